What follows belongs to an exercise in optimizing a design on an open flow for small area, a short achievable clock period and few clock cycles; a production flow would make more cautious choices. The RTL was checked by simulation tests, not by an equivalence proof against the original design. The runs stand in the order in which they began. Some may have run side by side, so a run need not build on the results above it, and the first need not be the original design. Not every run is shown, and edits may drop behaviour that the tests do not exercise. No activity file was given, so power comes from the tool's default toggle rates.

$ cat run.sh
#!/bin/bash
# synth_recipe.tcl (not shown) runs the flow's synth.tcl, then flattens the netlist and writes it again
# the make line also repeats each setting of config.mk as NAME=value (left out here)
make -C /OpenROAD-flow-scripts/flow DESIGN_CONFIG=/design/flow/config.mk WORK_HOME=/design/flow/orfs CLKGATE_MAP_FILE= SYNTH_SCRIPT=/design/flow/synth_recipe.tcl finish
$ cat config.mk
export PLATFORM = sky130hd
export DESIGN_NAME = msrcc
export DESIGN_NICKNAME = msrcc
export VERILOG_FILES = /design/flow/design.v
export SDC_FILE = /design/flow/constraint.sdc
export NUM_CORES = 4
export LEC_CHECK = 0
export CAP_MARGIN = 20
export CORE_MARGIN = 2
export CORE_UTILIZATION = 40
export PLACE_DENSITY = 0.6
export SETUP_SLACK_MARGIN = 0.3
export SLEW_MARGIN = 20
$ cat design.v
module msrcc_xform (
    input  wire [2:0] fn,
    input  wire       w7,       
    input  wire [7:0] x,
    output reg        ok,
    output reg  [7:0] y,
    output reg        rxp,
    output reg        pmis
);
    localparam FN_UNPK = 3'd1;
    localparam FN_PACK = 3'd2;
    localparam FN_TOA  = 3'd3;
    localparam FN_FRA  = 3'd4;
    localparam FN_DEC  = 3'd5;
    localparam FN_ENC  = 3'd6;
    wire [7:0] off  = w7 ? 8'h20 : 8'h30;    
    wire [7:0] dmax = w7 ? 8'h3F : 8'h0F;    
    wire [7:0] rev_x  = {x[0], x[1], x[2], x[3], x[4], x[5], x[6], x[7]};
    wire [7:0] shr_x  = w7 ? (rev_x >> 1) : (rev_x >> 3);
    wire [7:0] unp_d  = shr_x & dmax;
    wire       unp_p  = w7 ? shr_x[6] : shr_x[4];
    wire       unp_mis = unp_p ^ (^unp_d);
    wire [8:0] toa_sum  = {1'b0, x} + {1'b0, off};
    wire [7:0] fra_diff = x - off;
    wire       fra_ok   = (x >= off);
    wire [7:0] pk_v   = (fn == FN_ENC) ? fra_diff : x;
    wire       pk_ok  = (pk_v <= dmax);
    wire       pk_par = ^pk_v;
    wire [7:0] pk_w   = w7 ? (pk_v | {1'b0, pk_par, 6'b0}) : (pk_v | {3'b0, pk_par, 4'b0});
    wire [7:0] pk_shl = w7 ? (pk_w << 1) : (pk_w << 3);
    wire [7:0] pk_raw = {pk_shl[0], pk_shl[1], pk_shl[2], pk_shl[3],
                         pk_shl[4], pk_shl[5], pk_shl[6], pk_shl[7]};
    always @(*) begin
        ok   = 1'b1;
        y    = 8'h00;
        rxp  = 1'b0;
        pmis = 1'b0;
        case (fn)
            FN_UNPK: begin
                y    = unp_d;
                rxp  = unp_p;
                pmis = unp_mis;
            end
            FN_PACK: begin
                ok = pk_ok;
                y  = pk_raw;
            end
            FN_TOA: begin
                ok = ~toa_sum[8];
                y  = toa_sum[7:0];
            end
            FN_FRA: begin
                ok = fra_ok;
                y  = fra_diff;
            end
            FN_DEC: begin
                y    = unp_d + off;
                rxp  = unp_p;
                pmis = unp_mis;
            end
            FN_ENC: begin
                ok = fra_ok & pk_ok;
                y  = pk_raw;
            end
            default: ok = 1'b0;
        endcase
    end
endmodule
module msrcc (
    input  wire       clk,
    input  wire       rst,           
    input  wire       bus_valid,
    input  wire       bus_we,
    input  wire [9:0] bus_addr,
    input  wire [7:0] bus_wdata,
    output reg        bus_ready,
    output reg  [7:0] bus_rdata
);
    localparam A_CMD    = 10'h000;
    localparam A_STATUS = 10'h001;
    localparam A_DIN    = 10'h002;
    localparam A_DOUT   = 10'h003;
    localparam A_LEN    = 10'h004;
    localparam A_OLEN   = 10'h005;
    localparam A_EIDX   = 10'h006;
    localparam FN_DEC   = 3'd5;
    localparam S_IDLE = 2'd0;    
    localparam S_ACK  = 2'd1;    
    localparam S_RUN  = 2'd2;    
    reg [1:0] state;
    reg [7:0] cmd_r;
    reg [7:0] status_r;
    reg [7:0] din_r;
    reg [7:0] dout_r;
    reg [7:0] len_r;
    reg [7:0] olen_r;
    reg [7:0] eidx_r;
    reg [7:0] ibuf [0:255];
    reg [7:0] obuf [0:255];
    reg [2:0] run_fn;
    reg       run_w7;
    reg [7:0] run_idx;
    reg [7:0] run_n;
    reg       run_rxp;
    reg       run_pmis;
    wire [7:0] wcmd      = bus_wdata;
    wire [2:0] wcmd_fn   = wcmd[6:4];
    wire       wcmd_ill  = wcmd[3] | (wcmd_fn == 3'd0) | (wcmd_fn == 3'd7);
    wire       wcmd_badw = (wcmd[2:0] != 3'd5) & (wcmd[2:0] != 3'd7);
    wire       wcmd_buf  = wcmd[7];
    wire       wcmd_w7   = (wcmd[2:0] == 3'd7);
    wire       imm_ok, imm_rxp, imm_pmis;
    wire [7:0] imm_y;
    msrcc_xform u_imm (
        .fn(wcmd_fn), .w7(wcmd_w7), .x(din_r),
        .ok(imm_ok), .y(imm_y), .rxp(imm_rxp), .pmis(imm_pmis)
    );
    wire       el_ok, el_rxp, el_pmis;
    wire [7:0] el_y;
    msrcc_xform u_el (
        .fn(run_fn), .w7(run_w7), .x(ibuf[run_idx]),
        .ok(el_ok), .y(el_y), .rxp(el_rxp), .pmis(el_pmis)
    );
    reg [7:0] rd_mux;
    always @(*) begin
        case (bus_addr[9:8])
            2'd0: begin
                case (bus_addr)
                    A_CMD:    rd_mux = cmd_r;
                    A_STATUS: rd_mux = status_r;
                    A_DIN:    rd_mux = din_r;
                    A_DOUT:   rd_mux = dout_r;
                    A_LEN:    rd_mux = len_r;
                    A_OLEN:   rd_mux = olen_r;
                    A_EIDX:   rd_mux = eidx_r;
                    default:  rd_mux = 8'h00;
                endcase
            end
            2'd1:    rd_mux = ibuf[bus_addr[7:0]];
            2'd2:    rd_mux = obuf[bus_addr[7:0]];
            default: rd_mux = 8'h00;
        endcase
    end
    wire ibuf_we = (state == S_IDLE) & bus_valid & bus_we & (bus_addr[9:8] == 2'd1);
    always @(posedge clk) begin
        if (ibuf_we)
            ibuf[bus_addr[7:0]] <= bus_wdata;
    end
    wire run_done   = (run_idx == run_n);
    wire obuf_we_el = (state == S_RUN) & ~run_done & el_ok;
    wire obuf_we_nul = (state == S_RUN) & run_done & (run_fn == FN_DEC);
    always @(posedge clk) begin
        if (obuf_we_el)
            obuf[run_idx] <= el_y;
        else if (obuf_we_nul)
            obuf[run_n] <= 8'h00;
    end
    always @(posedge clk) begin
        if (rst) begin
            state     <= S_IDLE;
            bus_ready <= 1'b0;
            bus_rdata <= 8'h00;
            cmd_r     <= 8'h00;
            status_r  <= 8'h00;
            din_r     <= 8'h00;
            dout_r    <= 8'h00;
            len_r     <= 8'h00;
            olen_r    <= 8'h00;
            eidx_r    <= 8'h00;
            run_fn    <= 3'd0;
            run_w7    <= 1'b0;
            run_idx   <= 8'h00;
            run_n     <= 8'h00;
            run_rxp   <= 1'b0;
            run_pmis  <= 1'b0;
        end else begin
            case (state)
                S_IDLE: begin
                    if (bus_valid) begin
                        if (!bus_we) begin
                            bus_rdata <= rd_mux;
                            bus_ready <= 1'b1;
                            state     <= S_ACK;
                        end else if (bus_addr == A_CMD) begin
                            cmd_r  <= wcmd;
                            eidx_r <= 8'h00;
                            if (wcmd_ill) begin
                                status_r  <= 8'h05;
                                bus_ready <= 1'b1;
                                state     <= S_ACK;
                            end else if (wcmd_badw) begin
                                status_r  <= 8'h09;
                                bus_ready <= 1'b1;
                                state     <= S_ACK;
                            end else if (!wcmd_buf) begin
                                if (imm_ok) begin
                                    dout_r   <= imm_y;
                                    status_r <= {2'b00, imm_pmis, imm_rxp, 4'b0000};
                                end else begin
                                    status_r <= 8'h0D;
                                end
                                bus_ready <= 1'b1;
                                state     <= S_ACK;
                            end else begin
                                run_fn   <= wcmd_fn;
                                run_w7   <= wcmd_w7;
                                run_idx  <= 8'h00;
                                run_n    <= len_r;
                                run_rxp  <= 1'b0;
                                run_pmis <= 1'b0;
                                state    <= S_RUN;
                            end
                        end else begin
                            if (bus_addr == A_DIN) din_r <= bus_wdata;
                            if (bus_addr == A_LEN) len_r <= bus_wdata;
                            bus_ready <= 1'b1;
                            state     <= S_ACK;
                        end
                    end
                end
                S_ACK: begin
                    bus_ready <= 1'b0;
                    state     <= S_IDLE;
                end
                S_RUN: begin
                    if (run_done) begin
                        olen_r    <= run_n;
                        status_r  <= {2'b00, run_pmis, run_rxp, 4'b0000};
                        eidx_r    <= 8'h00;
                        bus_ready <= 1'b1;
                        state     <= S_ACK;
                    end else if (!el_ok) begin
                        status_r  <= 8'h0D;
                        eidx_r    <= run_idx;
                        bus_ready <= 1'b1;
                        state     <= S_ACK;
                    end else begin
                        run_rxp  <= el_rxp;
                        run_pmis <= run_pmis | el_pmis;
                        run_idx  <= run_idx + 8'd1;
                    end
                end
                default: begin
                    bus_ready <= 1'b0;
                    state     <= S_IDLE;
                end
            endcase
        end
    end
endmodule
$ cat constraint.sdc
create_clock -name core_clock -period 8.0 [get_ports {clk}]
set_input_delay 1.6000 -clock core_clock [delete_from_list [all_inputs] [get_ports {clk}]]
set_output_delay 1.6000 -clock core_clock [all_outputs]
set_load 0.01 [all_outputs]
==> results_tabular.tex, run 1 <==
\begin{tabular}{lr}
\hline
Metric & Value \\
\hline
\multicolumn{2}{l}{\textbf{Worst setup path}} \\
\quad Largest driver fanout on the critical path & 29 \\
\quad Buf/Inv on CP & 5 \\
\quad Required time at the worst-slack endpoint & just under 9000 ps \\
\quad Category of the worst setup path launch point & flip-flop \\
\quad Cell with the biggest individual delay on the critical path & nor3\_1 \\
\quad Largest stage delay on the critical path & 820 ps \\
\quad Reg-to-reg setup timing slack & 510 ps \\
\quad Crit-path leading delay family & simple AND/OR/NAND/NOR gates \\
\quad Cell count along the critical path & 21 \\
\quad Timing endpoint of the critical path & obuf[238][6]\$\_DFFE\_PP\_ \\
\quad Cell depth of the worst flop-to-flop path & 21 \\
\quad Endpoint type of the worst setup path & flip-flop \\
\quad Setup CP Type & flip-flop to flip-flop \\
\quad Endpoint of the lowest-slack register-to-register path & obuf[238][6]\$\_DFFE\_PP\_ \\
\quad List of cells traversed by the critical path & buf\_12 > buf\_4 > buf\_4 > mux4\_2 > mux4\_2 > nor3\_1 > nor4\_1 > nand4\_1 > nor3\_1 > ha\_1 > and4\_1 > o21ai\_0 > o21ai\_0 > a21oi\_1 > nand4\_1 > or4\_1 > o211a\_1 > a21oi\_4 > buf\_12 > buf\_4 > nor3\_1 \\
\quad Signal arrival time at the worst endpoint & approximately 8200 ps \\
\multicolumn{2}{l}{\textbf{Layout}} \\
\quad Most common cell after layout, fill and taps aside & edfxtp\_1 \\
\quad Commonest non-fill, non-tap cells in the layout & edfxtp\_1, mux4\_2, buf\_4 \\
\quad Final nets & between 9000 and 10000 \\
\quad Area growth, synth to finish & 13.8\% \\
\quad Fraction of layout instances using a drive strength above 1 & 0.359 \\
\quad Final non-filler cell area & 207000 um2 \\
\quad Cell Count, Final, Fillers Out & 15500 \\
\multicolumn{2}{l}{\textbf{Timing}} \\
\quad Number of slew-limit violations in the final report & 0 \\
\quad Final setup violation count & 0 \\
\quad Final critical-path required period & 7490 ps \\
\quad Hold Slack & 467 ps \\
\quad Worst clock skew on the final layout & 46.3 ps \\
\quad Final clock period utilization by the worst path & 0.937 \\
\quad Setup repair after global routing missed its margin & false \\
\quad Max-slew headroom at the worst pin & 0.133 \\
\quad Post-route setup TNS & 0 ps \\
\quad Final count of hold timing violations & 0 \\
\quad Maximum clock rate & about 130 MHz \\
\quad PnR worst setup slack & 508 ps \\
\quad Slew of the pin with the lowest slew margin & 1290 ps \\
\multicolumn{2}{l}{\textbf{Synthesis}} \\
\quad Async set or reset register ratio after synthesis & 0 \\
\quad Synthesized-area fraction occupied by adder cells & 0.00186 \\
\quad Synthesized netlist net count & 8745 \\
\quad Synth Warn \# & 2 \\
\quad Number of flops mapped to enable cells by yosys & 4096 \\
\quad Parity-gate share of the synthesized area counting xor and xnor cells & 0.00166 \\
\quad Post-Syn Instances & around 8700 \\
\quad Count of unique library cells instantiated by Yosys & between 80 and 90 \\
\quad Area fraction in and, or, nand and nor cells after synthesis & 0.0333 \\
\quad Seq/Total Area, Yosys & 0.686 \\
\quad Post-synth design cell area & $\sim$180000 um2 \\
\quad Multiplexer area fraction after synthesis & 0.242 \\
\quad Main combinational cell family by area after synthesis & multiplexers \\
\quad Primary FF master, synth & edfxtp\_1 \\
\quad Average cell area after synthesis & between 20 and 25 um2 \\
\quad Flip-flop and latch count after synthesis & 4190 \\
\quad Complex-gate fraction of the synthesized area & 0.0161 \\
\multicolumn{2}{l}{\textbf{Global routing}} \\
\quad Total global routing track utilization & 0.245 \\
\quad Met2 global-route usage & 0.381 \\
\quad Remaining global-route overflow & 0 \\
\quad Largest net degree at the start of global routing & 162 \\
\quad Met1 demand-to-capacity share in global routing & 0.341 \\
\quad Vias in the first global route & 98700 \\
\quad Gr busiest metal & met2 \\
\quad Initial antenna violation count & 29 \\
\quad Met3 Resource Use GR & 0.0506 \\
\quad First-pass GRT wire length & roughly 800 mm \\
\multicolumn{2}{l}{\textbf{Place}} \\
\quad Number of buffers inserted by port buffering & 30 \\
\quad Final Wtd Congestion & 0.921 \\
\quad \# placed instances & approximately 15000 \\
\quad Worst Setup Slack post-DPL & about 420 ps \\
\quad Standard cell area after detailed placement & about 190000 um2 \\
\quad Hpwl dp & 372 mm \\
\multicolumn{2}{l}{\textbf{CTS}} \\
\quad Clk Latency, worst-skew pair & 1000 ps \\
\quad Root buffer cell & clkbuf\_16 \\
\quad Clock tree sinks & 4190 \\
\quad Largest buffer count on any clock path & 4 \\
\quad Clk pin slew, worst setup/hold paths & roughly 60 ps \\
\quad Maximum level of the CTS H-tree & 5 \\
\quad Total CTS buffers & 413 \\
\quad Clock tree from TritonCTS & done \\
\multicolumn{2}{l}{\textbf{Floorplan}} \\
\quad Initial Util & 0.402 \\
\quad Die boundary height & just under 700 um \\
\quad Die W & 678 um \\
\quad Number of ports placed on the die boundary & 31 \\
\quad Core area & 453000 um2 \\
\quad Number of cell rows & 247 \\
\quad Die area & 460000 um2 \\
\multicolumn{2}{l}{\textbf{Power and ir drop}} \\
\quad Max rail drop VDD & 0.177 mV \\
\quad Net load switching power & 9.52 mW \\
\quad Static Leak & roughly 63 nW \\
\quad Cell internal pwr & 35.9 mW \\
\quad Clk network pwr share & 0.437 \\
\quad Comb power frac & 0.037 \\
\quad Switching share of power & 0.210 \\
\quad Sequential power share & 0.526 \\
\quad Power density of the placed cells & about 220 nW/um2 \\
\multicolumn{2}{l}{\textbf{Status}} \\
\quad Run status & complete, no violations \\
\multicolumn{2}{l}{\textbf{Job}} \\
\quad Max-cap violations & 0 \\
\multicolumn{2}{l}{\textbf{Route}} \\
\quad DR DRC count & 0 \\
\quad Routed via count & 99200 \\
\quad Detailed-route wire length per cell & 37.0 um \\
\quad Initial DRC count & 14600 \\
\quad Detailed-route wire length & between 500 and 600 mm \\
\quad Routed vias/inst & between 6 and 7 \\
\quad Number of nets with antenna violations after routing & 0 \\
\quad Total iterations of the first detailed-routing run & 6 \\
\multicolumn{2}{l}{\textbf{Min path}} \\
\quad Path type of the worst min-delay path & flip-flop to flip-flop \\
\hline
\end{tabular}
## flip-flops by register name, indices dropped and copies added (netlist names), named ones only
signal	cells
run_w7	1
run_pmis	1
run_idx	8
bus_rdata	8
run_fn	3
bus_ready	1
state	2
cmd_r	8
eidx_r	8
ibuf	2048
olen_r	8
run_n	8
dout_r	8
len_r	8
run_rxp	1
obuf	2048
status_r	5
din_r	8
## metrics by stage
step | util | total power [mW]
final | 0.457 | 45.4
after global routing | 0.457 | 46.5
after CTS | 0.457 | 45.6
after detailed placement | 0.427 | 26.0
after global placement | 0.426 | 26.0
after floorplan | - | 25.3
## what timing repair did
action	CTS	global route
hold buffers	0	0
endpoints found under the setup margin	0	1747
setup buffers	0	1
gates resized for setup	0	2
## layer usage
layer / up-vias / share of wire
met5: - / 0.000059
met4: 6 / 0.046
met2: 6470 / 0.47
met1: 53300 / 0.38
met3: 1102 / 0.10
li1: 38300 / -
## cells in the mapped netlist, types with 9 or more instances
master       n  area (um2)
xnor2_1     15         131
ha_1        27         338
and2_1      13        81.3
buf_1       67         251
buf_4       91         683
buf_6       34         383
a221oi_1    13         114
nor3_1     169         846
and3_1      10        62.6
o21ai_0     60         300
nand3_1     66         330
buf_2      177         886
a41oi_1      9        78.8
nand2_1    295        1110
a31oi_1     24         150
nand3b_1    14         105
inv_1       34         128
edfxtp_1  4096      123000
nand2b_1    34         213
nor2b_1     38         238
o211ai_1    15         113
nor4_1      87         544
nor3b_1     22         165
a22oi_1     84         631
dfxtp_1     94        1880
mux4_2    1854       41800
a211oi_1    16         120
a22o_1      12         105
xor2_1      17         149
clkbuf_1   273        1020
mux2i_1    185        1850
nand4_1     17         106
nor2_1     414        1550
mux2_2      35         394
o22ai_1     18         113
nor4b_1     54         473
a21oi_1     93         465
## power by group through the flow
stage          combinational [mW]  clock, mW  sequential (mW)
6_report                     1.66       19.8             23.9
5_1_grt                      1.71       20.9             23.9
4_1_cts                      1.65       20.0             23.9
2_1_floorplan               0.917          0             24.4
3_3_place_gp                 1.63          0             24.4
3_5_place_dp                 1.65          0             24.4
## worst min-delay path, cell delays in order (launching register included)
cell and delay, ps:
dfxtp_1 310, nand2_1 50, a21oi_1 60
## layout make-up
| cell class | instances | area (um2) |
|---|---|---|
| Timing Repair Buffer | 679 | 6180 |
| Tap cell | 5976 | 7480 |
| Fill cell | 37300 | 246000 |
| Antenna cell | 15 | 37.5 |
| Clock buffer | 503 | 10900 |
| Clock inverter | 256 | 2740 |
| Multi-Input combinational cell | 3823 | 54700 |
| Sequential cell | 4190 | 125000 |
| Inverter | 39 | 149 |
## worst min path at each step
stage / depth (start not counted) / slack [ps] / startpoint / to
3_3_place_gp: 2 / 440 / cmd_r[1]$_SDFFE_PP0P_ / cmd_r[1]$_SDFFE_PP0P_
6_report: 2 / 470 / cmd_r[5]$_SDFFE_PP0P_ / cmd_r[5]$_SDFFE_PP0P_
4_1_cts: 2 / 460 / cmd_r[1]$_SDFFE_PP0P_ / cmd_r[1]$_SDFFE_PP0P_
3_5_place_dp: 2 / 450 / cmd_r[1]$_SDFFE_PP0P_ / cmd_r[1]$_SDFFE_PP0P_
5_1_grt: 2 / 500 / cmd_r[4]$_SDFFE_PP0P_ / cmd_r[4]$_SDFFE_PP0P_
2_1_floorplan: 2 / 430 / run_pmis$_SDFFE_PP0N_ / run_pmis$_SDFFE_PP0N_
## logic make-up (layout without fill, tap and decap cells)
family                     Yosys count  count (layout)
muxes                             2074            2074
other                                0              15
AOI/OAI and AO/OA                  427             427
adders and majority gates           27              27
DFF                               4190            4190
and+or+nand+nor                   1262            1262
xor gates and xnor gates            33              33
buffers and inverters              683            1477
Testbench counts, summed over its fixed seeds: cycles 142,218.
==> inputs of run 2 (changes only) <==
==> design.v (replaced) <==
module msrcc_mode (
    input  wire [2:0]  fn,
    input  wire        w7,
    output wire [19:0] sel
);
    wire unp = (fn == 3'd1), pck = (fn == 3'd2), toa = (fn == 3'd3);
    wire fra = (fn == 3'd4), dec = (fn == 3'd5), enc = (fn == 3'd6);
    wire w5 = ~w7;
    assign sel[0]  = (unp | dec) & w5;       
    assign sel[1]  = (unp | dec) & w7;       
    assign sel[2]  = (pck | enc) & w5;       
    assign sel[3]  = pck & w7;               
    assign sel[4]  = enc & w7;               
    assign sel[5]  = toa | fra;              
    assign sel[6]  = dec & w5;               
    assign sel[7]  = dec & w7;               
    assign sel[8]  = unp & w7;               
    assign sel[9]  = toa & w5;               
    assign sel[10] = toa & w7;               
    assign sel[11] = fra & w5;               
    assign sel[12] = fra & w7;               
    assign sel[13] = pck & w5;               
    assign sel[14] = enc & w5;               
    assign sel[15] = w7;                     
    assign sel[16] = unp | dec;              
    assign sel[17] = pck | toa | fra | enc;  
    assign sel[18] = dec;
    assign sel[19] = 1'b0;
endmodule
module msrcc_xform (
    input  wire [7:0]  x,
    input  wire [19:0] sel,
    output wire [7:0]  y,
    output wire        ok,
    output wire        pm
);
    wire d5 = sel[0], d7 = sel[1], k5 = sel[2], p7 = sel[3], e7 = sel[4], af = sel[5];
    wire dec5 = sel[6], dec7 = sel[7], u7 = sel[8];
    wire a5 = sel[9], a7 = sel[10], f5 = sel[11], f7 = sel[12];
    wire ok_p5 = sel[13], ok_e5 = sel[14], w7 = sel[15];
    wire p4  = x[0] ^ x[1] ^ x[2] ^ x[3];
    wire p6  = p4 ^ x[4] ^ x[5];
    wire pe7 = p4 ^ x[4] ^ x[6];
    wire c54 = x[5] | x[4];
    wire n54 = x[5] & x[4];
    assign y[0] = (d5 & x[4]) | (d7 & x[6]) | (k5 & p4) | (p7 & p6) | (e7 & pe7) | (af & x[0]);
    assign y[1] = ((d5 | k5) & x[3]) | ((d7 | p7) & x[5]) | (e7 & x[6]) | (af & x[1]);
    assign y[2] = ((d5 | k5 | af) & x[2]) | ((d7 | p7 | e7) & x[4]);
    assign y[3] = ((d5 | k5) & x[1]) | ((d7 | p7 | e7 | af) & x[3]);
    assign y[4] = dec5 | ((d7 | p7 | e7) & x[2]) | (k5 & x[0]) |
                  ((a5 | f5) & ~x[4]) | ((a7 | f7) & x[4]);
    assign y[5] = dec5 | ((u7 | p7 | e7) & x[1]) | (dec7 & ~x[1]) |
                  (a5 & ~(x[5] ^ x[4])) | (f5 & (x[5] ^ x[4])) | ((a7 | f7) & ~x[5]);
    assign y[6] = (dec7 & x[1]) | ((p7 | e7) & x[0]) |
                  (a5 & (x[6] ^ c54)) | (a7 & (x[6] ^ x[5])) |
                  (f5 & ~(x[6] ^ n54)) | (f7 & ~(x[6] ^ x[5]));
    assign y[7] = (a5 & (x[7] ^ (x[6] & c54))) | (a7 & (x[7] ^ (x[6] & x[5]))) |
                  (f5 & ~(x[7] ^ (x[6] | n54))) | (f7 & ~(x[7] ^ (x[6] | x[5])));
    assign ok = (ok_p5 & ~(x[7] | x[6] | x[5] | x[4])) |
                (ok_e5 & ~x[7] & ~x[6] & x[5] & x[4]) |
                (p7 & ~(x[7] | x[6])) |
                (e7 & ~x[7] & (x[6] ^ x[5])) |
                (a5 & ~(x[7] & x[6] & c54)) |
                (a7 & ~(x[7] & x[6] & x[5])) |
                (f5 & (x[7] | x[6] | n54)) |
                (f7 & (x[7] | x[6] | x[5]));
    assign pm = x[0] ^ x[1] ^ x[2] ^ x[3] ^ x[4] ^ (w7 & (x[5] ^ x[6]));
endmodule
module msrcc (
    input  wire       clk,
    input  wire       rst,           
    input  wire       bus_valid,
    input  wire       bus_we,
    input  wire [9:0] bus_addr,
    input  wire [7:0] bus_wdata,
    output reg        bus_ready,
    output reg  [7:0] bus_rdata
);
    localparam PB = 3;               
    localparam P  = 1 << PB;         
    localparam TB = 8 - PB;
    localparam T  = 1 << TB;         
    localparam A_CMD    = 10'h000;
    localparam A_STATUS = 10'h001;
    localparam A_DIN    = 10'h002;
    localparam A_DOUT   = 10'h003;
    localparam A_LEN    = 10'h004;
    localparam A_OLEN   = 10'h005;
    localparam A_EIDX   = 10'h006;
    reg [7:0] cmd_r;
    reg [7:0] status_r;
    reg [7:0] din_r;
    reg [7:0] dout_r;
    reg [7:0] len_r;
    reg [7:0] olen_r;
    reg [7:0] eidx_r;
    reg [PB-1:0] g;                  
    reg [TB-1:0] cs;                 
    wire [7:0]   cur = {cs, g};      
    reg          run;                
    reg          chk;                
    reg [PB-1:0] cnt;                
    reg  [19:0]  run_sel;            
    wire         rf_dec = run_sel[18];
    wire         rf_pd  = run_sel[16];   
    reg [7:0]    run_n;              
    reg [7:0]    lim;                
    reg [7:0]    nm1;                
    reg          acc_pmis;
    reg          acc_rxp;
    wire cpass = run & chk;
    wire wpass = run & ~chk;
    wire pass_end = (cnt == P - 1);
    wire done = wpass & pass_end;
    wire [7:0] wcmd      = bus_wdata;
    wire [2:0] wcmd_fn   = wcmd[6:4];
    wire       wcmd_ill  = wcmd[3] | (wcmd_fn == 3'd0) | (wcmd_fn == 3'd7);
    wire       wcmd_badw = (wcmd[2:0] != 3'd5) & (wcmd[2:0] != 3'd7);
    wire       wcmd_buf  = wcmd[7];
    wire       wcmd_w7   = wcmd[1];
    wire acc_wr  = bus_valid & bus_we & ~run;
    wire acc_rd  = bus_valid & ~bus_we & ~run;
    wire a_cmd   = (bus_addr == A_CMD);
    wire a_bufr  = bus_addr[9] ^ bus_addr[8];
    wire a_ibuf  = (bus_addr[9:8] == 2'd1);
    wire cmd_go  = acc_wr & a_cmd & ~wcmd_ill & ~wcmd_badw & wcmd_buf;
    wire ibuf_wr = acc_wr & a_ibuf & (bus_addr[PB-1:0] == g);
    wire rd_hit  = (bus_addr[7:0] == cur);
    wire [19:0] wsel;
    msrcc_mode u_mode (.fn(wcmd_fn), .w7(wcmd_w7), .sel(wsel));
    wire       imm_okx, imm_pm;
    wire [7:0] imm_y;
    msrcc_xform u_imm (.x(din_r), .sel(wsel), .y(imm_y), .ok(imm_okx), .pm(imm_pm));
    wire imm_ok   = imm_okx | wsel[16];
    wire imm_rxp  = wsel[16] & din_r[0];
    wire imm_pmis = wsel[16] & imm_pm;
    wire glt   = (g < lim[PB-1:0]);
    wire geq   = (g == lim[PB-1:0]);
    wire gm1eq = (g == nm1[PB-1:0]);
    wire [T-1:0] lim_oh = {{(T-1){1'b0}}, 1'b1} << lim[7:PB];
    wire [T-1:0] nm1_oh = {{(T-1){1'b0}}, 1'b1} << nm1[7:PB];
    wire [T-1:0] lim_gt;
    assign lim_gt[T-1] = 1'b0;
    genvar q;
    generate
        for (q = 0; q < T - 1; q = q + 1) begin : th
            assign lim_gt[q] = lim_gt[q+1] | lim_oh[q+1];
        end
    endgenerate
    wire [8*T-1:0] inext, onext;
    reg  [7:0]     pf_i, pf_o;
    wire [T-1:0]   fvec, pvec, rvec;
    genvar s;
    generate
        for (s = 0; s < T; s = s + 1) begin : rg
            reg  [8*P-1:0] ir;
            reg  [8*P-1:0] orb;
            wire [7:0] it = ir[7:0];
            wire [7:0] ot = orb[7:0];
            wire       ok_s, pm_s;
            wire [7:0] y_s;
            msrcc_xform u_x (.x(it), .sel(run_sel), .y(y_s), .ok(ok_s), .pm(pm_s));
            wire hi_lt = lim_gt[s];
            wire hi_eq = lim_oh[s];
            wire lt    = hi_lt | (hi_eq & glt);       
            wire eq    = hi_eq & geq;                 
            wire eqm1  = nm1_oh[s] & gm1eq;    
            wire iwe   = ibuf_wr & (bus_addr[7:PB] == s);
            wire wlt   = wpass & lt;                       
            wire keep  = ~(wpass & (lt | (rf_dec & eq)));  
            always @(posedge clk) begin
                ir  <= {(iwe ? bus_wdata : it), ir[8*P-1:8]};
                orb <= {(({8{wlt}} & y_s) | ({8{keep}} & ot)), orb[8*P-1:8]};
            end
            assign inext[8*s +: 8] = ir[15:8];
            assign onext[8*s +: 8] = orb[15:8];
            assign fvec[s] = cpass & lt & ~ok_s;
            assign pvec[s] = lt & pm_s;
            assign rvec[s] = eqm1 & it[0];
        end
    endgenerate
    reg [TB-1:0] fidx;
    integer k;
    always @(*) begin
        fidx = {TB{1'b0}};
        for (k = T - 1; k >= 0; k = k - 1)
            if (fvec[k]) fidx = k[TB-1:0];
    end
    wire fany = |fvec;
    wire pmis_fin = acc_pmis | ((|pvec) & rf_pd);
    wire rxp_fin  = acc_rxp | ((|rvec) & rf_pd & (run_n != 8'd0));
    function [7:0] aim;
        input [7:0]    e;
        input [PB-1:0] gg;
        input [PB-1:0] dmin;
        reg   [PB-1:0] r;
        begin
            r   = e[PB-1:0] - gg - dmin;
            aim = e - ({5'd0, dmin} + {{(8-PB){1'b0}}, r}) + 8'd1;
        end
    endfunction
    wire [7:0] cur_inc  = cur + 8'd1;
    wire [7:0] aim_miss = aim(bus_addr[7:0], g, 2);
    wire [7:0] rd_dist  = bus_addr[7:0] - cur;    
    wire [7:0] aim_out  = aim(8'h00, g, 3);
    reg [7:0] reg_rd;
    always @(*) begin
        case (bus_addr)
            A_CMD:    reg_rd = cmd_r;
            A_STATUS: reg_rd = status_r;
            A_DIN:    reg_rd = din_r;
            A_DOUT:   reg_rd = dout_r;
            A_LEN:    reg_rd = len_r;
            A_OLEN:   reg_rd = olen_r;
            A_EIDX:   reg_rd = eidx_r;
            default:  reg_rd = 8'h00;
        endcase
    end
    wire [TB-1:0] cs_nx = done ? aim_out[7:PB] : cur_inc[7:PB];
    always @(posedge clk) begin
        pf_i <= inext[8*cs_nx +: 8];
        pf_o <= onext[8*cs_nx +: 8];
    end
    always @(*) begin
        case (bus_addr[9:8])
            2'd1:    bus_rdata = pf_i;
            2'd2:    bus_rdata = pf_o;
            default: bus_rdata = reg_rd;
        endcase
    end
    always @(*) begin
        if (run)
            bus_ready = done;
        else if (bus_we)
            bus_ready = a_cmd ? ~(wcmd_buf & ~wcmd_ill & ~wcmd_badw)
                              : (~a_ibuf | (bus_addr[PB-1:0] == g));
        else
            bus_ready = ~a_bufr | rd_hit;
    end
    always @(posedge clk) begin
        if (rst) begin
            g        <= {PB{1'b0}};
            cs       <= {TB{1'b0}};
            cmd_r    <= 8'h00;
            status_r <= 8'h00;
            din_r    <= 8'h00;
            dout_r   <= 8'h00;
            len_r    <= 8'h00;
            olen_r   <= 8'h00;
            eidx_r   <= 8'h00;
            run      <= 1'b0;
            chk      <= 1'b0;
            cnt      <= {PB{1'b0}};
            run_sel  <= 20'd0;
            run_n    <= 8'h00;
            lim      <= 8'h00;
            nm1      <= 8'h00;
            acc_pmis <= 1'b0;
            acc_rxp  <= 1'b0;
        end else begin
            g  <= g + 1'b1;
            cs <= cur_inc[7:PB];
            if (acc_rd & a_bufr & (rd_dist > P + 1))
                cs <= aim_miss[7:PB];
            if (acc_wr) begin
                if (a_cmd) begin
                    cmd_r  <= wcmd;
                    eidx_r <= 8'h00;
                    if (wcmd_ill) begin
                        status_r <= 8'h05;
                    end else if (wcmd_badw) begin
                        status_r <= 8'h09;
                    end else if (!wcmd_buf) begin
                        if (imm_ok) begin
                            dout_r   <= imm_y;
                            status_r <= {2'b00, imm_pmis, imm_rxp, 4'b0000};
                        end else begin
                            status_r <= 8'h0D;
                        end
                    end else begin
                        run      <= 1'b1;
                        chk      <= wsel[17];
                        cnt      <= {PB{1'b0}};
                        run_sel  <= wsel;
                        run_n    <= len_r;
                        lim      <= len_r;
                        nm1      <= len_r - 8'd1;
                        acc_pmis <= 1'b0;
                        acc_rxp  <= 1'b0;
                    end
                end
                if (bus_addr == A_DIN) din_r <= bus_wdata;
                if (bus_addr == A_LEN) len_r <= bus_wdata;
            end
            if (run) begin
                cnt <= cnt + 1'b1;
                if (cpass) begin
                    if (fany)
                        lim <= {fidx, g};
                    if (pass_end)
                        chk <= 1'b0;
                end else begin
                    acc_pmis <= pmis_fin;
                    acc_rxp  <= rxp_fin;
                    if (pass_end) begin
                        run <= 1'b0;
                        cs  <= aim_out[7:PB];
                        if (lim != run_n) begin
                            status_r <= 8'h0D;
                            eidx_r   <= lim;
                        end else begin
                            olen_r   <= run_n;
                            status_r <= {2'b00, pmis_fin, rxp_fin, 4'b0000};
                            eidx_r   <= 8'h00;
                        end
                    end
                end
            end
        end
    end
endmodule
--- a/config.mk
+++ b/config.mk
@@ -9,5 +9,7 @@
 export CORE_MARGIN = 2
 export CORE_UTILIZATION = 40
+export CTS_BUF_LIST = sky130_fd_sc_hd__clkbuf_8
+export CTS_CLUSTER_SIZE = 20
 export PLACE_DENSITY = 0.6
-export SETUP_SLACK_MARGIN = 0.3
+export SETUP_SLACK_MARGIN = 3.8
 export SLEW_MARGIN = 20
==> run 2 against run 1 <==
Effect of this change:
- still clean on timing, DRC and antenna
- setup slack improved by 2500 ps
- non-clock buffer count decreased by 413
- clock skew increased by 45 ps
- combinational power decreased by 48%
- first-iteration DRC count decreased by 43%
- worst hold slack got worse by 200 ps
- synthesized area decreased by 36%
- critical path type is now input port to output port
- largest cell class unchanged
==> results_tabular.tex, run 2 <==
\begin{tabular}{lr}
\hline
Metric & Value \\
\hline
\multicolumn{2}{l}{\textbf{Timing}} \\
\quad PnR worst setup slack & 3030 ps (was 508 ps) \\
\quad Final clock period utilization by the worst path & 0.621 (was 0.937) \\
\quad Worst clock skew on the final layout & 90.9 ps (was 46.3 ps) \\
\quad Number of slew-limit violations in the final report & 0 (unchanged) \\
\quad Slew of the pin with the lowest slew margin & 1350 ps (was 1290 ps) \\
\quad Setup repair after global routing missed its margin & true (was false) \\
\quad Maximum clock rate & 201 MHz (was 133 MHz) \\
\quad Max-slew headroom at the worst pin & 0.0999 (was 0.133) \\
\quad Final critical-path required period & 4970 ps (was 7490 ps) \\
\quad Final count of hold timing violations & 0 (unchanged) \\
\quad Post-route setup TNS & 0 ps (unchanged) \\
\quad Final setup violation count & 0 (unchanged) \\
\quad Hold Slack & 266 ps (was 467 ps) \\
\multicolumn{2}{l}{\textbf{Synthesis}} \\
\quad Post-synth design cell area & 116000 um2 (was 182000 um2) \\
\quad Average cell area after synthesis & 12.6 um2 (was 20.9 um2) \\
\quad Flip-flop and latch count after synthesis & 4225 (was 4190) \\
\quad Synthesized netlist net count & 9449 (was 8745) \\
\quad Most numerous cell in the Yosys netlist & dfxtp\_1 (was edfxtp\_1) \\
\quad Synth Warn \# & 1 (was 2) \\
\quad Cell type contributing the most total cell area after synthesis & dfxtp\_1 (was edfxtp\_1) \\
\quad Primary FF master, synth & dfxtp\_1 (was edfxtp\_1) \\
\quad Async set or reset register ratio after synthesis & 0 (unchanged) \\
\quad Proportion of netlist area held by the largest area contributor & 0.731 (was 0.676) \\
\quad Synth top area cells & dfxtp\_1, nand2\_1, ha\_1 (was edfxtp\_1, mux4\_2, dfxtp\_1) \\
\quad Post-Syn Instances & 9206 (was 8696) \\
\quad Most common library cells after synthesis & dfxtp\_1, nand2\_1, clkbuf\_1 (was edfxtp\_1, mux4\_2, nor2\_1) \\
\quad Count of unique library cells instantiated by Yosys & 95 (was 85) \\
\quad Seq/Total Area, Yosys & 0.731 (was 0.686) \\
\quad Number of flops mapped to enable cells by yosys & 0 (was 4096) \\
\multicolumn{2}{l}{\textbf{Power and ir drop}} \\
\quad Static Leak & 53.7 nW (was 62.6 nW) \\
\quad Max rail drop VDD & 0.207 mV (was 0.177 mV) \\
\quad Power density of the placed cells & 292 nW/um2 (was 219 nW/um2) \\
\quad PnR Total Power & 39.2 mW (was 45.4 mW) \\
\multicolumn{2}{l}{\textbf{Global routing}} \\
\quad Total global routing track utilization & 0.234 (was 0.245) \\
\quad First-pass GRT wire length & 495 mm (was 801 mm) \\
\quad Remaining global-route overflow & 0 (unchanged) \\
\quad Initial antenna violation count & 31 (was 29) \\
\quad Largest net degree at the start of global routing & 90 (was 162) \\
\quad Vias in the first global route & 70000 (was 98700) \\
\multicolumn{2}{l}{\textbf{Floorplan}} \\
\quad Core area & 288000 um2 (was 453000 um2) \\
\quad Initial Util & 0.402 (about the same) \\
\quad Number of ports placed on the die boundary & 31 (unchanged) \\
\quad Die area & 293000 um2 (was 460000 um2) \\
\quad Die W & 542 um (was 678 um) \\
\quad Number of cell rows & 197 (was 247) \\
\quad Die boundary height & 542 um (was 678 um) \\
\multicolumn{2}{l}{\textbf{Worst setup path}} \\
\quad Startpoint of the worst-slack reg-to-reg timing path & cnt[0]\$\_SDFFE\_PP0P\_ \\
\quad Signal arrival time at the worst endpoint & 3370 ps (was 8160 ps) \\
\quad Largest stage delay on the critical path & 550 ps (was 820 ps) \\
\quad Endpoint type of the worst setup path & output port (was flip-flop) \\
\quad List of cells traversed by the critical path & buf\_8 > inv\_6 > ha\_4 > nand4\_1 > buf\_6 > or4\_4 > a31oi\_1 > a21oi\_1 > o21ai\_2 > buf\_2 (was buf\_12 > buf\_4 > buf\_4 > mux4\_2 > mux4\_2 > nor3\_1 > nor4\_1 > nand4\_1 > nor3\_1 > ha\_1 > and4\_1 > o21ai\_0 > o21ai\_0 > a21oi\_1 > nand4\_1 > or4\_1 > o211a\_1 > a21oi\_4 > buf\_12 > buf\_4 > nor3\_1) \\
\quad Cell with the biggest individual delay on the critical path & or4\_4 (was nor3\_1) \\
\quad Largest driver fanout on the critical path & 6 (was 29) \\
\quad Origin of the worst setup path & bus\_addr[8] \\
\quad Category of the worst setup path launch point & input port (was flip-flop) \\
\quad Crit-path leading delay family & simple AND/OR/NAND/NOR gates (unchanged) \\
\quad Required time at the worst-slack endpoint & 6400 ps (was 8670 ps) \\
\quad Buf/Inv on CP & 4 (was 5) \\
\quad Setup CP Type & input port to output port (was flip-flop to flip-flop) \\
\quad Endpoint of the lowest-slack register-to-register path & pf\_o[6]\$\_DFF\_P\_ (was obuf[238][6]\$\_DFFE\_PP\_) \\
\quad Reg-to-reg setup timing slack & 3760 ps (was 510 ps) \\
\quad Cell depth of the worst flop-to-flop path & 12 (was 21) \\
\multicolumn{2}{l}{\textbf{Route}} \\
\quad Routed via count & 71900 (was 99200) \\
\quad Routed vias/inst & 5.21 (was 6.41) \\
\quad Detailed-route wire length & 353 mm (was 572 mm) \\
\quad DR DRC count & 0 (unchanged) \\
\quad Number of nets with antenna violations after routing & 0 (unchanged) \\
\quad Total iterations of the first detailed-routing run & 10 (was 6) \\
\quad Initial DRC count & 8323 (was 14600) \\
\quad Detailed-route wire length per cell & 25.6 um (was 37.0 um) \\
\multicolumn{2}{l}{\textbf{Layout}} \\
\quad Final nets & 9814 (was 9195) \\
\quad Fraction of layout instances using a drive strength above 1 & 0.153 (was 0.359) \\
\quad Most common cell after layout, fill and taps aside & dfxtp\_1 (was edfxtp\_1) \\
\quad Count of fill cells added during filler insertion & 25700 (was 37300) \\
\quad Commonest non-fill, non-tap cells in the layout & dfxtp\_1, nand2\_1, clkbuf\_8 (was edfxtp\_1, mux4\_2, buf\_4) \\
\quad Area growth, synth to finish & 16.1\% (was 13.8\%) \\
\multicolumn{2}{l}{\textbf{CTS}} \\
\quad Clock tree sinks & 4225 (was 4190) \\
\quad Clk pin slew, worst setup/hold paths & 60 ps (about the same) \\
\quad Maximum level of the CTS H-tree & 6 (was 5) \\
\quad Largest buffer count on any clock path & 4 (unchanged) \\
\quad Clock tree from TritonCTS & done (unchanged) \\
\quad Clk Latency, worst-skew pair & 1070 ps (was 1000 ps) \\
\quad Root buffer cell & clkbuf\_8 (was clkbuf\_16) \\
\quad Total CTS buffers & 617 (was 413) \\
\quad Count of hold buffers inserted by post-cts repair & 0 (unchanged) \\
\multicolumn{2}{l}{\textbf{Place}} \\
\quad Final Wtd Congestion & 0.993 (was 0.921) \\
\quad Hpwl dp & 231 mm (was 372 mm) \\
\quad Number of buffers inserted by port buffering & 30 (unchanged) \\
\quad Worst Setup Slack post-DPL & 1310 ps (was 421 ps) \\
\multicolumn{2}{l}{\textbf{Min path}} \\
\quad Startpoint of the lowest-slack hold path & rg[6].ir[49]\$\_DFF\_P\_ (was cmd\_r[5]\$\_SDFFE\_PP0P\_) \\
\quad Cell count of the worst hold path & 0 (was 2) \\
\quad Endpoint with the worst hold slack & rg[6].ir[41]\$\_DFF\_P\_ (was cmd\_r[5]\$\_SDFFE\_PP0P\_) \\
\quad Path type of the worst min-delay path & flip-flop to flip-flop (unchanged) \\
\multicolumn{2}{l}{\textbf{Status}} \\
\quad Run status & complete, no violations (unchanged) \\
\multicolumn{2}{l}{\textbf{Job}} \\
\quad Max-cap violations & 0 (unchanged) \\
\hline
\end{tabular}
## run 2: cell types whose count changed after synthesis, sizes merged, moves of 214 or more
cell    previous run  this run
a21oi             94       308
buf              371        87
dfxtp             94      4225
edfxtp          4096         0
mux4            1854         1
nand2            296       886
o21ai             63       427
xnor2             15       264
## run 2: routing by layer
| layer | GRT usage | vias up | routed length (um) | share of wire |
|---|---|---|---|---|
| li1 | - | 32200 | - | - |
| met1 | 0.308 | 35200 | 149000 | 0.42 |
| met2 | 0.350 | 3607 | 153000 | 0.43 |
| met3 | 0.0591 | 919 | 31900 | 0.090 |
| met4 | 0.126 | 10 | 19700 | 0.056 |
| met5 | 0 | - | 68 | 0.00019 |
## run 2: logic make-up (layout without fill, tap and decap cells)
kind of cell	count (synthesis)	after routing	synth area share
muxes	247	247	0.0233
DFF	4225	4225	0.731
adders and majority gates	221	221	0.0240
other	0	18	0
xor gates and xnor gates	397	397	0.0302
buffers and inverters	769	1576	0.0257
and+or+nand+nor	1561	1561	0.0603
AOI/OAI and AO/OA	1786	1789	0.105
## run 2: repair_timing
action | CTS | global route
setup buffers | 41 | 12
gates resized for setup | 202 | 45
endpoints found under the setup margin | 297 | 42
cloned | 3 | 1
pin swaps | 21 | 21
## run 2: how the worst max path moves through the flow
stage                    to  slack (ps)  cells past startpoint
2_1_floorplan  bus_rdata[0]        3230                      9
4_1_cts           bus_ready        3010                     11
5_1_grt           bus_ready        3010                     11
3_5_place_dp      bus_ready        1310                      8
6_report          bus_ready        3030                     10
3_3_place_gp      bus_ready        1290                      8
## run 2: metrics by stage
stage | util | instances | area, um2
floorplan | - | 9206 | 116000
global placement | 0.418 | 12700 | 120000
detailed placement | 0.418 | 12700 | 120000
CTS | 0.465 | 13800 | 134000
global route | 0.466 | 13800 | 134000
finish | 0.466 | 13800 | 134000
## run 2: area by class of cell
cell class	instances	area, um2	share of cell area
flip-flops and latches	4225	84600	0.631
multi-input cells	4215	29100	0.217
clock buffers	765	10500	0.0784
well taps	3781	4730	0.0352
repair buffers	266	2240	0.0167
clock inverters	299	2020	0.0151
inverters	246	938	0.00699
diodes	18	45.0	0.000336
## run 2: worst register-to-register path: stages (launching register included)
cell      delay (ps)
dfxtp_1          320
ha_1             200
ha_1             290
nand2_4          200
buf_12           230
nand2_1          170
xnor2_4          180
buf_4            170
a32o_2           550
a211oi_1         830
a311oi_1         130
a211oi_2         730
nor4_1           100
## run 2: power by group
| part | switching (mW) | internal [mW] |
|---|---|---|
| clock network | 7.97 | 9.24 |
| registers | 0.0524 | 21.1 |
| logic | 0.642 | 0.228 |
Testbench counts for the RTL of run 2, summed over its fixed seeds: cycles 64,968.
==> inputs of run 3 (changes only) <==
--- a/design.v
+++ b/design.v
@@ -40,9 +40,9 @@
     wire ok_p5 = sel[13], ok_e5 = sel[14], w7 = sel[15];
     wire p4  = x[0] ^ x[1] ^ x[2] ^ x[3];
-    wire p6  = p4 ^ x[4] ^ x[5];
-    wire pe7 = p4 ^ x[4] ^ x[6];
+    wire q   = p4 ^ x[4];
+    wire m7  = (p7 & x[5]) | (e7 & x[6]);
     wire c54 = x[5] | x[4];
     wire n54 = x[5] & x[4];
-    assign y[0] = (d5 & x[4]) | (d7 & x[6]) | (k5 & p4) | (p7 & p6) | (e7 & pe7) | (af & x[0]);
+    assign y[0] = (d5 & x[4]) | (d7 & x[6]) | (k5 & p4) | ((p7 | e7) & (q ^ m7)) | (af & x[0]);
     assign y[1] = ((d5 | k5) & x[3]) | ((d7 | p7) & x[5]) | (e7 & x[6]) | (af & x[1]);
     assign y[2] = ((d5 | k5 | af) & x[2]) | ((d7 | p7 | e7) & x[4]);
@@ -65,5 +65,5 @@
                 (f5 & (x[7] | x[6] | n54)) |
                 (f7 & (x[7] | x[6] | x[5]));
-    assign pm = x[0] ^ x[1] ^ x[2] ^ x[3] ^ x[4] ^ (w7 & (x[5] ^ x[6]));
+    assign pm = q ^ (w7 & (x[5] ^ x[6]));
 endmodule
 module msrcc (
@@ -109,4 +109,20 @@
     reg          acc_pmis;
     reg          acc_rxp;
+    reg  [8:0] sq;
+    reg  [7:0] okb;
+    wire [7:0] wv = bus_wdata;
+    wire [7:0] okv = {
+        ~wv[7] & (wv[6] ^ wv[5]),                         
+        wv[7] | wv[6] | wv[5],                            
+        ~(wv[7] & wv[6] & wv[5]),                         
+        ~(wv[7] | wv[6]),                                 
+        (wv[7:4] == 4'b0011),                             
+        wv[7] | wv[6] | (wv[5] & wv[4]),                  
+        ~(wv[7] & wv[6] & (wv[5] | wv[4])),               
+        (wv[7:4] == 4'b0000)                              
+    };
+    wire [1:0] wfi = (wcmd_fn == 3'd2) ? 2'd0 : (wcmd_fn == 3'd3) ? 2'd1 :
+                     (wcmd_fn == 3'd4) ? 2'd2 : 2'd3;
+    wire       skip_chk = ({1'b0, len_r} <= sq) & okb[{wcmd_w7, wfi}];
     wire cpass = run & chk;
     wire wpass = run & ~chk;
@@ -258,5 +274,18 @@
             acc_pmis <= 1'b0;
             acc_rxp  <= 1'b0;
+            sq       <= 9'd0;
+            okb      <= 8'h00;
         end else begin
+            if (ibuf_wr) begin
+                if (bus_addr[7:0] == 8'd0) begin
+                    sq  <= 9'd1;
+                    okb <= okv;
+                end else if ({1'b0, bus_addr[7:0]} == sq) begin
+                    sq  <= sq + 9'd1;
+                    okb <= okb & okv;
+                end else if ({1'b0, bus_addr[7:0]} < sq) begin
+                    okb <= okb & okv;
+                end
+            end
             g  <= g + 1'b1;
             cs <= cur_inc[7:PB];
@@ -280,5 +309,5 @@
                     end else begin
                         run      <= 1'b1;
-                        chk      <= wsel[17];
+                        chk      <= wsel[17] & ~skip_chk;
                         cnt      <= {PB{1'b0}};
                         run_sel  <= wsel;
==> run 3 against run 2 <==
Effect of this change:
- still clean
- clock-buffer cell count is 4 lower
- final area up 1.1%
- flip-flop and latch count is 17 higher
- highest routed layer unchanged
==> results_tabular.tex, run 3 <==
\begin{tabular}{lr}
\hline
Metric & Value \\
\hline
\multicolumn{2}{l}{\textbf{Min path}} \\
\quad Path type of the worst min-delay path & flip-flop to flip-flop (unchanged) \\
\quad Startpoint of the lowest-slack hold path & rg[23].orb[18]\$\_DFF\_P\_ (was rg[6].ir[49]\$\_DFF\_P\_) \\
\multicolumn{2}{l}{\textbf{CTS}} \\
\quad Maximum level of the CTS H-tree & 6 (unchanged) \\
\quad Clock tree from TritonCTS & done (unchanged) \\
\quad Clk Latency, worst-skew pair & 1120 ps (was 1070 ps) \\
\quad Count of hold buffers inserted by post-cts repair & 0 (unchanged) \\
\quad Root buffer cell & clkbuf\_8 (unchanged) \\
\quad Total CTS buffers & 625 (was 617) \\
\quad Largest buffer count on any clock path & 4 (unchanged) \\
\quad Clk pin slew, worst setup/hold paths & 60 ps (about the same) \\
\quad Clock tree sinks & 4242 (was 4225) \\
\multicolumn{2}{l}{\textbf{Timing}} \\
\quad Final count of hold timing violations & 0 (unchanged) \\
\quad Final critical-path required period & 5340 ps (was 4970 ps) \\
\quad Worst clock skew on the final layout & 100 ps (was 90.9 ps) \\
\quad Slew of the pin with the lowest slew margin & 1280 ps (was 1350 ps) \\
\quad Post-route setup TNS & 0 ps (unchanged) \\
\quad Final clock period utilization by the worst path & 0.667 (was 0.621) \\
\quad Max-slew headroom at the worst pin & 0.139 (was 0.0999) \\
\quad Setup repair after global routing missed its margin & true (unchanged) \\
\quad Maximum clock rate & 187 MHz (was 201 MHz) \\
\quad Final setup violation count & 0 (unchanged) \\
\quad Number of slew-limit violations in the final report & 0 (unchanged) \\
\quad Hold Slack & 256 ps (was 266 ps) \\
\multicolumn{2}{l}{\textbf{Floorplan}} \\
\quad Core area & 291000 um2 (was 288000 um2) \\
\quad Die W & 545 um (was 542 um) \\
\quad Number of cell rows & 198 (was 197) \\
\quad Initial Util & 0.402 (about the same) \\
\quad Die boundary height & 545 um (was 542 um) \\
\quad Die area & 297000 um2 (was 293000 um2) \\
\quad Number of ports placed on the die boundary & 31 (unchanged) \\
\multicolumn{2}{l}{\textbf{Synthesis}} \\
\quad Count of unique library cells instantiated by Yosys & 92 (was 95) \\
\quad Most common library cells after synthesis & dfxtp\_1, nand2\_1, o21ai\_0 (was dfxtp\_1, nand2\_1, clkbuf\_1) \\
\quad Async set or reset register ratio after synthesis & 0 (unchanged) \\
\quad Synthesized netlist net count & 9718 (was 9449) \\
\quad Post-Syn Instances & 9457 (was 9206) \\
\quad Seq/Total Area, Yosys & 0.724 (was 0.731) \\
\quad Most numerous cell in the Yosys netlist & dfxtp\_1 (unchanged) \\
\quad Flip-flop and latch count after synthesis & 4242 (was 4225) \\
\quad Number of flops mapped to enable cells by yosys & 0 (unchanged) \\
\quad Primary FF master, synth & dfxtp\_1 (unchanged) \\
\quad Synth top area cells & dfxtp\_1, nand2\_1, ha\_1 (unchanged) \\
\quad Average cell area after synthesis & 12.4 um2 (was 12.6 um2) \\
\quad Proportion of netlist area held by the largest area contributor & 0.724 (was 0.731) \\
\quad Synth Warn \# & 1 (unchanged) \\
\quad Cell type contributing the most total cell area after synthesis & dfxtp\_1 (unchanged) \\
\quad Post-synth design cell area & 117000 um2 (was 116000 um2) \\
\multicolumn{2}{l}{\textbf{Layout}} \\
\quad Commonest non-fill, non-tap cells in the layout & dfxtp\_1, nand2\_1, clkbuf\_8 (unchanged) \\
\quad Count of fill cells added during filler insertion & 26200 (was 25700) \\
\quad Area growth, synth to finish & 15.7\% (was 16.1\%) \\
\quad Cell Count, Final, Fillers Out & 14100 (was 13800) \\
\quad Final nets & 10000 (was 9814) \\
\quad Fraction of layout instances using a drive strength above 1 & 0.140 (was 0.153) \\
\quad Most common cell after layout, fill and taps aside & dfxtp\_1 (unchanged) \\
\multicolumn{2}{l}{\textbf{Power and ir drop}} \\
\quad Max rail drop VDD & 0.186 mV (was 0.207 mV) \\
\quad Cell internal pwr & 30.7 mW (was 30.5 mW) \\
\quad Clk network pwr share & 0.443 (was 0.439) \\
\quad Sequential power share & 0.537 (was 0.539) \\
\quad Switching share of power & 0.223 (was 0.221) \\
\quad Static Leak & 54.1 nW (was 53.7 nW) \\
\quad PnR Total Power & 39.4 mW (was 39.2 mW) \\
\quad Net load switching power & 8.79 mW (was 8.66 mW) \\
\quad Power density of the placed cells & 291 nW/um2 (was 292 nW/um2) \\
\quad Comb power frac & 0.020 (was 0.022) \\
\multicolumn{2}{l}{\textbf{Global routing}} \\
\quad First-pass GRT wire length & 502 mm (was 495 mm) \\
\quad Remaining global-route overflow & 0 (unchanged) \\
\quad Largest net degree at the start of global routing & 113 (was 90) \\
\quad Total global routing track utilization & 0.231 (was 0.234) \\
\quad Vias in the first global route & 71400 (was 70000) \\
\quad Initial antenna violation count & 25 (was 31) \\
\multicolumn{2}{l}{\textbf{Worst setup path}} \\
\quad Required time at the worst-slack endpoint & 6400 ps (about the same) \\
\quad Category of the worst setup path launch point & input port (unchanged) \\
\quad Largest driver fanout on the critical path & 6 (unchanged) \\
\quad Cell with the biggest individual delay on the critical path & or3\_4 (was or4\_4) \\
\quad Endpoint type of the worst setup path & output port (unchanged) \\
\quad Startpoint of the worst-slack reg-to-reg timing path & lim[2]\$\_SDFF\_PP0\_ (was cnt[0]\$\_SDFFE\_PP0P\_) \\
\quad Largest stage delay on the critical path & 380 ps (was 550 ps) \\
\quad Origin of the worst setup path & bus\_addr[4] (was bus\_addr[8]) \\
\quad List of cells traversed by the critical path & buf\_8 > or2\_4 > nor4\_4 > nand2\_2 > or3\_4 > nor2\_4 > buf\_6 > a22oi\_2 > nand2\_2 > a221oi\_4 > o21ai\_4 > buf\_6 (was buf\_8 > inv\_6 > ha\_4 > nand4\_1 > buf\_6 > or4\_4 > a31oi\_1 > a21oi\_1 > o21ai\_2 > buf\_2) \\
\quad Crit-path leading delay family & simple AND/OR/NAND/NOR gates (unchanged) \\
\quad Signal arrival time at the worst endpoint & 3740 ps (was 3370 ps) \\
\quad Buf/Inv on CP & 3 (was 4) \\
\quad Reg-to-reg setup timing slack & 3720 ps (was 3760 ps) \\
\quad Setup CP Type & input port to output port (unchanged) \\
\multicolumn{2}{l}{\textbf{Place}} \\
\quad Hpwl dp & 233 mm (was 231 mm) \\
\quad Final Wtd Congestion & 0.954 (was 0.993) \\
\quad \# placed instances & 13000 (was 12700) \\
\quad Number of buffers inserted by port buffering & 30 (unchanged) \\
\multicolumn{2}{l}{\textbf{Route}} \\
\quad Detailed-route wire length & 356 mm (was 353 mm) \\
\quad Number of nets with antenna violations after routing & 0 (unchanged) \\
\quad Routed via count & 73300 (was 71900) \\
\quad Routed vias/inst & 5.18 (was 5.21) \\
\quad DR DRC count & 0 (unchanged) \\
\quad Initial DRC count & 8846 (was 8323) \\
\quad Total iterations of the first detailed-routing run & 7 (was 10) \\
\quad Detailed-route wire length per cell & 25.2 um (was 25.6 um) \\
\multicolumn{2}{l}{\textbf{Job}} \\
\quad Max-cap violations & 0 (unchanged) \\
\multicolumn{2}{l}{\textbf{Status}} \\
\quad Run status & complete, no violations (unchanged) \\
\hline
\end{tabular}
[run 3: cell families (layout without fill, tap and decap cells)]
logic type,after synthesis,count (layout),share of synthesized area
multiplexers,244,244,0.0228
AO/OA/AOI/OAI,1923,1923,0.111
adder cells (fa/ha/maj),239,239,0.0256
AND/OR/NAND/NOR,1687,1687,0.0639
other,0,15,0
XOR/XNOR,332,332,0.0271
buffers and inverters,790,1560,0.0256
flip-flops,4242,4242,0.724
[run 3: area by class of cell]
class | count | area (um2) | area share
Inverter | 257 | 973 | 0.00717
Sequential cell | 4242 | 85000 | 0.626
Tap cell | 3900 | 4880 | 0.0360
Antenna cell | 15 | 37.5 | 0.000277
Timing Repair Buffer | 219 | 1920 | 0.0141
Multi-Input combinational cell | 4425 | 30100 | 0.222
Clock inverter | 323 | 2280 | 0.0168
Clock buffer | 761 | 10500 | 0.0772
[run 3: path summary, 6_finish.rpt]
kind	endpoint	cells after the start
max reg2reg	lim[5]$_SDFF_PP0_	11
min	rg[23].orb[10]$_DFF_P_	0
max	bus_rdata[4]	12
min reg2reg	rg[23].orb[10]$_DFF_P_	0
[run 3: worst reg2reg max path: stages, from the launching register on]
cell	delay (ps)
dfxtp_1	390
inv_1	110
ha_1	280
or2_2	350
o221ai_2	540
nand2_1	460
nor4_1	820
nand4b_1	260
a2111oi_0	140
o21ai_1	540
nand4b_1	180
a21oi_1	140
[run 3: per-stage QoR]
step | utilization | setup WS, ps | instance area [um2]
final | 0.466 | 2660 | 136000
after global routing | 0.466 | 2620 | 136000
after CTS | 0.465 | 2520 | 135000
after detailed placement | 0.418 | 1180 | 122000
after global placement | 0.418 | 1070 | 122000
after floorplan | - | 3040 | 117000
[run 3: power groups by stage]
stage                     clock network (mW)  registers, mW  logic (mW)
final                                   17.5           21.2       0.795
after global routing                    18.8           21.2       0.809
after CTS                               17.8           21.2       0.753
after detailed placement                   0           21.6       0.716
after global placement                     0           21.7       0.713
after floorplan                            0           21.6       0.342
[run 3: timing repair]
item | 4_1_cts | 5_1_grt
resized for setup | 208 | 49
gates cloned | 1 | 2
setup buffers | 27 | 5
endpoints found under the setup margin | 100 | 57
pin swaps | 34 | 16
[run 3: routing by layer]
layer	track usage	vias up	part of all wire
met5	0	-	0.00016
met4	0.118	8	0.052
met3	0.0504	882	0.088
met2	0.342	3712	0.43
met1	0.316	35600	0.43
li1	-	33100	-
Testbench counts for the RTL of run 3, summed over its fixed seeds: cycles 63,184.
==> inputs of run 4 (changes only) <==
--- a/design.v
+++ b/design.v
@@ -100,4 +100,6 @@
     reg          run;                
     reg          chk;                
+    reg [7:0]    scn_e;              
+    reg [2:0]    run_fi;             
     reg [PB-1:0] cnt;                
     reg  [19:0]  run_sel;            
@@ -106,27 +108,44 @@
     reg [7:0]    run_n;              
     reg [7:0]    lim;                
-    reg [7:0]    nm1;                
     reg          acc_pmis;
     reg          acc_rxp;
     reg  [8:0] sq;
     reg  [7:0] okb;
-    wire [7:0] wv = bus_wdata;
-    wire [7:0] okv = {
-        ~wv[7] & (wv[6] ^ wv[5]),                         
-        wv[7] | wv[6] | wv[5],                            
-        ~(wv[7] & wv[6] & wv[5]),                         
-        ~(wv[7] | wv[6]),                                 
-        (wv[7:4] == 4'b0011),                             
-        wv[7] | wv[6] | (wv[5] & wv[4]),                  
-        ~(wv[7] & wv[6] & (wv[5] | wv[4])),               
-        (wv[7:4] == 4'b0000)                              
-    };
+    reg        pmacc5, pmacc7, lastrx, pmv;
+    wire       pm5v = ^bus_wdata[4:0];
+    wire       pm7v = ^bus_wdata[6:0];
+    function [7:0] okvec;
+        input [7:0] v;
+        okvec = {
+            ~v[7] & (v[6] ^ v[5]),                        
+            v[7] | v[6] | v[5],                           
+            ~(v[7] & v[6] & v[5]),                        
+            ~(v[7] | v[6]),                               
+            (v[7:4] == 4'b0011),                          
+            v[7] | v[6] | (v[5] & v[4]),                  
+            ~(v[7] & v[6] & (v[5] | v[4])),               
+            (v[7:4] == 4'b0000)                           
+        };
+    endfunction
+    wire [7:0] okv = okvec(bus_wdata);
     wire [1:0] wfi = (wcmd_fn == 3'd2) ? 2'd0 : (wcmd_fn == 3'd3) ? 2'd1 :
                      (wcmd_fn == 3'd4) ? 2'd2 : 2'd3;
     wire       skip_chk = ({1'b0, len_r} <= sq) & okb[{wcmd_w7, wfi}];
-    wire cpass = run & chk;
+    wire       pd_known = pmv & ({1'b0, len_r} == sq);
+    wire       cmd_pd   = (wcmd_fn == 3'd1) | (wcmd_fn == 3'd5);
+    wire       bg_go    = cmd_pd ? pd_known : skip_chk;
+    wire [7:0] bg_status = cmd_pd ? {2'b00, (wcmd_w7 ? pmacc7 : pmacc5), lastrx & (len_r != 8'd0), 4'b0000}
+                                  : 8'h00;
+    reg        hold;                 
+    reg        bg;                   
+    reg        hold_bg;              
+    reg        lastbuf;              
+    reg  [9:0] ra;                   
+    reg  [7:0] rdat;                 
+    wire       busy = (run & ~bg) | hold;
     wire wpass = run & ~chk;
     wire pass_end = (cnt == P - 1);
-    wire done = wpass & pass_end;
+    wire done_any = wpass & pass_end;
+    wire done = done_any & ~bg;      
     wire [7:0] wcmd      = bus_wdata;
     wire [2:0] wcmd_fn   = wcmd[6:4];
@@ -135,12 +154,14 @@
     wire       wcmd_buf  = wcmd[7];
     wire       wcmd_w7   = wcmd[1];
-    wire acc_wr  = bus_valid & bus_we & ~run;
-    wire acc_rd  = bus_valid & ~bus_we & ~run;
+    wire acc_wr  = bus_valid & bus_we & ~busy;
+    wire acc_rd  = bus_valid & ~bus_we & ~busy;
     wire a_cmd   = (bus_addr == A_CMD);
     wire a_bufr  = bus_addr[9] ^ bus_addr[8];
     wire a_ibuf  = (bus_addr[9:8] == 2'd1);
-    wire cmd_go  = acc_wr & a_cmd & ~wcmd_ill & ~wcmd_badw & wcmd_buf;
+    wire cmd_ex  = acc_wr & a_cmd & ~run;
+    wire cmd_go  = cmd_ex & ~wcmd_ill & ~wcmd_badw & wcmd_buf;
     wire ibuf_wr = acc_wr & a_ibuf & (bus_addr[PB-1:0] == g);
     wire rd_hit  = (bus_addr[7:0] == cur);
+    wire ra_hit  = (bus_addr == ra);
     wire [19:0] wsel;
     msrcc_mode u_mode (.fn(wcmd_fn), .w7(wcmd_w7), .sel(wsel));
@@ -153,7 +174,5 @@
     wire glt   = (g < lim[PB-1:0]);
     wire geq   = (g == lim[PB-1:0]);
-    wire gm1eq = (g == nm1[PB-1:0]);
     wire [T-1:0] lim_oh = {{(T-1){1'b0}}, 1'b1} << lim[7:PB];
-    wire [T-1:0] nm1_oh = {{(T-1){1'b0}}, 1'b1} << nm1[7:PB];
     wire [T-1:0] lim_gt;
     assign lim_gt[T-1] = 1'b0;
@@ -166,5 +185,4 @@
     wire [8*T-1:0] inext, onext;
     reg  [7:0]     pf_i, pf_o;
-    wire [T-1:0]   fvec, pvec, rvec;
     genvar s;
     generate
@@ -174,12 +192,10 @@
             wire [7:0] it = ir[7:0];
             wire [7:0] ot = orb[7:0];
-            wire       ok_s, pm_s;
             wire [7:0] y_s;
-            msrcc_xform u_x (.x(it), .sel(run_sel), .y(y_s), .ok(ok_s), .pm(pm_s));
+            msrcc_xform u_x (.x(it), .sel(run_sel), .y(y_s), .ok(), .pm());
             wire hi_lt = lim_gt[s];
             wire hi_eq = lim_oh[s];
             wire lt    = hi_lt | (hi_eq & glt);       
             wire eq    = hi_eq & geq;                 
-            wire eqm1  = nm1_oh[s] & gm1eq;    
             wire iwe   = ibuf_wr & (bus_addr[7:PB] == s);
             wire wlt   = wpass & lt;                       
@@ -191,19 +207,13 @@
             assign inext[8*s +: 8] = ir[15:8];
             assign onext[8*s +: 8] = orb[15:8];
-            assign fvec[s] = cpass & lt & ~ok_s;
-            assign pvec[s] = lt & pm_s;
-            assign rvec[s] = eqm1 & it[0];
         end
     endgenerate
-    reg [TB-1:0] fidx;
-    integer k;
-    always @(*) begin
-        fidx = {TB{1'b0}};
-        for (k = T - 1; k >= 0; k = k - 1)
-            if (fvec[k]) fidx = k[TB-1:0];
-    end
-    wire fany = |fvec;
-    wire pmis_fin = acc_pmis | ((|pvec) & rf_pd);
-    wire rxp_fin  = acc_rxp | ((|rvec) & rf_pd & (run_n != 8'd0));
+    wire chk_here = chk & (cur == scn_e) & (scn_e != run_n);
+    wire chk_end  = chk & (scn_e == run_n);
+    wire [7:0] chk_okv = okvec(pf_i);
+    wire chk_fail = chk_here & ~chk_okv[run_fi] & ~rf_pd;
+    wire chk_pm   = run_sel[15] ? ^pf_i[6:0] : ^pf_i[4:0];
+    wire pmis_fin = acc_pmis & rf_pd;
+    wire rxp_fin  = acc_rxp & rf_pd;
     function [7:0] aim;
         input [7:0]    e;
@@ -220,21 +230,62 @@
     wire [7:0] rd_dist  = bus_addr[7:0] - cur;    
     wire [7:0] aim_out  = aim(8'h00, g, 3);
-    reg [7:0] reg_rd;
+    wire [7:0] aim_chk  = aim(8'h00, g, 2);
+    function [7:0] regval;
+        input [9:0] a;
+        begin
+            case (a)
+                A_CMD:    regval = cmd_r;
+                A_STATUS: regval = status_r;
+                A_DIN:    regval = din_r;
+                A_DOUT:   regval = dout_r;
+                A_LEN:    regval = len_r;
+                A_OLEN:   regval = olen_r;
+                A_EIDX:   regval = eidx_r;
+                default:  regval = 8'h00;
+            endcase
+        end
+    endfunction
+    wire [TB-1:0] cs_nx = (done | hold_bg) ? aim_out[7:PB] : cur_inc[7:PB];
+    wire [7:0]    e_nx  = {cs_nx, g + 1'b1};           
+    wire [7:0]    i_nx  = inext[8*cs_nx +: 8];
+    wire [7:0]    o_nx  = onext[8*cs_nx +: 8];
+    wire          wp_nx = run & bg & ~pass_end;
+    wire [7:0]    f_y;
+    wire          f_ok, f_pm;
+    msrcc_xform u_fwd (.x(i_nx), .sel(run_sel), .y(f_y), .ok(f_ok), .pm(f_pm));
+    always @(posedge clk) begin
+        pf_i <= i_nx;
+        if (wp_nx & (e_nx < lim))
+            pf_o <= f_y;
+        else if (wp_nx & rf_dec & (e_nx == lim))
+            pf_o <= 8'h00;
+        else
+            pf_o <= o_nx;
+    end
+    wire [7:0] status_fin = (lim != run_n) ? 8'h0D : {2'b00, pmis_fin, rxp_fin, 4'b0000};
+    reg [9:0] ra_nx;
     always @(*) begin
-        case (bus_addr)
-            A_CMD:    reg_rd = cmd_r;
-            A_STATUS: reg_rd = status_r;
-            A_DIN:    reg_rd = din_r;
-            A_DOUT:   reg_rd = dout_r;
-            A_LEN:    reg_rd = len_r;
-            A_OLEN:   reg_rd = olen_r;
-            A_EIDX:   reg_rd = eidx_r;
-            default:  reg_rd = 8'h00;
-        endcase
+        ra_nx = ra;
+        if (acc_rd & ~a_bufr & ~ra_hit)
+            ra_nx = bus_addr;
+        if (acc_rd & ra_hit & (ra == A_STATUS))
+            ra_nx = lastbuf ? A_OLEN : A_DOUT;
+        if (hold | done)
+            ra_nx = A_STATUS;
     end
-    wire [TB-1:0] cs_nx = done ? aim_out[7:PB] : cur_inc[7:PB];
     always @(posedge clk) begin
-        pf_i <= inext[8*cs_nx +: 8];
-        pf_o <= onext[8*cs_nx +: 8];
+        if (rst) begin
+            ra   <= A_CMD;
+            rdat <= 8'h00;
+        end else begin
+            ra <= ra_nx;
+            if (done)
+                rdat <= status_fin;
+            else if (acc_wr & ((bus_addr == A_CMD) | (bus_addr == A_DIN) | (bus_addr == A_LEN)) &
+                     (bus_addr == ra_nx))
+                rdat <= bus_wdata;
+            else
+                rdat <= regval(ra_nx);
+        end
     end
     always @(*) begin
@@ -242,15 +293,11 @@
             2'd1:    bus_rdata = pf_i;
             2'd2:    bus_rdata = pf_o;
-            default: bus_rdata = reg_rd;
+            default: bus_rdata = rdat;
         endcase
     end
     always @(*) begin
-        if (run)
-            bus_ready = done;
-        else if (bus_we)
-            bus_ready = a_cmd ? ~(wcmd_buf & ~wcmd_ill & ~wcmd_badw)
-                              : (~a_ibuf | (bus_addr[PB-1:0] == g));
-        else
-            bus_ready = ~a_bufr | rd_hit;
+        bus_ready = (busy & (hold | done)) |
+                    (bus_we & ~a_cmd & (~a_ibuf | (bus_addr[PB-1:0] == g))) |
+                    (~bus_we & (ra_hit | (a_bufr & rd_hit)));
     end
     always @(posedge clk) begin
@@ -267,23 +314,42 @@
             run      <= 1'b0;
             chk      <= 1'b0;
+            scn_e    <= 8'h00;
+            run_fi   <= 3'd0;
             cnt      <= {PB{1'b0}};
             run_sel  <= 20'd0;
             run_n    <= 8'h00;
             lim      <= 8'h00;
-            nm1      <= 8'h00;
             acc_pmis <= 1'b0;
             acc_rxp  <= 1'b0;
             sq       <= 9'd0;
             okb      <= 8'h00;
+            pmacc5   <= 1'b0;
+            pmacc7   <= 1'b0;
+            lastrx   <= 1'b0;
+            pmv      <= 1'b0;
+            bg       <= 1'b0;
+            hold_bg  <= 1'b0;
+            hold     <= 1'b0;
+            lastbuf  <= 1'b0;
         end else begin
+            hold    <= 1'b0;
+            hold_bg <= 1'b0;
             if (ibuf_wr) begin
                 if (bus_addr[7:0] == 8'd0) begin
-                    sq  <= 9'd1;
-                    okb <= okv;
+                    sq     <= 9'd1;
+                    okb    <= okv;
+                    pmacc5 <= pm5v;
+                    pmacc7 <= pm7v;
+                    lastrx <= bus_wdata[0];
+                    pmv    <= 1'b1;
                 end else if ({1'b0, bus_addr[7:0]} == sq) begin
-                    sq  <= sq + 9'd1;
-                    okb <= okb & okv;
+                    sq     <= sq + 9'd1;
+                    okb    <= okb & okv;
+                    pmacc5 <= pmacc5 | pm5v;
+                    pmacc7 <= pmacc7 | pm7v;
+                    lastrx <= bus_wdata[0];
                 end else if ({1'b0, bus_addr[7:0]} < sq) begin
-                    okb <= okb & okv;
+                    okb    <= okb & okv;
+                    pmv    <= 1'b0;
                 end
             end
@@ -292,8 +358,13 @@
             if (acc_rd & a_bufr & (rd_dist > P + 1))
                 cs <= aim_miss[7:PB];
+            if (hold_bg)
+                cs <= aim_out[7:PB];
             if (acc_wr) begin
-                if (a_cmd) begin
-                    cmd_r  <= wcmd;
-                    eidx_r <= 8'h00;
+                if (cmd_ex) begin
+                    cmd_r   <= wcmd;
+                    eidx_r  <= 8'h00;
+                    hold    <= ~cmd_go | bg_go;
+                    hold_bg <= cmd_go & bg_go;
+                    lastbuf <= cmd_go;
                     if (wcmd_ill) begin
                         status_r <= 8'h05;
@@ -309,10 +380,17 @@
                     end else begin
                         run      <= 1'b1;
-                        chk      <= wsel[17] & ~skip_chk;
+                        chk      <= ~bg_go;
+                        scn_e    <= 8'h00;
+                        run_fi   <= {wcmd_w7, wfi};
+                        cs       <= aim_chk[7:PB];
+                        bg       <= bg_go;
+                        if (bg_go) begin
+                            status_r <= bg_status;
+                            olen_r   <= len_r;
+                        end
                         cnt      <= {PB{1'b0}};
                         run_sel  <= wsel;
                         run_n    <= len_r;
                         lim      <= len_r;
-                        nm1      <= len_r - 8'd1;
                         acc_pmis <= 1'b0;
                         acc_rxp  <= 1'b0;
@@ -324,21 +402,28 @@
             if (run) begin
                 cnt <= cnt + 1'b1;
-                if (cpass) begin
-                    if (fany)
-                        lim <= {fidx, g};
-                    if (pass_end)
+                if (chk) begin
+                    cnt <= {PB{1'b0}};
+                    if (chk_end)
                         chk <= 1'b0;
+                    if (chk_fail) begin
+                        lim <= scn_e;
+                        chk <= 1'b0;
+                    end else if (chk_here) begin
+                        scn_e    <= scn_e + 8'd1;
+                        acc_pmis <= acc_pmis | chk_pm;
+                        acc_rxp  <= pf_i[0];
+                    end
                 end else begin
-                    acc_pmis <= pmis_fin;
-                    acc_rxp  <= rxp_fin;
                     if (pass_end) begin
                         run <= 1'b0;
+                        bg  <= 1'b0;
+                    end
+                    if (done) begin
                         cs  <= aim_out[7:PB];
+                        status_r <= status_fin;
                         if (lim != run_n) begin
-                            status_r <= 8'h0D;
                             eidx_r   <= lim;
                         end else begin
                             olen_r   <= run_n;
-                            status_r <= {2'b00, pmis_fin, rxp_fin, 4'b0000};
                             eidx_r   <= 8'h00;
                         end
--- a/config.mk
+++ b/config.mk
@@ -9,6 +9,6 @@
 export CORE_MARGIN = 2
 export CORE_UTILIZATION = 40
-export CTS_BUF_LIST = sky130_fd_sc_hd__clkbuf_8
-export CTS_CLUSTER_SIZE = 20
+export CTS_CLUSTER_DIAMETER = 50
+export CTS_CLUSTER_SIZE = 24
 export PLACE_DENSITY = 0.6
 export SETUP_SLACK_MARGIN = 3.8
==> run 4 against run 3 <==
Effect of this change:
- critical path depth is 3 lower
- utilization decreased by 0.12 points
- cell count decreased by 6.5%
- still clean
- sequential share of layout area is 1.8 points higher
- worst hold slack improved by 34 ps
==> results_tabular.tex, run 4 <==
\begin{tabular}{lr}
\hline
Metric & Value \\
\hline
\multicolumn{2}{l}{\textbf{Global routing}} \\
\quad Vias in the first global route & 65300 (was 71400) \\
\quad Initial antenna violation count & 34 (was 25) \\
\quad Largest net degree at the start of global routing & 77 (was 113) \\
\quad Total global routing track utilization & 0.227 (was 0.231) \\
\quad Remaining global-route overflow & 0 (unchanged) \\
\quad First-pass GRT wire length & 477 mm (was 502 mm) \\
\multicolumn{2}{l}{\textbf{Floorplan}} \\
\quad Die boundary height & 540 um (was 545 um) \\
\quad Initial Util & 0.403 (was 0.402) \\
\quad Core area & 286000 um2 (was 291000 um2) \\
\quad Number of ports placed on the die boundary & 31 (unchanged) \\
\quad Die W & 540 um (was 545 um) \\
\quad Number of cell rows & 196 (was 198) \\
\quad Die area & 292000 um2 (was 297000 um2) \\
\multicolumn{2}{l}{\textbf{Worst setup path}} \\
\quad Endpoint of the lowest-slack register-to-register path & pf\_o[0]\$\_DFF\_P\_ (was lim[5]\$\_SDFF\_PP0\_) \\
\quad Most frequent cell on the critical path & buf\_6 \\
\quad Category of the worst setup path launch point & input port (unchanged) \\
\quad Setup CP Type & input port to output port (unchanged) \\
\quad Startpoint of the worst-slack reg-to-reg timing path & g[0]\$\_SDFF\_PP0\_ (was lim[2]\$\_SDFF\_PP0\_) \\
\quad Largest driver fanout on the critical path & 5 (was 6) \\
\quad Origin of the worst setup path & bus\_addr[9] (was bus\_addr[4]) \\
\quad Largest stage delay on the critical path & 310 ps (was 380 ps) \\
\quad Cell with the biggest individual delay on the critical path & o41ai\_4 (was or3\_4) \\
\quad Cell depth of the worst flop-to-flop path & 16 (was 11) \\
\quad List of cells traversed by the critical path & buf\_12 > clkinvlp\_4 > ha\_4 > buf\_6 > nand4\_1 > o41ai\_4 > o21ai\_1 > nand2\_1 > buf\_6 (was buf\_8 > or2\_4 > nor4\_4 > nand2\_2 > or3\_4 > nor2\_4 > buf\_6 > a22oi\_2 > nand2\_2 > a221oi\_4 > o21ai\_4 > buf\_6) \\
\quad Endpoint type of the worst setup path & output port (unchanged) \\
\quad Required time at the worst-slack endpoint & 6400 ps (about the same) \\
\quad Signal arrival time at the worst endpoint & 2940 ps (was 3740 ps) \\
\quad Reg-to-reg setup timing slack & 3700 ps (was 3720 ps) \\
\multicolumn{2}{l}{\textbf{Route}} \\
\quad Total iterations of the first detailed-routing run & 9 (was 7) \\
\quad DR DRC count & 0 (unchanged) \\
\quad Initial DRC count & 8213 (was 8846) \\
\quad Number of nets with antenna violations after routing & 0 (unchanged) \\
\quad Routed vias/inst & 5.19 (was 5.18) \\
\quad Detailed-route wire length & 346 mm (was 356 mm) \\
\quad Detailed-route wire length per cell & 26.1 um (was 25.2 um) \\
\quad Routed via count & 68600 (was 73300) \\
\multicolumn{2}{l}{\textbf{Power and ir drop}} \\
\quad Power density of the placed cells & 290 nW/um2 (was 291 nW/um2) \\
\quad Max rail drop VDD & 0.212 mV (was 0.186 mV) \\
\quad Static Leak & 52.2 nW (was 54.1 nW) \\
\multicolumn{2}{l}{\textbf{Layout}} \\
\quad Commonest non-fill, non-tap cells in the layout & dfxtp\_1, nand2\_1, o21ai\_0 (was dfxtp\_1, nand2\_1, clkbuf\_8) \\
\quad Most common cell after layout, fill and taps aside & dfxtp\_1 (unchanged) \\
\quad Area growth, synth to finish & 15.3\% (was 15.7\%) \\
\quad Final non-filler cell area & 133000 um2 (was 136000 um2) \\
\quad Count of fill cells added during filler insertion & 25100 (was 26200) \\
\quad Post-Route Utilization & 0.464 (was 0.466) \\
\quad Multi-input gate area & 28200 um2 (was 30100 um2) \\
\quad Register cell area after layout & 85500 um2 (was 85000 um2) \\
\quad Fraction of layout instances using a drive strength above 1 & 0.124 (was 0.140) \\
\quad Final nets & 9526 (was 10000) \\
\multicolumn{2}{l}{\textbf{Synthesis}} \\
\quad Most common library cells after synthesis & dfxtp\_1, nand2\_1, o21ai\_0 (unchanged) \\
\quad Flip-flop and latch count after synthesis & 4268 (was 4242) \\
\quad Primary FF master, synth & dfxtp\_1 (unchanged) \\
\quad Most numerous cell in the Yosys netlist & dfxtp\_1 (unchanged) \\
\quad Number of flops mapped to enable cells by yosys & 0 (unchanged) \\
\quad Synthesized netlist net count & 9371 (was 9718) \\
\quad Synth top area cells & dfxtp\_1, nand2\_1, ha\_1 (unchanged) \\
\quad Async set or reset register ratio after synthesis & 0 (unchanged) \\
\quad Post-Syn Instances & 9083 (was 9457) \\
\quad Synth Warn \# & 1 (unchanged) \\
\quad Proportion of netlist area held by the largest area contributor & 0.742 (was 0.724) \\
\quad Cell type contributing the most total cell area after synthesis & dfxtp\_1 (unchanged) \\
\quad Average cell area after synthesis & 12.7 um2 (was 12.4 um2) \\
\quad Post-synth design cell area & 115000 um2 (was 117000 um2) \\
\quad Count of unique library cells instantiated by Yosys & 97 (was 92) \\
\quad Seq/Total Area, Yosys & 0.742 (was 0.724) \\
\multicolumn{2}{l}{\textbf{Min path}} \\
\quad Path type of the worst min-delay path & flip-flop to flip-flop (unchanged) \\
\quad Cell count of the worst hold path & 0 (unchanged) \\
\quad Endpoint with the worst hold slack & rg[10].ir[28]\$\_DFF\_P\_ (was rg[23].orb[10]\$\_DFF\_P\_) \\
\quad Startpoint of the lowest-slack hold path & rg[10].ir[36]\$\_DFF\_P\_ (was rg[23].orb[18]\$\_DFF\_P\_) \\
\multicolumn{2}{l}{\textbf{Timing}} \\
\quad Maximum clock rate & 220 MHz (was 187 MHz) \\
\quad Final count of hold timing violations & 0 (unchanged) \\
\quad Final critical-path required period & 4540 ps (was 5340 ps) \\
\quad Final setup violation count & 0 (unchanged) \\
\quad Max-slew headroom at the worst pin & 0.169 (was 0.139) \\
\quad Worst clock skew on the final layout & 68.7 ps (was 100 ps) \\
\quad Slew of the pin with the lowest slew margin & 1240 ps (was 1280 ps) \\
\quad Number of slew-limit violations in the final report & 0 (unchanged) \\
\quad Final clock period utilization by the worst path & 0.568 (was 0.667) \\
\quad Hold Slack & 290 ps (was 256 ps) \\
\quad Post-route setup TNS & 0 ps (unchanged) \\
\quad Setup repair after global routing missed its margin & true (unchanged) \\
\multicolumn{2}{l}{\textbf{Place}} \\
\quad Final Wtd Congestion & 0.921 (was 0.954) \\
\quad Number of buffers inserted by port buffering & 30 (unchanged) \\
\quad Standard cell area after detailed placement & 120000 um2 (was 122000 um2) \\
\quad Hpwl dp & 221 mm (was 233 mm) \\
\multicolumn{2}{l}{\textbf{CTS}} \\
\quad Root buffer cell & clkbuf\_16 (was clkbuf\_8) \\
\quad Clk Latency, worst-skew pair & 910 ps (was 1120 ps) \\
\quad Largest buffer count on any clock path & 4 (unchanged) \\
\quad Maximum level of the CTS H-tree & 5 (was 6) \\
\quad Clock tree from TritonCTS & done (unchanged) \\
\quad Clk pin slew, worst setup/hold paths & 90 ps (was 60 ps) \\
\quad Clock tree sinks & 4268 (was 4242) \\
\quad Total CTS buffers & 301 (was 625) \\
\multicolumn{2}{l}{\textbf{Status}} \\
\quad Run status & complete, no violations (unchanged) \\
\multicolumn{2}{l}{\textbf{Job}} \\
\quad Max-cap violations & 0 (unchanged) \\
\hline
\end{tabular}
==> run 4: cell types whose count changed in the layout (fill, tap and decap cells not counted), moves of 42 or more <==
cell,delta
xnor2_1,+47
clkbuf_8,-749
clkbuf_16,+312
clkinv_2,-42
a221oi_1,-50
o21ai_0,-54
inv_1,-198
a22o_1,+89
a211oi_1,-174
nor3_1,-96
nand3_1,+112
and2_1,-84
nand2_1,+47
a21o_1,-92
==> run 4: worst max-delay path by stage <==
| stage | cells past startpoint | end | slack (ps) |
|---|---|---|---|
| global route | 9 | bus_ready | 3360 |
| floorplan | 25 | pf_o[0]$_DFF_P_ | 3650 |
| global placement | 13 | rdat[4]$_SDFF_PP0_ | 1550 |
| finish | 9 | bus_ready | 3460 |
| CTS | 10 | bus_ready | 3290 |
| detailed placement | 13 | rdat[4]$_SDFF_PP0_ | 1660 |
==> run 4: layout make-up <==
cell class	count	share of cell area
Clock buffer	332	0.0596
Antenna cell	14	0.000264
Timing Repair inverter	4	0.000349
Timing Repair Buffer	295	0.0217
Tap cell	3762	0.0355
Clock inverter	185	0.0182
Multi-Input combinational cell	4108	0.212
Inverter	260	0.00801
Sequential cell	4268	0.644
==> run 4: cell families (layout without fill, tap and decap cells) <==
logic type	count (synthesis)	in the layout	synth area share
fa+ha+maj	266	266	0.0290
simple gates	1655	1655	0.0621
flops	4268	4268	0.742
compound gates	1581	1581	0.0917
mux	229	229	0.0217
other cells	0	14	0
xor+xnor	377	377	0.0291
buf+inv	707	1076	0.0242
==> run 4: power by group <==
part           total [mW]  internal [mW]  leakage, nW  switching [mW]
Clock                16.0           7.86         5.01            8.09
Sequential           21.3           21.3         34.4          0.0816
Combinational        1.21          0.392         12.8           0.813
==> run 4: metal layers <==
| layer | track usage | vias up | wire, um |
|---|---|---|---|
| met1 | 0.313 | 33500 | 150000 |
| met2 | 0.340 | 3382 | 147000 |
| met4 | 0.100 | 10 | 17100 |
| li1 | - | 30900 | - |
| met3 | 0.0516 | 856 | 32100 |
| met5 | 0 | - | 66 |
==> run 4: stage by stage <==
step | cells | worst slack, ps | power, mW
2_1_floorplan | 9083 | 3650 | 22.3
3_3_place_gp | 12600 | 1550 | 22.8
3_5_place_dp | 12600 | 1660 | 22.8
4_1_cts | 13200 | 3290 | 38.6
5_1_grt | 13200 | 3360 | 39.6
6_report | 13200 | 3460 | 38.5
==> run 4: timing repair <==
action                     in CTS  in global routing
gates resized for setup       239                131
hold buffers                    0                  0
setup endpoints to repair     340                 50
hold endpoints to repair        0                  0
gates cloned                    8                  7
setup buffers                  82                 48
pin swaps                      40                 42
==> run 4: critical path: cells and delay by family <==
kind | cells | cell delay (ps)
buf+inv | 4 | 430
compound gates | 2 | 400
fa+ha+maj | 1 | 300
simple gates | 2 | 210
Testbench counts for the RTL of run 4, summed over its fixed seeds: cycles 60,489.
==> inputs of run 5 (changes only) <==
--- a/config.mk
+++ b/config.mk
@@ -9,6 +9,6 @@
 export CORE_MARGIN = 2
 export CORE_UTILIZATION = 40
-export CTS_CLUSTER_DIAMETER = 50
-export CTS_CLUSTER_SIZE = 24
+export CTS_CLUSTER_DIAMETER = 70
+export CTS_CLUSTER_SIZE = 32
 export PLACE_DENSITY = 0.6
 export SETUP_SLACK_MARGIN = 3.8
==> run 5 against run 4 <==
Effect of this change:
- worst hold slack about the same
- setup slack got worse by 81 ps
- utilization decreased by 1.5 points
- critical path type unchanged
==> results_tabular.tex, run 5 <==
\begin{tabular}{lr}
\hline
Metric & Value \\
\hline
\multicolumn{2}{l}{\textbf{CTS}} \\
\quad Total CTS buffers & 179 (was 301) \\
\quad Clock tree sinks & 4268 (unchanged) \\
\quad Clk Latency, worst-skew pair & 930 ps (was 910 ps) \\
\quad Root buffer cell & clkbuf\_16 (unchanged) \\
\quad Maximum level of the CTS H-tree & 4 (was 5) \\
\quad Clk pin slew, worst setup/hold paths & 110 ps (was 90 ps) \\
\quad Largest buffer count on any clock path & 4 (unchanged) \\
\quad Clock tree from TritonCTS & done (unchanged) \\
\multicolumn{2}{l}{\textbf{Timing}} \\
\quad Final clock period utilization by the worst path & 0.578 (was 0.568) \\
\quad Final setup violation count & 0 (unchanged) \\
\quad Worst clock skew on the final layout & 73.3 ps (was 68.7 ps) \\
\quad Final count of hold timing violations & 0 (unchanged) \\
\quad Slew of the pin with the lowest slew margin & 1230 ps (was 1240 ps) \\
\quad Post-route setup TNS & 0 ps (unchanged) \\
\quad PnR worst setup slack & 3380 ps (was 3460 ps) \\
\quad Setup repair after global routing missed its margin & true (unchanged) \\
\quad Final critical-path required period & 4620 ps (was 4540 ps) \\
\quad Max-slew headroom at the worst pin & 0.177 (was 0.169) \\
\quad Maximum clock rate & 216 MHz (was 220 MHz) \\
\quad Number of slew-limit violations in the final report & 0 (unchanged) \\
\multicolumn{2}{l}{\textbf{Layout}} \\
\quad Final nets & 9425 (was 9526) \\
\quad Post-Route Utilization & 0.449 (was 0.464) \\
\quad Cell Count, Final, Fillers Out & 13000 (was 13200) \\
\quad Commonest non-fill, non-tap cells in the layout & dfxtp\_1, nand2\_1, o21ai\_0 (unchanged) \\
\quad Fraction of layout instances using a drive strength above 1 & 0.103 (was 0.124) \\
\quad Area growth, synth to finish & 11.5\% (was 15.3\%) \\
\quad Most common cell after layout, fill and taps aside & dfxtp\_1 (unchanged) \\
\multicolumn{2}{l}{\textbf{Power and ir drop}} \\
\quad Max rail drop VDD & 0.216 mV (was 0.212 mV) \\
\quad Static Leak & 50.0 nW (was 52.2 nW) \\
\quad Power density of the placed cells & 263 nW/um2 (was 290 nW/um2) \\
\quad PnR Total Power & 33.7 mW (was 38.5 mW) \\
\multicolumn{2}{l}{\textbf{Worst setup path}} \\
\quad Timing endpoint of the critical path & bus\_ready (unchanged) \\
\quad Signal arrival time at the worst endpoint & 3020 ps (was 2940 ps) \\
\quad Largest driver fanout on the critical path & 4 (was 5) \\
\quad Endpoint type of the worst setup path & output port (unchanged) \\
\quad Required time at the worst-slack endpoint & 6400 ps (about the same) \\
\quad Origin of the worst setup path & bus\_addr[9] (unchanged) \\
\quad Category of the worst setup path launch point & input port (unchanged) \\
\quad Cell depth of the worst flop-to-flop path & 16 (unchanged) \\
\quad Startpoint of the worst-slack reg-to-reg timing path & g[0]\$\_SDFF\_PP0\_ (unchanged) \\
\quad Setup CP Type & input port to output port (unchanged) \\
\quad Reg-to-reg setup timing slack & 3800 ps (was 3700 ps) \\
\quad Endpoint of the lowest-slack register-to-register path & pf\_o[0]\$\_DFF\_P\_ (unchanged) \\
\multicolumn{2}{l}{\textbf{Synthesis}} \\
\quad Cell type contributing the most total cell area after synthesis & dfxtp\_1 (unchanged) \\
\quad Count of unique library cells instantiated by Yosys & 97 (unchanged) \\
\quad Synth Warn \# & 1 (unchanged) \\
\quad Average cell area after synthesis & 12.7 um2 (unchanged) \\
\quad Most numerous cell in the Yosys netlist & dfxtp\_1 (unchanged) \\
\quad Flip-flop and latch count after synthesis & 4268 (unchanged) \\
\quad Synthesized netlist net count & 9371 (unchanged) \\
\quad Seq/Total Area, Yosys & 0.742 (unchanged) \\
\quad Primary FF master, synth & dfxtp\_1 (unchanged) \\
\quad Synth top area cells & dfxtp\_1, nand2\_1, ha\_1 (unchanged) \\
\quad Async set or reset register ratio after synthesis & 0 (unchanged) \\
\quad Post-synth design cell area & 115000 um2 (unchanged) \\
\quad Number of flops mapped to enable cells by yosys & 0 (unchanged) \\
\quad Post-Syn Instances & 9083 (unchanged) \\
\quad Most common library cells after synthesis & dfxtp\_1, nand2\_1, o21ai\_0 (unchanged) \\
\quad Proportion of netlist area held by the largest area contributor & 0.742 (unchanged) \\
\multicolumn{2}{l}{\textbf{Floorplan}} \\
\quad Die area & 292000 um2 (unchanged) \\
\quad Die W & 540 um (unchanged) \\
\quad Initial Util & 0.403 (unchanged) \\
\quad Die boundary height & 540 um (unchanged) \\
\quad Number of cell rows & 196 (unchanged) \\
\quad Core area & 286000 um2 (unchanged) \\
\quad Number of ports placed on the die boundary & 31 (unchanged) \\
\multicolumn{2}{l}{\textbf{Place}} \\
\quad Number of buffers inserted by port buffering & 30 (unchanged) \\
\quad Final Wtd Congestion & 0.921 (unchanged) \\
\quad \# placed instances & 12600 (unchanged) \\
\quad Worst Setup Slack post-DPL & 1660 ps (unchanged) \\
\quad Hpwl dp & 221 mm (unchanged) \\
\multicolumn{2}{l}{\textbf{Job}} \\
\quad Max-cap violations & 0 (unchanged) \\
\multicolumn{2}{l}{\textbf{Route}} \\
\quad Total iterations of the first detailed-routing run & 7 (was 9) \\
\quad DR DRC count & 0 (unchanged) \\
\quad Number of nets with antenna violations after routing & 0 (unchanged) \\
\quad Initial DRC count & 8392 (was 8213) \\
\quad Detailed-route wire length per cell & 26.5 um (was 26.1 um) \\
\quad Routed vias/inst & 5.21 (was 5.19) \\
\quad Detailed-route wire length & 345 mm (was 346 mm) \\
\quad Routed via count & 67700 (was 68600) \\
\multicolumn{2}{l}{\textbf{Min path}} \\
\quad Startpoint of the lowest-slack hold path & rg[11].ir[51]\$\_DFF\_P\_ (was rg[10].ir[36]\$\_DFF\_P\_) \\
\quad Path type of the worst min-delay path & flip-flop to flip-flop (unchanged) \\
\multicolumn{2}{l}{\textbf{Global routing}} \\
\quad Total global routing track utilization & 0.226 (was 0.227) \\
\quad First-pass GRT wire length & 474 mm (was 477 mm) \\
\quad Vias in the first global route & 64100 (was 65300) \\
\quad Initial antenna violation count & 29 (was 34) \\
\quad Remaining global-route overflow & 0 (unchanged) \\
\quad Largest net degree at the start of global routing & 77 (unchanged) \\
\multicolumn{2}{l}{\textbf{Status}} \\
\quad Run status & complete, no violations (unchanged) \\
\hline
\end{tabular}
-- run 5: cell type report --
type	instances	area [um2]
inverters	260	1060
repair buffers	314	3140
well taps	3762	4710
fillers	25500	157000
clock buffers	200	4700
repair inverters	6	78.8
clock inverters	57	802
multi-input cells	4108	28300
diodes	14	35.0
flip-flops and latches	4268	85500
-- run 5: cells by family (layout without fill, tap and decap cells) --
kind of cell / count (synthesis) / after routing / synth area share
multiplexers: 229 / 229 / 0.0217
AO/OA/AOI/OAI: 1581 / 1581 / 0.0917
flip-flops: 4268 / 4268 / 0.742
other: 0 / 14 / 0
XOR/XNOR: 377 / 377 / 0.0291
buffers and inverters: 707 / 837 / 0.0242
adder cells (fa/ha/maj): 266 / 266 / 0.0290
AND/OR/NAND/NOR: 1655 / 1655 / 0.0621
-- run 5: report_power, final --
| group | switching (mW) | internal (mW) |
|---|---|---|
| Combinational | 0.834 | 0.412 |
| Clock | 6.59 | 4.51 |
| Sequential | 0.0800 | 21.3 |
-- run 5: metrics by stage --
| stage | hold slack (ps) | area (um2) |
|---|---|---|
| detailed placement | 312 | 120000 |
| global placement | 309 | 120000 |
| CTS | 279 | 127000 |
| global route | 289 | 128000 |
| floorplan | 310 | 116000 |
| finish | 289 | 128000 |
-- run 5: worst min path at each step --
stage                     depth (start not counted)                     end  slack (ps)
final                                             0   rg[11].ir[43]$_DFF_P_         290
after global placement                            0    rg[3].ir[17]$_DFF_P_         310
after global routing                              0    rg[8].ir[33]$_DFF_P_         290
after detailed placement                          0  rg[14].orb[10]$_DFF_P_         310
after CTS                                         0   rg[8].orb[54]$_DFF_P_         280
after floorplan                                   0    rg[0].ir[10]$_DFF_P_         310
-- run 5: layer usage --
layer  GRT usage  vias to the layer above  part of all wire
met1       0.313                    33100              0.43
met4      0.0985                       10             0.046
met2       0.339                     3262              0.43
li1            -                    30600                 -
met3      0.0516                      775             0.093
met5           0                        -           0.00021
-- run 5: what timing repair did --
action / 4_1_cts / 5_1_grt
resized for setup: 274 / 124
pin swaps: 55 / 62
gates cloned: 14 / 7
endpoints found under the setup margin: 336 / 38
hold buffers: 0 / 0
setup buffers: 109 / 36
hold endpoints to repair: 0 / 0
-- run 5: worst max-delay path: stages --
cell,delay (ps)
buf_12,110
buf_4,150
xor2_1,170
nor4_2,280
nand4_1,290
o41ai_4,120
o21ai_1,110
nand2_1,90
buf_6,110
==> inputs of run 6 (changes only) <==
--- a/design.v
+++ b/design.v
@@ -98,4 +98,7 @@
     reg [TB-1:0] cs;                 
     wire [7:0]   cur = {cs, g};      
+    reg  [TB-1:0] csn;               
+    reg  [PB-1:0] gn;                
+    reg  [TB-1:0] cs_d;
     reg          run;                
     reg          chk;                
@@ -138,4 +141,5 @@
                                   : 8'h00;
     reg        hold;                 
+    reg        hold_c;               
     reg        bg;                   
     reg        hold_bg;              
@@ -161,6 +165,7 @@
     wire cmd_ex  = acc_wr & a_cmd & ~run;
     wire cmd_go  = cmd_ex & ~wcmd_ill & ~wcmd_badw & wcmd_buf;
-    wire ibuf_wr = acc_wr & a_ibuf & (bus_addr[PB-1:0] == g);
-    wire rd_hit  = (bus_addr[7:0] == cur);
+    wire lo_hit  = (bus_addr[PB-1:0] == ~gn);
+    wire ibuf_wr = acc_wr & a_ibuf & lo_hit;
+    wire rd_hit  = (bus_addr[7:0] == ~{csn, gn});
     wire ra_hit  = (bus_addr == ra);
     wire [19:0] wsel;
@@ -271,5 +276,5 @@
         if (acc_rd & ra_hit & (ra == A_STATUS))
             ra_nx = lastbuf ? A_OLEN : A_DOUT;
-        if (hold | done)
+        if (hold_c | done)
             ra_nx = A_STATUS;
     end
@@ -298,11 +303,24 @@
     always @(*) begin
         bus_ready = (busy & (hold | done)) |
-                    (bus_we & ~a_cmd & (~a_ibuf | (bus_addr[PB-1:0] == g))) |
+                    (bus_we & (bus_addr[9] | (bus_addr[8] & lo_hit))) |
                     (~bus_we & (ra_hit | (a_bufr & rd_hit)));
     end
+    always @(*) begin
+        cs_d = cur_inc[7:PB];
+        if (acc_rd & a_bufr & (rd_dist > P + 1))
+            cs_d = aim_miss[7:PB];
+        if (hold_bg)
+            cs_d = aim_out[7:PB];
+        if (cmd_go)
+            cs_d = aim_chk[7:PB];
+        if (done)
+            cs_d = aim_out[7:PB];
+    end
     always @(posedge clk) begin
         if (rst) begin
             g        <= {PB{1'b0}};
             cs       <= {TB{1'b0}};
+            csn      <= {TB{1'b1}};
+            gn       <= {PB{1'b1}};
             cmd_r    <= 8'h00;
             status_r <= 8'h00;
@@ -331,7 +349,9 @@
             hold_bg  <= 1'b0;
             hold     <= 1'b0;
+            hold_c   <= 1'b0;
             lastbuf  <= 1'b0;
         end else begin
             hold    <= 1'b0;
+            hold_c  <= 1'b0;
             hold_bg <= 1'b0;
             if (ibuf_wr) begin
@@ -355,11 +375,12 @@
             end
             g  <= g + 1'b1;
-            cs <= cur_inc[7:PB];
-            if (acc_rd & a_bufr & (rd_dist > P + 1))
-                cs <= aim_miss[7:PB];
-            if (hold_bg)
-                cs <= aim_out[7:PB];
+            gn <= ~(g + 1'b1);
+            cs  <= cs_d;
+            csn <= ~cs_d;
             if (acc_wr) begin
+                if (bus_addr[9:8] == 2'd0)
+                    hold <= ~a_cmd;
                 if (cmd_ex) begin
+                    hold_c  <= ~cmd_go | bg_go;
                     cmd_r   <= wcmd;
                     eidx_r  <= 8'h00;
@@ -383,5 +404,4 @@
                         scn_e    <= 8'h00;
                         run_fi   <= {wcmd_w7, wfi};
-                        cs       <= aim_chk[7:PB];
                         bg       <= bg_go;
                         if (bg_go) begin
@@ -420,5 +440,4 @@
                     end
                     if (done) begin
-                        cs  <= aim_out[7:PB];
                         status_r <= status_fin;
                         if (lim != run_n) begin
--- a/config.mk
+++ b/config.mk
@@ -9,6 +9,6 @@
 export CORE_MARGIN = 2
 export CORE_UTILIZATION = 40
-export CTS_CLUSTER_DIAMETER = 70
-export CTS_CLUSTER_SIZE = 32
+export CTS_CLUSTER_DIAMETER = 60
+export CTS_CLUSTER_SIZE = 28
 export PLACE_DENSITY = 0.6
 export SETUP_SLACK_MARGIN = 3.8
==> run 6 against run 5 <==
Effect of this change:
- still clean on timing, DRC and antenna
- worst hold slack got worse by 11 ps
- via count up 1.3%
- sequential power is essentially flat
- non-clock buffer count is 6 lower
- clock-buffer cell count is 25 higher
- utilization is 0.25 points higher
- sequential share of layout area fell by 0.62 points
- cell count grew 0.98%
- clock power is 13% higher
- critical path type unchanged
- largest cell class unchanged
- highest routed layer unchanged
==> results_tabular.tex, run 6 <==
\begin{tabular}{lr}
\hline
Metric & Value \\
\hline
\multicolumn{2}{l}{\textbf{Status}} \\
\quad Run status & complete, no violations (unchanged) \\
\multicolumn{2}{l}{\textbf{Layout}} \\
\quad Commonest non-fill, non-tap cells in the layout & dfxtp\_1, nand2\_1, o21ai\_0 (unchanged) \\
\quad Register cell area after layout & 85700 um2 (was 85500 um2) \\
\quad Fraction of layout instances using a drive strength above 1 & 0.109 (was 0.103) \\
\quad Most common cell after layout, fill and taps aside & dfxtp\_1 (unchanged) \\
\quad Multi-input gate area & 28100 um2 (was 28300 um2) \\
\quad Final nets & 9504 (was 9425) \\
\quad Area growth, synth to finish & 12.7\% (was 11.5\%) \\
\quad Count of fill cells added during filler insertion & 25900 (was 25500) \\
\multicolumn{2}{l}{\textbf{CTS}} \\
\quad Count of hold buffers inserted by post-cts repair & 0 (unchanged) \\
\quad Clock tree sinks & 4277 (was 4268) \\
\quad Root buffer cell & clkbuf\_16 (unchanged) \\
\quad Clk Latency, worst-skew pair & 930 ps (about the same) \\
\quad Clock tree from TritonCTS & done (unchanged) \\
\quad Clk pin slew, worst setup/hold paths & 100 ps (was 110 ps) \\
\quad Largest buffer count on any clock path & 4 (unchanged) \\
\quad Maximum level of the CTS H-tree & 4 (unchanged) \\
\quad Total CTS buffers & 211 (was 179) \\
\multicolumn{2}{l}{\textbf{Floorplan}} \\
\quad Number of cell rows & 197 (was 196) \\
\quad Number of ports placed on the die boundary & 31 (unchanged) \\
\quad Die boundary height & 541 um (was 540 um) \\
\quad Die area & 292000 um2 (about the same) \\
\quad Die W & 541 um (was 540 um) \\
\quad Core area & 287000 um2 (was 286000 um2) \\
\quad Initial Util & 0.401 (was 0.403) \\
\multicolumn{2}{l}{\textbf{Timing}} \\
\quad Post-route setup TNS & 0 ps (unchanged) \\
\quad Worst clock skew on the final layout & 73.1 ps (was 73.3 ps) \\
\quad Final clock period utilization by the worst path & 0.572 (was 0.578) \\
\quad Final setup violation count & 0 (unchanged) \\
\quad Setup repair after global routing missed its margin & true (unchanged) \\
\quad Number of slew-limit violations in the final report & 0 (unchanged) \\
\quad Final critical-path required period & 4570 ps (was 4620 ps) \\
\quad Slew of the pin with the lowest slew margin & 1170 ps (was 1230 ps) \\
\quad Maximum clock rate & 219 MHz (was 216 MHz) \\
\quad Max-slew headroom at the worst pin & 0.210 (was 0.177) \\
\quad Final count of hold timing violations & 0 (unchanged) \\
\multicolumn{2}{l}{\textbf{Synthesis}} \\
\quad Most numerous cell in the Yosys netlist & dfxtp\_1 (unchanged) \\
\quad Synth Warn \# & 1 (unchanged) \\
\quad Primary FF master, synth & dfxtp\_1 (unchanged) \\
\quad Seq/Total Area, Yosys & 0.743 (was 0.742) \\
\quad Average cell area after synthesis & 12.6 um2 (was 12.7 um2) \\
\quad Most common library cells after synthesis & dfxtp\_1, nand2\_1, o21ai\_0 (unchanged) \\
\quad Proportion of netlist area held by the largest area contributor & 0.743 (was 0.742) \\
\quad Synthesized netlist net count & 9411 (was 9371) \\
\quad Async set or reset register ratio after synthesis & 0 (unchanged) \\
\quad Flip-flop and latch count after synthesis & 4277 (was 4268) \\
\quad Synth top area cells & dfxtp\_1, nand2\_1, ha\_1 (unchanged) \\
\quad Number of flops mapped to enable cells by yosys & 0 (unchanged) \\
\quad Cell type contributing the most total cell area after synthesis & dfxtp\_1 (unchanged) \\
\quad Post-synth design cell area & 115000 um2 (about the same) \\
\quad Count of unique library cells instantiated by Yosys & 96 (was 97) \\
\quad Post-Syn Instances & 9123 (was 9083) \\
\multicolumn{2}{l}{\textbf{Power and ir drop}} \\
\quad Max rail drop VDD & 0.234 mV (was 0.216 mV) \\
\quad PnR Total Power & 35.1 mW (was 33.7 mW) \\
\quad Static Leak & 51.4 nW (was 50.0 nW) \\
\quad Power density of the placed cells & 270 nW/um2 (was 263 nW/um2) \\
\multicolumn{2}{l}{\textbf{Min path}} \\
\quad Path type of the worst min-delay path & flip-flop to flip-flop (unchanged) \\
\quad Startpoint of the lowest-slack hold path & rg[5].ir[30]\$\_DFF\_P\_ (was rg[11].ir[51]\$\_DFF\_P\_) \\
\multicolumn{2}{l}{\textbf{Worst setup path}} \\
\quad Category of the worst setup path launch point & input port (unchanged) \\
\quad Largest driver fanout on the critical path & 10 (was 4) \\
\quad Origin of the worst setup path & bus\_addr[1] (was bus\_addr[9]) \\
\quad Setup CP Type & input port to output port (unchanged) \\
\quad Cell with the biggest individual delay on the critical path & or3\_4 (was nand4\_1) \\
\quad List of cells traversed by the critical path & buf\_4 > xnor2\_4 > nor3\_4 > and4\_1 > nor3\_2 > a21oi\_1 > or3\_4 > buf\_6 (was buf\_12 > buf\_4 > xor2\_1 > nor4\_2 > nand4\_1 > o41ai\_4 > o21ai\_1 > nand2\_1 > buf\_6) \\
\quad Largest stage delay on the critical path & 330 ps (was 290 ps) \\
\quad Startpoint of the worst-slack reg-to-reg timing path & g[1]\$\_SDFF\_PP0\_ (was g[0]\$\_SDFF\_PP0\_) \\
\quad Required time at the worst-slack endpoint & 6400 ps (about the same) \\
\quad Signal arrival time at the worst endpoint & 2970 ps (was 3020 ps) \\
\quad Endpoint type of the worst setup path & output port (unchanged) \\
\multicolumn{2}{l}{\textbf{Route}} \\
\quad DR DRC count & 0 (unchanged) \\
\quad Routed via count & 68500 (was 67700) \\
\quad Detailed-route wire length per cell & 27.2 um (was 26.5 um) \\
\quad Detailed-route wire length & 357 mm (was 345 mm) \\
\quad Number of nets with antenna violations after routing & 0 (unchanged) \\
\quad Total iterations of the first detailed-routing run & 9 (was 7) \\
\quad Routed vias/inst & 5.23 (was 5.21) \\
\quad Initial DRC count & 9102 (was 8392) \\
\multicolumn{2}{l}{\textbf{Place}} \\
\quad Number of buffers inserted by port buffering & 30 (unchanged) \\
\quad Hpwl dp & 223 mm (was 221 mm) \\
\quad Final Wtd Congestion & 0.928 (was 0.921) \\
\multicolumn{2}{l}{\textbf{Global routing}} \\
\quad Remaining global-route overflow & 0 (unchanged) \\
\quad Total global routing track utilization & 0.235 (was 0.226) \\
\quad Vias in the first global route & 64800 (was 64100) \\
\quad First-pass GRT wire length & 490 mm (was 474 mm) \\
\quad Largest net degree at the start of global routing & 74 (was 77) \\
\quad Initial antenna violation count & 21 (was 29) \\
\multicolumn{2}{l}{\textbf{Job}} \\
\quad Max-cap violations & 0 (unchanged) \\
\hline
\end{tabular}
[run 6: final timing paths]
check	to	slack, ps	cells past startpoint
worst max-delay path	bus_ready	3430	8
worst min-delay path	rg[5].ir[22]$_DFF_P_	280	0
worst max register to register	pf_o[0]$_DFF_P_	3650	19
worst min register to register	rg[5].ir[22]$_DFF_P_	280	0
[run 6: kinds of logic after synthesis]
group,count (synthesis),synth area share
compound gates,1470,0.0833
xor+xnor,374,0.0289
fa+ha+maj,266,0.0290
buf+inv,692,0.0233
flops,4277,0.743
mux,267,0.0250
simple gates,1777,0.0673
[run 6: where the power goes]
group / leakage [nW] / internal [mW] / switching, mW
clock network: 3.31 / 5.46 / 7.02
logic: 13.6 / 0.417 / 0.815
registers: 34.5 / 21.3 / 0.0461
total: 51.4 / 27.2 / 7.88
[run 6: final cells by class]
class	instances	area share
antenna	15	0.000289
clock inverter	92	0.0108
inverter	260	0.00810
multi-input combinational	4154	0.217
timing repair inverter	4	0.000308
sequential	4277	0.660
timing repair buffer	308	0.0253
tap	3781	0.0364
clock buffer	225	0.0419
[run 6: what timing repair did]
item | CTS | global route
hold endpoints to repair | 0 | 0
setup buffers | 91 | 47
pin swaps | 55 | 56
endpoints found under the setup margin | 239 | 92
resized for setup | 277 | 109
cloned | 21 | 4
[run 6: worst max-delay path: cells and delay by family]
kind	cells	cell delay [ps]
and+or+nand+nor	4	780
AOI/OAI and AO/OA	1	60
buffers and inverters	2	320
xor gates and xnor gates	1	210
[run 6: metrics by stage]
stage               utilization  hold slack [ps]  instance area, um2  worst slack (ps)  std cells
CTS                       0.448              279              129000              3430      13000
global route              0.452              287              130000              3350      13100
global placement          0.417              309              120000              1790      12600
floorplan                     -              310              115000              3600       9123
finish                    0.452              278              130000              3430      13100
detailed placement        0.417              312              120000              1780      12600
[run 6: layer usage]
metal	wire length (um)	vias to the layer above	GRT usage
met2	150000	3392	0.348
met5	139	-	0
met1	155000	33600	0.325
met4	21200	12	0.120
met3	31400	920	0.0493
li1	-	30600	-
Testbench counts for the RTL of run 6, summed over its fixed seeds: cycles 60,930.
==> inputs of run 7 (changes only) <==
--- a/design.v
+++ b/design.v
@@ -146,5 +146,4 @@
     reg        lastbuf;              
     reg  [9:0] ra;                   
-    reg  [7:0] rdat;                 
     wire       busy = (run & ~bg) | hold;
     wire wpass = run & ~chk;
@@ -167,6 +166,9 @@
     wire lo_hit  = (bus_addr[PB-1:0] == ~gn);
     wire ibuf_wr = acc_wr & a_ibuf & lo_hit;
-    wire rd_hit  = (bus_addr[7:0] == ~{csn, gn});
-    wire ra_hit  = (bus_addr == ra);
+    reg  [9:0] pan;
+    reg  [7:0] rq;
+    reg        mc;                   
+    reg        cr;                   
+    wire p_hit   = (bus_addr == ~pan);
     wire [19:0] wsel;
     msrcc_mode u_mode (.fn(wcmd_fn), .w7(wcmd_w7), .sel(wsel));
@@ -189,5 +191,4 @@
     endgenerate
     wire [8*T-1:0] inext, onext;
-    reg  [7:0]     pf_i, pf_o;
     genvar s;
     generate
@@ -214,9 +215,9 @@
         end
     endgenerate
-    wire chk_here = chk & (cur == scn_e) & (scn_e != run_n);
+    wire chk_here = chk & mc & ~cr & (cur == scn_e) & (scn_e != run_n);
     wire chk_end  = chk & (scn_e == run_n);
-    wire [7:0] chk_okv = okvec(pf_i);
+    wire [7:0] chk_okv = okvec(rq);
     wire chk_fail = chk_here & ~chk_okv[run_fi] & ~rf_pd;
-    wire chk_pm   = run_sel[15] ? ^pf_i[6:0] : ^pf_i[4:0];
+    wire chk_pm   = run_sel[15] ? ^rq[6:0] : ^rq[4:0];
     wire pmis_fin = acc_pmis & rf_pd;
     wire rxp_fin  = acc_rxp & rf_pd;
@@ -259,54 +260,69 @@
     wire          f_ok, f_pm;
     msrcc_xform u_fwd (.x(i_nx), .sel(run_sel), .y(f_y), .ok(f_ok), .pm(f_pm));
-    always @(posedge clk) begin
-        pf_i <= i_nx;
-        if (wp_nx & (e_nx < lim))
-            pf_o <= f_y;
-        else if (wp_nx & rf_dec & (e_nx == lim))
-            pf_o <= 8'h00;
-        else
-            pf_o <= o_nx;
-    end
+    wire [7:0]    o_fw  = (wp_nx & (e_nx < lim))           ? f_y   :
+                          (wp_nx & rf_dec & (e_nx == lim)) ? 8'h00 : o_nx;
     wire [7:0] status_fin = (lim != run_n) ? 8'h0D : {2'b00, pmis_fin, rxp_fin, 4'b0000};
     reg [9:0] ra_nx;
+    reg       mc_nx, cr_nx;
     always @(*) begin
-        ra_nx = ra;
-        if (acc_rd & ~a_bufr & ~ra_hit)
-            ra_nx = bus_addr;
-        if (acc_rd & ra_hit & (ra == A_STATUS))
+        ra_nx  = ra;
+        mc_nx  = mc;
+        cr_nx  = cr;
+        if (acc_rd & ~p_hit) begin
+            if (a_bufr) begin
+                mc_nx = 1'b1;
+                cr_nx = bus_addr[9];
+            end else begin
+                mc_nx = 1'b0;
+                ra_nx = bus_addr;
+            end
+        end
+        if (acc_rd & p_hit & ~mc & (ra == A_STATUS))
             ra_nx = lastbuf ? A_OLEN : A_DOUT;
-        if (hold_c | done)
+        if (acc_rd & p_hit & ~mc & (ra == A_OLEN) & lastbuf) begin
+            mc_nx = 1'b1;
+            cr_nx = 1'b1;
+        end
+        if (cmd_go) begin
+            mc_nx = 1'b1;
+            cr_nx = 1'b0;
+        end
+        if (hold_c | done) begin
+            mc_nx = 1'b0;
             ra_nx = A_STATUS;
+        end
     end
     always @(posedge clk) begin
         if (rst) begin
-            ra   <= A_CMD;
-            rdat <= 8'h00;
+            ra  <= A_CMD;
+            mc  <= 1'b0;
+            cr  <= 1'b0;
+            rq  <= 8'h00;
+            pan <= 10'h3FF;
         end else begin
-            ra <= ra_nx;
+            ra  <= ra_nx;
+            mc  <= mc_nx;
+            cr  <= cr_nx;
+            pan <= ~(mc_nx ? {cr_nx, ~cr_nx, cs_d, g + 1'b1} : ra_nx);
             if (done)
-                rdat <= status_fin;
+                rq <= status_fin;
+            else if (mc_nx)
+                rq <= cr_nx ? o_fw : i_nx;
             else if (acc_wr & ((bus_addr == A_CMD) | (bus_addr == A_DIN) | (bus_addr == A_LEN)) &
                      (bus_addr == ra_nx))
-                rdat <= bus_wdata;
+                rq <= bus_wdata;
             else
-                rdat <= regval(ra_nx);
+                rq <= regval(ra_nx);
         end
     end
-    always @(*) begin
-        case (bus_addr[9:8])
-            2'd1:    bus_rdata = pf_i;
-            2'd2:    bus_rdata = pf_o;
-            default: bus_rdata = rdat;
-        endcase
-    end
+    always @(*) bus_rdata = rq;
     always @(*) begin
         bus_ready = (busy & (hold | done)) |
                     (bus_we & (bus_addr[9] | (bus_addr[8] & lo_hit))) |
-                    (~bus_we & (ra_hit | (a_bufr & rd_hit)));
+                    (~bus_we & p_hit);
     end
     always @(*) begin
         cs_d = cur_inc[7:PB];
-        if (acc_rd & a_bufr & (rd_dist > P + 1))
+        if (acc_rd & a_bufr & ~p_hit & (rd_dist > P + 1))
             cs_d = aim_miss[7:PB];
         if (hold_bg)
@@ -432,5 +448,5 @@
                         scn_e    <= scn_e + 8'd1;
                         acc_pmis <= acc_pmis | chk_pm;
-                        acc_rxp  <= pf_i[0];
+                        acc_rxp  <= rq[0];
                     end
                 end else begin
--- a/config.mk
+++ b/config.mk
@@ -9,6 +9,6 @@
 export CORE_MARGIN = 2
 export CORE_UTILIZATION = 40
-export CTS_CLUSTER_DIAMETER = 60
-export CTS_CLUSTER_SIZE = 28
+export CTS_CLUSTER_DIAMETER = 65
+export CTS_CLUSTER_SIZE = 30
 export PLACE_DENSITY = 0.6
 export SETUP_SLACK_MARGIN = 3.8
==> run 7 against run 6 <==
Effect of this change:
- via count fell by 0.75%
- sequential share of layout area rose by 0.62 points
- register-to-register slack got worse by 320 ps
- cell count fell by 0.54%
- total power fell by 2.5%
- maximum frequency fell by 2.1%
- critical path type is now flip-flop to flip-flop
==> results_tabular.tex, run 7 <==
\begin{tabular}{lr}
\hline
Metric & Value \\
\hline
\multicolumn{2}{l}{\textbf{Status}} \\
\quad Run status & complete, no violations (unchanged) \\
\multicolumn{2}{l}{\textbf{Global routing}} \\
\quad Total global routing track utilization & 0.233 (was 0.235) \\
\quad Remaining global-route overflow & 0 (unchanged) \\
\quad First-pass GRT wire length & 487 mm (was 490 mm) \\
\quad Vias in the first global route & 64400 (was 64800) \\
\quad Largest net degree at the start of global routing & 68 (was 74) \\
\quad Initial antenna violation count & 28 (was 21) \\
\multicolumn{2}{l}{\textbf{Worst setup path}} \\
\quad List of cells traversed by the critical path & buf\_8 > ha\_4 > xnor3\_2 > a211oi\_4 > a21o\_4 > buf\_12 > mux2i\_2 > mux4\_2 > nand2\_2 > nand3\_4 > nand3\_4 > inv\_4 > ha\_4 > inv\_4 > ha\_4 > buf\_4 > a221oi\_2 > o31ai\_2 > a221oi\_4 > nor3\_1 (was buf\_4 > xnor2\_4 > nor3\_4 > and4\_1 > nor3\_2 > a21oi\_1 > or3\_4 > buf\_6) \\
\quad Endpoint type of the worst setup path & flip-flop (was output port) \\
\quad Setup CP Type & flip-flop to flip-flop (was input port to output port) \\
\quad Category of the worst setup path launch point & flip-flop (was input port) \\
\quad Signal arrival time at the worst endpoint & 5470 ps (was 2970 ps) \\
\quad Required time at the worst-slack endpoint & 8800 ps (was 6400 ps) \\
\quad Most frequent cell on the critical path & ha\_4 \\
\quad Cell with the biggest individual delay on the critical path & mux2i\_2 (was or3\_4) \\
\quad Largest stage delay on the critical path & 470 ps (was 330 ps) \\
\quad Largest driver fanout on the critical path & 5 (was 10) \\
\multicolumn{2}{l}{\textbf{Timing}} \\
\quad Number of slew-limit violations in the final report & 0 (unchanged) \\
\quad Maximum clock rate & 214 MHz (was 219 MHz) \\
\quad Final clock period utilization by the worst path & 0.584 (was 0.572) \\
\quad Worst clock skew on the final layout & 86.8 ps (was 73.1 ps) \\
\quad Slew of the pin with the lowest slew margin & 1240 ps (was 1170 ps) \\
\quad Final count of hold timing violations & 0 (unchanged) \\
\quad Final critical-path required period & 4670 ps (was 4570 ps) \\
\quad Post-route setup TNS & 0 ps (unchanged) \\
\quad Final setup violation count & 0 (unchanged) \\
\quad Setup repair after global routing missed its margin & true (unchanged) \\
\quad Max-slew headroom at the worst pin & 0.173 (was 0.210) \\
\multicolumn{2}{l}{\textbf{Synthesis}} \\
\quad Async set or reset register ratio after synthesis & 0 (unchanged) \\
\quad Flip-flop and latch count after synthesis & 4268 (was 4277) \\
\quad Synthesized netlist net count & 9456 (was 9411) \\
\quad Synth Warn \# & 1 (unchanged) \\
\quad Seq/Total Area, Yosys & 0.741 (was 0.743) \\
\quad Most numerous cell in the Yosys netlist & dfxtp\_1 (unchanged) \\
\quad Cell type contributing the most total cell area after synthesis & dfxtp\_1 (unchanged) \\
\quad Average cell area after synthesis & 12.6 um2 (about the same) \\
\quad Proportion of netlist area held by the largest area contributor & 0.741 (was 0.743) \\
\quad Count of unique library cells instantiated by Yosys & 89 (was 96) \\
\quad Synth top area cells & dfxtp\_1, nand2\_1, ha\_1 (unchanged) \\
\quad Primary FF master, synth & dfxtp\_1 (unchanged) \\
\quad Number of flops mapped to enable cells by yosys & 0 (unchanged) \\
\quad Post-Syn Instances & 9169 (was 9123) \\
\quad Post-synth design cell area & 115000 um2 (about the same) \\
\quad Most common library cells after synthesis & dfxtp\_1, nand2\_1, o21ai\_0 (unchanged) \\
\multicolumn{2}{l}{\textbf{Layout}} \\
\quad Final nets & 9454 (was 9504) \\
\quad Commonest non-fill, non-tap cells in the layout & dfxtp\_1, nand2\_1, o21ai\_0 (unchanged) \\
\quad Count of fill cells added during filler insertion & 25900 (about the same) \\
\quad Cell Count, Final, Fillers Out & 13000 (was 13100) \\
\quad Most common cell after layout, fill and taps aside & dfxtp\_1 (unchanged) \\
\quad Area growth, synth to finish & 11.3\% (was 12.7\%) \\
\quad Multi-input gate area & 28200 um2 (was 28100 um2) \\
\quad Fraction of layout instances using a drive strength above 1 & 0.0900 (was 0.109) \\
\quad Register cell area after layout & 85500 um2 (was 85700 um2) \\
\multicolumn{2}{l}{\textbf{Route}} \\
\quad Total iterations of the first detailed-routing run & 9 (unchanged) \\
\quad Initial DRC count & 8555 (was 9102) \\
\quad Detailed-route wire length & 351 mm (was 357 mm) \\
\quad Routed vias/inst & 5.21 (was 5.23) \\
\quad Routed via count & 68000 (was 68500) \\
\quad Detailed-route wire length per cell & 26.9 um (was 27.2 um) \\
\quad Number of nets with antenna violations after routing & 0 (unchanged) \\
\quad DR DRC count & 0 (unchanged) \\
\multicolumn{2}{l}{\textbf{CTS}} \\
\quad Root buffer cell & clkbuf\_16 (unchanged) \\
\quad Largest buffer count on any clock path & 4 (unchanged) \\
\quad Maximum level of the CTS H-tree & 4 (unchanged) \\
\quad Total CTS buffers & 195 (was 211) \\
\quad Clk pin slew, worst setup/hold paths & 100 ps (about the same) \\
\quad Count of hold buffers inserted by post-cts repair & 0 (unchanged) \\
\quad Clock tree from TritonCTS & done (unchanged) \\
\quad Clock tree sinks & 4268 (was 4277) \\
\quad Clk Latency, worst-skew pair & 940 ps (was 930 ps) \\
\multicolumn{2}{l}{\textbf{Floorplan}} \\
\quad Die boundary height & 541 um (about the same) \\
\quad Number of cell rows & 197 (unchanged) \\
\quad Number of ports placed on the die boundary & 31 (unchanged) \\
\quad Initial Util & 0.401 (about the same) \\
\quad Die W & 541 um (about the same) \\
\quad Core area & 287000 um2 (unchanged) \\
\quad Die area & 293000 um2 (was 292000 um2) \\
\multicolumn{2}{l}{\textbf{Place}} \\
\quad \# placed instances & 12600 (about the same) \\
\quad Final Wtd Congestion & 0.919 (was 0.928) \\
\quad Hpwl dp & 230 mm (was 223 mm) \\
\quad Number of buffers inserted by port buffering & 30 (unchanged) \\
\multicolumn{2}{l}{\textbf{Power and ir drop}} \\
\quad Max rail drop VDD & 0.163 mV (was 0.234 mV) \\
\quad Static Leak & 49.4 nW (was 51.4 nW) \\
\quad Power density of the placed cells & 266 nW/um2 (was 270 nW/um2) \\
\multicolumn{2}{l}{\textbf{Min path}} \\
\quad Path type of the worst min-delay path & flip-flop to flip-flop (unchanged) \\
\multicolumn{2}{l}{\textbf{Job}} \\
\quad Max-cap violations & 0 (unchanged) \\
\hline
\end{tabular}
[run 7: path summary, 6_finish.rpt]
kind	to	cells after the start	slack [ps]	startpoint
min	rg[5].orb[23]$_DFF_P_	0	250	rg[5].orb[31]$_DFF_P_
min reg2reg	rg[5].orb[23]$_DFF_P_	0	250	rg[5].orb[31]$_DFF_P_
max reg2reg	rq[7]$_SDFF_PP0_	20	3330	g[0]$_SDFF_PP0_
max	rq[7]$_SDFF_PP0_	20	3330	g[0]$_SDFF_PP0_
[run 7: logic make-up after synthesis]
| family | count (synthesis) | synth area share |
|---|---|---|
| buffers and inverters | 742 | 0.0258 |
| and+or+nand+nor | 1728 | 0.0639 |
| DFF | 4268 | 0.741 |
| xor gates and xnor gates | 372 | 0.0286 |
| muxes | 225 | 0.0212 |
| adders and majority gates | 265 | 0.0288 |
| AOI/OAI and AO/OA | 1569 | 0.0909 |
[run 7: worst max-delay path: cells and delay by family (launching register included)]
kind,cells,cell delay [ps]
adders and majority gates,3,440
DFF,1,380
buffers and inverters,5,600
AOI/OAI and AO/OA,5,1280
xor gates and xnor gates,1,420
and+or+nand+nor,4,550
muxes,2,850
[run 7: final cells by class]
cell class | count | share of cell area
diodes | 11 | 0.000215
multi-input cells | 4163 | 0.220
clock inverters | 75 | 0.00982
clock buffers | 208 | 0.0391
flip-flops and latches | 4268 | 0.666
well taps | 3781 | 0.0369
repair inverters | 4 | 0.000410
repair buffers | 255 | 0.0193
inverters | 280 | 0.00859
[run 7: repair_timing]
action,CTS,global route
pin swaps,53,32
gates cloned,15,0
gates resized for setup,291,62
endpoints found under the setup margin,193,45
endpoints found under the hold margin,0,0
setup buffers,84,13
[run 7: metrics by stage]
stage | instance area, um2 | total power, mW | hold WS (ps) | setup slack, ps | util
floorplan | 115000 | 22.2 | 310 | 3460 | -
global placement | 120000 | 22.6 | 309 | 1320 | 0.416
detailed placement | 120000 | 22.6 | 312 | 1240 | 0.416
CTS | 128000 | 34.3 | 253 | 3500 | 0.445
global route | 128000 | 35.2 | 242 | 3370 | 0.446
finish | 128000 | 34.2 | 250 | 3330 | 0.446
[run 7: metal layers]
layer | up-vias | share of wire | track usage
li1 | 30700 | - | -
met1 | 33500 | 0.44 | 0.324
met2 | 3099 | 0.42 | 0.347
met3 | 799 | 0.081 | 0.0418
met4 | 14 | 0.056 | 0.117
met5 | - | 0.00025 | 0
[run 7: report_power, final]
part / leakage [nW] / internal (mW) / switching [mW] / total (mW)
registers: 34.4 / 21.3 / 0.0318 / 21.3
logic: 12.0 / 0.313 / 0.679 / 0.992
clock network: 3.03 / 5.02 / 6.88 / 11.9
Testbench counts for the RTL of run 7, summed over its fixed seeds: cycles 60,930.
==> inputs of run 8 (changes only) <==
--- a/design.v
+++ b/design.v
@@ -319,5 +319,6 @@
     always @(*) begin
         bus_ready = (busy & (hold | done)) |
-                    (bus_we & (bus_addr[9] | (bus_addr[8] & lo_hit))) |
+                    (bus_we & (bus_addr[9] | (bus_addr[8] & lo_hit) |
+                               (~bus_addr[8] & (bus_addr[2] | bus_addr[1])))) |
                     (~bus_we & p_hit);
     end
@@ -395,5 +396,5 @@
             csn <= ~cs_d;
             if (acc_wr) begin
-                if (bus_addr[9:8] == 2'd0)
+                if ((bus_addr[9:8] == 2'd0) & ~bus_addr[2] & ~bus_addr[1])
                     hold <= ~a_cmd;
                 if (cmd_ex) begin
--- a/config.mk
+++ b/config.mk
@@ -8,8 +8,8 @@
 export CAP_MARGIN = 20
 export CORE_MARGIN = 2
-export CORE_UTILIZATION = 40
+export CORE_UTILIZATION = 55
 export CTS_CLUSTER_DIAMETER = 65
 export CTS_CLUSTER_SIZE = 30
-export PLACE_DENSITY = 0.6
+export PLACE_DENSITY = 0.7
 export SETUP_SLACK_MARGIN = 3.8
 export SLEW_MARGIN = 20
==> run 8 against run 7 <==
Effect of this change:
- routed wire length down 2.4%
- combinational power is essentially flat
- sequential power barely moved
- cell count shrank 7.1%
- first-iteration DRC count grew 8.1%
- still clean on timing, DRC and antenna
- die area is 27% lower
- highest routed layer unchanged
- final area fell by 1.3%
==> results_tabular.tex, run 8 <==
\begin{tabular}{lr}
\hline
Metric & Value \\
\hline
\multicolumn{2}{l}{\textbf{Place}} \\
\quad Hpwl dp & 222 mm (was 230 mm) \\
\quad Final Wtd Congestion & 0.962 (was 0.919) \\
\quad Number of buffers inserted by port buffering & 30 (unchanged) \\
\quad Standard cell area after detailed placement & 119000 um2 (was 120000 um2) \\
\multicolumn{2}{l}{\textbf{Route}} \\
\quad Detailed-route wire length per cell & 28.2 um (was 26.9 um) \\
\quad Total iterations of the first detailed-routing run & 11 (was 9) \\
\quad Detailed-route wire length & 342 mm (was 351 mm) \\
\quad Number of nets with antenna violations after routing & 0 (unchanged) \\
\quad DR DRC count & 0 (unchanged) \\
\quad Routed via count & 69300 (was 68000) \\
\quad Routed vias/inst & 5.72 (was 5.21) \\
\quad Initial DRC count & 9246 (was 8555) \\
\multicolumn{2}{l}{\textbf{Synthesis}} \\
\quad Number of flops mapped to enable cells by yosys & 0 (unchanged) \\
\quad Count of unique library cells instantiated by Yosys & 92 (was 89) \\
\quad Synth Warn \# & 1 (unchanged) \\
\quad Synthesized netlist net count & 9483 (was 9456) \\
\quad Flip-flop and latch count after synthesis & 4268 (unchanged) \\
\quad Most numerous cell in the Yosys netlist & dfxtp\_1 (unchanged) \\
\quad Average cell area after synthesis & 12.5 um2 (was 12.6 um2) \\
\quad Most common library cells after synthesis & dfxtp\_1, nand2\_1, o21ai\_0 (unchanged) \\
\quad Primary FF master, synth & dfxtp\_1 (unchanged) \\
\quad Async set or reset register ratio after synthesis & 0 (unchanged) \\
\quad Seq/Total Area, Yosys & 0.741 (about the same) \\
\quad Synth top area cells & dfxtp\_1, nand2\_1, ha\_1 (unchanged) \\
\quad Cell type contributing the most total cell area after synthesis & dfxtp\_1 (unchanged) \\
\quad Proportion of netlist area held by the largest area contributor & 0.741 (about the same) \\
\quad Post-Syn Instances & 9196 (was 9169) \\
\quad Post-synth design cell area & 115000 um2 (about the same) \\
\multicolumn{2}{l}{\textbf{Timing}} \\
\quad Post-route setup TNS & 0 ps (unchanged) \\
\quad Final clock period utilization by the worst path & 0.580 (was 0.584) \\
\quad Number of slew-limit violations in the final report & 0 (unchanged) \\
\quad Setup repair after global routing missed its margin & true (unchanged) \\
\quad Worst clock skew on the final layout & 51.0 ps (was 86.8 ps) \\
\quad Maximum clock rate & 216 MHz (was 214 MHz) \\
\quad Final setup violation count & 0 (unchanged) \\
\quad Final count of hold timing violations & 0 (unchanged) \\
\quad Max-slew headroom at the worst pin & 0.198 (was 0.173) \\
\quad Final critical-path required period & 4640 ps (was 4670 ps) \\
\quad Slew of the pin with the lowest slew margin & 1190 ps (was 1240 ps) \\
\multicolumn{2}{l}{\textbf{Floorplan}} \\
\quad Number of ports placed on the die boundary & 31 (unchanged) \\
\quad Number of cell rows & 168 (was 197) \\
\quad Initial Util & 0.552 (was 0.401) \\
\quad Die boundary height & 462 um (was 541 um) \\
\quad Die W & 462 um (was 541 um) \\
\quad Core area & 209000 um2 (was 287000 um2) \\
\quad Die area & 213000 um2 (was 293000 um2) \\
\multicolumn{2}{l}{\textbf{Min path}} \\
\quad Path type of the worst min-delay path & flip-flop to flip-flop (unchanged) \\
\multicolumn{2}{l}{\textbf{CTS}} \\
\quad Root buffer cell & clkbuf\_16 (unchanged) \\
\quad Largest buffer count on any clock path & 3 (was 4) \\
\quad Clk pin slew, worst setup/hold paths & 110 ps (was 100 ps) \\
\quad Clk Latency, worst-skew pair & 910 ps (was 940 ps) \\
\quad Total CTS buffers & 185 (was 195) \\
\quad Maximum level of the CTS H-tree & 4 (unchanged) \\
\quad Clock tree sinks & 4268 (unchanged) \\
\quad Count of hold buffers inserted by post-cts repair & 0 (unchanged) \\
\quad Clock tree from TritonCTS & done (unchanged) \\
\multicolumn{2}{l}{\textbf{Layout}} \\
\quad Commonest non-fill, non-tap cells in the layout & dfxtp\_1, nand2\_1, o21ai\_0 (unchanged) \\
\quad Final non-filler cell area & 127000 um2 (was 128000 um2) \\
\quad Most common cell after layout, fill and taps aside & dfxtp\_1 (unchanged) \\
\quad Fraction of layout instances using a drive strength above 1 & 0.0921 (was 0.0900) \\
\quad Area growth, synth to finish & 9.83\% (was 11.3\%) \\
\quad Final nets & 9496 (was 9454) \\
\multicolumn{2}{l}{\textbf{Power and ir drop}} \\
\quad Max rail drop VDD & 0.263 mV (was 0.163 mV) \\
\quad Static Leak & 49.6 nW (was 49.4 nW) \\
\quad Power density of the placed cells & 267 nW/um2 (was 266 nW/um2) \\
\multicolumn{2}{l}{\textbf{Global routing}} \\
\quad First-pass GRT wire length & 475 mm (was 487 mm) \\
\quad Remaining global-route overflow & 0 (unchanged) \\
\quad Total global routing track utilization & 0.315 (was 0.233) \\
\quad Vias in the first global route & 64800 (was 64400) \\
\quad Initial antenna violation count & 34 (was 28) \\
\quad Largest net degree at the start of global routing & 70 (was 68) \\
\multicolumn{2}{l}{\textbf{Worst setup path}} \\
\quad Category of the worst setup path launch point & flip-flop (unchanged) \\
\quad Signal arrival time at the worst endpoint & 5410 ps (was 5470 ps) \\
\quad List of cells traversed by the critical path & buf\_4 > ha\_4 > nand3\_4 > xnor2\_2 > buf\_12 > o21ai\_4 > bufinv\_16 > buf\_12 > buf\_6 > nand2\_1 > and3\_1 > a311oi\_1 > a311oi\_2 > o31ai\_1 > o31ai\_1 > a22oi\_2 > a211oi\_1 (was buf\_8 > ha\_4 > xnor3\_2 > a211oi\_4 > a21o\_4 > buf\_12 > mux2i\_2 > mux4\_2 > nand2\_2 > nand3\_4 > nand3\_4 > inv\_4 > ha\_4 > inv\_4 > ha\_4 > buf\_4 > a221oi\_2 > o31ai\_2 > a221oi\_4 > nor3\_1) \\
\quad Endpoint type of the worst setup path & flip-flop (unchanged) \\
\quad Largest driver fanout on the critical path & 35 (was 5) \\
\quad Cell with the biggest individual delay on the critical path & a311oi\_1 (was mux2i\_2) \\
\quad Largest stage delay on the critical path & 680 ps (was 470 ps) \\
\quad Required time at the worst-slack endpoint & 8770 ps (was 8800 ps) \\
\quad Setup CP Type & flip-flop to flip-flop (unchanged) \\
\multicolumn{2}{l}{\textbf{Status}} \\
\quad Run status & complete, no violations (unchanged) \\
\multicolumn{2}{l}{\textbf{Job}} \\
\quad Max-cap violations & 0 (unchanged) \\
\hline
\end{tabular}
==> run 8: cell count changes after synthesis, sizes merged, moves of 17 or more <==
cell / before / now
clkbuf: 358 / 317
a21oi: 275 / 321
a311oi: 43 / 12
nand2: 1019 / 1037
nand3: 195 / 268
mux2i: 145 / 114
nor2: 258 / 219
a22o: 115 / 81
nand2b: 31 / 14
a22oi: 98 / 118
mux2: 72 / 142
==> run 8: cell families after synthesis <==
group | share of synthesized area
mux | 0.0247
fa+ha+maj | 0.0288
buf+inv | 0.0244
simple gates | 0.0649
flops | 0.741
xor+xnor | 0.0287
compound gates | 0.0878
==> run 8: metal layers <==
metal	track usage	wire (um)	up-vias
met4	0.168	20000	10
met3	0.0786	36100	967
met1	0.449	148000	33600
met2	0.439	138000	3989
li1	-	-	30700
met5	0	70	-
==> run 8: where the power goes <==
group	internal (mW)	leakage, nW	switching [mW]	total (mW)
clock network	4.75	2.88	6.75	11.5
registers	21.3	34.4	0.0339	21.3
logic	0.312	12.3	0.707	1.02
==> run 8: timing repair <==
action	CTS	global route
cloned	11	0
pin swaps	47	8
endpoints found under the setup margin	203	56
setup buffers	92	1
gates resized for setup	227	25
==> run 8: path summary, 6_finish.rpt <==
check	start	end	slack (ps)	cells past startpoint
max	g[1]$_SDFF_PP0_	rq[7]$_SDFF_PP0_	3360	17
min	rg[6].orb[50]$_DFF_P_	rg[6].orb[42]$_DFF_P_	300	0
max reg2reg	g[1]$_SDFF_PP0_	rq[7]$_SDFF_PP0_	3360	17
min reg2reg	rg[6].orb[50]$_DFF_P_	rg[6].orb[42]$_DFF_P_	300	0
==> run 8: cell type report <==
| class | count | area [um2] |
|---|---|---|
| Fill cell | 16400 | 82200 |
| Sequential cell | 4268 | 85500 |
| Timing Repair inverter | 5 | 45.0 |
| Inverter | 285 | 1150 |
| Clock buffer | 198 | 4800 |
| Antenna cell | 23 | 57.6 |
| Multi-Input combinational cell | 4208 | 28100 |
| Clock inverter | 67 | 1150 |
| Timing Repair Buffer | 256 | 2430 |
| Tap cell | 2805 | 3510 |
==> run 8: per-stage QoR <==
| step | power [mW] | hold WS, ps | utilization | std cells | setup slack (ps) |
|---|---|---|---|---|---|
| 6_report | 33.8 | 304 | 0.606 | 12100 | 3360 |
| 5_1_grt | 34.7 | 307 | 0.606 | 12100 | 3370 |
| 4_1_cts | 33.9 | 310 | 0.606 | 12100 | 3460 |
| 3_5_place_dp | 22.6 | 312 | 0.568 | 11700 | 1420 |
| 3_3_place_gp | 22.6 | 310 | 0.568 | 11700 | 1310 |
| 2_1_floorplan | 22.2 | 310 | - | 9196 | 3560 |
==> run 8: worst max-delay path: cells and delay by family, from the launching register on <==
kind | cells | cell delay (ps)
adder cells (fa/ha/maj) | 1 | 170
flip-flops | 1 | 450
AND/OR/NAND/NOR | 3 | 530
XOR/XNOR | 1 | 220
AO/OA/AOI/OAI | 7 | 2090
buffers and inverters | 5 | 1010
Testbench counts for the RTL of run 8, summed over its fixed seeds: cycles 60,489.
==> inputs of run 9 (changes only) <==
--- a/design.v
+++ b/design.v
@@ -190,5 +190,5 @@
         end
     endgenerate
-    wire [8*T-1:0] inext, onext;
+    wire [8*T-1:0] inext2, onext2;
     genvar s;
     generate
@@ -211,6 +211,6 @@
                 orb <= {(({8{wlt}} & y_s) | ({8{keep}} & ot)), orb[8*P-1:8]};
             end
-            assign inext[8*s +: 8] = ir[15:8];
-            assign onext[8*s +: 8] = orb[15:8];
+            assign inext2[8*s +: 8] = ir[23:16];
+            assign onext2[8*s +: 8] = orb[23:16];
         end
     endgenerate
@@ -233,8 +233,8 @@
     endfunction
     wire [7:0] cur_inc  = cur + 8'd1;
-    wire [7:0] aim_miss = aim(bus_addr[7:0], g, 2);
+    wire [7:0] aim_miss = aim(bus_addr[7:0], g, 3);
     wire [7:0] rd_dist  = bus_addr[7:0] - cur;    
     wire [7:0] aim_out  = aim(8'h00, g, 3);
-    wire [7:0] aim_chk  = aim(8'h00, g, 2);
+    wire [7:0] aim_chk  = aim(8'h00, g, 3);
     function [7:0] regval;
         input [9:0] a;
@@ -252,14 +252,18 @@
         end
     endfunction
-    wire [TB-1:0] cs_nx = (done | hold_bg) ? aim_out[7:PB] : cur_inc[7:PB];
-    wire [7:0]    e_nx  = {cs_nx, g + 1'b1};           
-    wire [7:0]    i_nx  = inext[8*cs_nx +: 8];
-    wire [7:0]    o_nx  = onext[8*cs_nx +: 8];
+    wire [7:0]    cur2  = cur + 8'd2;
+    wire [TB-1:0] cs2   = cur2[7:PB];
+    reg  [7:0]    fi2, fo2, e2;
+    always @(posedge clk) begin
+        fi2 <= inext2[8*cs2 +: 8];
+        fo2 <= onext2[8*cs2 +: 8];
+        e2  <= cur2;
+    end
     wire          wp_nx = run & bg & ~pass_end;
     wire [7:0]    f_y;
     wire          f_ok, f_pm;
-    msrcc_xform u_fwd (.x(i_nx), .sel(run_sel), .y(f_y), .ok(f_ok), .pm(f_pm));
-    wire [7:0]    o_fw  = (wp_nx & (e_nx < lim))           ? f_y   :
-                          (wp_nx & rf_dec & (e_nx == lim)) ? 8'h00 : o_nx;
+    msrcc_xform u_fwd (.x(fi2), .sel(run_sel), .y(f_y), .ok(f_ok), .pm(f_pm));
+    wire [7:0]    o_fw  = (wp_nx & (e2 < lim))           ? f_y   :
+                          (wp_nx & rf_dec & (e2 == lim)) ? 8'h00 : fo2;
     wire [7:0] status_fin = (lim != run_n) ? 8'h0D : {2'b00, pmis_fin, rxp_fin, 4'b0000};
     reg [9:0] ra_nx;
@@ -308,5 +312,5 @@
                 rq <= status_fin;
             else if (mc_nx)
-                rq <= cr_nx ? o_fw : i_nx;
+                rq <= cr_nx ? o_fw : fi2;
             else if (acc_wr & ((bus_addr == A_CMD) | (bus_addr == A_DIN) | (bus_addr == A_LEN)) &
                      (bus_addr == ra_nx))
@@ -325,5 +329,5 @@
     always @(*) begin
         cs_d = cur_inc[7:PB];
-        if (acc_rd & a_bufr & ~p_hit & (rd_dist > P + 1))
+        if (acc_rd & a_bufr & ~p_hit & (rd_dist > P + 2))
             cs_d = aim_miss[7:PB];
         if (hold_bg)
--- a/config.mk
+++ b/config.mk
@@ -8,8 +8,8 @@
 export CAP_MARGIN = 20
 export CORE_MARGIN = 2
-export CORE_UTILIZATION = 55
-export CTS_CLUSTER_DIAMETER = 65
-export CTS_CLUSTER_SIZE = 30
-export PLACE_DENSITY = 0.7
+export CORE_UTILIZATION = 40
+export CTS_CLUSTER_DIAMETER = 60
+export CTS_CLUSTER_SIZE = 28
+export PLACE_DENSITY = 0.6
 export SETUP_SLACK_MARGIN = 3.8
 export SLEW_MARGIN = 20
==> run 9 against run 8 <==
Effect of this change:
- still clean
- sequential share of layout area grew 0.84 points
- critical path depth decreased by 11
- utilization shrank 17 points
- worst hold slack worse by 1.4 ps
- synthesized cell count is 8.2% lower
- cell count grew 1.1%
- clock-buffer cell count up 16
- clock skew shrank 10 ps
- register-to-register slack improved by 450 ps
- largest cell class unchanged
- highest routed layer unchanged
==> results_tabular.tex, run 9 <==
\begin{tabular}{lr}
\hline
Metric & Value \\
\hline
\multicolumn{2}{l}{\textbf{Status}} \\
\quad Run status & complete, no violations (unchanged) \\
\multicolumn{2}{l}{\textbf{Power and ir drop}} \\
\quad Cell internal pwr & 26.6 mW (was 26.3 mW) \\
\quad PnR Total Power & 33.8 mW (about the same) \\
\quad Power density of the placed cells & 268 nW/um2 (was 267 nW/um2) \\
\quad Max rail drop VDD & 0.170 mV (was 0.263 mV) \\
\quad Net load switching power & 7.17 mW (was 7.49 mW) \\
\quad Static Leak & 49.6 nW (about the same) \\
\quad Sequential power share & 0.635 (was 0.630) \\
\quad Switching share of power & 0.213 (was 0.222) \\
\quad Comb power frac & 0.019 (was 0.030) \\
\quad Clk network pwr share & 0.347 (was 0.340) \\
\multicolumn{2}{l}{\textbf{Route}} \\
\quad Number of nets with antenna violations after routing & 0 (unchanged) \\
\quad Detailed-route wire length per cell & 24.3 um (was 28.2 um) \\
\quad Routed vias/inst & 4.98 (was 5.72) \\
\quad Top routing layer in use & met5 (unchanged) \\
\quad M1 wire length & 135 mm (was 148 mm) \\
\quad DR DRC count & 0 (unchanged) \\
\quad Total length of routed met2 wires & 131 mm (was 138 mm) \\
\quad Length of routed met3 wiring & 18.5 mm (was 36.1 mm) \\
\quad Initial DRC count & 6179 (was 9246) \\
\quad Routed via count & 60900 (was 69300) \\
\quad Detailed-route wire length & 297 mm (was 342 mm) \\
\quad Total iterations of the first detailed-routing run & 10 (was 11) \\
\multicolumn{2}{l}{\textbf{Timing}} \\
\quad Worst clock skew on the final layout & 40.7 ps (was 51.0 ps) \\
\quad Slew of the pin with the lowest slew margin & 1150 ps (was 1190 ps) \\
\quad Post-route setup TNS & 0 ps (unchanged) \\
\quad Setup repair after global routing missed its margin & true (unchanged) \\
\quad Maximum clock rate & 231 MHz (was 216 MHz) \\
\quad Final critical-path required period & 4320 ps (was 4640 ps) \\
\quad Final count of hold timing violations & 0 (unchanged) \\
\quad Number of slew-limit violations in the final report & 0 (unchanged) \\
\quad Max-slew headroom at the worst pin & 0.227 (was 0.198) \\
\quad Final clock period utilization by the worst path & 0.540 (was 0.580) \\
\quad Final setup violation count & 0 (unchanged) \\
\multicolumn{2}{l}{\textbf{Synthesis}} \\
\quad Synth top area cells & dfxtp\_1, mux4\_2, ha\_1 (was dfxtp\_1, nand2\_1, ha\_1) \\
\quad Post-Syn Instances & 8443 (was 9196) \\
\quad Average cell area after synthesis & 13.6 um2 (was 12.5 um2) \\
\quad Most common library cells after synthesis & dfxtp\_1, nand2\_1, o21ai\_0 (unchanged) \\
\quad Synth Warn \# & 1 (unchanged) \\
\quad Cell type contributing the most total cell area after synthesis & dfxtp\_1 (unchanged) \\
\quad Seq/Total Area, Yosys & 0.748 (was 0.741) \\
\quad Primary FF master, synth & dfxtp\_1 (unchanged) \\
\quad Most numerous cell in the Yosys netlist & dfxtp\_1 (unchanged) \\
\quad Count of unique library cells instantiated by Yosys & 86 (was 92) \\
\quad Number of flops mapped to enable cells by yosys & 0 (unchanged) \\
\quad Synthesized netlist net count & 8731 (was 9483) \\
\quad Flip-flop and latch count after synthesis & 4292 (was 4268) \\
\quad Post-synth design cell area & 115000 um2 (about the same) \\
\quad Proportion of netlist area held by the largest area contributor & 0.748 (was 0.741) \\
\quad Async set or reset register ratio after synthesis & 0 (unchanged) \\
\multicolumn{2}{l}{\textbf{CTS}} \\
\quad Count of hold buffers inserted by post-cts repair & 0 (unchanged) \\
\quad Root buffer cell & clkbuf\_16 (unchanged) \\
\quad Clock tree from TritonCTS & done (unchanged) \\
\quad Maximum level of the CTS H-tree & 4 (unchanged) \\
\quad Clk Latency, worst-skew pair & 910 ps (about the same) \\
\quad Clock tree sinks & 4292 (was 4268) \\
\quad Clk pin slew, worst setup/hold paths & 100 ps (was 110 ps) \\
\quad Largest buffer count on any clock path & 4 (was 3) \\
\quad Total CTS buffers & 202 (was 185) \\
\multicolumn{2}{l}{\textbf{Layout}} \\
\quad Most common cell after layout, fill and taps aside & dfxtp\_1 (unchanged) \\
\quad Area growth, synth to finish & 9.52\% (was 9.83\%) \\
\quad Post-Route Utilization & 0.441 (was 0.606) \\
\quad Commonest non-fill, non-tap cells in the layout & dfxtp\_1, nand2\_1, o21ai\_0 (unchanged) \\
\quad Count of fill cells added during filler insertion & 25600 (was 16400) \\
\quad Final nets & 8688 (was 9496) \\
\quad Fraction of layout instances using a drive strength above 1 & 0.0967 (was 0.0921) \\
\multicolumn{2}{l}{\textbf{Min path}} \\
\quad Cell count of the worst hold path & 0 (unchanged) \\
\quad Endpoint with the worst hold slack & rg[2].orb[45]\$\_DFF\_P\_ (was rg[6].orb[42]\$\_DFF\_P\_) \\
\quad Startpoint of the lowest-slack hold path & rg[2].orb[53]\$\_DFF\_P\_ (was rg[6].orb[50]\$\_DFF\_P\_) \\
\quad Path type of the worst min-delay path & flip-flop to flip-flop (unchanged) \\
\multicolumn{2}{l}{\textbf{Worst setup path}} \\
\quad Cell depth of the worst flop-to-flop path & 10 (was 17) \\
\quad Signal arrival time at the worst endpoint & 2720 ps (was 5410 ps) \\
\quad Reg-to-reg setup timing slack & 3810 ps (was 3360 ps) \\
\quad Largest driver fanout on the critical path & 12 (was 35) \\
\quad Setup CP Type & input port to output port (was flip-flop to flip-flop) \\
\quad Startpoint of the worst-slack reg-to-reg timing path & g[1]\$\_SDFF\_PP0\_ (unchanged) \\
\quad Endpoint of the lowest-slack register-to-register path & rg[13].orb[62]\$\_DFF\_P\_ (was rq[7]\$\_SDFF\_PP0\_) \\
\quad Endpoint type of the worst setup path & output port (was flip-flop) \\
\quad Category of the worst setup path launch point & input port (was flip-flop) \\
\quad Required time at the worst-slack endpoint & 6400 ps (was 8770 ps) \\
\multicolumn{2}{l}{\textbf{Floorplan}} \\
\quad Die area & 292000 um2 (was 213000 um2) \\
\quad Core area & 285000 um2 (was 209000 um2) \\
\quad Number of ports placed on the die boundary & 31 (unchanged) \\
\quad Number of cell rows & 196 (was 168) \\
\quad Die boundary height & 540 um (was 462 um) \\
\quad Initial Util & 0.403 (was 0.552) \\
\quad Die W & 540 um (was 462 um) \\
\multicolumn{2}{l}{\textbf{Job}} \\
\quad Max-cap violations & 0 (unchanged) \\
\multicolumn{2}{l}{\textbf{Global routing}} \\
\quad Remaining global-route overflow & 0 (unchanged) \\
\quad Total global routing track utilization & 0.199 (was 0.315) \\
\quad Vias in the first global route & 59100 (was 64800) \\
\quad First-pass GRT wire length & 422 mm (was 475 mm) \\
\quad Largest net degree at the start of global routing & 92 (was 70) \\
\quad Initial antenna violation count & 23 (was 34) \\
\multicolumn{2}{l}{\textbf{Place}} \\
\quad Final Wtd Congestion & 0.909 (was 0.962) \\
\quad Hpwl dp & 200 mm (was 222 mm) \\
\quad Number of buffers inserted by port buffering & 30 (unchanged) \\
\hline
\end{tabular}
==> run 9: timing repair <==
item | in CTS | in global routing
setup endpoints to repair | 249 | 75
gates resized for setup | 67 | 39
cloned | 1 | 0
pin swaps | 7 | 9
setup buffers | 12 | 3
==> run 9: through the flow <==
step           worst slack, ps  area (um2)  std cells  hold slack (ps)
6_report                  3680      126000      12200              302
5_1_grt                   3600      126000      12200              309
4_1_cts                   3550      126000      12200              304
3_5_place_dp              2140      119000      11900              312
3_3_place_gp              2160      119000      11900              310
2_1_floorplan             3800      115000       8443              310
==> run 9: layout make-up <==
cell class	instances	area (um2)	share of cell area
Multi-Input combinational cell	3453	26700	0.212
Inverter	314	1190	0.00947
Clock buffer	214	5170	0.0411
Sequential cell	4292	86000	0.683
Tap cell	3762	4710	0.0374
Timing Repair Buffer	137	1140	0.00910
Clock inverter	67	976	0.00776
Antenna cell	8	20.0	0.000159
==> run 9: critical path, cell delays in order <==
cell	delay, ps
buf_4	220
xor2_2	180
and4_1	260
nand3_2	110
o211ai_1	190
buf_2	160
==> run 9: per-layer routing <==
layer  vias to the layer above  GRT usage
met3                       600     0.0316
li1                      28200          -
met4                         6     0.0801
met5                         -    0.00279
met2                      2134      0.309
met1                     30000      0.277
==> run 9: worst max-delay path by stage <==
| stage | start | endpoint | slack, ps | cells after the start |
|---|---|---|---|---|
| finish | bus_addr[4] | bus_ready | 3680 | 6 |
| global route | bus_addr[2] | bus_ready | 3600 | 9 |
| CTS | bus_addr[8] | bus_ready | 3550 | 6 |
| detailed placement | bus_addr[6] | rq[0]$_SDFF_PP0_ | 2140 | 10 |
| global placement | bus_addr[6] | rq[0]$_SDFF_PP0_ | 2160 | 10 |
| floorplan | bus_addr[1] | pan[7]$_SDFF_PP1_ | 3800 | 17 |
==> run 9: logic make-up (layout without fill, tap and decap cells) <==
logic type	after synthesis	in the layout	share of synthesized area
other	0	8	0
buffers and inverters	698	732	0.0233
adder cells (fa/ha/maj)	266	266	0.0290
XOR/XNOR	377	377	0.0287
AO/OA/AOI/OAI	1352	1352	0.0779
flip-flops	4292	4292	0.748
AND/OR/NAND/NOR	1072	1072	0.0404
multiplexers	386	386	0.0528
==> run 9: power groups by stage <==
stage                     Sequential (mW)  Clock, mW  Combinational (mW)
after floorplan                      21.9          0               0.379
after global placement               21.9          0               0.599
after detailed placement             21.9          0               0.601
after CTS                            21.4       12.0               0.623
after global routing                 21.4       12.7               0.672
final                                21.4       11.7               0.631
Testbench counts for the RTL of run 9, summed over its fixed seeds: cycles 60,489.
==> inputs of run 10 (changes only) <==
--- a/config.mk
+++ b/config.mk
@@ -9,6 +9,6 @@
 export CORE_MARGIN = 2
 export CORE_UTILIZATION = 40
-export CTS_CLUSTER_DIAMETER = 60
-export CTS_CLUSTER_SIZE = 28
+export CTS_CLUSTER_DIAMETER = 65
+export CTS_CLUSTER_SIZE = 30
 export PLACE_DENSITY = 0.6
 export SETUP_SLACK_MARGIN = 3.8
==> run 10 against run 9 <==
Effect of this change:
- cell count decreased by 0.12%
- via count about the same
- die area unchanged
- flip-flop and latch count unchanged
- still clean
- global-route usage about the same
==> results_tabular.tex, run 10 <==
\begin{tabular}{lr}
\hline
Metric & Value \\
\hline
\multicolumn{2}{l}{\textbf{Status}} \\
\quad Run status & complete, no violations (unchanged) \\
\multicolumn{2}{l}{\textbf{Worst setup path}} \\
\quad Cell with the biggest individual delay on the critical path & a21oi\_1 (was and4\_1) \\
\quad Endpoint type of the worst setup path & output port (unchanged) \\
\quad Most frequent cell on the critical path & buf\_6 \\
\quad Largest stage delay on the critical path & 160 ps (was 260 ps) \\
\quad Required time at the worst-slack endpoint & 6400 ps (about the same) \\
\quad Setup CP Type & input port to output port (unchanged) \\
\quad Crit-path leading delay family & buffers and inverters (unchanged) \\
\quad List of cells traversed by the critical path & buf\_6 > buf\_6 > buf\_6 > xor2\_1 > nand3\_1 > a21oi\_1 > o21ai\_1 > o211ai\_1 > buf\_2 (was buf\_4 > xor2\_2 > and4\_1 > nand3\_2 > o211ai\_1 > buf\_2) \\
\quad Largest driver fanout on the critical path & 4 (was 12) \\
\quad Category of the worst setup path launch point & input port (unchanged) \\
\quad Buf/Inv on CP & 4 (was 2) \\
\quad Signal arrival time at the worst endpoint & 2700 ps (was 2720 ps) \\
\multicolumn{2}{l}{\textbf{Layout}} \\
\quad Fraction of layout instances using a drive strength above 1 & 0.0954 (was 0.0967) \\
\quad Most common cell after layout, fill and taps aside & dfxtp\_1 (unchanged) \\
\quad Multi-input gate area & 26700 um2 (about the same) \\
\quad Final nets & 8679 (was 8688) \\
\quad Area growth, synth to finish & 9.29\% (was 9.52\%) \\
\quad Count of fill cells added during filler insertion & 25600 (about the same) \\
\quad Commonest non-fill, non-tap cells in the layout & dfxtp\_1, nand2\_1, o21ai\_0 (unchanged) \\
\quad Register cell area after layout & 86000 um2 (unchanged) \\
\quad Cell Count, Final, Fillers Out & 12200 (about the same) \\
\multicolumn{2}{l}{\textbf{Timing}} \\
\quad Final setup violation count & 0 (unchanged) \\
\quad Worst clock skew on the final layout & 67.2 ps (was 40.7 ps) \\
\quad Post-route setup TNS & 0 ps (unchanged) \\
\quad Final count of hold timing violations & 0 (unchanged) \\
\quad Final clock period utilization by the worst path & 0.538 (was 0.540) \\
\quad Number of slew-limit violations in the final report & 0 (unchanged) \\
\quad Slew of the pin with the lowest slew margin & 1180 ps (was 1150 ps) \\
\quad Max-slew headroom at the worst pin & 0.208 (was 0.227) \\
\quad Maximum clock rate & 232 MHz (was 231 MHz) \\
\quad Final critical-path required period & 4300 ps (was 4320 ps) \\
\quad Setup repair after global routing missed its margin & true (unchanged) \\
\multicolumn{2}{l}{\textbf{Place}} \\
\quad Final Wtd Congestion & 0.909 (unchanged) \\
\quad Number of buffers inserted by port buffering & 30 (unchanged) \\
\quad Hpwl dp & 200 mm (unchanged) \\
\quad \# placed instances & 11900 (unchanged) \\
\multicolumn{2}{l}{\textbf{Global routing}} \\
\quad First-pass GRT wire length & 421 mm (was 422 mm) \\
\quad Largest net degree at the start of global routing & 92 (unchanged) \\
\quad Remaining global-route overflow & 0 (unchanged) \\
\quad Total global routing track utilization & 0.199 (about the same) \\
\quad Initial antenna violation count & 22 (was 23) \\
\quad Vias in the first global route & 58700 (was 59100) \\
\multicolumn{2}{l}{\textbf{Route}} \\
\quad DR DRC count & 0 (unchanged) \\
\quad Routed vias/inst & 4.98 (about the same) \\
\quad Detailed-route wire length per cell & 24.3 um (about the same) \\
\quad Routed via count & 61000 (was 60900) \\
\quad Number of nets with antenna violations after routing & 0 (unchanged) \\
\quad Initial DRC count & 6343 (was 6179) \\
\quad Detailed-route wire length & 297 mm (about the same) \\
\quad Total iterations of the first detailed-routing run & 9 (was 10) \\
\multicolumn{2}{l}{\textbf{Synthesis}} \\
\quad Average cell area after synthesis & 13.6 um2 (unchanged) \\
\quad Count of unique library cells instantiated by Yosys & 86 (unchanged) \\
\quad Async set or reset register ratio after synthesis & 0 (unchanged) \\
\quad Flip-flop and latch count after synthesis & 4292 (unchanged) \\
\quad Synth Warn \# & 1 (unchanged) \\
\quad Number of flops mapped to enable cells by yosys & 0 (unchanged) \\
\quad Post-Syn Instances & 8443 (unchanged) \\
\quad Synth top area cells & dfxtp\_1, mux4\_2, ha\_1 (unchanged) \\
\quad Primary FF master, synth & dfxtp\_1 (unchanged) \\
\quad Post-synth design cell area & 115000 um2 (unchanged) \\
\quad Seq/Total Area, Yosys & 0.748 (unchanged) \\
\quad Most numerous cell in the Yosys netlist & dfxtp\_1 (unchanged) \\
\quad Proportion of netlist area held by the largest area contributor & 0.748 (unchanged) \\
\quad Cell type contributing the most total cell area after synthesis & dfxtp\_1 (unchanged) \\
\quad Synthesized netlist net count & 8731 (unchanged) \\
\quad Most common library cells after synthesis & dfxtp\_1, nand2\_1, o21ai\_0 (unchanged) \\
\multicolumn{2}{l}{\textbf{CTS}} \\
\quad Clock tree sinks & 4292 (unchanged) \\
\quad Count of hold buffers inserted by post-cts repair & 0 (unchanged) \\
\quad Clk Latency, worst-skew pair & 920 ps (was 910 ps) \\
\quad Maximum level of the CTS H-tree & 4 (unchanged) \\
\quad Clk pin slew, worst setup/hold paths & 110 ps (was 100 ps) \\
\quad Total CTS buffers & 190 (was 202) \\
\quad Root buffer cell & clkbuf\_16 (unchanged) \\
\quad Largest buffer count on any clock path & 4 (unchanged) \\
\quad Clock tree from TritonCTS & done (unchanged) \\
\multicolumn{2}{l}{\textbf{Floorplan}} \\
\quad Number of ports placed on the die boundary & 31 (unchanged) \\
\quad Initial Util & 0.403 (unchanged) \\
\quad Die area & 292000 um2 (unchanged) \\
\quad Core area & 285000 um2 (unchanged) \\
\quad Die boundary height & 540 um (unchanged) \\
\quad Die W & 540 um (unchanged) \\
\quad Number of cell rows & 196 (unchanged) \\
\multicolumn{2}{l}{\textbf{Power and ir drop}} \\
\quad Max rail drop VDD & 0.152 mV (was 0.170 mV) \\
\quad Power density of the placed cells & 266 nW/um2 (was 268 nW/um2) \\
\quad Static Leak & 49.4 nW (was 49.6 nW) \\
\multicolumn{2}{l}{\textbf{Job}} \\
\quad Max-cap violations & 0 (unchanged) \\
\multicolumn{2}{l}{\textbf{Min path}} \\
\quad Path type of the worst min-delay path & flip-flop to flip-flop (unchanged) \\
\hline
\end{tabular}
-- run 10: cell counts after synthesis --
Identical to the previous run, type by type.
-- run 10: power by group --
| group | switching, mW | internal (mW) | total, mW |
|---|---|---|---|
| combinational | 0.421 | 0.213 | 0.634 |
| sequential | 0.0430 | 21.4 | 21.4 |
| clock | 6.67 | 4.69 | 11.4 |
| total | 7.14 | 26.3 | 33.4 |
-- run 10: cell families after synthesis --
kind of cell,share of synthesized area
compound gates,0.0779
xor+xnor,0.0287
fa+ha+maj,0.0290
buf+inv,0.0233
flops,0.748
mux,0.0528
simple gates,0.0404
-- run 10: worst reg2reg max path, cell delays in order (launching register included) --
cell and delay [ps]:
dfxtp_1 710, nand3_1 220, xnor2_2 320, buf_4 660
buf_4 760, mux4_2 560, mux4_2 630, nand2_1 140
nand2_1 80
-- run 10: area by class of cell --
type / count / share of cell area
flip-flops and latches: 4292 / 0.685
diodes: 10 / 0.000199
repair buffers: 140 / 0.00940
well taps: 3762 / 0.0375
clock buffers: 199 / 0.0385
multi-input cells: 3453 / 0.213
clock inverters: 62 / 0.00779
inverters: 314 / 0.00949
-- run 10: final timing paths --
check	from	end	slack [ps]	cells after the start
worst max-delay path	bus_addr[2]	bus_ready	3700	9
worst min-delay path	rg[18].orb[60]$_DFF_P_	rg[18].orb[52]$_DFF_P_	300	0
worst min register to register	rg[18].orb[60]$_DFF_P_	rg[18].orb[52]$_DFF_P_	300	0
worst max register to register	g[2]$_SDFF_PP0_	fo2[6]$_DFF_P_	3860	8
-- run 10: timing repair --
item / 4_1_cts / 5_1_grt
cloned: 1 / 0
endpoints found under the setup margin: 248 / 82
setup buffers: 12 / 6
pin swaps: 7 / 10
resized for setup: 64 / 49
-- run 10: metal layers --
layer / track usage / share of wire / vias up
met2: 0.310 / 0.44 / 2142
met1: 0.278 / 0.46 / 30000
li1: - / - / 28200
met3: 0.0290 / 0.061 / 574
met4: 0.0802 / 0.041 / 6
met5: 0.00279 / 0.00048 / -
-- run 10: per-stage QoR --
stage | util | cell area (um2) | setup WS (ps) | hold WS [ps] | total power, mW
floorplan | - | 115000 | 3800 | 310 | 22.3
global placement | 0.418 | 119000 | 2160 | 310 | 22.5
detailed placement | 0.418 | 119000 | 2140 | 312 | 22.5
CTS | 0.439 | 125000 | 3540 | 282 | 33.7
global route | 0.440 | 126000 | 3600 | 281 | 34.5
finish | 0.440 | 126000 | 3700 | 300 | 33.4
==> inputs of run 11 (changes only) <==
--- a/design.v
+++ b/design.v
@@ -77,5 +77,5 @@
     output reg  [7:0] bus_rdata
 );
-    localparam PB = 3;               
+    localparam PB = 4;               
     localparam P  = 1 << PB;         
     localparam TB = 8 - PB;
--- a/config.mk
+++ b/config.mk
@@ -9,6 +9,6 @@
 export CORE_MARGIN = 2
 export CORE_UTILIZATION = 40
-export CTS_CLUSTER_DIAMETER = 65
-export CTS_CLUSTER_SIZE = 30
+export CTS_CLUSTER_DIAMETER = 60
+export CTS_CLUSTER_SIZE = 28
 export PLACE_DENSITY = 0.6
 export SETUP_SLACK_MARGIN = 3.8
==> run 11 against run 10 <==
Effect of this change:
- synthesized cell count decreased by 17%
- first-iteration DRC count decreased by 28%
- critical path type unchanged
- flip-flop and latch count increased by 2
- register-to-register slack improved by 110 ps
- cell count decreased by 14%
- highest routed layer unchanged
- total power increased by 0.42%
- clock skew decreased by 25 ps
- clock power about the same
==> results_tabular.tex, run 11 <==
\begin{tabular}{lr}
\hline
Metric & Value \\
\hline
\multicolumn{2}{l}{\textbf{Synthesis}} \\
\quad Post-Syn Instances & 6970 (was 8443) \\
\quad Count of unique library cells instantiated by Yosys & 82 (was 86) \\
\quad Post-synth design cell area & 104000 um2 (was 115000 um2) \\
\quad Flip-flop and latch count after synthesis & 4294 (was 4292) \\
\quad Synth Warn \# & 1 (unchanged) \\
\quad Synth top area cells & dfxtp\_1, ha\_1, mux4\_2 (was dfxtp\_1, mux4\_2, ha\_1) \\
\quad Proportion of netlist area held by the largest area contributor & 0.825 (was 0.748) \\
\quad Average cell area after synthesis & 15.0 um2 (was 13.6 um2) \\
\quad Most common library cells after synthesis & dfxtp\_1, nand2\_1, o21ai\_0 (unchanged) \\
\quad Cell type contributing the most total cell area after synthesis & dfxtp\_1 (unchanged) \\
\quad Synthesized netlist net count & 7165 (was 8731) \\
\quad Number of flops mapped to enable cells by yosys & 0 (unchanged) \\
\quad Most numerous cell in the Yosys netlist & dfxtp\_1 (unchanged) \\
\quad Primary FF master, synth & dfxtp\_1 (unchanged) \\
\quad Seq/Total Area, Yosys & 0.825 (was 0.748) \\
\quad Async set or reset register ratio after synthesis & 0 (unchanged) \\
\multicolumn{2}{l}{\textbf{Timing}} \\
\quad Final setup violation count & 0 (unchanged) \\
\quad Final count of hold timing violations & 0 (unchanged) \\
\quad Max-slew headroom at the worst pin & 0.244 (was 0.208) \\
\quad Post-route setup TNS & 0 ps (unchanged) \\
\quad Slew of the pin with the lowest slew margin & 1130 ps (was 1180 ps) \\
\quad Worst clock skew on the final layout & 42.5 ps (was 67.2 ps) \\
\quad Setup repair after global routing missed its margin & true (unchanged) \\
\quad Final critical-path required period & 4340 ps (was 4300 ps) \\
\quad Final clock period utilization by the worst path & 0.543 (was 0.538) \\
\quad Maximum clock rate & 230 MHz (was 232 MHz) \\
\quad Number of slew-limit violations in the final report & 0 (unchanged) \\
\multicolumn{2}{l}{\textbf{Global routing}} \\
\quad Vias in the first global route & 46200 (was 58700) \\
\quad Met1 demand-to-capacity share in global routing & 0.240 (was 0.278) \\
\quad Met3 Resource Use GR & 0.0284 (was 0.0290) \\
\quad Remaining global-route overflow & 0 (unchanged) \\
\quad Met2 global-route usage & 0.254 (was 0.310) \\
\quad Largest net degree at the start of global routing & 77 (was 92) \\
\quad Total global routing track utilization & 0.168 (was 0.199) \\
\quad Gr busiest metal & met2 (unchanged) \\
\quad Initial antenna violation count & 21 (was 22) \\
\quad First-pass GRT wire length & 323 mm (was 421 mm) \\
\multicolumn{2}{l}{\textbf{Worst setup path}} \\
\quad Endpoint of the lowest-slack register-to-register path & rg[12].orb[121]\$\_DFF\_P\_ (was fo2[6]\$\_DFF\_P\_) \\
\quad Origin of the worst setup path & bus\_addr[1] (was bus\_addr[2]) \\
\quad Largest driver fanout on the critical path & 9 (was 4) \\
\quad Signal arrival time at the worst endpoint & 2740 ps (was 2700 ps) \\
\quad Category of the worst setup path launch point & input port (unchanged) \\
\quad Endpoint type of the worst setup path & output port (unchanged) \\
\quad Timing endpoint of the critical path & bus\_ready (unchanged) \\
\quad Setup CP Type & input port to output port (unchanged) \\
\quad Reg-to-reg setup timing slack & 3970 ps (was 3860 ps) \\
\quad Startpoint of the worst-slack reg-to-reg timing path & g[1]\$\_SDFF\_PP0\_ (was g[2]\$\_SDFF\_PP0\_) \\
\quad Cell depth of the worst flop-to-flop path & 10 (was 8) \\
\quad Required time at the worst-slack endpoint & 6400 ps (about the same) \\
\multicolumn{2}{l}{\textbf{Route}} \\
\quad Total iterations of the first detailed-routing run & 7 (was 9) \\
\quad DR DRC count & 0 (unchanged) \\
\quad Detailed-route wire length & 227 mm (was 297 mm) \\
\quad Detailed-route wire length per cell & 21.5 um (was 24.3 um) \\
\quad Routed vias/inst & 4.63 (was 4.98) \\
\quad Routed via count & 48800 (was 61000) \\
\quad Number of nets with antenna violations after routing & 0 (unchanged) \\
\quad Initial DRC count & 4567 (was 6343) \\
\multicolumn{2}{l}{\textbf{CTS}} \\
\quad Clk pin slew, worst setup/hold paths & 100 ps (was 110 ps) \\
\quad Maximum level of the CTS H-tree & 4 (unchanged) \\
\quad Largest buffer count on any clock path & 3 (was 4) \\
\quad Clock tree sinks & 4294 (was 4292) \\
\quad Clk Latency, worst-skew pair & 870 ps (was 920 ps) \\
\quad Clock tree from TritonCTS & done (unchanged) \\
\quad Total CTS buffers & 197 (was 190) \\
\quad Root buffer cell & clkbuf\_16 (unchanged) \\
\multicolumn{2}{l}{\textbf{Layout}} \\
\quad Area growth, synth to finish & 10.5\% (was 9.29\%) \\
\quad Fraction of layout instances using a drive strength above 1 & 0.0892 (was 0.0954) \\
\quad Cell Count, Final, Fillers Out & 10500 (was 12200) \\
\quad Commonest non-fill, non-tap cells in the layout & dfxtp\_1, nand2\_1, o21ai\_0 (unchanged) \\
\quad Final nets & 7255 (was 8679) \\
\quad Most common cell after layout, fill and taps aside & dfxtp\_1 (unchanged) \\
\quad Post-Route Utilization & 0.444 (was 0.440) \\
\multicolumn{2}{l}{\textbf{Floorplan}} \\
\quad Die area & 265000 um2 (was 292000 um2) \\
\quad Initial Util & 0.402 (was 0.403) \\
\quad Number of ports placed on the die boundary & 31 (unchanged) \\
\quad Die W & 514 um (was 540 um) \\
\quad Number of cell rows & 187 (was 196) \\
\quad Core area & 259000 um2 (was 285000 um2) \\
\quad Die boundary height & 514 um (was 540 um) \\
\multicolumn{2}{l}{\textbf{Job}} \\
\quad Max-cap violations & 0 (unchanged) \\
\multicolumn{2}{l}{\textbf{Place}} \\
\quad \# placed instances & 10200 (was 11900) \\
\quad Hpwl dp & 156 mm (was 200 mm) \\
\quad Number of buffers inserted by port buffering & 30 (unchanged) \\
\quad Final Wtd Congestion & 0.873 (was 0.909) \\
\multicolumn{2}{l}{\textbf{Min path}} \\
\quad Path type of the worst min-delay path & flip-flop to flip-flop (unchanged) \\
\multicolumn{2}{l}{\textbf{Power and ir drop}} \\
\quad Power density of the placed cells & 291 nW/um2 (was 266 nW/um2) \\
\quad Max rail drop VDD & 0.234 mV (was 0.152 mV) \\
\quad Static Leak & 45.1 nW (was 49.4 nW) \\
\multicolumn{2}{l}{\textbf{Status}} \\
\quad Run status & complete, no violations (unchanged) \\
\hline
\end{tabular}
run 11: cell count changes after synthesis, moves of 68 or more:
cell	previous run	this run
nand2_1	623	340
o21ai_0	390	231
clkbuf_1	318	194
inv_1	309	209
ha_1	265	171
xor2_1	177	95
mux4_2	162	82
a21oi_1	282	214
run 11: cells by family (layout without fill, tap and decap cells):
| logic type | count (synthesis) | after routing | share of synthesized area |
|---|---|---|---|
| DFF | 4294 | 4294 | 0.825 |
| AOI/OAI and AO/OA | 882 | 882 | 0.0562 |
| and+or+nand+nor | 738 | 738 | 0.0318 |
| buffers and inverters | 444 | 613 | 0.0164 |
| xor gates and xnor gates | 235 | 235 | 0.0197 |
| muxes | 204 | 204 | 0.0304 |
| adders and majority gates | 173 | 173 | 0.0209 |
| other | 0 | 7 | 0 |
run 11: how the worst min path moves through the flow:
stage	endpoint	cells past startpoint	slack, ps	from
3_3_place_gp	rg[9].orb[98]$_DFF_P_	0	310	rg[9].orb[106]$_DFF_P_
2_1_floorplan	rg[0].ir[0]$_DFF_P_	0	310	rg[0].ir[8]$_DFF_P_
3_5_place_dp	rg[0].ir[81]$_DFF_P_	0	310	rg[0].ir[89]$_DFF_P_
4_1_cts	rg[5].orb[118]$_DFF_P_	0	300	rg[5].orb[126]$_DFF_P_
6_report	rg[5].orb[118]$_DFF_P_	0	300	rg[5].orb[126]$_DFF_P_
5_1_grt	rg[5].orb[118]$_DFF_P_	0	300	rg[5].orb[126]$_DFF_P_
run 11: area by class of cell:
type	instances	area (um2)
Clock buffer	214	5190
Multi-Input combinational cell	2232	16900
Sequential cell	4294	86000
Inverter	212	806
Tap cell	3402	4260
Antenna cell	7	17.5
Timing Repair Buffer	123	1020
Fill cell	22700	144000
Clock inverter	64	1020
run 11: report_power, final:
group          leakage [nW]  switching, mW  total [mW]  internal (mW)
sequential             34.6         0.0423        21.4           21.4
combinational          7.48          0.361       0.560          0.199
clock                  3.01           6.60        11.6           4.97
run 11: worst max-delay path, stage by stage:
cell	delay, ps
buf_16	130
xnor2_4	130
nor4_4	360
nor2_1	90
o211ai_1	160
o21ai_1	80
nand2_1	60
buf_2	120
run 11: metal layers:
| metal | part of all wire | up-vias |
|---|---|---|
| met2 | 0.43 | 1514 |
| met4 | 0.042 | 2 |
| met3 | 0.057 | 406 |
| li1 | - | 23100 |
| met1 | 0.47 | 23800 |
| met5 | 0.000049 | - |
run 11: what timing repair did:
action,in CTS,in global routing
endpoints found under the setup margin,183,26
setup buffers,3,14
gates resized for setup,69,39
pin swaps,2,10
hold buffers,0,0
hold endpoints to repair,0,0
run 11: per-stage QoR:
step	instance area (um2)	hold WS, ps	setup WS, ps	power, mW
2_1_floorplan	104000	310	3530	22.2
6_report	115000	299	3660	33.6
3_3_place_gp	109000	310	1790	22.5
5_1_grt	115000	300	3580	34.7
3_5_place_dp	109000	312	1830	22.5
4_1_cts	115000	300	3410	33.9
Testbench counts for the RTL of run 11, summed over its fixed seeds: cycles 63,721.
==> inputs of run 12 (changes only) <==
--- a/design.v
+++ b/design.v
@@ -164,6 +164,10 @@
     wire cmd_ex  = acc_wr & a_cmd & ~run;
     wire cmd_go  = cmd_ex & ~wcmd_ill & ~wcmd_badw & wcmd_buf;
-    wire lo_hit  = (bus_addr[PB-1:0] == ~gn);
+    wire lo_eq   = (bus_addr[PB-2:0] == ~gn[PB-2:0]);
+    wire hi_eq   = (bus_addr[PB-1] == ~gn[PB-1]);
+    wire lo_hit  = lo_eq & (hi_eq | ~(run & bg));
     wire ibuf_wr = acc_wr & a_ibuf & lo_hit;
+    wire ibuf_w0 = ibuf_wr & hi_eq;      
+    wire ibuf_wh = ibuf_wr & ~hi_eq;     
     reg  [9:0] pan;
     reg  [7:0] rq;
@@ -204,9 +208,13 @@
             wire lt    = hi_lt | (hi_eq & glt);       
             wire eq    = hi_eq & geq;                 
-            wire iwe   = ibuf_wr & (bus_addr[7:PB] == s);
+            wire iwe   = ibuf_w0 & (bus_addr[7:PB] == s);
+            wire iwh   = ibuf_wh & (bus_addr[7:PB] == s);
+            wire [8*P-1:0] ir_sh = {(iwe ? bus_wdata : it), ir[8*P-1:8]};
             wire wlt   = wpass & lt;                       
             wire keep  = ~(wpass & (lt | (rf_dec & eq)));  
             always @(posedge clk) begin
-                ir  <= {(iwe ? bus_wdata : it), ir[8*P-1:8]};
+                ir  <= {ir_sh[8*P-1:8*(P/2)],
+                        (iwh ? bus_wdata : ir_sh[8*(P/2-1) +: 8]),
+                        ir_sh[8*(P/2-1)-1:0]};
                 orb <= {(({8{wlt}} & y_s) | ({8{keep}} & ot)), orb[8*P-1:8]};
             end
==> run 12 against run 11 <==
Effect of this change:
- clock skew up 1.5 ps
- combinational power up 3%
- synthesized area is 1.7% higher
- final area rose by 1.6%
- die area increased by 1.7%
- cell count increased by 2.7%
- synthesized cell count up 3.1%
- utilization is 0.11 points higher
- largest power group unchanged
==> results_tabular.tex, run 12 <==
\begin{tabular}{lr}
\hline
Metric & Value \\
\hline
\multicolumn{2}{l}{\textbf{Route}} \\
\quad Detailed-route wire length per cell & 21.7 um (was 21.5 um) \\
\quad DR DRC count & 0 (unchanged) \\
\quad Length of routed met3 wiring & 13.1 mm (was 12.8 mm) \\
\quad M1 wire length & 112 mm (was 107 mm) \\
\quad Number of nets with antenna violations after routing & 0 (unchanged) \\
\quad Routed vias/inst & 4.66 (was 4.63) \\
\quad Total length of routed met2 wires & 100 mm (was 97.2 mm) \\
\quad Top routing layer in use & met5 (unchanged) \\
\quad Initial DRC count & 4629 (was 4567) \\
\quad Routed via count & 50500 (was 48800) \\
\quad Detailed-route wire length & 235 mm (was 227 mm) \\
\quad Total iterations of the first detailed-routing run & 7 (unchanged) \\
\multicolumn{2}{l}{\textbf{Place}} \\
\quad Hpwl dp & 159 mm (was 156 mm) \\
\quad Final Wtd Congestion & 0.900 (was 0.873) \\
\quad Number of buffers inserted by port buffering & 30 (unchanged) \\
\multicolumn{2}{l}{\textbf{Global routing}} \\
\quad Vias in the first global route & 49100 (was 46200) \\
\quad Initial antenna violation count & 24 (was 21) \\
\quad First-pass GRT wire length & 336 mm (was 323 mm) \\
\quad Total global routing track utilization & 0.171 (was 0.168) \\
\quad Largest net degree at the start of global routing & 81 (was 77) \\
\quad Remaining global-route overflow & 0 (unchanged) \\
\multicolumn{2}{l}{\textbf{Synthesis}} \\
\quad Flip-flop and latch count after synthesis & 4294 (unchanged) \\
\quad Multiplexer area fraction after synthesis & 0.0416 (was 0.0304) \\
\quad Complex-gate fraction of the synthesized area & 0.0540 (was 0.0562) \\
\quad Post-synth design cell area & 106000 um2 (was 104000 um2) \\
\quad Synth Warn \# & 1 (unchanged) \\
\quad Async set or reset register ratio after synthesis & 0 (unchanged) \\
\quad Most numerous cell in the Yosys netlist & dfxtp\_1 (unchanged) \\
\quad Area fraction in and, or, nand and nor cells after synthesis & 0.0369 (was 0.0318) \\
\quad Synth top area cells & dfxtp\_1, ha\_1, mux2\_2 (was dfxtp\_1, ha\_1, mux4\_2) \\
\quad Proportion of netlist area held by the largest area contributor & 0.811 (was 0.825) \\
\quad Most common library cells after synthesis & dfxtp\_1, nand2\_1, o21ai\_0 (unchanged) \\
\quad Synthesized netlist net count & 7379 (was 7165) \\
\quad Post-Syn Instances & 7184 (was 6970) \\
\quad Seq/Total Area, Yosys & 0.811 (was 0.825) \\
\quad Cell type contributing the most total cell area after synthesis & dfxtp\_1 (unchanged) \\
\quad Parity-gate share of the synthesized area counting xor and xnor cells & 0.0196 (was 0.0197) \\
\quad Primary FF master, synth & dfxtp\_1 (unchanged) \\
\quad Average cell area after synthesis & 14.8 um2 (was 15.0 um2) \\
\quad Count of unique library cells instantiated by Yosys & 82 (unchanged) \\
\quad Main combinational cell family by area after synthesis & compound AO/OA/AOI/OAI gates (unchanged) \\
\quad Synthesized-area fraction occupied by adder cells & 0.0206 (was 0.0209) \\
\quad Number of flops mapped to enable cells by yosys & 0 (unchanged) \\
\multicolumn{2}{l}{\textbf{Worst setup path}} \\
\quad Signal arrival time at the worst endpoint & 2980 ps (was 2740 ps) \\
\quad Startpoint of the worst-slack reg-to-reg timing path & g[2]\$\_SDFF\_PP0\_ (was g[1]\$\_SDFF\_PP0\_) \\
\quad Endpoint type of the worst setup path & output port (unchanged) \\
\quad Cell depth of the worst flop-to-flop path & 8 (was 10) \\
\quad Timing endpoint of the critical path & bus\_ready (unchanged) \\
\quad Reg-to-reg setup timing slack & 3890 ps (was 3970 ps) \\
\quad Largest driver fanout on the critical path & 8 (was 9) \\
\quad Required time at the worst-slack endpoint & 6400 ps (about the same) \\
\quad Endpoint of the lowest-slack register-to-register path & fi2[3]\$\_DFF\_P\_ (was rg[12].orb[121]\$\_DFF\_P\_) \\
\quad Category of the worst setup path launch point & input port (unchanged) \\
\quad Setup CP Type & input port to output port (unchanged) \\
\quad Origin of the worst setup path & bus\_addr[3] (was bus\_addr[1]) \\
\multicolumn{2}{l}{\textbf{Min path}} \\
\quad Path type of the worst min-delay path & flip-flop to flip-flop (unchanged) \\
\quad Startpoint of the lowest-slack hold path & rg[2].ir[107]\$\_DFF\_P\_ (was rg[5].orb[126]\$\_DFF\_P\_) \\
\multicolumn{2}{l}{\textbf{CTS}} \\
\quad Maximum level of the CTS H-tree & 4 (unchanged) \\
\quad Clock tree from TritonCTS & done (unchanged) \\
\quad Largest buffer count on any clock path & 3 (unchanged) \\
\quad Clk Latency, worst-skew pair & 890 ps (was 870 ps) \\
\quad Clock tree sinks & 4294 (unchanged) \\
\quad Clk pin slew, worst setup/hold paths & 100 ps (about the same) \\
\quad Root buffer cell & clkbuf\_16 (unchanged) \\
\quad Total CTS buffers & 196 (was 197) \\
\multicolumn{2}{l}{\textbf{Floorplan}} \\
\quad Number of cell rows & 188 (was 187) \\
\quad Number of ports placed on the die boundary & 31 (unchanged) \\
\quad Die boundary height & 519 um (was 514 um) \\
\quad Initial Util & 0.403 (was 0.402) \\
\quad Die W & 519 um (was 514 um) \\
\quad Core area & 263000 um2 (was 259000 um2) \\
\quad Die area & 269000 um2 (was 265000 um2) \\
\multicolumn{2}{l}{\textbf{Power and ir drop}} \\
\quad Max rail drop VDD & 0.253 mV (was 0.234 mV) \\
\quad PnR Total Power & 33.6 mW (about the same) \\
\quad Static Leak & 45.5 nW (was 45.1 nW) \\
\quad Power density of the placed cells & 288 nW/um2 (was 291 nW/um2) \\
\multicolumn{2}{l}{\textbf{Timing}} \\
\quad Worst clock skew on the final layout & 43.9 ps (was 42.5 ps) \\
\quad Maximum clock rate & 218 MHz (was 230 MHz) \\
\quad Final count of hold timing violations & 0 (unchanged) \\
\quad Number of slew-limit violations in the final report & 0 (unchanged) \\
\quad Max-slew headroom at the worst pin & 0.178 (was 0.244) \\
\quad Setup repair after global routing missed its margin & true (unchanged) \\
\quad Final clock period utilization by the worst path & 0.572 (was 0.543) \\
\quad Final critical-path required period & 4580 ps (was 4340 ps) \\
\quad Slew of the pin with the lowest slew margin & 1230 ps (was 1130 ps) \\
\quad Final setup violation count & 0 (unchanged) \\
\quad Post-route setup TNS & 0 ps (unchanged) \\
\multicolumn{2}{l}{\textbf{Layout}} \\
\quad Multi-input gate area & 18600 um2 (was 16900 um2) \\
\quad Count of fill cells added during filler insertion & 23400 (was 22700) \\
\quad Most common cell after layout, fill and taps aside & dfxtp\_1 (unchanged) \\
\quad Register cell area after layout & 86000 um2 (about the same) \\
\quad Final nets & 7432 (was 7255) \\
\quad Fraction of layout instances using a drive strength above 1 & 0.0991 (was 0.0892) \\
\quad Area growth, synth to finish & 10.4\% (was 10.5\%) \\
\quad Commonest non-fill, non-tap cells in the layout & dfxtp\_1, nand2\_1, o21ai\_0 (unchanged) \\
\multicolumn{2}{l}{\textbf{Job}} \\
\quad Max-cap violations & 0 (unchanged) \\
\multicolumn{2}{l}{\textbf{Status}} \\
\quad Run status & complete, no violations (unchanged) \\
\hline
\end{tabular}
## run 12: cell count changes in the layout (fill, tap and decap cells not counted), moves of 15 or more
| cell | delta |
|---|---|
| nand3_1 | +15 |
| nor2_1 | -15 |
| buf_4 | -15 |
| mux2_2 | +100 |
| inv_1 | -21 |
| a21oi_1 | -24 |
| o21ai_0 | +20 |
| nand2_1 | +69 |
| a22o_1 | +24 |
## run 12: worst min-delay path by stage
stage	slack, ps	end	cells past startpoint
final	300	rg[2].ir[99]$_DFF_P_	0
after global routing	310	rg[11].orb[6]$_DFF_P_	0
after floorplan	310	rg[0].ir[0]$_DFF_P_	0
after global placement	310	rg[10].orb[87]$_DFF_P_	0
after detailed placement	310	rg[10].ir[111]$_DFF_P_	0
after CTS	300	rg[2].ir[99]$_DFF_P_	0
## run 12: metrics by stage
| stage | hold WS (ps) | util | setup WS, ps | std cells | cell area, um2 |
|---|---|---|---|---|---|
| 3_3_place_gp | 310 | 0.420 | 2200 | 10500 | 110000 |
| 2_1_floorplan | 310 | - | 3480 | 7184 | 106000 |
| 6_report | 298 | 0.445 | 3420 | 10800 | 117000 |
| 3_5_place_dp | 312 | 0.420 | 2200 | 10500 | 110000 |
| 5_1_grt | 307 | 0.445 | 3370 | 10800 | 117000 |
| 4_1_cts | 296 | 0.445 | 3450 | 10800 | 117000 |
## run 12: timing repair
action / 4_1_cts / 5_1_grt
setup buffers: 16 / 1
setup endpoints to repair: 220 / 42
gates resized for setup: 92 / 14
gates cloned: 0 / 1
pin swaps: 6 / 4
hold buffers: 0 / 0
endpoints found under the hold margin: 0 / 0
## run 12: area by class of cell
cell class / count / share of cell area
antenna: 8 / 0.000171
clock buffer: 205 / 0.0424
clock inverter: 69 / 0.0113
inverter: 191 / 0.00621
multi-input combinational: 2436 / 0.159
sequential: 4294 / 0.735
tap: 3515 / 0.0376
timing repair buffer: 118 / 0.00887
## run 12: kinds of logic after synthesis
kind of cell,count (synthesis)
compound gates,863
xor+xnor,237
fa+ha+maj,173
buf+inv,454
flops,4294
mux,316
simple gates,847
## run 12: worst max-delay path, stage by stage
cell and delay [ps]:
buf_12 130, xor2_4 150, nor2_2 130, nor4_2 60, buf_4 150, nor2_2 70, o21ai_1 60, a2111o_1 460
buf_2 160
## run 12: layer usage
| layer | track usage | up-vias |
|---|---|---|
| met4 | 0.0703 | 4 |
| li1 | - | 23800 |
| met3 | 0.0291 | 492 |
| met1 | 0.244 | 24600 |
| met2 | 0.256 | 1558 |
| met5 | 0 | - |
## run 12: where the power goes
group / switching [mW] / total [mW] / internal (mW)
combinational: 0.371 / 0.577 / 0.206
sequential: 0.0558 / 21.4 / 21.4
clock: 6.72 / 11.6 / 4.91
total: 7.14 / 33.6 / 26.5
Testbench counts for the RTL of run 12, summed over its fixed seeds: cycles 62,089.
==> inputs of run 13 (changes only) <==
--- a/design.v
+++ b/design.v
@@ -164,10 +164,6 @@
     wire cmd_ex  = acc_wr & a_cmd & ~run;
     wire cmd_go  = cmd_ex & ~wcmd_ill & ~wcmd_badw & wcmd_buf;
-    wire lo_eq   = (bus_addr[PB-2:0] == ~gn[PB-2:0]);
-    wire hi_eq   = (bus_addr[PB-1] == ~gn[PB-1]);
-    wire lo_hit  = lo_eq & (hi_eq | ~(run & bg));
+    wire lo_hit  = (bus_addr[PB-1:0] == ~gn);
     wire ibuf_wr = acc_wr & a_ibuf & lo_hit;
-    wire ibuf_w0 = ibuf_wr & hi_eq;      
-    wire ibuf_wh = ibuf_wr & ~hi_eq;     
     reg  [9:0] pan;
     reg  [7:0] rq;
@@ -208,13 +204,9 @@
             wire lt    = hi_lt | (hi_eq & glt);       
             wire eq    = hi_eq & geq;                 
-            wire iwe   = ibuf_w0 & (bus_addr[7:PB] == s);
-            wire iwh   = ibuf_wh & (bus_addr[7:PB] == s);
-            wire [8*P-1:0] ir_sh = {(iwe ? bus_wdata : it), ir[8*P-1:8]};
+            wire iwe   = ibuf_wr & (bus_addr[7:PB] == s);
             wire wlt   = wpass & lt;                       
             wire keep  = ~(wpass & (lt | (rf_dec & eq)));  
             always @(posedge clk) begin
-                ir  <= {ir_sh[8*P-1:8*(P/2)],
-                        (iwh ? bus_wdata : ir_sh[8*(P/2-1) +: 8]),
-                        ir_sh[8*(P/2-1)-1:0]};
+                ir  <= {(iwe ? bus_wdata : it), ir[8*P-1:8]};
                 orb <= {(({8{wlt}} & y_s) | ({8{keep}} & ot)), orb[8*P-1:8]};
             end
--- a/config.mk
+++ b/config.mk
@@ -12,4 +12,4 @@
 export CTS_CLUSTER_SIZE = 28
 export PLACE_DENSITY = 0.6
-export SETUP_SLACK_MARGIN = 3.8
+export SETUP_SLACK_MARGIN = 4.2
 export SLEW_MARGIN = 20
==> run 13 against run 12 <==
Effect of this change:
- via count down 3.0%
- clock power about the same
- clock skew up 31 ps
- largest cell class unchanged
- largest power group unchanged
- highest routed layer is now met4
==> results_tabular.tex, run 13 <==
\begin{tabular}{lr}
\hline
Metric & Value \\
\hline
\multicolumn{2}{l}{\textbf{Worst setup path}} \\
\quad Setup CP Type & input port to output port (unchanged) \\
\quad List of cells traversed by the critical path & buf\_2 > xor2\_1 > nand4\_2 > nor4\_4 > o21ai\_1 > nand2\_1 > buf\_2 (was buf\_12 > xor2\_4 > nor2\_2 > nor4\_2 > buf\_4 > nor2\_2 > o21ai\_1 > a2111o\_1 > buf\_2) \\
\quad Most frequent cell on the critical path & buf\_2 (was nor2\_2) \\
\quad Largest driver fanout on the critical path & 11 (was 8) \\
\quad Endpoint type of the worst setup path & output port (unchanged) \\
\quad Largest stage delay on the critical path & 260 ps (was 460 ps) \\
\quad Category of the worst setup path launch point & input port (unchanged) \\
\quad Cell depth of the worst flop-to-flop path & 12 (was 8) \\
\quad Required time at the worst-slack endpoint & 6400 ps (about the same) \\
\quad Signal arrival time at the worst endpoint & 2760 ps (was 2980 ps) \\
\quad Cell with the biggest individual delay on the critical path & buf\_2 (was a2111o\_1) \\
\multicolumn{2}{l}{\textbf{Place}} \\
\quad Hpwl dp & 155 mm (was 159 mm) \\
\quad Number of buffers inserted by port buffering & 30 (unchanged) \\
\quad Worst Setup Slack post-DPL & 1830 ps (was 2200 ps) \\
\quad Final Wtd Congestion & 0.885 (was 0.900) \\
\multicolumn{2}{l}{\textbf{Timing}} \\
\quad Final count of hold timing violations & 0 (unchanged) \\
\quad Final clock period utilization by the worst path & 0.545 (was 0.572) \\
\quad Maximum clock rate & 229 MHz (was 218 MHz) \\
\quad Number of slew-limit violations in the final report & 0 (unchanged) \\
\quad Slew of the pin with the lowest slew margin & 1130 ps (was 1230 ps) \\
\quad PnR worst setup slack & 3640 ps (was 3420 ps) \\
\quad Post-route setup TNS & 0 ps (unchanged) \\
\quad Final setup violation count & 0 (unchanged) \\
\quad Max-slew headroom at the worst pin & 0.246 (was 0.178) \\
\quad Setup repair after global routing missed its margin & true (unchanged) \\
\quad Final critical-path required period & 4360 ps (was 4580 ps) \\
\quad Worst clock skew on the final layout & 75.4 ps (was 43.9 ps) \\
\multicolumn{2}{l}{\textbf{Layout}} \\
\quad Area growth, synth to finish & 11.2\% (was 10.4\%) \\
\quad Count of fill cells added during filler insertion & 22700 (was 23400) \\
\quad Final nets & 7286 (was 7432) \\
\quad Most common cell after layout, fill and taps aside & dfxtp\_1 (unchanged) \\
\quad Commonest non-fill, non-tap cells in the layout & dfxtp\_1, nand2\_1, o21ai\_0 (unchanged) \\
\quad Fraction of layout instances using a drive strength above 1 & 0.0984 (was 0.0991) \\
\multicolumn{2}{l}{\textbf{CTS}} \\
\quad Largest buffer count on any clock path & 3 (unchanged) \\
\quad Clock tree from TritonCTS & done (unchanged) \\
\quad Root buffer cell & clkbuf\_16 (unchanged) \\
\quad Clk Latency, worst-skew pair & 890 ps (about the same) \\
\quad Clock tree sinks & 4294 (unchanged) \\
\quad Clk pin slew, worst setup/hold paths & 100 ps (about the same) \\
\quad Maximum level of the CTS H-tree & 4 (unchanged) \\
\quad Total CTS buffers & 199 (was 196) \\
\quad Count of hold buffers inserted by post-cts repair & 0 (unchanged) \\
\multicolumn{2}{l}{\textbf{Global routing}} \\
\quad First-pass GRT wire length & 325 mm (was 336 mm) \\
\quad Vias in the first global route & 47100 (was 49100) \\
\quad Remaining global-route overflow & 0 (unchanged) \\
\quad Total global routing track utilization & 0.169 (was 0.171) \\
\quad Largest net degree at the start of global routing & 55 (was 81) \\
\quad Initial antenna violation count & 16 (was 24) \\
\multicolumn{2}{l}{\textbf{Floorplan}} \\
\quad Initial Util & 0.402 (was 0.403) \\
\quad Number of ports placed on the die boundary & 31 (unchanged) \\
\quad Die boundary height & 514 um (was 519 um) \\
\quad Die area & 265000 um2 (was 269000 um2) \\
\quad Die W & 514 um (was 519 um) \\
\quad Number of cell rows & 187 (was 188) \\
\quad Core area & 259000 um2 (was 263000 um2) \\
\multicolumn{2}{l}{\textbf{Synthesis}} \\
\quad Average cell area after synthesis & 15.0 um2 (was 14.8 um2) \\
\quad Number of flops mapped to enable cells by yosys & 0 (unchanged) \\
\quad Count of unique library cells instantiated by Yosys & 82 (unchanged) \\
\quad Post-synth design cell area & 104000 um2 (was 106000 um2) \\
\quad Most common library cells after synthesis & dfxtp\_1, nand2\_1, o21ai\_0 (unchanged) \\
\quad Primary FF master, synth & dfxtp\_1 (unchanged) \\
\quad Flip-flop and latch count after synthesis & 4294 (unchanged) \\
\quad Proportion of netlist area held by the largest area contributor & 0.825 (was 0.811) \\
\quad Synthesized netlist net count & 7165 (was 7379) \\
\quad Synth top area cells & dfxtp\_1, ha\_1, mux4\_2 (was dfxtp\_1, ha\_1, mux2\_2) \\
\quad Async set or reset register ratio after synthesis & 0 (unchanged) \\
\quad Cell type contributing the most total cell area after synthesis & dfxtp\_1 (unchanged) \\
\quad Seq/Total Area, Yosys & 0.825 (was 0.811) \\
\quad Most numerous cell in the Yosys netlist & dfxtp\_1 (unchanged) \\
\quad Synth Warn \# & 1 (unchanged) \\
\quad Post-Syn Instances & 6970 (was 7184) \\
\multicolumn{2}{l}{\textbf{Power and ir drop}} \\
\quad Max rail drop VDD & 0.216 mV (was 0.253 mV) \\
\quad Static Leak & 45.4 nW (was 45.5 nW) \\
\quad PnR Total Power & 33.8 mW (was 33.6 mW) \\
\quad Power density of the placed cells & 291 nW/um2 (was 288 nW/um2) \\
\multicolumn{2}{l}{\textbf{Route}} \\
\quad DR DRC count & 0 (unchanged) \\
\quad Detailed-route wire length & 227 mm (was 235 mm) \\
\quad Total iterations of the first detailed-routing run & 9 (was 7) \\
\quad Detailed-route wire length per cell & 21.5 um (was 21.7 um) \\
\quad Routed vias/inst & 4.62 (was 4.66) \\
\quad Initial DRC count & 4506 (was 4629) \\
\quad Number of nets with antenna violations after routing & 0 (unchanged) \\
\quad Routed via count & 48900 (was 50500) \\
\multicolumn{2}{l}{\textbf{Min path}} \\
\quad Cell count of the worst hold path & 0 (unchanged) \\
\quad Path type of the worst min-delay path & flip-flop to flip-flop (unchanged) \\
\multicolumn{2}{l}{\textbf{Status}} \\
\quad Run status & complete, no violations (unchanged) \\
\multicolumn{2}{l}{\textbf{Job}} \\
\quad Max-cap violations & 0 (unchanged) \\
\hline
\end{tabular}
run 13: cell types whose count changed after synthesis, sizes merged, moves of 12 or more:
cell,change
mux2,-100
inv,+23
o21ai,-21
nand2,-69
nand3,-16
a21oi,+27
clkbuf,-30
mux2i,-12
a22o,-24
a21o,+14
run 13: kinds of logic after synthesis:
group / Yosys count / share of synthesized area
xor+xnor: 235 / 0.0197
flops: 4294 / 0.825
compound gates: 882 / 0.0562
buf+inv: 444 / 0.0164
fa+ha+maj: 173 / 0.0209
simple gates: 738 / 0.0318
mux: 204 / 0.0304
run 13: timing repair:
item	CTS	global route
pin swaps	24	16
gates cloned	2	1
setup buffers	23	19
endpoints found under the setup margin	316	89
resized for setup	118	51
run 13: layout make-up:
type	instances	area, um2	area share
multi-input cells	2233	17100	0.148
clock inverters	75	1370	0.0118
inverters	212	836	0.00721
clock buffers	208	5040	0.0435
diodes	8	20.0	0.000173
repair buffers	151	1300	0.0112
flip-flops and latches	4294	86000	0.742
well taps	3402	4260	0.0367
run 13: report_power, final:
part	switching [mW]	internal (mW)	total, mW
sequential	0.0433	21.4	21.4
combinational	0.370	0.225	0.595
clock	6.74	5.01	11.7
run 13: layer usage:
layer  GRT usage  share of wire  up-vias
met1       0.241           0.47    23900
met3      0.0280          0.056      432
met2       0.255           0.43     1469
met4      0.0705          0.041        0
met5           0              0        -
li1            -              -    23200
run 13: per-stage QoR:
stage / utilization / area [um2] / instances / hold slack, ps
after floorplan: - / 104000 / 6970 / 310
after global placement: 0.419 / 109000 / 10200 / 310
after detailed placement: 0.419 / 109000 / 10200 / 312
after CTS: 0.445 / 116000 / 10600 / 257
after global routing: 0.447 / 116000 / 10600 / 276
final: 0.447 / 116000 / 10600 / 271
run 13: worst max-delay path: cells and delay by family:
family                 cells  cell delay [ps]
AO/OA/AOI/OAI              1              110
buffers and inverters      2              390
XOR/XNOR                   1              210
AND/OR/NAND/NOR            3              440
run 13: final timing paths:
| path | slack (ps) | end | start |
|---|---|---|---|
| setup / recovery | 3640 | bus_ready | bus_addr[7] |
| hold / removal | 270 | rg[9].orb[71]$_DFF_P_ | rg[9].orb[79]$_DFF_P_ |
| setup reg to reg | 4250 | rg[8].orb[126]$_DFF_P_ | g[0]$_SDFF_PP0_ |
| hold reg to reg | 270 | rg[9].orb[71]$_DFF_P_ | rg[9].orb[79]$_DFF_P_ |
Testbench counts for the RTL of run 13, summed over its fixed seeds: cycles 63,721.
==> inputs of run 14 (changes only) <==
--- a/config.mk
+++ b/config.mk
@@ -9,7 +9,7 @@
 export CORE_MARGIN = 2
 export CORE_UTILIZATION = 40
-export CTS_CLUSTER_DIAMETER = 60
-export CTS_CLUSTER_SIZE = 28
+export CTS_CLUSTER_DIAMETER = 70
+export CTS_CLUSTER_SIZE = 32
 export PLACE_DENSITY = 0.6
-export SETUP_SLACK_MARGIN = 4.2
+export SETUP_SLACK_MARGIN = 3.8
 export SLEW_MARGIN = 20
==> run 14 against run 13 <==
Effect of this change:
- die area unchanged
- cell count down 0.67%
- critical path depth up 1
- setup slack better by 1.2 ps
- total power down 2.8%
- synthesized area unchanged
- routed wire length down 0.48%
==> results_tabular.tex, run 14 <==
\begin{tabular}{lr}
\hline
Metric & Value \\
\hline
\multicolumn{2}{l}{\textbf{Floorplan}} \\
\quad Number of cell rows & 187 (unchanged) \\
\quad Die area & 265000 um2 (unchanged) \\
\quad Number of ports placed on the die boundary & 31 (unchanged) \\
\quad Core area & 259000 um2 (unchanged) \\
\quad Die boundary height & 514 um (unchanged) \\
\quad Die W & 514 um (unchanged) \\
\quad Initial Util & 0.402 (unchanged) \\
\multicolumn{2}{l}{\textbf{Timing}} \\
\quad Max-slew headroom at the worst pin & 0.233 (was 0.246) \\
\quad Slew of the pin with the lowest slew margin & 1150 ps (was 1130 ps) \\
\quad Post-route setup TNS & 0 ps (unchanged) \\
\quad Worst clock skew on the final layout & 37.8 ps (was 75.4 ps) \\
\quad Setup repair after global routing missed its margin & true (unchanged) \\
\quad Final clock period utilization by the worst path & 0.545 (about the same) \\
\quad Maximum clock rate & 229 MHz (about the same) \\
\quad Final setup violation count & 0 (unchanged) \\
\quad Number of slew-limit violations in the final report & 0 (unchanged) \\
\quad Final critical-path required period & 4360 ps (about the same) \\
\quad Final count of hold timing violations & 0 (unchanged) \\
\multicolumn{2}{l}{\textbf{Worst setup path}} \\
\quad List of cells traversed by the critical path & buf\_12 > xnor2\_4 > nor4\_4 > nor2\_1 > o211ai\_1 > o21ai\_1 > nand2\_1 > buf\_2 (was buf\_2 > xor2\_1 > nand4\_2 > nor4\_4 > o21ai\_1 > nand2\_1 > buf\_2) \\
\quad Crit-path leading delay family & simple AND/OR/NAND/NOR gates (unchanged) \\
\quad Largest driver fanout on the critical path & 5 (was 11) \\
\quad Cell with the biggest individual delay on the critical path & nor4\_4 (was buf\_2) \\
\quad Startpoint of the worst-slack reg-to-reg timing path & g[1]\$\_SDFF\_PP0\_ (was g[0]\$\_SDFF\_PP0\_) \\
\quad Reg-to-reg setup timing slack & 4020 ps (was 4250 ps) \\
\quad Cell depth of the worst flop-to-flop path & 10 (was 12) \\
\quad Endpoint type of the worst setup path & output port (unchanged) \\
\quad Category of the worst setup path launch point & input port (unchanged) \\
\quad Setup CP Type & input port to output port (unchanged) \\
\quad Buf/Inv on CP & 2 (unchanged) \\
\quad Signal arrival time at the worst endpoint & 2760 ps (about the same) \\
\quad Largest stage delay on the critical path & 390 ps (was 260 ps) \\
\quad Required time at the worst-slack endpoint & 6400 ps (about the same) \\
\quad Endpoint of the lowest-slack register-to-register path & rg[12].orb[120]\$\_DFF\_P\_ (was rg[8].orb[126]\$\_DFF\_P\_) \\
\multicolumn{2}{l}{\textbf{CTS}} \\
\quad Root buffer cell & clkbuf\_16 (unchanged) \\
\quad Clk pin slew, worst setup/hold paths & 100 ps (about the same) \\
\quad Total CTS buffers & 173 (was 199) \\
\quad Clk Latency, worst-skew pair & 870 ps (was 890 ps) \\
\quad Count of hold buffers inserted by post-cts repair & 0 (unchanged) \\
\quad Largest buffer count on any clock path & 3 (unchanged) \\
\quad Clock tree sinks & 4294 (unchanged) \\
\quad Maximum level of the CTS H-tree & 4 (unchanged) \\
\quad Clock tree from TritonCTS & done (unchanged) \\
\multicolumn{2}{l}{\textbf{Power and ir drop}} \\
\quad Clk network pwr share & 0.330 (was 0.348) \\
\quad Switching share of power & 0.211 (was 0.212) \\
\quad Static Leak & 44.7 nW (was 45.4 nW) \\
\quad Sequential power share & 0.653 (was 0.635) \\
\quad Cell internal pwr & 25.9 mW (was 26.6 mW) \\
\quad Max rail drop VDD & 0.244 mV (was 0.216 mV) \\
\quad Comb power frac & 0.017 (was 0.018) \\
\quad Net load switching power & 6.93 mW (was 7.15 mW) \\
\quad Power density of the placed cells & 287 nW/um2 (was 291 nW/um2) \\
\multicolumn{2}{l}{\textbf{Layout}} \\
\quad Area growth, synth to finish & 9.79\% (was 11.2\%) \\
\quad Commonest non-fill, non-tap cells in the layout & dfxtp\_1, nand2\_1, o21ai\_0 (unchanged) \\
\quad Most common cell after layout, fill and taps aside & dfxtp\_1 (unchanged) \\
\quad Post-Route Utilization & 0.441 (was 0.447) \\
\quad Count of fill cells added during filler insertion & 22800 (was 22700) \\
\quad Final nets & 7234 (was 7286) \\
\quad Fraction of layout instances using a drive strength above 1 & 0.0841 (was 0.0984) \\
\multicolumn{2}{l}{\textbf{Synthesis}} \\
\quad Number of flops mapped to enable cells by yosys & 0 (unchanged) \\
\quad Post-synth design cell area & 104000 um2 (unchanged) \\
\quad Count of unique library cells instantiated by Yosys & 82 (unchanged) \\
\quad Average cell area after synthesis & 15.0 um2 (unchanged) \\
\quad Synth Warn \# & 1 (unchanged) \\
\quad Proportion of netlist area held by the largest area contributor & 0.825 (unchanged) \\
\quad Async set or reset register ratio after synthesis & 0 (unchanged) \\
\quad Seq/Total Area, Yosys & 0.825 (unchanged) \\
\quad Flip-flop and latch count after synthesis & 4294 (unchanged) \\
\quad Post-Syn Instances & 6970 (unchanged) \\
\quad Primary FF master, synth & dfxtp\_1 (unchanged) \\
\quad Synthesized netlist net count & 7165 (unchanged) \\
\quad Most numerous cell in the Yosys netlist & dfxtp\_1 (unchanged) \\
\quad Cell type contributing the most total cell area after synthesis & dfxtp\_1 (unchanged) \\
\quad Most common library cells after synthesis & dfxtp\_1, nand2\_1, o21ai\_0 (unchanged) \\
\quad Synth top area cells & dfxtp\_1, ha\_1, mux4\_2 (unchanged) \\
\multicolumn{2}{l}{\textbf{Route}} \\
\quad Initial DRC count & 4661 (was 4506) \\
\quad Routed vias/inst & 4.62 (about the same) \\
\quad DR DRC count & 0 (unchanged) \\
\quad Detailed-route wire length per cell & 21.5 um (about the same) \\
\quad Total iterations of the first detailed-routing run & 10 (was 9) \\
\quad Number of nets with antenna violations after routing & 0 (unchanged) \\
\quad Routed via count & 48600 (was 48900) \\
\quad Detailed-route wire length & 226 mm (was 227 mm) \\
\multicolumn{2}{l}{\textbf{Place}} \\
\quad Final Wtd Congestion & 0.873 (was 0.885) \\
\quad Number of buffers inserted by port buffering & 30 (unchanged) \\
\quad Hpwl dp & 156 mm (was 155 mm) \\
\multicolumn{2}{l}{\textbf{Global routing}} \\
\quad First-pass GRT wire length & 322 mm (was 325 mm) \\
\quad Largest net degree at the start of global routing & 77 (was 55) \\
\quad Total global routing track utilization & 0.168 (was 0.169) \\
\quad Initial antenna violation count & 23 (was 16) \\
\quad Remaining global-route overflow & 0 (unchanged) \\
\quad Vias in the first global route & 46200 (was 47100) \\
\multicolumn{2}{l}{\textbf{Status}} \\
\quad Run status & complete, no violations (unchanged) \\
\multicolumn{2}{l}{\textbf{Min path}} \\
\quad Startpoint of the lowest-slack hold path & rg[13].ir[82]\$\_DFF\_P\_ (was rg[9].orb[79]\$\_DFF\_P\_) \\
\quad Endpoint with the worst hold slack & rg[13].ir[74]\$\_DFF\_P\_ (was rg[9].orb[71]\$\_DFF\_P\_) \\
\quad Cell count of the worst hold path & 0 (unchanged) \\
\quad Path type of the worst min-delay path & flip-flop to flip-flop (unchanged) \\
\multicolumn{2}{l}{\textbf{Job}} \\
\quad Max-cap violations & 0 (unchanged) \\
\hline
\end{tabular}
-- run 14: cell counts after synthesis --
Identical to the previous run, type by type.
-- run 14: final cells by class --
type	count	area, um2	area share
sequential	4294	86000	0.751
clock inverter	55	1050	0.00918
multi-input combinational	2232	16900	0.148
tap	3402	4260	0.0372
clock buffer	182	4400	0.0385
antenna	9	22.5	0.000197
timing repair buffer	126	1050	0.00916
inverter	212	808	0.00706
-- run 14: routing by layer --
layer / GRT usage / wire [um] / vias to the layer above
met5: 0 / 19 / -
met4: 0.0688 / 9200 / 4
met3: 0.0308 / 12700 / 386
met2: 0.254 / 97500 / 1473
met1: 0.238 / 107000 / 23700
li1: - / - / 23100
-- run 14: cells by family (layout without fill, tap and decap cells) --
logic type	after synthesis	count (layout)	share of synthesized area
adder cells (fa/ha/maj)	173	173	0.0209
AO/OA/AOI/OAI	882	882	0.0562
XOR/XNOR	235	235	0.0197
other	0	9	0
multiplexers	204	204	0.0304
AND/OR/NAND/NOR	738	738	0.0318
buffers and inverters	444	575	0.0164
flip-flops	4294	4294	0.825
-- run 14: worst register-to-register path: stages (launching register included) --
cell and delay (ps):
dfxtp_1 690, ha_1 350, nor2b_1 130, o21ai_0 140, nand2b_1 90, a21oi_2 290, buf_4 300, or3_1 440
nand3_1 630, o21a_1 520, a22o_1 320
-- run 14: timing repair --
| item | CTS | global route |
|---|---|---|
| gates resized for setup | 90 | 23 |
| endpoints found under the hold margin | 0 | 0 |
| setup buffers | 8 | 12 |
| cloned | 0 | 0 |
| pin swaps | 8 | 14 |
| endpoints found under the setup margin | 187 | 25 |
-- run 14: worst max-delay path by stage --
stage	from	endpoint	slack, ps	depth (start not counted)
2_1_floorplan	bus_addr[1]	pan[7]$_SDFF_PP1_	3530	19
3_3_place_gp	bus_addr[1]	bus_ready	1790	8
3_5_place_dp	bus_wdata[4]	rq[2]$_SDFF_PP0_	1830	12
4_1_cts	bus_addr[2]	bus_ready	3610	8
5_1_grt	bus_addr[3]	bus_ready	3580	8
6_report	bus_addr[3]	bus_ready	3640	8
-- run 14: power by group through the flow --
stage | Clock [mW] | Sequential [mW] | Combinational (mW)
floorplan | 0 | 21.9 | 0.333
global route | 11.9 | 21.5 | 0.605
CTS | 11.1 | 21.4 | 0.556
finish | 10.8 | 21.4 | 0.562
detailed placement | 0 | 21.9 | 0.544
global placement | 0 | 21.9 | 0.544
-- run 14: through the flow --
step	setup slack (ps)	power [mW]	instance area (um2)	hold slack, ps	instances
6_report	3640	32.8	114000	294	10500
5_1_grt	3580	33.9	114000	283	10500
4_1_cts	3610	33.1	114000	290	10500
3_5_place_dp	1830	22.5	109000	312	10200
3_3_place_gp	1790	22.5	109000	310	10200
2_1_floorplan	3530	22.2	104000	310	6970
==> inputs of run 15 (changes only) <==
--- a/config.mk
+++ b/config.mk
@@ -9,7 +9,7 @@
 export CORE_MARGIN = 2
 export CORE_UTILIZATION = 40
-export CTS_CLUSTER_DIAMETER = 70
-export CTS_CLUSTER_SIZE = 32
+export CTS_CLUSTER_DIAMETER = 60
+export CTS_CLUSTER_SIZE = 28
 export PLACE_DENSITY = 0.6
-export SETUP_SLACK_MARGIN = 3.8
+export SETUP_SLACK_MARGIN = 3.5
 export SLEW_MARGIN = 20
==> run 15 against run 14 <==
Effect of this change:
- still clean
- synthesized cell count is the same
- flip-flop and latch count is the same
- register-to-register slack lost 190 ps
- clock-buffer cell count grew 36
- routed wire length grew 1.0%
- non-clock buffer count shrank 7
- die area is the same
- final area grew 0.52%
- first-iteration DRC count shrank 8.3%
- critical path type unchanged
- largest power group unchanged
==> results_tabular.tex, run 15 <==
\begin{tabular}{lr}
\hline
Metric & Value \\
\hline
\multicolumn{2}{l}{\textbf{Synthesis}} \\
\quad Synth top area cells & dfxtp\_1, ha\_1, mux4\_2 (unchanged) \\
\quad Proportion of netlist area held by the largest area contributor & 0.825 (unchanged) \\
\quad Flip-flop and latch count after synthesis & 4294 (unchanged) \\
\quad Most common library cells after synthesis & dfxtp\_1, nand2\_1, o21ai\_0 (unchanged) \\
\quad Number of flops mapped to enable cells by yosys & 0 (unchanged) \\
\quad Count of unique library cells instantiated by Yosys & 82 (unchanged) \\
\quad Synth Warn \# & 1 (unchanged) \\
\quad Post-synth design cell area & 104000 um2 (unchanged) \\
\quad Async set or reset register ratio after synthesis & 0 (unchanged) \\
\quad Primary FF master, synth & dfxtp\_1 (unchanged) \\
\quad Most numerous cell in the Yosys netlist & dfxtp\_1 (unchanged) \\
\quad Seq/Total Area, Yosys & 0.825 (unchanged) \\
\quad Cell type contributing the most total cell area after synthesis & dfxtp\_1 (unchanged) \\
\quad Synthesized netlist net count & 7165 (unchanged) \\
\quad Average cell area after synthesis & 15.0 um2 (unchanged) \\
\quad Post-Syn Instances & 6970 (unchanged) \\
\multicolumn{2}{l}{\textbf{CTS}} \\
\quad Total CTS buffers & 197 (was 173) \\
\quad Root buffer cell & clkbuf\_16 (unchanged) \\
\quad Clk Latency, worst-skew pair & 870 ps (about the same) \\
\quad Clk pin slew, worst setup/hold paths & 100 ps (about the same) \\
\quad Clock tree from TritonCTS & done (unchanged) \\
\quad Maximum level of the CTS H-tree & 4 (unchanged) \\
\quad Count of hold buffers inserted by post-cts repair & 0 (unchanged) \\
\quad Largest buffer count on any clock path & 3 (unchanged) \\
\quad Clock tree sinks & 4294 (unchanged) \\
\multicolumn{2}{l}{\textbf{Layout}} \\
\quad Fraction of layout instances using a drive strength above 1 & 0.0860 (was 0.0841) \\
\quad Most common cell after layout, fill and taps aside & dfxtp\_1 (unchanged) \\
\quad Commonest non-fill, non-tap cells in the layout & dfxtp\_1, nand2\_1, o21ai\_0 (unchanged) \\
\quad Final nets & 7252 (was 7234) \\
\quad Area growth, synth to finish & 10.4\% (was 9.79\%) \\
\multicolumn{2}{l}{\textbf{Timing}} \\
\quad Final critical-path required period & 4590 ps (was 4360 ps) \\
\quad Number of slew-limit violations in the final report & 0 (unchanged) \\
\quad Final setup violation count & 0 (unchanged) \\
\quad Final count of hold timing violations & 0 (unchanged) \\
\quad Final clock period utilization by the worst path & 0.574 (was 0.545) \\
\quad Setup repair after global routing missed its margin & true (unchanged) \\
\quad Post-route setup TNS & 0 ps (unchanged) \\
\quad Max-slew headroom at the worst pin & 0.189 (was 0.233) \\
\quad Worst clock skew on the final layout & 48.7 ps (was 37.8 ps) \\
\quad Maximum clock rate & 218 MHz (was 229 MHz) \\
\quad Slew of the pin with the lowest slew margin & 1210 ps (was 1150 ps) \\
\multicolumn{2}{l}{\textbf{Power and ir drop}} \\
\quad Static Leak & 45.0 nW (was 44.7 nW) \\
\quad PnR Total Power & 33.6 mW (was 32.8 mW) \\
\quad Max rail drop VDD & 0.245 mV (was 0.244 mV) \\
\quad Power density of the placed cells & 292 nW/um2 (was 287 nW/um2) \\
\multicolumn{2}{l}{\textbf{Global routing}} \\
\quad Total global routing track utilization & 0.170 (was 0.168) \\
\quad First-pass GRT wire length & 325 mm (was 322 mm) \\
\quad Vias in the first global route & 47000 (was 46200) \\
\quad Initial antenna violation count & 17 (was 23) \\
\quad Largest net degree at the start of global routing & 68 (was 77) \\
\quad Remaining global-route overflow & 0 (unchanged) \\
\multicolumn{2}{l}{\textbf{Route}} \\
\quad Total iterations of the first detailed-routing run & 6 (was 10) \\
\quad Detailed-route wire length per cell & 21.7 um (was 21.5 um) \\
\quad Number of nets with antenna violations after routing & 0 (unchanged) \\
\quad Detailed-route wire length & 228 mm (was 226 mm) \\
\quad Routed via count & 48600 (about the same) \\
\quad DR DRC count & 0 (unchanged) \\
\quad Routed vias/inst & 4.61 (was 4.62) \\
\quad Initial DRC count & 4274 (was 4661) \\
\multicolumn{2}{l}{\textbf{Status}} \\
\quad Run status & complete, no violations (unchanged) \\
\multicolumn{2}{l}{\textbf{Floorplan}} \\
\quad Die boundary height & 514 um (unchanged) \\
\quad Die area & 265000 um2 (unchanged) \\
\quad Initial Util & 0.402 (unchanged) \\
\quad Die W & 514 um (unchanged) \\
\quad Number of cell rows & 187 (unchanged) \\
\quad Number of ports placed on the die boundary & 31 (unchanged) \\
\quad Core area & 259000 um2 (unchanged) \\
\multicolumn{2}{l}{\textbf{Worst setup path}} \\
\quad Largest stage delay on the critical path & 410 ps (was 390 ps) \\
\quad Setup CP Type & input port to output port (unchanged) \\
\quad Cell with the biggest individual delay on the critical path & nor4\_4 (unchanged) \\
\quad Category of the worst setup path launch point & input port (unchanged) \\
\quad Required time at the worst-slack endpoint & 6400 ps (about the same) \\
\quad Largest driver fanout on the critical path & 15 (was 5) \\
\quad Signal arrival time at the worst endpoint & 2990 ps (was 2760 ps) \\
\quad Endpoint type of the worst setup path & output port (unchanged) \\
\quad List of cells traversed by the critical path & buf\_8 > xnor2\_1 > nor4\_4 > nor2\_1 > o211ai\_1 > o21ai\_1 > nand2\_1 > clkdlybuf4s15\_1 (was buf\_12 > xnor2\_4 > nor4\_4 > nor2\_1 > o211ai\_1 > o21ai\_1 > nand2\_1 > buf\_2) \\
\multicolumn{2}{l}{\textbf{Place}} \\
\quad Final Wtd Congestion & 0.857 (was 0.873) \\
\quad Number of buffers inserted by port buffering & 30 (unchanged) \\
\quad Hpwl dp & 156 mm (about the same) \\
\multicolumn{2}{l}{\textbf{Min path}} \\
\quad Path type of the worst min-delay path & flip-flop to flip-flop (unchanged) \\
\multicolumn{2}{l}{\textbf{Job}} \\
\quad Max-cap violations & 0 (unchanged) \\
\hline
\end{tabular}
## run 15: cell type report
class	instances	area, um2
Fill cell	22600	144000
Clock inverter	55	1010
Timing Repair Buffer	119	945
Tap cell	3402	4260
Sequential cell	4294	86000
Multi-Input combinational cell	2233	16800
Antenna cell	8	20.0
Clock buffer	218	5240
Inverter	212	801
## run 15: routing by layer
metal | vias to the layer above | track usage | routed length (um)
met2 | 1341 | 0.261 | 99200
met3 | 380 | 0.0305 | 11800
met4 | 8 | 0.0640 | 8370
met5 | - | 0 | 55
met1 | 23800 | 0.239 | 109000
li1 | 23100 | - | -
## run 15: kinds of logic (layout without fill, tap and decap cells)
family,Yosys count,in the layout,synth area share
AO/OA/AOI/OAI,882,883,0.0562
XOR/XNOR,235,235,0.0197
adder cells (fa/ha/maj),173,173,0.0209
buffers and inverters,444,604,0.0164
flip-flops,4294,4294,0.825
multiplexers,204,204,0.0304
other,0,8,0
AND/OR/NAND/NOR,738,738,0.0318
## run 15: critical path: cells and delay by family
kind	cells	cell delay (ps)
AND/OR/NAND/NOR	3	550
buffers and inverters	2	380
AO/OA/AOI/OAI	2	270
XOR/XNOR	1	170
## run 15: through the flow
| stage | util | std cells | area [um2] | worst slack (ps) | hold slack, ps |
|---|---|---|---|---|---|
| 6_report | 0.443 | 10500 | 115000 | 3410 | 308 |
| 2_1_floorplan | - | 6970 | 104000 | 3500 | 310 |
| 3_5_place_dp | 0.419 | 10200 | 109000 | 1630 | 312 |
| 5_1_grt | 0.443 | 10500 | 115000 | 3340 | 299 |
| 3_3_place_gp | 0.419 | 10200 | 109000 | 1580 | 309 |
| 4_1_cts | 0.443 | 10500 | 115000 | 3340 | 307 |
## run 15: power breakdown
group / switching (mW) / leakage (nW) / internal [mW]
Sequential: 0.0435 / 34.6 / 21.4
Combinational: 0.358 / 7.41 / 0.189
Clock: 6.64 / 3.01 / 4.95
Total: 7.04 / 45.0 / 26.5
## run 15: worst paths after layout
path | from | slack (ps) | depth (start not counted) | to
min reg2reg | rg[15].ir[82]$_DFF_P_ | 310 | 0 | rg[15].ir[74]$_DFF_P_
max | bus_addr[1] | 3410 | 8 | bus_ready
min | rg[15].ir[82]$_DFF_P_ | 310 | 0 | rg[15].ir[74]$_DFF_P_
max reg2reg | g[2]$_SDFF_PP0_ | 3830 | 7 | fo2[1]$_DFF_P_
## run 15: timing repair
action | in CTS | in global routing
gates cloned | 0 | 1
pin swaps | 4 | 3
setup buffers | 5 | 4
endpoints found under the setup margin | 105 | 22
resized for setup | 61 | 11

[port drivers added, routing unchanged]
In the flow no input, the clock included, has a driving cell. The finished layouts below were timed again as built, in two steps. Step 1: set_driving_cell puts a clkbuf_16 on clk and a buf_2 on each other input, an assumption about the parent block. Step 2 moves the port delays by t, midway between the first and last clock arrival at a register: inputs arrive t later, outputs are due t later. That takes back most of the time a late clock gives input paths. Slacks: no drivers / after step 1 / after step 2; pairs: no drivers / after step 1.
| run | t, ns | setup WS [ns] | pins driven straight from the clock port |
|---|---|---|---|
| run 1 | 1.090 | 0.508 / 0.508 / 0.508 | 1 |
| run 2 | 1.131 | 3.034 / 2.991 / 2.644 | 1 |
| run 3 | 1.155 | 2.661 / 2.602 / 2.600 | 1 |
| run 4 | 0.962 | 3.458 / 3.396 / 2.882 | 1 |
| run 5 | 0.990 | 3.377 / 3.330 / 2.897 | 1 |
| run 6 | 1.000 | 3.426 / 3.399 / 2.807 | 1 |
| run 7 | 1.001 | 3.329 / 3.329 / 2.808 | 1 |
| run 8 | 0.972 | 3.363 / 3.363 / 2.652 | 1 |
| run 9 | 0.982 | 3.678 / 3.645 / 2.909 | 1 |
| run 10 | 0.972 | 3.697 / 3.663 / 2.924 | 1 |
| run 11 | 0.949 | 3.659 / 3.600 / 2.998 | 1 |
| run 12 | 0.956 | 3.422 / 3.373 / 2.910 | 1 |
| run 13 | 0.959 | 3.639 / 3.601 / 3.108 | 1 |
| run 14 | 0.955 | 3.641 / 3.592 / 3.008 | 1 |
| run 15 | 0.953 | 3.409 / 3.371 / 2.672 | 1 |
After both steps every run listed still meets setup and hold. For run 10, which loses most, drivers alone change the setup slack by -0.034 ns; drivers and shift together by -0.773 ns.
